This is an optimization exercise on Yosys and OpenROAD, whose aim is small area, a short achievable clock period and few clock cycles, not a production implementation.
The RTL was checked by simulation tests, not by an equivalence proof against the original design.
Order is by start time. A run may have started before the one above it ended, and the first run may already hold edits.
The series may have gaps, and a smaller design here may also do less where the tests do not look.

==> flow/design.v <==
module rs1294 (
  input  wire        clk,
  input  wire        rst,           
  input  wire        req_valid,
  input  wire        req_write,
  input  wire [7:0]  req_addr,
  input  wire [31:0] req_wdata,
  output wire        req_ready,
  output reg         rsp_valid,
  output reg  [31:0] rsp_rdata
);
  localparam [7:0] OP_GFMUL   = 8'h01;
  localparam [7:0] OP_GFINV   = 8'h02;
  localparam [7:0] OP_PMUL    = 8'h03;
  localparam [7:0] OP_RSENC   = 8'h10;
  localparam [7:0] OP_RSSYN   = 8'h11;
  localparam [7:0] OP_RSDEC   = 8'h12;
  localparam [7:0] OP_CRCCOMP = 8'h20;
  localparam [7:0] OP_CRCVFY  = 8'h21;
  localparam [3:0] E_ILLEGAL  = 4'd1;
  localparam [3:0] E_RESERVED = 4'd2;
  localparam [3:0] E_LENGTH   = 4'd3;
  localparam [3:0] E_INVZERO  = 4'd4;
  localparam [3:0] S_IDLE   = 4'd0;
  localparam [3:0] S_PMUL   = 4'd1;
  localparam [3:0] S_ENC    = 4'd2;
  localparam [3:0] S_SYN    = 4'd3;
  localparam [3:0] S_LOC    = 4'd4;
  localparam [3:0] S_CHIEN  = 4'd5;
  localparam [3:0] S_VAL0   = 4'd6;
  localparam [3:0] S_VAL1   = 4'd7;
  localparam [3:0] S_FIX    = 4'd8;
  localparam [3:0] S_CRC    = 4'd9;
  localparam [3:0] S_CRCEND = 4'd10;
  function automatic [7:0] gf_mul;
    input [7:0] a;
    input [7:0] b;
    reg   [7:0] p;
    reg   [7:0] x;
    integer k;
    begin
      p = 8'h00;
      x = a;
      for (k = 0; k < 8; k = k + 1) begin
        if (b[k]) p = p ^ x;
        x = x[7] ? ((x << 1) ^ 8'h1D) : (x << 1);
      end
      gf_mul = p;
    end
  endfunction
  function automatic [7:0] gf_inv;
    input [7:0] a;
    begin
      case (a)
        8'h00: gf_inv = 8'h00;
        8'h01: gf_inv = 8'h01;
        8'h02: gf_inv = 8'h8E;
        8'h03: gf_inv = 8'hF4;
        8'h04: gf_inv = 8'h47;
        8'h05: gf_inv = 8'hA7;
        8'h06: gf_inv = 8'h7A;
        8'h07: gf_inv = 8'hBA;
        8'h08: gf_inv = 8'hAD;
        8'h09: gf_inv = 8'h9D;
        8'h0A: gf_inv = 8'hDD;
        8'h0B: gf_inv = 8'h98;
        8'h0C: gf_inv = 8'h3D;
        8'h0D: gf_inv = 8'hAA;
        8'h0E: gf_inv = 8'h5D;
        8'h0F: gf_inv = 8'h96;
        8'h10: gf_inv = 8'hD8;
        8'h11: gf_inv = 8'h72;
        8'h12: gf_inv = 8'hC0;
        8'h13: gf_inv = 8'h58;
        8'h14: gf_inv = 8'hE0;
        8'h15: gf_inv = 8'h3E;
        8'h16: gf_inv = 8'h4C;
        8'h17: gf_inv = 8'h66;
        8'h18: gf_inv = 8'h90;
        8'h19: gf_inv = 8'hDE;
        8'h1A: gf_inv = 8'h55;
        8'h1B: gf_inv = 8'h80;
        8'h1C: gf_inv = 8'hA0;
        8'h1D: gf_inv = 8'h83;
        8'h1E: gf_inv = 8'h4B;
        8'h1F: gf_inv = 8'h2A;
        8'h20: gf_inv = 8'h6C;
        8'h21: gf_inv = 8'hED;
        8'h22: gf_inv = 8'h39;
        8'h23: gf_inv = 8'h51;
        8'h24: gf_inv = 8'h60;
        8'h25: gf_inv = 8'h56;
        8'h26: gf_inv = 8'h2C;
        8'h27: gf_inv = 8'h8A;
        8'h28: gf_inv = 8'h70;
        8'h29: gf_inv = 8'hD0;
        8'h2A: gf_inv = 8'h1F;
        8'h2B: gf_inv = 8'h4A;
        8'h2C: gf_inv = 8'h26;
        8'h2D: gf_inv = 8'h8B;
        8'h2E: gf_inv = 8'h33;
        8'h2F: gf_inv = 8'h6E;
        8'h30: gf_inv = 8'h48;
        8'h31: gf_inv = 8'h89;
        8'h32: gf_inv = 8'h6F;
        8'h33: gf_inv = 8'h2E;
        8'h34: gf_inv = 8'hA4;
        8'h35: gf_inv = 8'hC3;
        8'h36: gf_inv = 8'h40;
        8'h37: gf_inv = 8'h5E;
        8'h38: gf_inv = 8'h50;
        8'h39: gf_inv = 8'h22;
        8'h3A: gf_inv = 8'hCF;
        8'h3B: gf_inv = 8'hA9;
        8'h3C: gf_inv = 8'hAB;
        8'h3D: gf_inv = 8'h0C;
        8'h3E: gf_inv = 8'h15;
        8'h3F: gf_inv = 8'hE1;
        8'h40: gf_inv = 8'h36;
        8'h41: gf_inv = 8'h5F;
        8'h42: gf_inv = 8'hF8;
        8'h43: gf_inv = 8'hD5;
        8'h44: gf_inv = 8'h92;
        8'h45: gf_inv = 8'h4E;
        8'h46: gf_inv = 8'hA6;
        8'h47: gf_inv = 8'h04;
        8'h48: gf_inv = 8'h30;
        8'h49: gf_inv = 8'h88;
        8'h4A: gf_inv = 8'h2B;
        8'h4B: gf_inv = 8'h1E;
        8'h4C: gf_inv = 8'h16;
        8'h4D: gf_inv = 8'h67;
        8'h4E: gf_inv = 8'h45;
        8'h4F: gf_inv = 8'h93;
        8'h50: gf_inv = 8'h38;
        8'h51: gf_inv = 8'h23;
        8'h52: gf_inv = 8'h68;
        8'h53: gf_inv = 8'h8C;
        8'h54: gf_inv = 8'h81;
        8'h55: gf_inv = 8'h1A;
        8'h56: gf_inv = 8'h25;
        8'h57: gf_inv = 8'h61;
        8'h58: gf_inv = 8'h13;
        8'h59: gf_inv = 8'hC1;
        8'h5A: gf_inv = 8'hCB;
        8'h5B: gf_inv = 8'h63;
        8'h5C: gf_inv = 8'h97;
        8'h5D: gf_inv = 8'h0E;
        8'h5E: gf_inv = 8'h37;
        8'h5F: gf_inv = 8'h41;
        8'h60: gf_inv = 8'h24;
        8'h61: gf_inv = 8'h57;
        8'h62: gf_inv = 8'hCA;
        8'h63: gf_inv = 8'h5B;
        8'h64: gf_inv = 8'hB9;
        8'h65: gf_inv = 8'hC4;
        8'h66: gf_inv = 8'h17;
        8'h67: gf_inv = 8'h4D;
        8'h68: gf_inv = 8'h52;
        8'h69: gf_inv = 8'h8D;
        8'h6A: gf_inv = 8'hEF;
        8'h6B: gf_inv = 8'hB3;
        8'h6C: gf_inv = 8'h20;
        8'h6D: gf_inv = 8'hEC;
        8'h6E: gf_inv = 8'h2F;
        8'h6F: gf_inv = 8'h32;
        8'h70: gf_inv = 8'h28;
        8'h71: gf_inv = 8'hD1;
        8'h72: gf_inv = 8'h11;
        8'h73: gf_inv = 8'hD9;
        8'h74: gf_inv = 8'hE9;
        8'h75: gf_inv = 8'hFB;
        8'h76: gf_inv = 8'hDA;
        8'h77: gf_inv = 8'h79;
        8'h78: gf_inv = 8'hDB;
        8'h79: gf_inv = 8'h77;
        8'h7A: gf_inv = 8'h06;
        8'h7B: gf_inv = 8'hBB;
        8'h7C: gf_inv = 8'h84;
        8'h7D: gf_inv = 8'hCD;
        8'h7E: gf_inv = 8'hFE;
        8'h7F: gf_inv = 8'hFC;
        8'h80: gf_inv = 8'h1B;
        8'h81: gf_inv = 8'h54;
        8'h82: gf_inv = 8'hA1;
        8'h83: gf_inv = 8'h1D;
        8'h84: gf_inv = 8'h7C;
        8'h85: gf_inv = 8'hCC;
        8'h86: gf_inv = 8'hE4;
        8'h87: gf_inv = 8'hB0;
        8'h88: gf_inv = 8'h49;
        8'h89: gf_inv = 8'h31;
        8'h8A: gf_inv = 8'h27;
        8'h8B: gf_inv = 8'h2D;
        8'h8C: gf_inv = 8'h53;
        8'h8D: gf_inv = 8'h69;
        8'h8E: gf_inv = 8'h02;
        8'h8F: gf_inv = 8'hF5;
        8'h90: gf_inv = 8'h18;
        8'h91: gf_inv = 8'hDF;
        8'h92: gf_inv = 8'h44;
        8'h93: gf_inv = 8'h4F;
        8'h94: gf_inv = 8'h9B;
        8'h95: gf_inv = 8'hBC;
        8'h96: gf_inv = 8'h0F;
        8'h97: gf_inv = 8'h5C;
        8'h98: gf_inv = 8'h0B;
        8'h99: gf_inv = 8'hDC;
        8'h9A: gf_inv = 8'hBD;
        8'h9B: gf_inv = 8'h94;
        8'h9C: gf_inv = 8'hAC;
        8'h9D: gf_inv = 8'h09;
        8'h9E: gf_inv = 8'hC7;
        8'h9F: gf_inv = 8'hA2;
        8'hA0: gf_inv = 8'h1C;
        8'hA1: gf_inv = 8'h82;
        8'hA2: gf_inv = 8'h9F;
        8'hA3: gf_inv = 8'hC6;
        8'hA4: gf_inv = 8'h34;
        8'hA5: gf_inv = 8'hC2;
        8'hA6: gf_inv = 8'h46;
        8'hA7: gf_inv = 8'h05;
        8'hA8: gf_inv = 8'hCE;
        8'hA9: gf_inv = 8'h3B;
        8'hAA: gf_inv = 8'h0D;
        8'hAB: gf_inv = 8'h3C;
        8'hAC: gf_inv = 8'h9C;
        8'hAD: gf_inv = 8'h08;
        8'hAE: gf_inv = 8'hBE;
        8'hAF: gf_inv = 8'hB7;
        8'hB0: gf_inv = 8'h87;
        8'hB1: gf_inv = 8'hE5;
        8'hB2: gf_inv = 8'hEE;
        8'hB3: gf_inv = 8'h6B;
        8'hB4: gf_inv = 8'hEB;
        8'hB5: gf_inv = 8'hF2;
        8'hB6: gf_inv = 8'hBF;
        8'hB7: gf_inv = 8'hAF;
        8'hB8: gf_inv = 8'hC5;
        8'hB9: gf_inv = 8'h64;
        8'hBA: gf_inv = 8'h07;
        8'hBB: gf_inv = 8'h7B;
        8'hBC: gf_inv = 8'h95;
        8'hBD: gf_inv = 8'h9A;
        8'hBE: gf_inv = 8'hAE;
        8'hBF: gf_inv = 8'hB6;
        8'hC0: gf_inv = 8'h12;
        8'hC1: gf_inv = 8'h59;
        8'hC2: gf_inv = 8'hA5;
        8'hC3: gf_inv = 8'h35;
        8'hC4: gf_inv = 8'h65;
        8'hC5: gf_inv = 8'hB8;
        8'hC6: gf_inv = 8'hA3;
        8'hC7: gf_inv = 8'h9E;
        8'hC8: gf_inv = 8'hD2;
        8'hC9: gf_inv = 8'hF7;
        8'hCA: gf_inv = 8'h62;
        8'hCB: gf_inv = 8'h5A;
        8'hCC: gf_inv = 8'h85;
        8'hCD: gf_inv = 8'h7D;
        8'hCE: gf_inv = 8'hA8;
        8'hCF: gf_inv = 8'h3A;
        8'hD0: gf_inv = 8'h29;
        8'hD1: gf_inv = 8'h71;
        8'hD2: gf_inv = 8'hC8;
        8'hD3: gf_inv = 8'hF6;
        8'hD4: gf_inv = 8'hF9;
        8'hD5: gf_inv = 8'h43;
        8'hD6: gf_inv = 8'hD7;
        8'hD7: gf_inv = 8'hD6;
        8'hD8: gf_inv = 8'h10;
        8'hD9: gf_inv = 8'h73;
        8'hDA: gf_inv = 8'h76;
        8'hDB: gf_inv = 8'h78;
        8'hDC: gf_inv = 8'h99;
        8'hDD: gf_inv = 8'h0A;
        8'hDE: gf_inv = 8'h19;
        8'hDF: gf_inv = 8'h91;
        8'hE0: gf_inv = 8'h14;
        8'hE1: gf_inv = 8'h3F;
        8'hE2: gf_inv = 8'hE6;
        8'hE3: gf_inv = 8'hF0;
        8'hE4: gf_inv = 8'h86;
        8'hE5: gf_inv = 8'hB1;
        8'hE6: gf_inv = 8'hE2;
        8'hE7: gf_inv = 8'hF1;
        8'hE8: gf_inv = 8'hFA;
        8'hE9: gf_inv = 8'h74;
        8'hEA: gf_inv = 8'hF3;
        8'hEB: gf_inv = 8'hB4;
        8'hEC: gf_inv = 8'h6D;
        8'hED: gf_inv = 8'h21;
        8'hEE: gf_inv = 8'hB2;
        8'hEF: gf_inv = 8'h6A;
        8'hF0: gf_inv = 8'hE3;
        8'hF1: gf_inv = 8'hE7;
        8'hF2: gf_inv = 8'hB5;
        8'hF3: gf_inv = 8'hEA;
        8'hF4: gf_inv = 8'h03;
        8'hF5: gf_inv = 8'h8F;
        8'hF6: gf_inv = 8'hD3;
        8'hF7: gf_inv = 8'hC9;
        8'hF8: gf_inv = 8'h42;
        8'hF9: gf_inv = 8'hD4;
        8'hFA: gf_inv = 8'hE8;
        8'hFB: gf_inv = 8'h75;
        8'hFC: gf_inv = 8'h7F;
        8'hFD: gf_inv = 8'hFF;
        8'hFE: gf_inv = 8'h7E;
        8'hFF: gf_inv = 8'hFD;
        default: gf_inv = 8'h00;
      endcase
    end
  endfunction
  function automatic [7:0] alpha_neg;
    input [3:0] i;
    begin
      case (i)
        4'd0: alpha_neg = 8'h01;
        4'd1: alpha_neg = 8'h8E;
        4'd2: alpha_neg = 8'h47;
        4'd3: alpha_neg = 8'hAD;
        4'd4: alpha_neg = 8'hD8;
        4'd5: alpha_neg = 8'h6C;
        4'd6: alpha_neg = 8'h36;
        4'd7: alpha_neg = 8'h1B;
        4'd8: alpha_neg = 8'h83;
        4'd9: alpha_neg = 8'hCF;
        4'd10: alpha_neg = 8'hE9;
        4'd11: alpha_neg = 8'hFA;
        default: alpha_neg = 8'h00;
      endcase
    end
  endfunction
  function automatic [15:0] crc_step;
    input [15:0] c;
    begin
      crc_step = c[15] ? ((c << 1) ^ 16'h1021) : (c << 1);
    end
  endfunction
  reg [7:0]  in_mem  [0:31];
  reg [7:0]  out_mem [0:12];
  reg        st_valid, st_sz, st_unc, st_crcok;
  reg [3:0]  st_errcnt, st_err;
  reg        masken;
  reg [15:0] crc_mask;
  wire [31:0] status_word = {20'd0, st_err, st_errcnt, st_crcok, st_unc, st_sz, st_valid};
  reg [3:0]  state;
  reg [7:0]  cur_op;
  reg [7:0]  cur_len;
  reg [4:0]  cnt_i;
  reg [2:0]  cnt_j;
  reg [7:0]  cnt_r;
  reg [7:0]  acc;
  reg [7:0]  s1, s2, s3;         
  reg [7:0]  lam1, lam3;         
  reg [7:0]  omg0, omg1, omg2;   
  reg [7:0]  t1, t2, t3;         
  reg [1:0]  nroots;
  reg [7:0]  pos0, pos1;
  reg [7:0]  val0, val1;
  reg        dz0;
  reg [15:0] crc;
  integer k;
  assign req_ready = (state == S_IDLE);
  wire acc_req   = req_valid && req_ready;
  wire acc_write = acc_req && req_write;
  wire acc_read  = acc_req && !req_write;
  wire [7:0] w_op  = req_wdata[7:0];
  wire [7:0] w_a   = req_wdata[15:8];
  wire [7:0] w_b   = req_wdata[23:16];
  wire [7:0] w_len = req_wdata[15:8];
  reg        op_legal;
  reg [31:0] op_mbz;
  always @(*) begin
    op_legal = 1'b1;
    op_mbz   = 32'hFFFF0000;
    case (w_op)
      OP_GFMUL:   op_mbz = 32'hFF000000;
      OP_GFINV:   op_mbz = 32'hFFFF0000;
      OP_PMUL:    op_mbz = 32'hFFFFFF00;
      OP_RSENC, OP_RSSYN, OP_RSDEC, OP_CRCCOMP, OP_CRCVFY: op_mbz = 32'hFFFF0000;
      default:    op_legal = 1'b0;
    endcase
  end
  wire op_resv = |(req_wdata & op_mbz);
  wire [7:0] syn_alpha = (cnt_j == 3'd0) ? 8'h02 : (cnt_j == 3'd1) ? 8'h04 : 8'h08;
  wire [7:0] syn_next  = gf_mul(acc, syn_alpha) ^ in_mem[cnt_i];
  wire [7:0] enc_fb = in_mem[cnt_i] ^ s3;
  wire [7:0] enc_p2 = s2 ^ gf_mul(8'h0E, enc_fb);
  wire [7:0] enc_p1 = s1 ^ gf_mul(8'h38, enc_fb);
  wire [7:0] enc_p0 = gf_mul(8'h40, enc_fb);
  wire [7:0] pm_prod = gf_mul(in_mem[cnt_i], in_mem[5'd7 + {2'b00, cnt_j}]);
  wire [3:0] pm_k    = cnt_i[3:0] + {1'b0, cnt_j};
  wire [7:0] loc_inv  = gf_inv((s1 != 8'h00) ? s1 : s2);
  wire [7:0] loc_a1   = gf_mul(s2, loc_inv);
  wire [7:0] loc_a2   = gf_mul(gf_mul(s1, s3) ^ gf_mul(s2, s2), gf_mul(loc_inv, loc_inv));
  wire [7:0] loc_b1   = gf_mul(s3, loc_inv);
  wire [7:0] ch_t1 = gf_mul(t1, 8'h02);
  wire [7:0] ch_t2 = gf_mul(t2, 8'h04);
  wire [7:0] ch_t3 = gf_mul(t3, 8'h08);
  wire       ch_root = ((8'h01 ^ ch_t1 ^ ch_t2 ^ ch_t3) == 8'h00);
  wire [7:0] ev_pos = (state == S_VAL0) ? pos0 : pos1;
  wire [7:0] ev_x   = alpha_neg(ev_pos[3:0]);
  wire [7:0] ev_x2  = gf_mul(ev_x, ev_x);
  wire [7:0] ev_num = omg0 ^ gf_mul(omg1, ev_x) ^ gf_mul(omg2, ev_x2);
  wire [7:0] ev_den = lam1 ^ gf_mul(lam3, ev_x2);
  wire [7:0] ev_val = gf_mul(ev_num, gf_inv(ev_den));
  wire [15:0] crc_in   = (cnt_j == 3'd0) ? (crc ^ {in_mem[cnt_i], 8'h00}) : crc;
  wire [15:0] crc_next = crc_step(crc_in);
  wire [7:0]  crc_n    = (cur_op == OP_CRCVFY) ? (cur_len - 8'd2) : cur_len;
  wire [15:0] crc_fin  = crc ^ 16'hFFFF;
  wire [15:0] crc_v    = crc_fin ^ (masken ? crc_mask : 16'h0000);
  wire [15:0] crc_t    = {in_mem[cur_len[4:0] - 5'd2], in_mem[cur_len[4:0] - 5'd1]};
  wire pos_bad = (pos0 >= 8'd12) || ((nroots == 2'd2) && (pos1 >= 8'd12));
  always @(posedge clk) begin
    if (rst) begin
      state     <= S_IDLE;
      rsp_valid <= 1'b0;
      rsp_rdata <= 32'd0;
      st_valid  <= 1'b0;
      st_sz     <= 1'b0;
      st_unc    <= 1'b0;
      st_crcok  <= 1'b0;
      st_errcnt <= 4'd0;
      st_err    <= 4'd0;
      masken    <= 1'b0;
      crc_mask  <= 16'h0000;
    end else begin
      rsp_valid <= acc_read;
      if (acc_read) begin
        if (req_addr == 8'h01)
          rsp_rdata <= status_word;
        else if (req_addr == 8'h02)
          rsp_rdata <= {31'd0, masken};
        else if (req_addr == 8'h03)
          rsp_rdata <= {16'd0, crc_mask};
        else if (req_addr[7:5] == 3'b010)
          rsp_rdata <= {24'd0, in_mem[req_addr[4:0]]};
        else if (req_addr >= 8'h80 && req_addr <= 8'h8C)
          rsp_rdata <= {24'd0, out_mem[req_addr[3:0]]};
        else
          rsp_rdata <= 32'd0;
      end
      if (acc_write) begin
        if (req_addr == 8'h02)
          masken <= req_wdata[0];
        else if (req_addr == 8'h03)
          crc_mask <= req_wdata[15:0];
        else if (req_addr[7:5] == 3'b010)
          in_mem[req_addr[4:0]] <= req_wdata[7:0];
        else if (req_addr == 8'h00) begin
          st_valid  <= 1'b1;
          st_sz     <= 1'b0;
          st_unc    <= 1'b0;
          st_crcok  <= 1'b0;
          st_errcnt <= 4'd0;
          st_err    <= 4'd0;
          cur_op    <= w_op;
          cur_len   <= w_len;
          cnt_i     <= 5'd0;
          cnt_j     <= 3'd0;
          acc       <= 8'h00;
          crc       <= 16'h0000;
          if (!op_legal)
            st_err <= E_ILLEGAL;
          else if (op_resv)
            st_err <= E_RESERVED;
          else begin
            case (w_op)
              OP_GFMUL: out_mem[0] <= gf_mul(w_a, w_b);
              OP_GFINV: begin
                if (w_a == 8'h00) st_err <= E_INVZERO;
                else              out_mem[0] <= gf_inv(w_a);
              end
              OP_PMUL: begin
                for (k = 0; k < 13; k = k + 1) out_mem[k] <= 8'h00;
                state <= S_PMUL;
              end
              OP_RSENC: begin
                if (w_len != 8'd9) st_err <= E_LENGTH;
                else begin
                  s1 <= 8'h00; s2 <= 8'h00; s3 <= 8'h00;
                  state <= S_ENC;
                end
              end
              OP_RSSYN: begin
                if (w_len != 8'd12) st_err <= E_LENGTH;
                else                state <= S_SYN;
              end
              OP_RSDEC: begin
                if (w_len != 8'd12) st_unc <= 1'b1;
                else                state  <= S_SYN;
              end
              OP_CRCCOMP: begin
                if (w_len > 8'd32)       st_err <= E_LENGTH;
                else if (w_len == 8'd0)  state  <= S_CRCEND;
                else                     state  <= S_CRC;
              end
              OP_CRCVFY: begin
                if (w_len < 8'd2 || w_len > 8'd32) st_err <= E_LENGTH;
                else if (w_len == 8'd2)            state  <= S_CRCEND;
                else                               state  <= S_CRC;
              end
              default: ;
            endcase
          end
        end
      end
      case (state)
        S_PMUL: begin
          out_mem[pm_k] <= out_mem[pm_k] ^ pm_prod;
          if (cnt_j == 3'd6) begin
            cnt_j <= 3'd0;
            if (cnt_i == 5'd6) state <= S_IDLE;
            else               cnt_i <= cnt_i + 5'd1;
          end else
            cnt_j <= cnt_j + 3'd1;
        end
        S_ENC: begin
          s3 <= enc_p2;
          s2 <= enc_p1;
          s1 <= enc_p0;
          if (cnt_i == 5'd8) begin
            for (k = 0; k < 9; k = k + 1) out_mem[k] <= in_mem[k];
            out_mem[9]  <= enc_p2;
            out_mem[10] <= enc_p1;
            out_mem[11] <= enc_p0;
            state <= S_IDLE;
          end else
            cnt_i <= cnt_i + 5'd1;
        end
        S_SYN: begin
          if (cnt_i == 5'd11) begin
            acc   <= 8'h00;
            cnt_i <= 5'd0;
            cnt_j <= cnt_j + 3'd1;
            if (cnt_j == 3'd0) s1 <= syn_next;
            if (cnt_j == 3'd1) s2 <= syn_next;
            if (cnt_j == 3'd2) begin
              s3 <= syn_next;
              if (cur_op == OP_RSSYN) begin
                out_mem[0] <= s1;
                out_mem[1] <= s2;
                out_mem[2] <= syn_next;
                st_sz <= (s1 == 8'h00) && (s2 == 8'h00) && (syn_next == 8'h00);
                state <= S_IDLE;
              end else if ((s1 == 8'h00) && (s2 == 8'h00) && (syn_next == 8'h00)) begin
                for (k = 0; k < 12; k = k + 1) out_mem[k] <= in_mem[k];
                st_sz <= 1'b1;
                state <= S_IDLE;
              end else
                state <= S_LOC;
            end
          end else begin
            acc   <= syn_next;
            cnt_i <= cnt_i + 5'd1;
          end
        end
        S_LOC: begin
          if (s1 != 8'h00) begin
            lam1 <= loc_a1;  lam3 <= 8'h00;
            omg0 <= s1;      omg1 <= 8'h00;   omg2 <= 8'h00;
            t1   <= loc_a1;  t2   <= loc_a2;  t3   <= 8'h00;
          end else if (s2 != 8'h00) begin
            lam1 <= loc_b1;  lam3 <= 8'h00;
            omg0 <= 8'h00;   omg1 <= s2;      omg2 <= 8'h00;
            t1   <= loc_b1;  t2   <= s2;      t3   <= 8'h00;
          end else begin
            lam1 <= 8'h00;   lam3 <= s3;
            omg0 <= 8'h00;   omg1 <= 8'h00;   omg2 <= s3;
            t1   <= 8'h00;   t2   <= 8'h00;   t3   <= s3;
          end
          nroots <= 2'd0;
          cnt_r  <= 8'd1;
          state  <= S_CHIEN;
        end
        S_CHIEN: begin
          t1 <= ch_t1;
          t2 <= ch_t2;
          t3 <= ch_t3;
          if (ch_root) begin
            if (nroots == 2'd0) pos0 <= 8'd255 - cnt_r;
            if (nroots == 2'd1) pos1 <= 8'd255 - cnt_r;
            nroots <= nroots + 2'd1;
          end
          if (cnt_r == 8'd255) state <= S_VAL0;
          cnt_r <= cnt_r + 8'd1;
        end
        S_VAL0: begin
          st_errcnt <= {2'b00, nroots};
          if (nroots == 2'd0) begin
            for (k = 0; k < 12; k = k + 1) out_mem[k] <= in_mem[k];
            state <= S_IDLE;
          end else if (nroots == 2'd3 || pos_bad) begin
            for (k = 0; k < 12; k = k + 1) out_mem[k] <= in_mem[k];
            st_unc <= 1'b1;
            state  <= S_IDLE;
          end else begin
            val0  <= ev_val;
            dz0   <= (ev_den == 8'h00);
            state <= S_VAL1;
          end
        end
        S_VAL1: begin
          val1  <= ev_val;
          if (nroots == 2'd2 && ev_den == 8'h00) dz0 <= 1'b1;
          state <= S_FIX;
        end
        S_FIX: begin
          for (k = 0; k < 12; k = k + 1)
            out_mem[k] <= in_mem[k]
                        ^ ((!dz0 && ({24'd0, pos0} == 11 - k)) ? val0 : 8'h00)
                        ^ ((!dz0 && nroots == 2'd2 && ({24'd0, pos1} == 11 - k)) ? val1 : 8'h00);
          st_unc <= dz0;
          state  <= S_IDLE;
        end
        S_CRC: begin
          crc <= crc_next;
          cnt_j <= cnt_j + 3'd1;
          if (cnt_j == 3'd7) begin
            if ({3'b000, cnt_i} == crc_n - 8'd1) state <= S_CRCEND;
            else                                 cnt_i <= cnt_i + 5'd1;
          end
        end
        S_CRCEND: begin
          if (cur_op == OP_CRCCOMP) begin
            out_mem[0] <= crc_fin[15:8];
            out_mem[1] <= crc_fin[7:0];
          end else begin
            out_mem[0] <= crc_v[15:8];
            out_mem[1] <= crc_v[7:0];
            st_crcok   <= (crc_v == crc_t);
          end
          state <= S_IDLE;
        end
        default: ;
      endcase
    end
  end
endmodule
==> flow/run.sh <==
#!/bin/bash
# synth_recipe.tcl (not shown) runs the flow's synth.tcl, then flattens the netlist and writes it again
# the make line also repeats each setting of config.mk as NAME=value (left out here)
make -C /OpenROAD-flow-scripts/flow DESIGN_CONFIG=/design/flow/config.mk WORK_HOME=/design/flow/orfs CLKGATE_MAP_FILE= SYNTH_SCRIPT=/design/flow/synth_recipe.tcl finish
==> flow/config.mk <==
export PLATFORM = sky130hd
export DESIGN_NAME = rs1294
export DESIGN_NICKNAME = rs1294
export VERILOG_FILES = /design/flow/design.v
export SDC_FILE = /design/flow/constraint.sdc
export NUM_CORES = 4
export LEC_CHECK = 0
export CAP_MARGIN = 20
export CORE_MARGIN = 2
export CORE_UTILIZATION = 40
export PLACE_DENSITY = 0.6
export SLEW_MARGIN = 20
==> flow/constraint.sdc <==
create_clock -name core_clock -period 11.0 [get_ports {clk}]
set_input_delay 2.2000 -clock core_clock [delete_from_list [all_inputs] [get_ports {clk}]]
set_output_delay 2.2000 -clock core_clock [all_outputs]
set_load 0.01 [all_outputs]
==> metrics.csv, run 1 <==
metric,value,unit
die_h,405,um
totalWireLength,273000,um
yosys_warnings,1,
finalHoldViolCount,0,
worst_pin_slew,1.18,ns
status,no timing/DRC/antenna violations,
min_from,st_err[1]$_SDFFE_PP0P_,
busiest_layer,met2,
timing.final.crit_share,93.2,%
maxSlewViolCount,0,
seq_area_frac_synth,27.5,%
antenna_found_initial,15,
cts_hold_buf,0,
met1_usage,43.6,%
synth_top_area_share,25.9,%
cp_top_family,compound AO/OA/AOI/OAI gates,
use_met3,9.00,%
ys_types,126,
slew_headroom,18.9,%
synth_seq_cells,607,
num_io_pins,78,
cts-root-buf,clkbuf_16,
reg2reg_depth,30,
first_iter_violations,10200,
final.fill_count,15500,
cts_buffers,73,
routedWlPerCell,30.5,um
grt_pass1_wl,393000,um
viasPerCell,6.76,
drc_errors,0,
post_cts_buffers,0,
cp.buffers_inverters,4,
fp.coreArea,0.160,mm2
overflow,0,
cp_num_cells,30,
reg2reg_from,state[3]$_SDFF_PP0_,
synth.area.top_cells,"edfxtp_1 26%, mux4_2 15%, xnor2_1 11%, nand2_1 5.9%, nor2_1 3.7%",
cp_slowest_stage_delay,0.86,ns
post_cts_resized,0,
worstSetupPathType,reg -> reg,
num_rows,147,
fin_skew,0.0687,ns
synth.cell_area,0.0643,mm2
worst_ep_required_time,11.42,ns
start_util,40.2,%
whs_endpoint,st_err[1]$_SDFFE_PP0P_,
clk_latency,0.71,ns
synth.avg_cell_area,9.07,um2
dieArea,0.164,mm2
clock-sinks,607,
most-common-layout-cells,"1008 x nand2_1, 836 x xnor2_1, 623 x nor2_1",
multi_input_area,0.0438,mm2
hp-class,reg -> reg,
max_cap_violations,0,
use_met2,48.9,%
layout_commonest_cell,nand2_1,
nNetsFinal,6924,
vias,60500,
asyncSetResetFlopFracSynth,0,%
place.gp.congestion,1.05,
crit_fanout,30,
synth_top_flop_cell,edfxtp_1,
cp-end-kind,flop,
whs_path_depth,2,
syn_inst,7083,
portBuffers,61,
area_growth_syn_to_layout,7.71,%
synth_edf_count,555,
fmax,97.6,MHz
grt_util_all_layers,32.3,%
final_core_util,43.3,%
arrival,10.67,ns
drive_gt1_share,13.8,%
clk_pin_slew,0.07,ns
drtPass1Iterations,11,
min_period,10.25,ns
clockBufferDepth,3,
grt_pass1_vias,55300,
die_w,405,um
cts_tree,built,
reg2reg_setup_slack,0.75,ns
start_kind,flop,
ant_nets,0,
cpMostUsedCell,xnor2_1,
regArea,0.0177,mm2
dp_hpwl,196000,um
synth_area_leader_cell,edfxtp_1,
grt_setup_unrepaired,no,
finalSetupViolations,0,
reg2reg_to,val0[6]$_DFFE_PP_,
tns,0,ns
critPathSlowestCell,a2111oi_4,
cts_htree_levels,3,
grt_max_degree,120,
==> metal layers <==
layer	vias up	wire length, um
met5	-	45
met3	739	35800
met1	29600	105000
li1	25600	-
met2	4543	119000
met4	6	13300
==> worst min-delay path, cell delays in order, from the launching register on <==
cell     delay, ns
dfxtp_1       0.31
nand2_1       0.05
a21oi_1       0.05
==> Yosys cell counts, types with 28 or more instances <==
cell type     n
and3_1       47
or3_1        33
nand4_1      30
mux2i_1     111
dfxtp_1      52
nor4_1       28
nor2_1      627
nor3_1      126
nand3_1     137
xnor2_1     842
clkbuf_1    446
buf_2        43
a31oi_1      63
o21ai_0     352
nor2b_1      41
buf_4        31
mux4_2      429
a211oi_1    106
a22oi_1      40
a311oi_1     38
edfxtp_1    555
o211ai_1     80
o221ai_1     50
buf_1       110
o22ai_1     172
and2_1       33
nand2_1    1008
xor2_1      243
inv_1       104
ha_1         78
a21oi_1     380
mux2_2       28
o311ai_0     32
nand2b_1     59
==> through the flow <==
step / cell area (um2) / setup slack (ns) / hold WS [ns] / instances
after floorplan: 64300 / 1.78 / 0.432 / 7098
after CTS: 69200 / 0.631 / 0.461 / 8943
after global routing: 69200 / 0.0792 / 0.480 / 8945
final: 69200 / 0.750 / 0.461 / 8949
after detailed placement: 66700 / 0.729 / 0.455 / 8811
after global placement: 66700 / 0.828 / 0.452 / 8811
==> sequential cells by signal, summed over array words and instances, names as in the netlist, 16 cells and up, named ones only <==
register   count
crc           16
crc_mask      16
in_mem       256
out_mem      128
rsp_rdata     16
==> worst max path at each step <==
stage,start,end,slack (ns)
floorplan,state[3]$_SDFF_PP0_,val0[2]$_DFFE_PP_,1.78
global placement,state[2]$_SDFF_PP0_,val0[2]$_DFFE_PP_,0.83
detailed placement,state[2]$_SDFF_PP0_,val1[2]$_DFFE_PP_,0.73
CTS,state[2]$_SDFF_PP0_,val0[6]$_DFFE_PP_,0.63
global route,state[1]$_SDFF_PP0_,val0[6]$_DFFE_PP_,0.08
finish,state[3]$_SDFF_PP0_,val0[6]$_DFFE_PP_,0.75
==> area by class of cell <==
type | instances | share of cell area [%]
antenna | 5 | 0.0181
clock buffer | 91 | 2.92
clock inverter | 41 | 0.665
inverter | 118 | 0.640
multi-input combinational | 5724 | 63.2
sequential | 607 | 25.6
tap | 2086 | 3.77
timing repair buffer | 277 | 3.17
==> cell families (layout without fill, tap and decap cells) <==
group | after synthesis | after routing | share of synthesized area, %
adder cells (fa/ha/maj) | 79 | 79 | 1.55
flip-flops | 607 | 607 | 27.5
buffers and inverters | 767 | 527 | 4.96
multiplexers | 578 | 578 | 17.5
AND/OR/NAND/NOR | 2274 | 2274 | 15.5
AO/OA/AOI/OAI | 1657 | 1657 | 17.0
XOR/XNOR | 1120 | 1120 | 15.9
other | 1 | 21 | 0.00583
Testbench counts, summed over its fixed seeds: cycles 251,267.
Power of run 1 is not shown: the default activity estimate is doubtful for this run.
==> inputs of run 2 (changes only) <==
==> flow/design.v (replaced) <==
module rs1294 (
  input  wire        clk,
  input  wire        rst,           
  input  wire        req_valid,
  input  wire        req_write,
  input  wire [7:0]  req_addr,
  input  wire [31:0] req_wdata,
  output wire        req_ready,
  output reg         rsp_valid,
  output wire [31:0] rsp_rdata
);
  function automatic [7:0] gf_mul;
    input [7:0] a;
    input [7:0] b;
    reg   [7:0] p;
    reg   [7:0] x;
    integer k;
    begin
      p = 8'h00;
      x = a;
      for (k = 0; k < 8; k = k + 1) begin
        if (b[k]) p = p ^ x;
        x = x[7] ? ((x << 1) ^ 8'h1D) : (x << 1);
      end
      gf_mul = p;
    end
  endfunction
  function automatic [7:0] gf_sq;
    input [7:0] a;
    begin
      gf_sq[0] = a[0] ^ a[4] ^ a[6] ^ a[7];
      gf_sq[1] = a[7];
      gf_sq[2] = a[1] ^ a[4] ^ a[5] ^ a[6];
      gf_sq[3] = a[4] ^ a[6];
      gf_sq[4] = a[2] ^ a[4] ^ a[5] ^ a[7];
      gf_sq[5] = a[5];
      gf_sq[6] = a[3] ^ a[5] ^ a[6];
      gf_sq[7] = a[6];
    end
  endfunction
  function automatic [7:0] aneg_kb;
    input [3:0] k;
    begin
      case (k)
        4'd11: aneg_kb = 8'h01;
        4'd10: aneg_kb = 8'h8E;
        4'd9:  aneg_kb = 8'h47;
        4'd8:  aneg_kb = 8'hAD;
        4'd7:  aneg_kb = 8'hD8;
        4'd6:  aneg_kb = 8'h6C;
        4'd5:  aneg_kb = 8'h36;
        4'd4:  aneg_kb = 8'h1B;
        4'd3:  aneg_kb = 8'h83;
        4'd2:  aneg_kb = 8'hCF;
        4'd1:  aneg_kb = 8'hE9;
        4'd0:  aneg_kb = 8'hFA;
        default: aneg_kb = 8'h00;
      endcase
    end
  endfunction
  function automatic [15:0] crc8;
    input [15:0] c;
    input [7:0]  d;
    reg   [15:0] x;
    integer k;
    begin
      x = c ^ {d, 8'h00};
      for (k = 0; k < 8; k = k + 1)
        x = x[15] ? ((x << 1) ^ 16'h1021) : (x << 1);
      crc8 = x;
    end
  endfunction
  localparam [7:0] OP_GFMUL   = 8'h01;
  localparam [7:0] OP_GFINV   = 8'h02;
  localparam [7:0] OP_PMUL    = 8'h03;
  localparam [7:0] OP_RSENC   = 8'h10;
  localparam [7:0] OP_RSSYN   = 8'h11;
  localparam [7:0] OP_RSDEC   = 8'h12;
  localparam [7:0] OP_CRCCOMP = 8'h20;
  localparam [7:0] OP_CRCVFY  = 8'h21;
  localparam [3:0] PH_IDLE = 4'd0;
  localparam [3:0] PH_SCAN = 4'd1;    
  localparam [3:0] PH_OUT3 = 4'd2;    
  localparam [3:0] PH_D0   = 4'd3;    
  localparam [3:0] PH_A1   = 4'd4;    
  localparam [3:0] PH_A2   = 4'd5;    
  localparam [3:0] PH_CH   = 4'd6;    
  localparam [3:0] PH_DEC  = 4'd7;    
  localparam [3:0] PH_FIX  = 4'd8;    
  localparam [3:0] PH_EXP  = 4'd9;    
  localparam [3:0] PH_PMA  = 4'd10;   
  localparam [3:0] PH_PMB  = 4'd11;   
  localparam [3:0] PH_CRC  = 4'd12;
  localparam [3:0] PH_CRCO = 4'd13;
  localparam [3:0] PH_GFM  = 4'd14;
  localparam [2:0] K_MUL = 3'd0, K_INV = 3'd1, K_PM = 3'd2, K_ENC = 3'd3,
                   K_SYN = 3'd4, K_DEC = 3'd5, K_CMP = 3'd6, K_VFY = 3'd7;
  reg [7:0]  in_mem  [0:31];
  reg [7:0]  out_mem [0:12];
  reg        st_valid, st_sz, st_unc, st_crcok;
  reg [3:0]  st_errcnt, st_err;
  reg        masken;
  reg [15:0] crc_mask;
  wire [15:0] status_word = {4'd0, st_err, st_errcnt, st_crcok, st_unc, st_sz, st_valid};
  reg        rdy;
  reg [3:0]  ph;
  reg [2:0]  opk;
  reg [4:0]  cnt;
  reg [4:0]  ei;           
  reg [15:0] rdq;          
  reg [7:0]  s1, s2, s3;   
  reg [7:0]  u0, u1, u2;   
  reg [7:0]  x1;           
  reg [15:0] crc;
  reg        cb, tflag, okhi;
  reg [3:0]  pos0, pos1;
  reg [1:0]  nr;
  reg [3:0]  pk;
  reg [2:0]  pi;
  assign req_ready = rdy;
  assign rsp_rdata = {16'd0, rdq};
  wire acc    = req_valid & rdy;
  wire acc_wr = acc & req_write;
  wire acc_rd = acc & ~req_write;
  wire [7:0] rd = rdq[7:0];
  wire [4:0] isel  = rdy ? req_addr[4:0] : ei;
  wire [7:0] in_rd = in_mem[isel];
  reg  [7:0] out_rd;
  integer k;
  always @(*) begin
    out_rd = 8'h00;
    for (k = 0; k < 13; k = k + 1)
      if (req_addr[3:0] == k) out_rd = out_mem[k];
  end
  reg [15:0] hsel;
  always @(*) begin
    if (req_addr[7])
      hsel = {8'h00, out_rd};
    else if (req_addr[6] || (req_write && req_addr[1:0] == 2'd0))
      hsel = {8'h00, in_rd};
    else case (req_addr[1:0])
      2'd1:    hsel = status_word;
      2'd2:    hsel = {15'd0, masken};
      2'd3:    hsel = crc_mask;
      default: hsel = 16'h0000;
    endcase
  end
  always @(posedge clk)
    rdq <= rdy ? hsel : {8'h00, in_rd};
  always @(posedge clk)
    if (acc_wr && req_addr[7:6] == 2'b01)
      in_mem[req_addr[4:0]] <= req_wdata[7:0];
  wire [7:0] w_op  = req_wdata[7:0];
  wire [7:0] w_a   = req_wdata[15:8];
  wire [7:0] w_len = req_wdata[15:8];
  wire acc_cmd = acc_wr && req_addr[7:6] == 2'b00 && req_addr[1:0] == 2'b00;
  reg        d_legal, d_resv, d_len, d_unc;
  reg [2:0]  d_k;
  always @(*) begin
    d_legal = 1'b1;
    d_resv  = |req_wdata[31:16];
    d_len   = 1'b0;
    d_unc   = 1'b0;
    d_k     = K_MUL;
    case (w_op)
      OP_GFMUL:   begin d_k = K_MUL; d_resv = |req_wdata[31:24]; end
      OP_GFINV:   begin d_k = K_INV; end
      OP_PMUL:    begin d_k = K_PM;  d_resv = |req_wdata[31:8]; end
      OP_RSENC:   begin d_k = K_ENC; d_len = (w_len != 8'd9); end
      OP_RSSYN:   begin d_k = K_SYN; d_len = (w_len != 8'd12); end
      OP_RSDEC:   begin d_k = K_DEC; d_unc = (w_len != 8'd12); end
      OP_CRCCOMP: begin d_k = K_CMP; d_len = (w_len > 8'd32); end
      OP_CRCVFY:  begin d_k = K_VFY; d_len = (w_len < 8'd2) || (w_len > 8'd32); end
      default:    d_legal = 1'b0;
    endcase
  end
  wire d_inv0 = (w_op == OP_GFINV) && (w_a == 8'h00);
  wire [3:0] d_err = !d_legal ? 4'd1 : d_resv ? 4'd2 : d_len ? 4'd3 : d_inv0 ? 4'd4 : 4'd0;
  wire d_start = d_legal && !d_resv && !d_len && !d_inv0 && !d_unc;
  wire d_crc0 = ((w_op == OP_CRCCOMP) && (w_len == 8'd0)) || ((w_op == OP_CRCVFY) && (w_len == 8'd2));
  reg [3:0] d_ph;
  always @(*) begin
    case (d_k)
      K_MUL:   d_ph = PH_GFM;
      K_INV:   d_ph = PH_EXP;
      K_PM:    d_ph = PH_PMA;
      K_CMP,
      K_VFY:   d_ph = d_crc0 ? PH_CRCO : PH_CRC;
      default: d_ph = PH_SCAN;
    endcase
  end
  wire is_enc = (opk == K_ENC);
  wire is_dec = (opk == K_DEC);
  wire is_vfy = (opk == K_VFY);
  wire first  = (cnt == 5'd0);
  wire [7:0] e254 = 8'b11111110;
  wire [7:0] e85  = 8'b01010101;
  wire       ebit = (ph == PH_EXP && opk == K_DEC) ? e85[3'd7 - cnt[2:0]] : e254[3'd7 - cnt[2:0]];
  wire [3:0] pm_hi  = (pk > 4'd6) ? 4'd6 : pk;
  wire       pm_end = ({1'b0, pi} == pm_hi);
  wire [3:0] pk_n   = pm_end ? pk + 4'd1 : pk;
  wire [2:0] pi_n   = pm_end ? ((pk_n > 4'd6) ? pk_n[2:0] - 3'd6 : 3'd0) : pi + 3'd1;
  wire [3:0] kb    = 4'd11 - cnt[3:0];
  wire       root  = ((u0 ^ u1 ^ u2) == 8'h00);
  wire [3:0] fpos  = cnt[0] ? pos1 : pos0;
  reg [7:0] ma, mb;
  always @(*) begin
    ma = s1;
    mb = s2;
    case (ph)
      PH_PMB: begin ma = x1; mb = rd; end
      PH_A2:  begin ma = s1; mb = cb ? gf_sq(s1) : s3; end
      PH_EXP: begin ma = gf_sq(x1); mb = ebit ? s2 : 8'h01; end
      PH_CH: begin
        if (cnt[3:0] < 4'd8)       begin ma = gf_sq(x1); mb = ebit ? s2 : 8'h01; end
        else if (cnt[3:0] == 4'd8) begin ma = gf_sq(x1); mb = s3; end
        else                       begin ma = x1;        mb = u0; end
      end
      PH_FIX: begin ma = x1; mb = cb ? aneg_kb(fpos) : 8'h01; end
      default: ;
    endcase
  end
  wire [7:0] mo = gf_mul(ma, mb);
  wire [15:0] crc_v = ~crc ^ ((is_vfy && masken) ? crc_mask : 16'h0000);
  wire [5:0]  crc_n = s1[5:0] - (is_vfy ? 6'd2 : 6'd0);
  wire        crc_last = ({1'b0, cnt} + 6'd1 == crc_n);
  wire        c1z = (u1 == 8'h00);
  wire        c2z = (u2 == 8'h00);
  wire [1:0]  nroot = (c1z && c2z) ? 2'd0 : (c1z || c2z) ? 2'd1 : (tflag ? 2'd0 : 2'd2);
  reg       ow;
  reg [3:0] oi;
  reg [7:0] ov;
  always @(*) begin
    ow = 1'b0;
    oi = cnt[3:0];
    ov = rd;
    case (ph)
      PH_SCAN: begin ow = is_enc || is_dec; oi = cnt[3:0]; ov = rd; end
      PH_OUT3: begin ow = 1'b1; oi = cnt[3:0]; ov = s1; end
      PH_GFM:  begin ow = 1'b1; oi = 4'd0; ov = mo; end
      PH_EXP:  begin ow = (opk == K_INV) && (cnt[2:0] == 3'd7); oi = 4'd0; ov = mo; end
      PH_PMB:  begin ow = pm_end; oi = pk; ov = u1 ^ mo; end
      PH_FIX:  begin ow = 1'b1; oi = fpos; ov = rd ^ mo; end
      PH_CRCO: begin ow = 1'b1; oi = {3'd0, cnt[0]}; ov = cnt[0] ? crc_v[7:0] : crc_v[15:8]; end
      default: ;
    endcase
  end
  always @(posedge clk)
    if (ow) out_mem[oi] <= ov;
  wire [7:0] s1e = first ? 8'h00 : s1;
  wire [7:0] s2e = first ? 8'h00 : s2;
  wire [7:0] s3e = first ? 8'h00 : s3;
  wire [7:0] fb  = rd ^ s1e;
  always @(posedge clk) begin
    if (rst) begin
      rdy       <= 1'b1;
      ph        <= PH_IDLE;
      rsp_valid <= 1'b0;
      st_valid  <= 1'b0;
      st_sz     <= 1'b0;
      st_unc    <= 1'b0;
      st_crcok  <= 1'b0;
      st_errcnt <= 4'd0;
      st_err    <= 4'd0;
      masken    <= 1'b0;
      crc_mask  <= 16'h0000;
    end else begin
      rsp_valid <= acc_rd;
      if (acc_wr && req_addr[7:6] == 2'b00 && req_addr[1:0] == 2'd2)
        masken <= req_wdata[0];
      if (acc_wr && req_addr[7:6] == 2'b00 && req_addr[1:0] == 2'd3)
        crc_mask <= req_wdata[15:0];
      if (acc_cmd) begin
        st_valid  <= 1'b1;
        st_sz     <= 1'b0;
        st_unc    <= d_legal && !d_resv && d_unc;
        st_crcok  <= 1'b0;
        st_errcnt <= 4'd0;
        st_err    <= d_err;
        opk       <= d_k;
        s1        <= w_a;
        s2        <= (w_op == OP_GFINV) ? w_a : req_wdata[23:16];
        x1        <= 8'h01;
        u1        <= 8'h00;
        crc       <= 16'h0000;
        cnt       <= 5'd0;
        pk        <= 4'd0;
        pi        <= 3'd0;
        ei        <= (w_op == OP_PMUL) ? 5'd7 : 5'd1;
        if (d_start) begin
          rdy <= 1'b0;
          ph  <= d_ph;
        end
      end
      case (ph)
        PH_GFM: begin
          rdy <= 1'b1; ph <= PH_IDLE;
        end
        PH_SCAN: begin
          ei  <= ei + 5'd1;
          cnt <= cnt + 5'd1;
          if (is_enc) begin
            s1 <= s2e ^ gf_mul(fb, 8'h0E);
            s2 <= s3e ^ gf_mul(fb, 8'h38);
            s3 <= gf_mul(fb, 8'h40);
            if (cnt == 5'd8) ph <= PH_OUT3;
          end else begin
            s1 <= gf_mul(s1e, 8'h02) ^ rd;
            s2 <= gf_mul(s2e, 8'h04) ^ rd;
            s3 <= gf_mul(s3e, 8'h08) ^ rd;
            if (cnt == 5'd11) begin
              ph  <= is_dec ? PH_D0 : PH_OUT3;
              cnt <= 5'd0;
            end
          end
        end
        PH_OUT3: begin
          s1  <= s2;
          s2  <= s3;
          cnt <= cnt + 5'd1;
          if (!is_enc && cnt == 5'd0)
            st_sz <= (s1 == 8'h00) && (s2 == 8'h00) && (s3 == 8'h00);
          if (is_enc ? (cnt == 5'd11) : (cnt == 5'd2)) begin
            rdy <= 1'b1; ph <= PH_IDLE;
          end
        end
        PH_D0: begin
          cb <= (s1 == 8'h00);
          x1 <= 8'h01;
          cnt <= 5'd0;
          if (s1 == 8'h00) begin
            s1 <= s2;
            s2 <= s3;
          end
          if (s1 == 8'h00 && s2 == 8'h00 && s3 == 8'h00) begin
            st_sz <= 1'b1;
            rdy <= 1'b1; ph <= PH_IDLE;
          end else if (s1 == 8'h00 && s2 == 8'h00)
            ph <= PH_EXP;             
          else
            ph <= PH_A1;
        end
        PH_A1: begin
          u1 <= mo;                   
          u0 <= gf_sq(s1);            
          u2 <= cb ? 8'h00 : gf_sq(s2);
          ph <= PH_A2;
        end
        PH_A2: begin
          u2  <= u2 ^ mo;             
          s3  <= u2 ^ mo;
          cnt <= 5'd0;
          nr  <= 2'd0;
          ph  <= PH_CH;
        end
        PH_CH: begin
          cnt <= cnt + 5'd1;
          if (root) begin
            if (nr == 2'd0) begin pos0 <= kb; ei <= {1'b0, kb}; end
            else            pos1 <= kb;
            nr <= nr + 2'd1;
          end
          u1 <= gf_mul(u1, 8'h8E);
          u2 <= gf_mul(u2, 8'h47);
          if (cnt[3:0] < 4'd8)  x1 <= mo;           
          if (cnt[3:0] == 4'd8) tflag <= mo[5];     
          if (cnt[3:0] == 4'd9) x1 <= mo;           
          if (cnt[3:0] == 4'd11) ph <= PH_DEC;
        end
        PH_DEC: begin
          cnt <= 5'd0;
          st_errcnt <= {2'b00, nroot};
          ei <= {1'b0, pos1};
          if (nroot == 2'd0) begin
            rdy <= 1'b1; ph <= PH_IDLE;
          end else if (c1z || nr != nroot) begin
            st_unc <= 1'b1;
            rdy <= 1'b1; ph <= PH_IDLE;
          end else
            ph <= PH_FIX;
        end
        PH_FIX: begin
          cnt <= cnt + 5'd1;
          if (cnt[0] || nr == 2'd1) begin
            rdy <= 1'b1; ph <= PH_IDLE;
          end
        end
        PH_EXP: begin
          cnt <= cnt + 5'd1;
          x1  <= mo;
          if (cnt[2:0] == 3'd7) begin
            if (opk == K_DEC) begin
              st_errcnt <= (mo == 8'h01) ? 4'd3 : 4'd0;
              st_unc    <= (mo == 8'h01);
            end
            rdy <= 1'b1; ph <= PH_IDLE;
          end
        end
        PH_PMA: begin
          x1 <= rd;
          ei <= {2'b00, pi_n};
          ph <= PH_PMB;
        end
        PH_PMB: begin
          pk <= pk_n;
          pi <= pi_n;
          u1 <= pm_end ? 8'h00 : (u1 ^ mo);
          ei <= 5'd7 + {1'b0, pk_n} - {2'b00, pi_n};
          if (pm_end && pk == 4'd12) begin
            rdy <= 1'b1; ph <= PH_IDLE;
          end else
            ph <= PH_PMA;
        end
        PH_CRC: begin
          crc <= crc8(crc, rd);
          cnt <= cnt + 5'd1;
          ei  <= ei + 5'd1;
          if (crc_last) begin
            cnt <= 5'd0;
            ph  <= PH_CRCO;
          end
        end
        PH_CRCO: begin
          cnt <= cnt + 5'd1;
          ei  <= ei + 5'd1;
          if (!cnt[0])
            okhi <= (rd == crc_v[15:8]);
          else begin
            st_crcok <= is_vfy && okhi && (rd == crc_v[7:0]);
            rdy <= 1'b1; ph <= PH_IDLE;
          end
        end
        default: ;
      endcase
    end
  end
endmodule
==> run 2 against run 1 <==
Net effect: still clean on timing, DRC and antenna; non-clock buffer count is 141 lower; synthesized area is 54% lower; sequential share of layout area is 20 points higher; cell area is 52% lower; critical path depth is 13 lower; clock skew is 0.025 ns lower; final cell count is 59% lower; register-to-register slack better by 3.6 ns; die area is 53% lower; core utilization is 1.5 points higher; largest cell class is now sequential cells.
==> metrics.csv, run 2 <==
metric,value,unit
holdWs,0.473,ns
max_cap_violations,0,
use_met2,37.8,%
routedWlPerCell,25.2,um
maxSlewViolCount,0,
dp_hpwl,63200,um
num_io_pins,78,
cp-end-kind,flop,
worst_pin_slew,1.21,ns
die_w,277,um
final_core_util,44.8,%
clock-sinks,515,
yosys_warnings,1,
syn_inst,2652,
tns,0,ns
final.fill_count,6937,
post_cts_resized,0,
slew_headroom,19.5,%
diodes,0,
num_rows,100,
grt_util_all_layers,23.5,%
min_period,6.62,ns
vias,22200,
grt_pass1_wl,138000,um
start_util,40.2,%
synth_most_common_cell,edfxtp_1,
cts-root-buf,clkbuf_16,
synth_top_area_share,46.9,%
area_growth_syn_to_layout,11.5,%
reg2reg_depth,17,
grt_pass1_vias,21600,
reg2reg_from,ph[3]$_SDFF_PP0_,
cts_hold_buf,0,
synth_edf_count,465,
clk_pin_slew,0.06,ns
most-common-layout-cells,"465 x edfxtp_1, 307 x nand2_1, 202 x nor2_1",
synth_seq_cells,515,
totalWireLength,92700,um
crit_start,ph[3]$_SDFF_PP0_,
fp.coreArea,0.0741,mm2
drc_errors,0,
synth_top_flop_cell,edfxtp_1,
viasPerCell,6.05,
start_kind,flop,
dieArea,0.0766,mm2
hp-class,reg -> reg,
antenna_found_initial,1,
timing.final.crit_share,60.2,%
fin_skew,0.0436,ns
clockBufferDepth,3,
synth_area_leader_cell,edfxtp_1,
seq_area_frac_synth,50.3,%
first_iter_violations,2551,
ant_nets,0,
layout_commonest_cell,edfxtp_1,
arrival,7.09,ns
busiest_layer,met2,
synth.area.top_cells,"edfxtp_1 47%, mux4_2 5.5%, xnor2_1 5.3%, nand2_1 3.9%, dfxtp_1 3.4%",
drive_gt1_share,11.8,%
drtPass1Iterations,8,
place.gp.congestion,0.944,
synth.cell_area,0.0298,mm2
status,no timing/DRC/antenna violations,
synth.avg_cell_area,11.2,um2
worst_ep_required_time,11.46,ns
reg2reg_setup_slack,4.38,ns
reg2reg_to,out_mem[2][7]$_DFFE_PP_,
worstSetupPathType,reg -> reg,
grt_setup_unrepaired,no,
cts_buffers,55,
finalSetupViolations,0,
asyncSetResetFlopFracSynth,0,%
finalHoldViolCount,0,
ys_types,121,
portBuffers,60,
clk_latency,0.63,ns
fmax,151,MHz
overflow,0,
grt_max_degree,52,
die_h,277,um
use_met3,3.60,%
nNetsFinal,2743,
cts_tree,built,
synthTopCellsByCount,"465 x edfxtp_1, 307 x nand2_1, 202 x nor2_1",
met1_usage,32.1,%
crit_fanout,32,
critPathCapture,out_mem[2][7]$_DFFE_PP_,
post_cts_buffers,0,
largest_reg_flops,256,
cts_htree_levels,2,
## run 2: cell types whose count changed in the layout (fill, tap and decap cells not counted), moves of 129 or more
cell / delta
xnor2_1: -655
a21oi_1: -246
buf_4: -140
xor2_1: -129
o21ai_0: -248
o22ai_1: -140
mux4_2: -356
nand2_1: -701
nor2_1: -421
## run 2: metrics by stage
step	cell area, um2	setup WS, ns	std cells
floorplan	29800	6.12	2667
global placement	31300	4.65	3570
detailed placement	31300	4.39	3570
CTS	33100	4.37	3674
global route	33200	4.08	3676
finish	33200	4.38	3676
## run 2: metal layers
metal / vias to the layer above / part of all wire [%]
li1: 9880 / -
met1: 11100 / 42
met2: 1031 / 46
met3: 191 / 8.3
met4: 0 / 3.9
met5: - / 0
## run 2: kinds of logic after synthesis
| family | share of synthesized area, % |
|---|---|
| adder cells (fa/ha/maj) | 1.74 |
| XOR/XNOR | 9.83 |
| buffers and inverters | 3.78 |
| multiplexers | 8.03 |
| flip-flops | 50.3 |
| other | 0.0126 |
| AO/OA/AOI/OAI | 13.1 |
| AND/OR/NAND/NOR | 13.2 |
## run 2: worst min-delay path by stage
stage | from | endpoint | slack [ns] | depth (start not counted)
finish | crc_mask[1]$_SDFFE_PP0P_ | crc_mask[1]$_SDFFE_PP0P_ | 0.47 | 2
global route | masken$_SDFFE_PP0P_ | masken$_SDFFE_PP0P_ | 0.49 | 2
CTS | crc_mask[1]$_SDFFE_PP0P_ | crc_mask[1]$_SDFFE_PP0P_ | 0.47 | 2
detailed placement | crc_mask[1]$_SDFFE_PP0P_ | crc_mask[1]$_SDFFE_PP0P_ | 0.46 | 2
global placement | st_valid$_SDFFE_PP0P_ | st_valid$_SDFFE_PP0P_ | 0.46 | 2
floorplan | s1[6]$_DFFE_PN_ | u0[7]$_DFFE_PP_ | 0.43 | 0
## run 2: critical path: stages, from the launching register on
cell,delay [ns]
dfxtp_1,0.31
buf_4,0.34
or4bb_1,0.86
nor2_1,0.26
ha_1,0.25
nand3b_1,0.30
nand2_1,0.34
o311ai_1,0.18
a2111oi_4,0.99
or4b_1,0.51
o31a_1,0.13
o21ai_2,0.07
xor2_1,0.15
xnor3_2,0.61
xnor2_1,0.28
nand2_1,0.08
a32oi_1,0.47
buf_4,0.29
## run 2: final cells by class
| cell class | instances | area [um2] | share of cell area [%] |
|---|---|---|---|
| repair buffers | 136 | 1130 | 3.42 |
| inverters | 57 | 214 | 0.645 |
| flip-flops and latches | 515 | 15000 | 45.1 |
| well taps | 969 | 1210 | 3.65 |
| clock buffers | 74 | 1490 | 4.49 |
| clock inverters | 30 | 343 | 1.03 |
| multi-input cells | 1895 | 13800 | 41.6 |
Testbench counts for the RTL of run 2, summed over its fixed seeds: cycles 80,698.
Power of run 2 is not shown: the default activity estimate is doubtful for this run.
==> inputs of run 3 (changes only) <==
==> flow/design.v (replaced) <==
module rs1294 (
  input  wire        clk,
  input  wire        rst,           
  input  wire        req_valid,
  input  wire        req_write,
  input  wire [7:0]  req_addr,
  input  wire [31:0] req_wdata,
  output wire        req_ready,
  output reg         rsp_valid,
  output wire [31:0] rsp_rdata
);
  function automatic [7:0] gf_mul;
    input [7:0] a;
    input [7:0] b;
    reg   [7:0] p;
    reg   [7:0] x;
    integer k;
    begin
      p = 8'h00;
      x = a;
      for (k = 0; k < 8; k = k + 1) begin
        if (b[k]) p = p ^ x;
        x = x[7] ? ((x << 1) ^ 8'h1D) : (x << 1);
      end
      gf_mul = p;
    end
  endfunction
  function automatic [7:0] gf_sq;
    input [7:0] a;
    begin
      gf_sq[0] = a[0] ^ a[4] ^ a[6] ^ a[7];
      gf_sq[1] = a[7];
      gf_sq[2] = a[1] ^ a[4] ^ a[5] ^ a[6];
      gf_sq[3] = a[4] ^ a[6];
      gf_sq[4] = a[2] ^ a[4] ^ a[5] ^ a[7];
      gf_sq[5] = a[5];
      gf_sq[6] = a[3] ^ a[5] ^ a[6];
      gf_sq[7] = a[6];
    end
  endfunction
  function automatic [7:0] aneg_kb;
    input [3:0] k;
    begin
      case (k)
        4'd11: aneg_kb = 8'h01;
        4'd10: aneg_kb = 8'h8E;
        4'd9:  aneg_kb = 8'h47;
        4'd8:  aneg_kb = 8'hAD;
        4'd7:  aneg_kb = 8'hD8;
        4'd6:  aneg_kb = 8'h6C;
        4'd5:  aneg_kb = 8'h36;
        4'd4:  aneg_kb = 8'h1B;
        4'd3:  aneg_kb = 8'h83;
        4'd2:  aneg_kb = 8'hCF;
        4'd1:  aneg_kb = 8'hE9;
        4'd0:  aneg_kb = 8'hFA;
        default: aneg_kb = 8'h00;
      endcase
    end
  endfunction
  function automatic [15:0] crc8;
    input [15:0] c;
    input [7:0]  d;
    reg   [15:0] x;
    integer k;
    begin
      x = c ^ {d, 8'h00};
      for (k = 0; k < 8; k = k + 1)
        x = x[15] ? ((x << 1) ^ 16'h1021) : (x << 1);
      crc8 = x;
    end
  endfunction
  localparam [7:0] OP_GFMUL   = 8'h01;
  localparam [7:0] OP_GFINV   = 8'h02;
  localparam [7:0] OP_PMUL    = 8'h03;
  localparam [7:0] OP_RSENC   = 8'h10;
  localparam [7:0] OP_RSSYN   = 8'h11;
  localparam [7:0] OP_RSDEC   = 8'h12;
  localparam [7:0] OP_CRCCOMP = 8'h20;
  localparam [7:0] OP_CRCVFY  = 8'h21;
  localparam [3:0] PH_IDLE = 4'd0;
  localparam [3:0] PH_SCAN = 4'd1;    
  localparam [3:0] PH_OUT3 = 4'd2;    
  localparam [3:0] PH_D0   = 4'd3;    
  localparam [3:0] PH_A1   = 4'd4;    
  localparam [3:0] PH_A2   = 4'd5;    
  localparam [3:0] PH_CH   = 4'd6;    
  localparam [3:0] PH_DEC  = 4'd7;    
  localparam [3:0] PH_FIX  = 4'd8;    
  localparam [3:0] PH_EXP  = 4'd9;    
  localparam [3:0] PH_PMH  = 4'd10;   
  localparam [3:0] PH_PMP  = 4'd11;   
  localparam [3:0] PH_CRCR = 4'd12;   
  localparam [3:0] PH_CRCF = 4'd13;   
  localparam [3:0] PH_CRCO = 4'd14;   
  localparam [3:0] PH_WAIT = 4'd15;   
  reg [7:0]  in_mem  [0:31];
  reg [7:0]  out_mem [0:12];
  reg        st_valid, st_sz, st_unc, st_crcok;
  reg [3:0]  st_errcnt, st_err;
  reg        masken;
  reg [15:0] crc_mask;
  wire [15:0] status_word = {4'd0, st_err, st_errcnt, st_crcok, st_unc, st_sz, st_valid};
  reg        rdy;
  reg        bad;          
  reg [3:0]  ph;
  reg        k_mul, k_inv, k_enc, k_syn, k_dec, k_vfy;
  reg [4:0]  cnt;
  reg [4:0]  ei;           
  reg [3:0]  oidx;         
  reg [15:0] rdq;          
  reg [7:0]  orq;          
  reg [7:0]  s1, s2, s3;   
  reg [7:0]  u0, u1, u2;   
  reg [7:0]  x1;           
  reg [15:0] cacc;         
  reg [7:0]  cd1, cd2;     
  reg [5:0]  cn;           
  reg [3:0]  sp;           
  reg [5:0]  clen;         
  reg        cpy;          
  reg [3:0]  ci, cend;
  reg        cb, tflag;
  reg [3:0]  pos0, pos1;
  reg [1:0]  nr;
  reg [2:0]  pi, pj;
  reg [3:0]  pw;
  assign req_ready = rdy;
  assign rsp_rdata = {16'd0, rdq};
  wire acc    = req_valid & rdy;
  wire acc_wr = acc & req_write;
  wire acc_rd = acc & ~req_write;
  wire [7:0] rd = rdq[7:0];
  wire [4:0] isel  = rdy ? req_addr[4:0] : ei;
  wire [7:0] in_rd = in_mem[isel];
  wire [3:0] osel  = rdy ? req_addr[3:0] : oidx;
  reg  [7:0] out_rd;
  always @(*) begin
    case (osel)
      4'd0:  out_rd = out_mem[0];
      4'd1:  out_rd = out_mem[1];
      4'd2:  out_rd = out_mem[2];
      4'd3:  out_rd = out_mem[3];
      4'd4:  out_rd = out_mem[4];
      4'd5:  out_rd = out_mem[5];
      4'd6:  out_rd = out_mem[6];
      4'd7:  out_rd = out_mem[7];
      4'd8:  out_rd = out_mem[8];
      4'd9:  out_rd = out_mem[9];
      4'd10: out_rd = out_mem[10];
      4'd11: out_rd = out_mem[11];
      default: out_rd = out_mem[12];
    endcase
  end
  reg [15:0] hsel;
  always @(*) begin
    if (req_addr[7])
      hsel = {8'h00, out_rd};
    else if (req_addr[6] || (req_write && req_addr[1:0] == 2'd0))
      hsel = {8'h00, in_rd};
    else case (req_addr[1:0])
      2'd1:    hsel = status_word;
      2'd2:    hsel = {15'd0, masken};
      2'd3:    hsel = crc_mask;
      default: hsel = 16'h0000;
    endcase
  end
  always @(posedge clk) begin
    rdq <= rdy ? hsel : {8'h00, in_rd};
    orq <= out_rd;
  end
  wire       in_wr = acc_wr && req_addr[7:6] == 2'b01;
  wire [4:0] wk    = req_addr[4:0];
  wire [7:0] wd    = req_wdata[7:0];
  always @(posedge clk)
    if (in_wr) in_mem[wk] <= wd;
  wire [7:0] w_op  = req_wdata[7:0];
  wire [7:0] w_a   = req_wdata[15:8];
  wire [7:0] w_b   = req_wdata[23:16];
  wire [7:0] w_len = req_wdata[15:8];
  wire acc_cmd = acc_wr && req_addr[7:6] == 2'b00 && req_addr[1:0] == 2'b00;
  wire o_mul = (w_op == OP_GFMUL);
  wire o_inv = (w_op == OP_GFINV);
  wire o_pm  = (w_op == OP_PMUL);
  wire o_enc = (w_op == OP_RSENC);
  wire o_syn = (w_op == OP_RSSYN);
  wire o_dec = (w_op == OP_RSDEC);
  wire o_cmp = (w_op == OP_CRCCOMP);
  wire o_vfy = (w_op == OP_CRCVFY);
  wire d_legal = o_mul | o_inv | o_pm | o_enc | o_syn | o_dec | o_cmp | o_vfy;
  wire d_resv  = o_mul ? |req_wdata[31:24] : o_pm ? |req_wdata[31:8] : |req_wdata[31:16];
  wire len_gt32 = (w_len > 8'd32);
  wire d_len   = (o_enc && w_len != 8'd9) || (o_syn && w_len != 8'd12) || (o_cmp && len_gt32) ||
                 (o_vfy && (w_len < 8'd2 || len_gt32));
  wire d_inv0  = o_inv && (w_a == 8'h00);
  wire d_unc   = o_dec && (w_len != 8'd12);
  wire [3:0] d_err = !d_legal ? 4'd1 : d_resv ? 4'd2 : d_len ? 4'd3 : d_inv0 ? 4'd4 : 4'd0;
  wire d_bad   = !d_legal || d_resv || d_len || d_inv0 || d_unc;
  wire sp_hit  = (sp == 4'd12);
  wire cn_hit  = (cn == w_len[5:0]) && (w_len[7:6] == 2'b00) && (cn != 6'd0);
  reg [3:0] d_ph;
  always @(*) begin
    d_ph = PH_WAIT;                                    
    if (o_inv)      d_ph = PH_EXP;
    else if (o_pm)  d_ph = PH_PMH;
    else if (o_enc) d_ph = PH_SCAN;
    else if (o_syn) d_ph = sp_hit ? PH_OUT3 : PH_SCAN;
    else if (o_dec) d_ph = sp_hit ? PH_D0 : PH_SCAN;
    else if (o_cmp) d_ph = (cn_hit || w_len == 8'd0) ? PH_CRCF : PH_CRCR;
    else if (o_vfy) d_ph = cn_hit ? PH_CRCO : PH_CRCR;
  end
  wire first = (cnt == 5'd0);
  wire ebit = (ph == PH_EXP && k_dec) ? cnt[0] : (cnt[2:0] != 3'd6);
  wire [3:0] kb   = 4'd11 - cnt[3:0];
  wire       root = ((s1 ^ u1 ^ u2) == 8'h00);
  wire [3:0] fpos = cnt[0] ? pos1 : pos0;
  reg [7:0] ma, mb;
  always @(*) begin
    ma = x1;
    mb = u1;                                           
    case (ph)
      PH_PMP: begin ma = x1; mb = rd; end
      PH_A1:  begin ma = s1; mb = s2; end
      PH_A2:  begin ma = s1; mb = s3; end
      PH_EXP: begin ma = gf_sq(x1); mb = ebit ? u0 : 8'h01; end
      PH_CH: begin
        if (cnt[3:0] < 4'd7)       begin ma = gf_sq(x1); mb = ebit ? u0 : 8'h01; end
        else if (cnt[3:0] == 4'd7) begin ma = gf_sq(x1); mb = s3; end
        else                       begin ma = x1;        mb = s1; end
      end
      PH_FIX: begin ma = x1; mb = cb ? aneg_kb(fpos) : 8'h01; end
      default: ;
    endcase
  end
  wire [7:0] mo = gf_mul(ma, mb);
  wire [15:0] crc_v = ~cacc ^ ((k_vfy && masken) ? crc_mask : 16'h0000);
  wire        crc_rlast = ({1'b0, cnt} + 6'd1 == clen);
  wire        c1z = (u1 == 8'h00);
  wire        c2z = (u2 == 8'h00);
  wire [1:0]  nroot = (c1z && c2z) ? 2'd0 : (c1z || c2z) ? 2'd1 : (tflag ? 2'd0 : 2'd2);
  wire cdone = !cpy || (ci == cend);
  reg       ow;
  reg [3:0] oi;
  reg [7:0] ov;
  always @(*) begin
    ow = 1'b0;
    oi = ci;
    ov = rd;
    if (cpy) begin
      ow = 1'b1; oi = ci; ov = rd;
    end else case (ph)
      PH_OUT3: begin ow = 1'b1; oi = cnt[3:0]; ov = s1; end
      PH_WAIT: begin ow = k_mul; oi = 4'd0; ov = mo; end
      PH_EXP:  begin ow = k_inv && (cnt[2:0] == 3'd6); oi = 4'd0; ov = mo; end
      PH_PMP:  begin ow = 1'b1; oi = pw; ov = ((pi == 3'd0 || pj == 3'd6) ? 8'h00 : orq) ^ mo; end
      PH_FIX:  begin ow = 1'b1; oi = fpos; ov = orq ^ mo; end
      PH_CRCO: begin ow = 1'b1; oi = {3'd0, cnt[0]}; ov = cnt[0] ? crc_v[7:0] : crc_v[15:8]; end
      default: ;
    endcase
  end
  always @(posedge clk)
    if (ow && !bad) out_mem[oi] <= ov;
  wire       sy_adv = rdy ? (in_wr && (wk == 5'd0 || (wk == {1'b0, sp} && sp != 4'd12)))
                          : (ph == PH_SCAN && !k_enc);
  wire       sy_rst = rdy ? (wk == 5'd0) : first;
  wire [7:0] hd     = rdy ? wd : rd;
  wire [7:0] s1e    = sy_rst ? 8'h00 : s1;
  wire [7:0] s2e    = sy_rst ? 8'h00 : s2;
  wire [7:0] s3e    = sy_rst ? 8'h00 : s3;
  wire       cr_adv = rdy ? (in_wr && (wk == 5'd0 || ({1'b0, wk} == cn && cn != 6'd32)))
                          : (ph == PH_CRCR);
  wire       cr_rst = rdy && (wk == 5'd0);
  wire [7:0] fb = rd ^ s1e;
  always @(posedge clk) begin
    if (rst) begin
      rdy       <= 1'b1;
      bad       <= 1'b0;
      ph        <= PH_IDLE;
      cpy       <= 1'b0;
      sp        <= 4'd0;
      cn        <= 6'd0;
      rsp_valid <= 1'b0;
      st_valid  <= 1'b0;
      st_sz     <= 1'b0;
      st_unc    <= 1'b0;
      st_crcok  <= 1'b0;
      st_errcnt <= 4'd0;
      st_err    <= 4'd0;
      masken    <= 1'b0;
      crc_mask  <= 16'h0000;
    end else begin
      rsp_valid <= acc_rd;
      bad <= 1'b0;
      pw  <= oidx;
      if (acc_wr && req_addr[7:6] == 2'b00 && req_addr[1:0] == 2'd2)
        masken <= req_wdata[0];
      if (acc_wr && req_addr[7:6] == 2'b00 && req_addr[1:0] == 2'd3)
        crc_mask <= req_wdata[15:0];
      if (sy_adv) begin
        s1 <= gf_mul(s1e, 8'h02) ^ hd;
        s2 <= gf_mul(s2e, 8'h04) ^ hd;
        s3 <= gf_mul(s3e, 8'h08) ^ hd;
      end
      if (in_wr) begin
        if (wk == 5'd0)
          sp <= 4'd1;
        else if (wk == {1'b0, sp} && sp != 4'd12)
          sp <= sp + 4'd1;
        else if (wk < {1'b0, sp})
          sp <= 4'd0;
        if (wk == 5'd0)
          cn <= 6'd1;
        else if ({1'b0, wk} == cn)
          cn <= cn + 6'd1;
        else if ({1'b0, wk} < cn)
          cn <= 6'd0;
      end
      if (cr_adv) begin
        cacc <= cr_rst ? 16'h0000 : crc8(cacc, cd2);
        cd2  <= cr_rst ? 8'h00 : cd1;
        cd1  <= hd;
      end
      if (acc_cmd) begin
        st_valid  <= 1'b1;
        st_sz     <= 1'b0;
        st_unc    <= d_legal && !d_resv && d_unc;
        st_crcok  <= 1'b0;
        st_errcnt <= 4'd0;
        st_err    <= d_err;
        rdy       <= 1'b0;
        bad       <= d_bad;
        ph        <= d_ph;
        k_mul     <= o_mul;
        k_inv     <= o_inv;
        k_enc     <= o_enc;
        k_syn     <= o_syn;
        k_dec     <= o_dec;
        k_vfy     <= o_vfy;
        sp        <= 4'd0;
        cn        <= 6'd0;
        x1        <= w_a;
        u0        <= w_a;
        u1        <= w_b;
        cnt       <= 5'd0;
        clen      <= w_len[5:0];
        ci        <= 4'd0;
        cend      <= o_enc ? 4'd8 : 4'd11;
        cpy       <= (o_enc || o_dec) && !d_bad;
        ei        <= o_pm ? 5'd7 : 5'd1;
        oidx      <= 4'd0;
        pi        <= 3'd0;
        pj        <= 3'd0;
        if ((o_cmp || o_vfy) && !cn_hit) begin
          cacc <= 16'h0000;
          cd2  <= 8'h00;
          cd1  <= 8'h00;
        end
      end
      if (cpy) begin
        ci <= ci + 4'd1;
        ei <= ei + 5'd1;
        if (ci == cend) cpy <= 1'b0;
      end
      if (bad) begin
        rdy <= 1'b1;
        ph  <= PH_IDLE;
        cpy <= 1'b0;
      end else case (ph)
        PH_WAIT: begin
          if (cdone) begin rdy <= 1'b1; ph <= PH_IDLE; end
        end
        PH_SCAN: begin
          ei  <= ei + 5'd1;
          cnt <= cnt + 5'd1;
          if (k_enc) begin
            s1 <= s2e ^ gf_mul(fb, 8'h0E);
            s2 <= s3e ^ gf_mul(fb, 8'h38);
            s3 <= gf_mul(fb, 8'h40);
            if (cnt == 5'd8) begin
              ph  <= PH_OUT3;
              cnt <= 5'd9;
            end
          end else if (cnt == 5'd11) begin
            ph  <= k_dec ? PH_D0 : PH_OUT3;
            cnt <= 5'd0;
          end
        end
        PH_OUT3: begin
          s1  <= s2;
          s2  <= s3;
          cnt <= cnt + 5'd1;
          if (k_syn && cnt == 5'd0)
            st_sz <= (s1 == 8'h00) && (s2 == 8'h00) && (s3 == 8'h00);
          if (k_enc ? (cnt == 5'd11) : (cnt == 5'd2)) begin
            rdy <= 1'b1; ph <= PH_IDLE;
          end
        end
        PH_D0: begin
          cb  <= (s1 == 8'h00);
          cnt <= 5'd0;
          x1  <= s3;
          u0  <= s3;
          if (s1 == 8'h00) begin
            s1 <= s2;
            s2 <= s3;
            s3 <= gf_sq(s2);
          end
          if (s1 == 8'h00 && s2 == 8'h00 && s3 == 8'h00) begin
            st_sz <= 1'b1;
            ph    <= PH_WAIT;
            if (cdone) begin rdy <= 1'b1; ph <= PH_IDLE; end
          end else if (s1 == 8'h00 && s2 == 8'h00)
            ph <= PH_EXP;             
          else
            ph <= PH_A1;
        end
        PH_A1: begin
          u1 <= mo;                   
          u0 <= s2;                   
          u2 <= cb ? 8'h00 : gf_sq(s2);
          ph <= PH_A2;
        end
        PH_A2: begin
          u2  <= u2 ^ mo;             
          s3  <= u2 ^ mo;
          s1  <= gf_sq(s1);           
          x1  <= s2;
          cnt <= 5'd0;
          nr  <= 2'd0;
          ph  <= PH_CH;
        end
        PH_CH: begin
          cnt <= cnt + 5'd1;
          if (root) begin
            if (nr == 2'd0) begin pos0 <= kb; oidx <= kb; end
            else            pos1 <= kb;
            nr <= nr + 2'd1;
          end
          u1 <= gf_mul(u1, 8'h8E);
          u2 <= gf_mul(u2, 8'h47);
          if (cnt[3:0] < 4'd7)  x1 <= mo;           
          if (cnt[3:0] == 4'd7) tflag <= mo[5];     
          if (cnt[3:0] == 4'd8) x1 <= mo;           
          if (cnt[3:0] == 4'd11) ph <= PH_DEC;
        end
        PH_DEC: begin
          cnt <= 5'd0;
          st_errcnt <= {2'b00, nroot};
          oidx <= pos1;
          if (nroot == 2'd0) begin
            rdy <= 1'b1; ph <= PH_IDLE;
          end else if (c1z || nr != nroot) begin
            st_unc <= 1'b1;
            rdy <= 1'b1; ph <= PH_IDLE;
          end else
            ph <= PH_FIX;
        end
        PH_FIX: begin
          cnt <= cnt + 5'd1;
          if (cnt[0] || nr == 2'd1) begin
            rdy <= 1'b1; ph <= PH_IDLE;
          end
        end
        PH_EXP: begin
          cnt <= cnt + 5'd1;
          x1  <= mo;
          if (k_dec ? (cnt[2:0] == 3'd5) : (cnt[2:0] == 3'd6)) begin
            if (k_dec) begin
              st_errcnt <= (mo == 8'h01) ? 4'd3 : 4'd0;
              st_unc    <= (mo == 8'h01);
            end
            ph <= PH_WAIT;
            if (cdone) begin rdy <= 1'b1; ph <= PH_IDLE; end
          end
        end
        PH_PMH: begin
          x1   <= rd;
          ei   <= 5'd8;
          oidx <= oidx + 4'd1;
          ph   <= PH_PMP;
        end
        PH_PMP: begin
          pj   <= pj + 3'd1;
          ei   <= (pj < 3'd5) ? ei + 5'd1 : (pj == 3'd5) ? {2'b00, pi} + 5'd1 : 5'd7;
          oidx <= (pj == 3'd6) ? {1'b0, pi} + 4'd1 : oidx + 4'd1;
          if (pj == 3'd6) begin
            pj <= 3'd0;
            pi <= pi + 3'd1;
            if (pi == 3'd6) begin rdy <= 1'b1; ph <= PH_IDLE; end
            else            ph <= PH_PMH;
          end
        end
        PH_CRCR: begin
          cnt <= cnt + 5'd1;
          ei  <= ei + 5'd1;
          if (crc_rlast) begin
            cnt <= 5'd0;
            ph  <= k_vfy ? PH_CRCO : PH_CRCF;
          end
        end
        PH_CRCF: begin
          cnt  <= cnt + 5'd1;
          cacc <= crc8(cacc, cd2);
          cd2  <= cd1;
          if (cnt[0]) begin
            cnt <= 5'd0;
            ph  <= PH_CRCO;
          end
        end
        PH_CRCO: begin
          cnt <= cnt + 5'd1;
          if (cnt[0]) begin
            st_crcok <= k_vfy && ({cd2, cd1} == crc_v);
            rdy <= 1'b1; ph <= PH_IDLE;
          end
        end
        default: ;
      endcase
    end
  end
endmodule
--- a/flow/config.mk
+++ b/flow/config.mk
@@ -11,2 +11,3 @@
 export PLACE_DENSITY = 0.6
+export SETUP_SLACK_MARGIN = 5
 export SLEW_MARGIN = 20
==> run 3 against run 2 <==
Net effect: setup slack gained 0.79 ns; highest routed layer unchanged; critical endpoint is now s3[5]$_DFFE_PN_; largest cell class unchanged; via count grew 18%; critical path type is now in -> reg; fmax grew 14%.
==> metrics.csv, run 3 <==
metric,value,unit
antenna_found_initial,3,
reg2reg_from,ph[3]$_SDFF_PN0_,
maxSlewViolCount,0,
worst_ep_required_time,11.36,ns
synth.cell_area,0.0327,mm2
asyncSetResetFlopFracSynth,0,%
hp-class,reg -> reg,
status,no timing/DRC/antenna violations,
cp.buffers_inverters,3,
fp.coreArea,0.0808,mm2
start_util,40.5,%
grt_pass1_wl,166000,um
yosys_warnings,1,
whs_path_depth,2,
clock-sinks,571,
grt_util_all_layers,26.1,%
clk_latency,0.64,ns
die_w,290,um
crit_fanout,48,
num_io_pins,78,
cts_tree,built,
cp_top_family,compound AO/OA/AOI/OAI gates,
first_iter_violations,3435,
drive_gt1_share,11.0,%
cts_hold_buf,0,
slew_headroom,19.4,%
clockBufferDepth,3,
cts_htree_levels,3,
finalSetupViolations,0,
seq_area_frac_synth,50.2,%
final.fill_count,7335,
synth_most_common_cell,edfxtp_1,
finalHoldViolCount,0,
synth.avg_cell_area,10.8,um2
synth_top_area_share,45.9,%
routedWlPerCell,27.3,um
grt_setup_unrepaired,no,
place.gp.congestion,0.946,
fin_skew,0.0348,ns
ys_types,109,
nNetsFinal,3116,
whs_endpoint,st_valid$_SDFFE_PP0P_,
fmax,171,MHz
synth.area.top_cells,"edfxtp_1 46%, xnor2_1 5.7%, mux4_2 4.5%, dfxtp_1 4.3%, nand2_1 3.4%",
cp-end-kind,flop,
synth_top_flop_cell,edfxtp_1,
grt_max_degree,65,
worstSetupPathType,in -> reg,
reg2reg_to,out_mem[2][3]$_DFFE_PP_,
cp_slowest_stage_delay,0.79,ns
grt_pass1_vias,25000,
dp_hpwl,78300,um
largest_reg_flops,256,
area_growth_syn_to_layout,12.7,%
drtPass1Iterations,7,
reg2reg_setup_slack,5.25,ns
die_h,290,um
timing.final.crit_share,53.0,%
dieArea,0.0842,mm2
most-common-layout-cells,"501 x edfxtp_1, 298 x nand2_1, 289 x nor2_1",
portBuffers,60,
start_kind,input pin,
syn_inst,3024,
synth_seq_cells,571,
vias,26100,
overflow,0,
layout_commonest_cell,edfxtp_1,
totalWireLength,113000,um
tns,0,ns
min_from,st_valid$_SDFFE_PP0P_,
cpMostUsedCell,a21oi_1,
arrival,6.19,ns
synth_area_leader_cell,edfxtp_1,
crit_chain,"clkdlybuf4s50_1, inv_1, ha_1, and3_1, o21ai_0, a21boi_4, buf_4, nor2_1, a21oi_1, mux2i_1, a22o_1, a21oi_1, o31ai_1",
max_cap_violations,0,
cts-root-buf,clkbuf_16,
clk_pin_slew,0.06,ns
reg2reg_depth,13,
ant_nets,0,
worst_pin_slew,1.20,ns
critPathSlowestCell,clkdlybuf4s50_1,
cts_buffers,66,
drc_errors,0,
num_rows,104,
viasPerCell,6.30,
synthTopCellsByCount,"501 x edfxtp_1, 298 x nand2_1, 295 x nor2_1",
min_period,5.84,ns
synth_edf_count,501,
-- run 3: changes by cell type in the layout (fill, tap and decap cells not counted), moves of 18 or more --
cell      before  now
edfxtp_1     465  501
a21oi_1      133  188
a22o_1         7   25
nor2_1       202  289
nand3_1       46   69
xnor2_1      181  211
o22ai_1       32   57
a22oi_1       39   59
xor2_1       110   87
-- run 3: worst min-delay path: stages (launching register included) --
cell and delay [ns]:
dfxtp_1 0.33, nor2_1 0.05, nor2_1 0.07
-- run 3: cell families after synthesis --
group	Yosys count	synth area share (%)
AOI/OAI and AO/OA	757	15.8
xor gates and xnor gates	314	8.98
adders and majority gates	43	1.64
buffers and inverters	285	3.65
DFF	571	50.2
muxes	127	6.43
other	1	0.0115
and+or+nand+nor	926	13.3
-- run 3: worst max-delay path by stage --
| stage | startpoint | endpoint | slack, ns | depth (start not counted) |
|---|---|---|---|---|
| global route | cnt[0]$_DFFE_PN_ | out_mem[9][0]$_DFFE_PP_ | 5.04 | 14 |
| finish | req_addr[0] | s3[5]$_DFFE_PN_ | 5.16 | 13 |
| global placement | req_addr[1] | s1[4]$_DFFE_PN_ | 3.24 | 12 |
| CTS | req_addr[3] | s1[4]$_DFFE_PN_ | 4.94 | 12 |
| floorplan | req_addr[0] | s1[4]$_DFFE_PN_ | 5.58 | 12 |
| detailed placement | req_addr[1] | s1[4]$_DFFE_PN_ | 3.19 | 12 |
-- run 3: metrics by stage --
step / cells / util [%] / hold WS, ns / setup slack, ns / area [um2]
6_report: 4144 / 45.7 / 0.484 / 5.16 / 36900
5_1_grt: 4143 / 45.7 / 0.497 / 5.04 / 36900
4_1_cts: 4137 / 45.6 / 0.483 / 4.94 / 36800
3_5_place_dp: 4015 / 42.6 / 0.474 / 3.19 / 34400
3_3_place_gp: 4015 / 42.6 / 0.454 / 3.24 / 34400
2_1_floorplan: 3039 / - / 0.440 / 5.58 / 32800
-- run 3: layer usage --
metal / track usage, % / routed length, um / up-vias
li1: - / - / 11300
met1: 36.2 / 47300 / 13000
met2: 40.5 / 50500 / 1490
met3: 4.85 / 10700 / 301
met4: 10.3 / 4650 / 0
met5: 0 / 0 / -
-- run 3: layout make-up --
| cell class | count | area, um2 | area share [%] |
|---|---|---|---|
| clock inverters | 46 | 647 | 1.75 |
| well taps | 1060 | 1330 | 3.59 |
| inverters | 65 | 246 | 0.668 |
| repair buffers | 142 | 1200 | 3.25 |
| clock buffers | 75 | 1690 | 4.57 |
| flip-flops and latches | 571 | 16400 | 44.6 |
| diodes | 2 | 5.00 | 0.0136 |
| multi-input cells | 2183 | 15400 | 41.6 |
-- run 3: repair_timing --
item / CTS / global route
pin swaps: 0 / 2
endpoints found under the setup margin: 60 / 109
setup buffers: 1 / 5
resized for setup: 14 / 10
Testbench counts for the RTL of run 3, summed over its fixed seeds: cycles 65,193.
Power of run 3 is not shown: the default activity estimate is doubtful for this run.
==> inputs of run 4 (changes only) <==
--- a/flow/config.mk
+++ b/flow/config.mk
@@ -11,3 +11,2 @@
 export PLACE_DENSITY = 0.6
-export SETUP_SLACK_MARGIN = 5
 export SLEW_MARGIN = 20
==> run 4 against run 3 <==
Net effect: still clean on timing, DRC and antenna; cell area decreased by 0.36%; worst hold slack improved by 0.0034 ns; global-route usage about the same; synthesized area unchanged.
==> metrics.csv, run 4 <==
metric,value,unit
timing.final.crit_share,66.6,%
clock-sinks,571,
area_growth_syn_to_layout,12.3,%
dieArea,0.0842,mm2
grt_max_degree,65,
synth.cell_area,0.0327,mm2
dp_hpwl,78300,um
synth_mux_area_share,6.43,%
num_io_pins,78,
cp_top_family,simple AND/OR/NAND/NOR gates,
drc_errors,0,
cts_tree,built,
synth_edf_count,501,
post_cts_buffers,0,
largest_reg_flops,256,
nNetsFinal,3110,
layout.cells.non_filler,4137,
yosys_warnings,1,
start_kind,input pin,
crit_fanout,37,
fmax,137,MHz
synth_area_leader_cell,edfxtp_1,
synth_comb_area_leader,compound AO/OA/AOI/OAI gates,
final.fill_count,7333,
drtPass1Iterations,7,
slew_headroom,19.9,%
worst_ep_required_time,11.33,ns
vias,26000,
synth_seq_cells,571,
synth_adder_area_share,1.64,%
synth_top_area_share,45.9,%
synthSimpleGateAreaFrac,13.3,%
seq_area_frac_synth,50.2,%
clockBufferDepth,3,
post_cts_resized,0,
portBuffers,60,
grt_pass1_vias,24900,
clk_latency,0.64,ns
antenna_found_initial,3,
syn_inst,3024,
max_cap_violations,0,
die_h,290,um
arrival,7.65,ns
num_rows,104,
cp-end-kind,flop,
worstSetupPathType,in -> reg,
grt_pass1_wl,166000,um
worst_pin_slew,1.20,ns
layout_commonest_cell,edfxtp_1,
synth_top_flop_cell,edfxtp_1,
most-common-layout-cells,"501 x edfxtp_1, 298 x nand2_1, 293 x nor2_1",
first_iter_violations,3655,
grt_setup_unrepaired,no,
finalHoldViolCount,0,
cts_buffers,66,
overflow,0,
cts_htree_levels,3,
synth.area.top_cells,"edfxtp_1 46%, xnor2_1 5.7%, mux4_2 4.5%, dfxtp_1 4.3%, nand2_1 3.4%",
dp.cells,4015,
cts_hold_buf,0,
synth.avg_cell_area,10.8,um2
die_w,290,um
ys_types,109,
synth_compound_area_share,15.8,%
cp.buffers_inverters,1,
multi_input_area,0.0153,mm2
maxSlewViolCount,0,
start_util,40.5,%
fp.coreArea,0.0808,mm2
min_period,7.32,ns
synthTopCellsByCount,"501 x edfxtp_1, 298 x nand2_1, 295 x nor2_1",
synth_most_common_cell,edfxtp_1,
tns,0,ns
critPathSlowestCell,clkdlybuf4s50_1,
synth_xor_area_share,8.98,%
drive_gt1_share,10.4,%
ant_nets,0,
asyncSetResetFlopFracSynth,0,%
regArea,0.0164,mm2
status,no timing/DRC/antenna violations,
crit_chain,"clkdlybuf4s50_1, nor2_1, nand3b_1, mux2_2, nand2_1, xor2_1, xor2_1, xnor2_1, xnor2_1, o21ai_0, a222oi_1, o22ai_1",
viasPerCell,6.28,
clk_pin_slew,0.06,ns
hp-class,reg -> reg,
totalWireLength,113000,um
fin_skew,0.0357,ns
finalSetupViolations,0,
cts-root-buf,clkbuf_16,
place.gp.congestion,0.946,
cp_slowest_stage_delay,1.01,ns
grt_util_all_layers,26.1,%
routedWlPerCell,27.4,um
run 4: changes by cell type in the layout (fill, tap and decap cells not counted), moves of 2 or more:
| cell | previous run | this run |
|---|---|---|
| buf_4 | 81 | 76 |
| mux2i_1 | 45 | 47 |
| nor2_2 | 5 | 2 |
| a31oi_4 | 2 | 0 |
| nor2_1 | 289 | 293 |
| a31oi_2 | 3 | 5 |
run 4: cell type report:
class	instances	area share, %
Sequential cell	571	44.7
Multi-Input combinational cell	2183	41.5
Clock buffer	75	4.58
Tap cell	1060	3.61
Timing Repair Buffer	136	3.13
Clock inverter	46	1.76
Inverter	65	0.670
Antenna cell	1	0.00680
run 4: routing by layer:
| metal | GRT usage [%] | routed length (um) | vias to the layer above |
|---|---|---|---|
| met4 | 9.87 | 4410 | 0 |
| met5 | 0 | 0 | - |
| met1 | 36.0 | 46700 | 12900 |
| li1 | - | - | 11300 |
| met2 | 40.6 | 50700 | 1496 |
| met3 | 5.13 | 11300 | 270 |
run 4: kinds of logic (layout without fill, tap and decap cells):
logic type	Yosys count	after routing
and+or+nand+nor	926	926
other	1	17
xor gates and xnor gates	314	314
buffers and inverters	285	322
AOI/OAI and AO/OA	757	757
muxes	127	127
DFF	571	571
adders and majority gates	43	43
run 4: metrics by stage:
stage | cell area [um2] | hold WS (ns) | worst slack (ns) | utilization [%]
floorplan | 32800 | 0.440 | 5.58 | -
global placement | 34400 | 0.454 | 3.24 | 42.6
detailed placement | 34400 | 0.474 | 3.19 | 42.6
CTS | 36800 | 0.483 | 3.82 | 45.5
global route | 36800 | 0.497 | 3.43 | 45.5
finish | 36800 | 0.487 | 3.68 | 45.5
run 4: worst reg2reg max path, delay by kind of cell (launching register included):
kind	cells	cell delay, ns
flops	1	0.78
compound gates	6	1.94
xor+xnor	3	0.99
simple gates	3	1.53
buf+inv	2	0.67
run 4: path summary, 6_finish.rpt:
kind | slack, ns | to | start | depth (start not counted)
setup / recovery | 3.68 | s1[4]$_DFFE_PN_ | req_addr[1] | 12
hold reg to reg | 0.49 | st_errcnt[3]$_SDFF_PP0_ | st_errcnt[3]$_SDFF_PP0_ | 1
setup reg to reg | 4.80 | out_mem[0][7]$_DFFE_PP_ | ph[2]$_SDFF_PN0_ | 14
hold / removal | 0.49 | st_errcnt[3]$_SDFF_PP0_ | st_errcnt[3]$_SDFF_PP0_ | 1
Power of run 4 is not shown: the default activity estimate is doubtful for this run.
==> inputs of run 5 (changes only) <==
--- a/flow/design.v
+++ b/flow/design.v
@@ -40,2 +40,28 @@
   endfunction
+  function automatic [7:0] gf_p8;
+    input [7:0] a;
+    begin
+      gf_p8[0] = a[0] ^ a[1] ^ a[3] ^ a[4] ^ a[7];
+      gf_p8[1] = a[3] ^ a[5] ^ a[6];
+      gf_p8[2] = a[1] ^ a[2] ^ a[3] ^ a[4] ^ a[6] ^ a[7];
+      gf_p8[3] = a[1] ^ a[2] ^ a[3] ^ a[4] ^ a[5] ^ a[7];
+      gf_p8[4] = a[1] ^ a[4] ^ a[7];
+      gf_p8[5] = a[5];
+      gf_p8[6] = a[2] ^ a[5] ^ a[6] ^ a[7];
+      gf_p8[7] = a[3] ^ a[4];
+    end
+  endfunction
+  function automatic [7:0] gf_q4;
+    input [7:0] a;
+    begin
+      gf_q4[0] = a[0] ^ a[1] ^ a[2] ^ a[6] ^ a[7];
+      gf_q4[1] = a[1] ^ a[3] ^ a[4] ^ a[5] ^ a[6];
+      gf_q4[2] = a[1] ^ a[2] ^ a[5] ^ a[6];
+      gf_q4[3] = a[1] ^ a[5] ^ a[7];
+      gf_q4[4] = a[1] ^ a[5] ^ a[6] ^ a[7];
+      gf_q4[5] = a[5];
+      gf_q4[6] = a[1];
+      gf_q4[7] = a[2] ^ a[3] ^ a[5];
+    end
+  endfunction
   function automatic [7:0] aneg_kb;
@@ -95,3 +121,3 @@
   localparam [3:0] PH_CRCO = 4'd14;   
-  localparam [3:0] PH_WAIT = 4'd15;   
+  localparam [3:0] PH_FIN  = 4'd15;   
   reg [7:0]  in_mem  [0:31];
@@ -105,2 +131,3 @@
   reg        bad;          
+  reg        cp1;          
   reg [3:0]  ph;
@@ -113,2 +140,3 @@
   reg [7:0]  s1, s2, s3;   
+  reg [7:0]  e0, e1, e2;   
   reg [7:0]  u0, u1, u2;   
@@ -119,5 +147,5 @@
   reg [3:0]  sp;           
-  reg [5:0]  clen;         
-  reg        cpy;          
-  reg [3:0]  ci, cend;
+  reg        swv;          
+  reg [4:0]  swk;
+  reg [7:0]  swd;
   reg        cb, tflag;
@@ -198,10 +226,25 @@
   wire d_bad   = !d_legal || d_resv || d_len || d_inv0 || d_unc;
-  wire sp_hit  = (sp == 4'd12);
-  wire cn_hit  = (cn == w_len[5:0]) && (w_len[7:6] == 2'b00) && (cn != 6'd0);
+  reg [3:0] sp_n;
+  reg [5:0] cn_n;
+  always @(*) begin
+    sp_n = sp;
+    cn_n = cn;
+    if (swv) begin
+      if (swk == 5'd0)                           sp_n = 4'd1;
+      else if (swk == {1'b0, sp} && sp != 4'd12) sp_n = sp + 4'd1;
+      else if (swk < {1'b0, sp})                 sp_n = 4'd0;
+      if (swk == 5'd0)                           cn_n = 6'd1;
+      else if ({1'b0, swk} == cn)                cn_n = cn + 6'd1;
+      else if ({1'b0, swk} < cn)                 cn_n = 6'd0;
+    end
+  end
+  wire sp_hit  = (sp_n == 4'd12);
+  wire ep_hit  = (sp_n >= 4'd9);
+  wire cn_hit  = (cn_n == w_len[5:0]) && (w_len[7:6] == 2'b00) && (cn_n != 6'd0);
   reg [3:0] d_ph;
   always @(*) begin
-    d_ph = PH_WAIT;                                    
+    d_ph = PH_FIN;                                     
     if (o_inv)      d_ph = PH_EXP;
     else if (o_pm)  d_ph = PH_PMH;
-    else if (o_enc) d_ph = PH_SCAN;
+    else if (o_enc) d_ph = ep_hit ? PH_FIN : PH_SCAN;
     else if (o_syn) d_ph = sp_hit ? PH_OUT3 : PH_SCAN;
@@ -212,6 +255,7 @@
   wire first = (cnt == 5'd0);
-  wire ebit = (ph == PH_EXP && k_dec) ? cnt[0] : (cnt[2:0] != 3'd6);
-  wire [3:0] kb   = 4'd11 - cnt[3:0];
-  wire       root = ((s1 ^ u1 ^ u2) == 8'h00);
-  wire [3:0] fpos = cnt[0] ? pos1 : pos0;
+  wire ebit = k_dec ? cnt[0] : (cnt[2:0] != 3'd6);
+  wire [3:0] kbe  = {cnt[2:0], 1'b1};
+  wire [3:0] kbo  = {cnt[2:0], 1'b0};
+  wire       re   = ((s1 ^ u1 ^ u2) == 8'h00);
+  wire       ro   = ((s1 ^ gf_mul(u1, 8'h8E) ^ gf_mul(u2, 8'h47)) == 8'h00);
   reg [7:0] ma, mb;
@@ -226,7 +270,10 @@
       PH_CH: begin
-        if (cnt[3:0] < 4'd7)       begin ma = gf_sq(x1); mb = ebit ? u0 : 8'h01; end
-        else if (cnt[3:0] == 4'd7) begin ma = gf_sq(x1); mb = s3; end
-        else                       begin ma = x1;        mb = s1; end
+        case (cnt[2:0])
+          3'd3:    begin ma = gf_p8(x1); mb = x1; end            
+          3'd1:    begin ma = x1; mb = gf_q4(s3); end            
+          3'd0:    begin ma = gf_sq(x1); mb = s1; end            
+          default: begin ma = gf_sq(x1); mb = u0; end            
+        endcase
       end
-      PH_FIX: begin ma = x1; mb = cb ? aneg_kb(fpos) : 8'h01; end
+      PH_FIX: begin ma = x1; mb = u0; end
       default: ;
@@ -236,3 +283,3 @@
   wire [15:0] crc_v = ~cacc ^ ((k_vfy && masken) ? crc_mask : 16'h0000);
-  wire        crc_rlast = ({1'b0, cnt} + 6'd1 == clen);
+  wire        crc_rlast = (ei == u0[4:0]);
   wire        c1z = (u1 == 8'h00);
@@ -240,3 +287,2 @@
   wire [1:0]  nroot = (c1z && c2z) ? 2'd0 : (c1z || c2z) ? 2'd1 : (tflag ? 2'd0 : 2'd2);
-  wire cdone = !cpy || (ci == cend);
   reg       ow;
@@ -246,12 +292,10 @@
     ow = 1'b0;
-    oi = ci;
-    ov = rd;
-    if (cpy) begin
-      ow = 1'b1; oi = ci; ov = rd;
-    end else case (ph)
+    oi = cnt[3:0];
+    ov = s1;
+    case (ph)
       PH_OUT3: begin ow = 1'b1; oi = cnt[3:0]; ov = s1; end
-      PH_WAIT: begin ow = k_mul; oi = 4'd0; ov = mo; end
+      PH_FIN:  begin ow = k_mul; oi = 4'd0; ov = mo; end
       PH_EXP:  begin ow = k_inv && (cnt[2:0] == 3'd6); oi = 4'd0; ov = mo; end
       PH_PMP:  begin ow = 1'b1; oi = pw; ov = ((pi == 3'd0 || pj == 3'd6) ? 8'h00 : orq) ^ mo; end
-      PH_FIX:  begin ow = 1'b1; oi = fpos; ov = orq ^ mo; end
+      PH_FIX:  begin ow = 1'b1; oi = pw; ov = orq ^ mo; end
       PH_CRCO: begin ow = 1'b1; oi = {3'd0, cnt[0]}; ov = cnt[0] ? crc_v[7:0] : crc_v[15:8]; end
@@ -260,8 +304,19 @@
   end
-  always @(posedge clk)
-    if (ow && !bad) out_mem[oi] <= ov;
-  wire       sy_adv = rdy ? (in_wr && (wk == 5'd0 || (wk == {1'b0, sp} && sp != 4'd12)))
-                          : (ph == PH_SCAN && !k_enc);
-  wire       sy_rst = rdy ? (wk == 5'd0) : first;
-  wire [7:0] hd     = rdy ? wd : rd;
+  wire cpall = !bad && (cp1 || (ph == PH_FIN && k_enc));
+  integer k;
+  always @(posedge clk) begin
+    for (k = 0; k < 13; k = k + 1) begin
+      if (cpall && k < 9)
+        out_mem[k] <= in_mem[k];
+      else if (cpall && k < 12)
+        out_mem[k] <= k_enc ? ((k == 9) ? e2 : (k == 10) ? e1 : e0) : in_mem[k];
+      else if (ow && !bad && oi == k)
+        out_mem[k] <= ov;
+    end
+  end
+  wire       pre    = swv && (swk == 5'd0 || (swk == {1'b0, sp} && sp != 4'd12));
+  wire       sy_adv = rdy ? pre : (ph == PH_SCAN && !k_enc);
+  wire       en_adv = rdy ? (pre && swk < 5'd9) : (ph == PH_SCAN && k_enc);
+  wire       sy_rst = rdy ? (swk == 5'd0) : first;
+  wire [7:0] hd     = rdy ? swd : rd;
   wire [7:0] s1e    = sy_rst ? 8'h00 : s1;
@@ -269,6 +324,9 @@
   wire [7:0] s3e    = sy_rst ? 8'h00 : s3;
-  wire       cr_adv = rdy ? (in_wr && (wk == 5'd0 || ({1'b0, wk} == cn && cn != 6'd32)))
+  wire [7:0] e0e    = sy_rst ? 8'h00 : e0;
+  wire [7:0] e1e    = sy_rst ? 8'h00 : e1;
+  wire [7:0] e2e    = sy_rst ? 8'h00 : e2;
+  wire [7:0] fb     = hd ^ e2e;
+  wire       cr_adv = rdy ? (swv && (swk == 5'd0 || ({1'b0, swk} == cn && cn != 6'd32)))
                           : (ph == PH_CRCR);
-  wire       cr_rst = rdy && (wk == 5'd0);
-  wire [7:0] fb = rd ^ s1e;
+  wire       cr_rst = rdy && (swk == 5'd0);
   always @(posedge clk) begin
@@ -277,6 +335,7 @@
       bad       <= 1'b0;
+      cp1       <= 1'b0;
       ph        <= PH_IDLE;
-      cpy       <= 1'b0;
       sp        <= 4'd0;
       cn        <= 6'd0;
+      swv       <= 1'b0;
       rsp_valid <= 1'b0;
@@ -293,2 +352,3 @@
       bad <= 1'b0;
+      cp1 <= 1'b0;
       pw  <= oidx;
@@ -298,2 +358,7 @@
         crc_mask <= req_wdata[15:0];
+      swv <= in_wr;
+      swk <= wk;
+      swd <= wd;
+      sp  <= sp_n;
+      cn  <= cn_n;
       if (sy_adv) begin
@@ -303,15 +368,6 @@
       end
-      if (in_wr) begin
-        if (wk == 5'd0)
-          sp <= 4'd1;
-        else if (wk == {1'b0, sp} && sp != 4'd12)
-          sp <= sp + 4'd1;
-        else if (wk < {1'b0, sp})
-          sp <= 4'd0;
-        if (wk == 5'd0)
-          cn <= 6'd1;
-        else if ({1'b0, wk} == cn)
-          cn <= cn + 6'd1;
-        else if ({1'b0, wk} < cn)
-          cn <= 6'd0;
+      if (en_adv) begin
+        e2 <= e1e ^ gf_mul(fb, 8'h0E);
+        e1 <= e0e ^ gf_mul(fb, 8'h38);
+        e0 <= gf_mul(fb, 8'h40);
       end
@@ -331,2 +387,3 @@
         bad       <= d_bad;
+        cp1       <= o_enc || o_dec;
         ph        <= d_ph;
@@ -344,6 +401,2 @@
         cnt       <= 5'd0;
-        clen      <= w_len[5:0];
-        ci        <= 4'd0;
-        cend      <= o_enc ? 4'd8 : 4'd11;
-        cpy       <= (o_enc || o_dec) && !d_bad;
         ei        <= o_pm ? 5'd7 : 5'd1;
@@ -358,7 +411,2 @@
       end
-      if (cpy) begin
-        ci <= ci + 4'd1;
-        ei <= ei + 5'd1;
-        if (ci == cend) cpy <= 1'b0;
-      end
       if (bad) begin
@@ -366,6 +414,5 @@
         ph  <= PH_IDLE;
-        cpy <= 1'b0;
       end else case (ph)
-        PH_WAIT: begin
-          if (cdone) begin rdy <= 1'b1; ph <= PH_IDLE; end
+        PH_FIN: begin
+          rdy <= 1'b1; ph <= PH_IDLE;
         end
@@ -374,12 +421,4 @@
           cnt <= cnt + 5'd1;
-          if (k_enc) begin
-            s1 <= s2e ^ gf_mul(fb, 8'h0E);
-            s2 <= s3e ^ gf_mul(fb, 8'h38);
-            s3 <= gf_mul(fb, 8'h40);
-            if (cnt == 5'd8) begin
-              ph  <= PH_OUT3;
-              cnt <= 5'd9;
-            end
-          end else if (cnt == 5'd11) begin
-            ph  <= k_dec ? PH_D0 : PH_OUT3;
+          if (k_enc ? (cnt == 5'd8) : (cnt == 5'd11)) begin
+            ph  <= k_enc ? PH_FIN : k_dec ? PH_D0 : PH_OUT3;
             cnt <= 5'd0;
@@ -391,5 +430,5 @@
           cnt <= cnt + 5'd1;
-          if (k_syn && cnt == 5'd0)
+          if (cnt == 5'd0)
             st_sz <= (s1 == 8'h00) && (s2 == 8'h00) && (s3 == 8'h00);
-          if (k_enc ? (cnt == 5'd11) : (cnt == 5'd2)) begin
+          if (cnt == 5'd2) begin
             rdy <= 1'b1; ph <= PH_IDLE;
@@ -409,4 +448,3 @@
             st_sz <= 1'b1;
-            ph    <= PH_WAIT;
-            if (cdone) begin rdy <= 1'b1; ph <= PH_IDLE; end
+            rdy <= 1'b1; ph <= PH_IDLE;
           end else if (s1 == 8'h00 && s2 == 8'h00)
@@ -427,3 +465,3 @@
           x1  <= s2;
-          cnt <= 5'd0;
+          cnt <= 5'd5;
           nr  <= 2'd0;
@@ -432,14 +470,18 @@
         PH_CH: begin
-          cnt <= cnt + 5'd1;
-          if (root) begin
-            if (nr == 2'd0) begin pos0 <= kb; oidx <= kb; end
-            else            pos1 <= kb;
-            nr <= nr + 2'd1;
+          cnt <= cnt - 5'd1;
+          if (nr == 2'd0) begin
+            if (re)      begin pos0 <= kbe; oidx <= kbe; end
+            else if (ro) begin pos0 <= kbo; oidx <= kbo; end
+            if (re && ro) pos1 <= kbo;
+          end else if (nr == 2'd1) begin
+            if (re)      pos1 <= kbe;
+            else if (ro) pos1 <= kbo;
           end
-          u1 <= gf_mul(u1, 8'h8E);
-          u2 <= gf_mul(u2, 8'h47);
-          if (cnt[3:0] < 4'd7)  x1 <= mo;           
-          if (cnt[3:0] == 4'd7) tflag <= mo[5];     
-          if (cnt[3:0] == 4'd8) x1 <= mo;           
-          if (cnt[3:0] == 4'd11) ph <= PH_DEC;
+          if (re && ro)      nr <= (nr == 2'd0) ? 2'd2 : 2'd3;
+          else if (re || ro) nr <= (nr == 2'd3) ? 2'd3 : nr + 2'd1;
+          u1 <= gf_mul(u1, 8'h47);    
+          u2 <= gf_mul(u2, 8'hD8);    
+          if (cnt[2:0] != 3'd1) x1 <= mo;
+          if (cnt[2:0] == 3'd1) tflag <= mo[5];     
+          if (cnt[2:0] == 3'd0) ph <= PH_DEC;
         end
@@ -449,2 +491,3 @@
           oidx <= pos1;
+          u0   <= cb ? aneg_kb(pos0) : 8'h01;
           if (nroot == 2'd0) begin
@@ -459,2 +502,3 @@
           cnt <= cnt + 5'd1;
+          u0  <= cb ? aneg_kb(pos1) : 8'h01;
           if (cnt[0] || nr == 2'd1) begin
@@ -471,4 +515,3 @@
             end
-            ph <= PH_WAIT;
-            if (cdone) begin rdy <= 1'b1; ph <= PH_IDLE; end
+            rdy <= 1'b1; ph <= PH_IDLE;
           end
@@ -493,3 +536,2 @@
         PH_CRCR: begin
-          cnt <= cnt + 5'd1;
           ei  <= ei + 5'd1;
--- a/flow/config.mk
+++ b/flow/config.mk
@@ -11,2 +11,3 @@
 export PLACE_DENSITY = 0.6
+export SETUP_SLACK_MARGIN = 5
 export SLEW_MARGIN = 20
==> run 5 against run 4 <==
Net effect: still clean on timing, DRC and antenna; non-clock buffer count rose by 15; first-iteration DRC count fell by 3.9%; register-to-register slack improved by 0.40 ns; clock skew rose by 0.026 ns; cell area rose by 7.4%; sequential share of layout area fell by 0.72 points; routed wire length rose by 5.5%; final cell count rose by 7.7%; count of clock-buffer cells in the layout rose by 20; fmax rose by 25%; synthesized area rose by 7.6%; core utilization fell by 0.13 points.
==> metrics.csv, run 5 <==
metric,value,unit
synth.avg_cell_area,10.9,um2
use_met2,40.4,%
drtPass1Iterations,8,
worstSetupPathType,in -> reg,
synth_adder_area_share,1.70,%
finalSetupViolations,0,
synth_comb_area_leader,compound AO/OA/AOI/OAI gates,
regArea,0.0174,mm2
routedWlPerCell,26.8,um
grt_max_degree,90,
hp-class,reg -> reg,
die_h,301,um
seq_area_frac_synth,49.3,%
synth_mux_area_share,6.58,%
clk_pin_slew,0.06,ns
synth_edf_count,526,
num_rows,108,
synth_xor_area_share,9.51,%
synth_most_common_cell,edfxtp_1,
synthSimpleGateAreaFrac,12.1,%
cts_buffers,70,
status,no timing/DRC/antenna violations,
syn_inst,3247,
worst_ep_required_time,11.49,ns
grt_setup_unrepaired,no,
start_util,40.5,%
yosys_warnings,2,
overflow,0,
clk_latency,0.65,ns
busiest_layer,met2,
synth_top_area_share,44.8,%
portBuffers,60,
synth.area.top_cells,"edfxtp_1 45%, xnor2_1 5.2%, dfxtp_1 4.5%, mux4_2 4.1%, nand2_1 3.8%",
area_growth_syn_to_layout,12.1,%
use_met3,5.05,%
first_iter_violations,3511,
cp-end-kind,flop,
place.gp.congestion,0.954,
nNetsFinal,3334,
dieArea,0.0905,mm2
multi_input_area,0.0167,mm2
num_io_pins,78,
clockBufferDepth,3,
finalHoldViolCount,0,
synth.cell_area,0.0352,mm2
worst_pin_slew,1.38,ns
met1_usage,34.7,%
antenna_found_initial,2,
fmax,170,MHz
synthTopCellsByCount,"526 x edfxtp_1, 356 x nand2_1, 234 x nor2_1",
fin_skew,0.0614,ns
fp.coreArea,0.0870,mm2
dp_hpwl,84200,um
max_cap_violations,0,
cts_tree,built,
vias,27500,
cts-root-buf,clkbuf_16,
grt_pass1_wl,174000,um
grt_pass1_vias,26000,
clock-sinks,605,
drive_gt1_share,10.2,%
tns,0,ns
synth_top_flop_cell,edfxtp_1,
grt_util_all_layers,25.8,%
synth_area_leader_cell,edfxtp_1,
maxSlewViolCount,0,
ys_types,104,
crit_fanout,50,
layout_commonest_cell,edfxtp_1,
cts_htree_levels,3,
final.fill_count,8158,
drc_errors,0,
synth_compound_area_share,17.1,%
ant_nets,0,
synth_seq_cells,605,
totalWireLength,119000,um
arrival,6.36,ns
min_period,5.87,ns
asyncSetResetFlopFracSynth,0,%
timing.final.crit_share,53.3,%
largest_reg_flops,256,
most-common-layout-cells,"526 x edfxtp_1, 356 x nand2_1, 232 x nor2_1",
viasPerCell,6.18,
diodes,0,
slew_headroom,7.47,%
start_kind,input pin,
die_w,301,um
[run 5: changes by cell type in the layout (fill, tap and decap cells not counted), moves of 23 or more]
cell | before | now
o21a_1 | 8 | 80
nand2_1 | 298 | 356
edfxtp_1 | 501 | 526
a21boi_0 | 5 | 29
a21oi_1 | 188 | 161
mux2i_1 | 47 | 70
o21ai_0 | 113 | 159
nor2_1 | 293 | 232
[run 5: through the flow]
stage / worst slack, ns / instances / util (%) / hold slack, ns / cell area, um2
after floorplan: 5.51 / 3262 / - / 0.408 / 35300
after global placement: 4.14 / 4314 / 42.4 / 0.419 / 36900
after detailed placement: 4.13 / 4314 / 42.5 / 0.420 / 36900
after CTS: 4.99 / 4445 / 45.3 / 0.429 / 39400
after global routing: 5.02 / 4454 / 45.4 / 0.459 / 39500
final: 5.13 / 4454 / 45.4 / 0.430 / 39500
[run 5: path summary, 6_finish.rpt]
kind,from,to,slack (ns),cells after the start
setup / recovery,req_addr[1],rdq[5]$_DFF_P_,5.13,10
hold / removal,st_errcnt[2]$_SDFF_PP0_,st_errcnt[2]$_SDFF_PP0_,0.43,2
setup reg to reg,cnt[0]$_DFFE_PN_,out_mem[11][1]$_DFFE_PP_,5.20,16
hold reg to reg,st_errcnt[2]$_SDFF_PP0_,st_errcnt[2]$_SDFF_PP0_,0.43,2
[run 5: critical path: stages]
cell	delay [ns]
clkdlybuf4s50_1	0.39
buf_4	0.24
mux2i_4	0.66
buf_4	0.74
mux4_2	0.41
and2_1	0.17
a211oi_1	0.67
a311oi_1	0.09
a21oi_1	0.56
o21ai_0	0.16
[run 5: area by class of cell]
class / count / area share [%]
flip-flops and latches: 605 / 44.0
multi-input cells: 2348 / 42.3
clock buffers: 95 / 4.90
well taps: 1155 / 3.66
repair buffers: 151 / 3.23
clock inverters: 33 / 1.23
inverters: 67 / 0.653
[run 5: per-layer routing]
layer  share of wire [%]  vias up  wire length (um)
met3                 9.2      322             11000
met1                  41    13500             48400
li1                    -    12200                 -
met2                  45     1552             53900
met4                 5.0        2              5960
met5              0.0067        -                 8
[run 5: cells by family (layout without fill, tap and decap cells)]
group	count (synthesis)	after routing
and+or+nand+nor	923	923
other	1	16
xor gates and xnor gates	343	343
DFF	605	605
muxes	150	150
adders and majority gates	48	48
AOI/OAI and AO/OA	868	868
buffers and inverters	309	346
[run 5: repair_timing]
action                     in CTS  in global routing
setup endpoints to repair      34                 81
gates resized for setup         2                  4
hold buffers                    0                  0
setup buffers                   3                  9
cloned                          0                  0
Testbench counts for the RTL of run 5, summed over its fixed seeds: cycles 54,020.
Power of run 5 is not shown: the default activity estimate is doubtful for this run.
==> inputs of run 6 (changes only) <==
--- a/flow/design.v
+++ b/flow/design.v
@@ -151,2 +151,5 @@
   reg        cb, tflag;
+  reg [5:0]  chs;          
+  reg        ebit, elast;  
+  reg        pz;           
   reg [3:0]  pos0, pos1;
@@ -255,3 +258,2 @@
   wire first = (cnt == 5'd0);
-  wire ebit = k_dec ? cnt[0] : (cnt[2:0] != 3'd6);
   wire [3:0] kbe  = {cnt[2:0], 1'b1};
@@ -270,8 +272,6 @@
       PH_CH: begin
-        case (cnt[2:0])
-          3'd3:    begin ma = gf_p8(x1); mb = x1; end            
-          3'd1:    begin ma = x1; mb = gf_q4(s3); end            
-          3'd0:    begin ma = gf_sq(x1); mb = s1; end            
-          default: begin ma = gf_sq(x1); mb = u0; end            
-        endcase
+        if (chs[3])      begin ma = gf_p8(x1); mb = x1; end      
+        else if (chs[1]) begin ma = x1; mb = gf_q4(s3); end      
+        else if (chs[0]) begin ma = gf_sq(x1); mb = s1; end      
+        else             begin ma = gf_sq(x1); mb = u0; end      
       end
@@ -297,4 +297,4 @@
       PH_FIN:  begin ow = k_mul; oi = 4'd0; ov = mo; end
-      PH_EXP:  begin ow = k_inv && (cnt[2:0] == 3'd6); oi = 4'd0; ov = mo; end
-      PH_PMP:  begin ow = 1'b1; oi = pw; ov = ((pi == 3'd0 || pj == 3'd6) ? 8'h00 : orq) ^ mo; end
+      PH_EXP:  begin ow = k_inv && elast; oi = 4'd0; ov = mo; end
+      PH_PMP:  begin ow = 1'b1; oi = pw; ov = (pz ? 8'h00 : orq) ^ mo; end
       PH_FIX:  begin ow = 1'b1; oi = pw; ov = orq ^ mo; end
@@ -405,2 +405,4 @@
         pj        <= 3'd0;
+        ebit      <= 1'b1;
+        elast     <= 1'b0;
         if ((o_cmp || o_vfy) && !cn_hit) begin
@@ -439,2 +441,4 @@
           cnt <= 5'd0;
+          ebit  <= 1'b0;
+          elast <= 1'b0;
           x1  <= s3;
@@ -466,2 +470,3 @@
           cnt <= 5'd5;
+          chs <= 6'b100000;
           nr  <= 2'd0;
@@ -483,5 +488,6 @@
           u2 <= gf_mul(u2, 8'hD8);    
-          if (cnt[2:0] != 3'd1) x1 <= mo;
-          if (cnt[2:0] == 3'd1) tflag <= mo[5];     
-          if (cnt[2:0] == 3'd0) ph <= PH_DEC;
+          chs <= chs >> 1;
+          if (!chs[1]) x1 <= mo;
+          if (chs[1])  tflag <= mo[5];              
+          if (chs[0])  ph <= PH_DEC;
         end
@@ -510,3 +516,5 @@
           x1  <= mo;
-          if (k_dec ? (cnt[2:0] == 3'd5) : (cnt[2:0] == 3'd6)) begin
+          ebit  <= k_dec ? !cnt[0] : (cnt[2:0] != 3'd5);
+          elast <= k_dec ? (cnt[2:0] == 3'd4) : (cnt[2:0] == 3'd5);
+          if (elast) begin
             if (k_dec) begin
@@ -519,2 +527,3 @@
         PH_PMH: begin
+          pz   <= (pi == 3'd0);
           x1   <= rd;
@@ -525,2 +534,3 @@
         PH_PMP: begin
+          pz   <= (pi == 3'd0) || (pj == 3'd5);
           pj   <= pj + 3'd1;
==> run 6 against run 5 <==
Net effect: synthesized area grew 2.2%; first-iteration DRC count grew 3.4%; global-route usage increased by 1.1 points; clock skew shrank 0.018 ns; die area increased by 2.2%; sequential cell count rose by 9; routed wire length rose by 6.3%; critical path type is now reg -> reg.
==> metrics.csv, run 6 <==
metric,value,unit
worst_pin_slew,1.25,ns
totalWireLength,127000,um
drtPass1Iterations,8,
tns,0,ns
place.gp.congestion,0.979,
antenna_found_initial,6,
fp.coreArea,0.0896,mm2
synth_top_area_share,44.6,%
grt_pass1_wl,185000,um
start_kind,flop,
cp-end-kind,flop,
die_h,304,um
fmax,176,MHz
cts_buffers,71,
crit_fanout,42,
post_cts_resized,0,
worst_ep_required_time,11.51,ns
seq_area_frac_synth,49.0,%
cts_htree_levels,3,
routedWlPerCell,27.5,um
viasPerCell,6.18,
dieArea,0.0924,mm2
maxSlewViolCount,0,
timing.final.crit_share,51.7,%
most-common-layout-cells,"535 x edfxtp_1, 353 x nand2_1, 275 x nor2_1",
grt_max_degree,94,
grt_util_all_layers,26.9,%
first_iter_violations,3631,
ys_types,106,
max_cap_violations,0,
yosys_warnings,2,
asyncSetResetFlopFracSynth,0,%
die_w,304,um
vias,28500,
nNetsFinal,3466,
synth_top_flop_cell,edfxtp_1,
clk_pin_slew,0.06,ns
num_rows,110,
placed_area,0.0379,mm2
grt_pass1_vias,26800,
drc_errors,0,
clk_latency,0.65,ns
worstSetupPathType,reg -> reg,
synth.cell_area,0.0360,mm2
finalHoldViolCount,0,
clockBufferDepth,3,
synth_seq_cells,614,
synth_area_leader_cell,edfxtp_1,
cts_hold_buf,0,
largest_reg_flops,256,
ant_nets,0,
dp.cells,4478,
layout_commonest_cell,edfxtp_1,
min_period,5.68,ns
dp_hpwl,89600,um
cts_tree,built,
synth.area.top_cells,"edfxtp_1 45%, xnor2_1 5.1%, dfxtp_1 4.4%, mux4_2 4.0%, nand2_1 3.7%",
portBuffers,60,
synth_most_common_cell,edfxtp_1,
synth_edf_count,535,
fin_skew,0.0432,ns
final.fill_count,8316,
post_cts_buffers,0,
finalSetupViolations,0,
finalInstanceArea,0.0403,mm2
cts-root-buf,clkbuf_16,
start_util,40.2,%
synth.avg_cell_area,10.6,um2
clock-sinks,614,
drive_gt1_share,10.5,%
status,no timing/DRC/antenna violations,
grt_setup_unrepaired,no,
area_growth_syn_to_layout,12.0,%
synthTopCellsByCount,"535 x edfxtp_1, 353 x nand2_1, 279 x nor2_1",
hp-class,reg -> reg,
arrival,6.20,ns
overflow,0,
slew_headroom,16.2,%
syn_inst,3389,
num_io_pins,78,
layout.cells.non_filler,4611,
## run 6: cell type report
class / count / area [um2] / area share [%]
repair buffers: 158 / 1310 / 3.24
clock buffers: 89 / 1920 / 4.75
diodes: 3 / 7.51 / 0.0186
multi-input cells: 2453 / 17200 / 42.7
flip-flops and latches: 614 / 17600 / 43.8
inverters: 77 / 293 / 0.726
well taps: 1176 / 1470 / 3.65
clock inverters: 41 / 483 / 1.20
## run 6: per-layer routing
metal | vias up | GRT usage (%) | routed length [um] | share of wire [%]
met2 | 1499 | 41.9 | 57100 | 45
met1 | 14000 | 36.6 | 51100 | 40
li1 | 12700 | - | - | -
met5 | - | 0 | 52 | 0.041
met3 | 298 | 4.96 | 12200 | 9.6
met4 | 8 | 12.3 | 6470 | 5.1
## run 6: cells by family after synthesis
family          count (synthesis)  synth area share [%]
simple gates                 1006                  12.9
compound gates                885                  16.9
flops                         614                  49.0
xor+xnor                      343                  9.10
buf+inv                       337                  3.86
mux                           155                  6.58
fa+ha+maj                      48                  1.66
other cells                     1                0.0104
## run 6: critical path: stages, from the launching register on
cell	delay, ns
dfxtp_1	0.30
buf_4	0.27
and4bb_1	0.37
inv_2	0.23
or3_1	0.45
a32oi_1	0.29
a211o_1	0.38
xnor3_1	0.52
mux2i_1	0.17
xnor3_1	0.48
nor4b_1	0.19
or4_1	0.86
o2111ai_2	0.77
a21boi_2	0.26
## run 6: path summary, 6_finish.rpt
| path | start | to | slack, ns | depth (start not counted) |
|---|---|---|---|---|
| max | ph[0]$_SDFF_PN0_ | out_mem[9][3]$_DFFE_PP_ | 5.32 | 13 |
| min reg2reg | st_errcnt[2]$_SDFF_PP0_ | st_errcnt[2]$_SDFF_PP0_ | 0.46 | 1 |
| min | st_errcnt[2]$_SDFF_PP0_ | st_errcnt[2]$_SDFF_PP0_ | 0.46 | 1 |
| max reg2reg | ph[0]$_SDFF_PN0_ | out_mem[9][3]$_DFFE_PP_ | 5.32 | 13 |
## run 6: metrics by stage
stage,util [%],hold WS (ns),setup WS (ns)
floorplan,-,0.424,5.43
global placement,42.2,0.443,4.83
detailed placement,42.3,0.447,4.79
CTS,44.9,0.464,5.09
global route,45.0,0.484,5.02
finish,45.0,0.461,5.32
Testbench counts for the RTL of run 6, summed over its fixed seeds: cycles 54,020.
Power of run 6 is not shown: the default activity estimate is doubtful for this run.
==> inputs of run 7 (changes only) <==
==> flow/flow/run.sh (new file) <==
#!/bin/bash
set -euo pipefail
bash standard.sh SETUP_SLACK_MARGIN=6.0 finish > standard_flow.log 2>&1
==> flow/standard.sh (new file) <==
#!/bin/bash
# synth_recipe.tcl (not shown) runs the flow's synth.tcl, then flattens the netlist and writes it again
# the make line also repeats each setting of config.mk as NAME=value (left out here)
make -C /OpenROAD-flow-scripts/flow DESIGN_CONFIG=/design/flow/config.mk WORK_HOME=/design/flow/orfs CLKGATE_MAP_FILE= SYNTH_SCRIPT=/design/flow/synth_recipe.tcl "${@:-finish}"
--- a/flow/config.mk
+++ b/flow/config.mk
@@ -11,3 +11,2 @@
 export PLACE_DENSITY = 0.6
-export SETUP_SLACK_MARGIN = 5
 export SLEW_MARGIN = 20
removed: flow/run.sh
==> run 7 against run 6 <==
Net effect: fmax rose by 15%; synthesized area did not move; global-route usage shrank 0.19 points; synthesized cell count unchanged; setup slack gained 0.72 ns; critical path depth is 3 lower; worst hold slack lost 0.0025 ns; first-iteration DRC count rose by 12%; highest routed layer unchanged; clock skew shrank 0.019 ns; sequential cell count unchanged; count of clock-buffer cells in the layout rose by 2; via count rose by 0.95%.
==> metrics.csv, run 7 <==
metric,value,unit
grt_pass1_vias,26900,
min_period,4.96,ns
area_growth_syn_to_layout,13.3,%
fin_skew,0.0246,ns
worst_pin_slew,1.15,ns
synth_edf_count,535,
drc_errors,0,
synth_area_leader_cell,edfxtp_1,
start_kind,input pin,
clock-sinks,614,
overflow,0,
maxSlewViolCount,0,
fp.coreArea,0.0896,mm2
status,no timing/DRC/antenna violations,
clockBufferDepth,3,
cp_slowest_stage_delay,0.69,ns
drive_gt1_share,12.4,%
grt_setup_unrepaired,yes,
clk_pin_slew,0.06,ns
final.fill_count,8281,
num_rows,110,
synthTopCellsByCount,"535 x edfxtp_1, 353 x nand2_1, 279 x nor2_1",
vias,28800,
grt_util_all_layers,26.7,%
dp_hpwl,88600,um
synth.area.top_cells,"edfxtp_1 45%, xnor2_1 5.1%, dfxtp_1 4.4%, mux4_2 4.0%, nand2_1 3.7%",
cts_tree,built,
first_iter_violations,4083,
synth_seq_cells,614,
fmax,202,MHz
crit_fanout,9,
most-common-layout-cells,"535 x edfxtp_1, 351 x nand2_1, 260 x nor2_1",
synth.avg_cell_area,10.6,um2
viasPerCell,6.22,
finalHoldViolCount,0,
finalSetupViolations,0,
worstSetupPathType,in -> reg,
hp-class,reg -> reg,
layout_commonest_cell,edfxtp_1,
grt_pass1_wl,184000,um
yosys_warnings,2,
crit_chain,"clkdlybuf4s50_1, nor2b_1, a22oi_2, nor2_2, a22o_1, a221o_1, a221oi_1, nand3_1, a21oi_1, o22ai_1",
critPathSlowestCell,clkdlybuf4s50_1,
drtPass1Iterations,11,
nNetsFinal,3485,
dieArea,0.0924,mm2
worst_ep_required_time,11.48,ns
totalWireLength,127000,um
die_w,304,um
portBuffers,60,
cts_htree_levels,3,
cts-root-buf,clkbuf_16,
antenna_found_initial,7,
final_core_util,45.5,%
tns,0,ns
arrival,5.44,ns
place.gp.congestion,0.966,
syn_inst,3389,
largest_reg_flops,256,
clk_latency,0.64,ns
ant_nets,0,
synth_top_area_share,44.6,%
synth.cell_area,0.0360,mm2
die_h,304,um
routedWlPerCell,27.5,um
ys_types,106,
start_util,40.2,%
synth_most_common_cell,edfxtp_1,
max_cap_violations,0,
grt_max_degree,63,
seq_area_frac_synth,49.0,%
cts_buffers,71,
cts_hold_buf,0,
asyncSetResetFlopFracSynth,0,%
synth_top_flop_cell,edfxtp_1,
cp-end-kind,flop,
timing.final.crit_share,45.1,%
slew_headroom,23.1,%
num_io_pins,78,
-- run 7: cell counts after synthesis --
Identical to the previous run, type by type.
-- run 7: final cells by class --
type / count / area [um2] / area share, %
well taps: 1176 / 1470 / 3.61
flip-flops and latches: 614 / 17600 / 43.3
repair inverters: 1 / 5.00 / 0.0123
clock buffers: 91 / 1920 / 4.72
multi-input cells: 2454 / 17500 / 43.0
clock inverters: 34 / 423 / 1.04
inverters: 77 / 299 / 0.733
diodes: 2 / 5.00 / 0.0123
repair buffers: 175 / 1500 / 3.67
-- run 7: metal layers --
metal	track usage [%]	share of wire, %	up-vias
li1	-	-	12700
met1	35.9	40	14200
met2	41.9	45	1567
met3	5.81	10	296
met4	11.3	4.7	10
met5	0	0.043	-
-- run 7: final timing paths --
path | startpoint | to | slack, ns | cells past startpoint
max | req_addr[3] | rdq[3]$_DFF_P_ | 6.04 | 10
min | st_errcnt[2]$_SDFF_PP0_ | st_errcnt[2]$_SDFF_PP0_ | 0.46 | 1
max reg2reg | ph[3]$_SDFF_PN0_ | out_mem[11][0]$_DFFE_PP_ | 6.11 | 12
min reg2reg | st_errcnt[2]$_SDFF_PP0_ | st_errcnt[2]$_SDFF_PP0_ | 0.46 | 1
-- run 7: timing repair --
action                                  in CTS  in global routing
setup buffers                                4                 17
pin swaps                                    3                  6
gates cloned                                 2                  1
endpoints found under the setup margin     129                189
gates resized for setup                     41                 43
hold endpoints to repair                     0                  0
-- run 7: cells by family after synthesis --
kind of cell / Yosys count / share of synthesized area (%)
simple gates: 1006 / 12.9
compound gates: 885 / 16.9
flops: 614 / 49.0
xor+xnor: 343 / 9.10
buf+inv: 337 / 3.86
mux: 155 / 6.58
fa+ha+maj: 48 / 1.66
other cells: 1 / 0.0104
-- run 7: per-stage QoR --
| step | cells | area (um2) | setup WS (ns) | hold WS (ns) |
|---|---|---|---|---|
| floorplan | 3404 | 36100 | 5.65 | 0.424 |
| global placement | 4470 | 37800 | 4.81 | 0.441 |
| detailed placement | 4472 | 37800 | 4.76 | 0.443 |
| CTS | 4603 | 40400 | 5.95 | 0.459 |
| global route | 4622 | 40800 | 5.92 | 0.478 |
| finish | 4624 | 40800 | 6.04 | 0.458 |
-- run 7: critical path, delay by kind of cell --
kind                   cells  cell delay (ns)
and+or+nand+nor            3             0.93
buffers and inverters      1             0.69
AOI/OAI and AO/OA          6             1.62
Power of run 7 is not shown: the default activity estimate is doubtful for this run.
==> inputs of run 8 (changes only) <==
==> flow/flow/run.sh (replaced) <==
#!/bin/bash
set -euo pipefail
bash standard.sh SETUP_SLACK_MARGIN=6.5 finish > standard_flow.log 2>&1
--- a/flow/config.mk
+++ b/flow/config.mk
@@ -9,4 +9,4 @@
 export CORE_MARGIN = 2
-export CORE_UTILIZATION = 40
-export PLACE_DENSITY = 0.6
+export CORE_UTILIZATION = 65
+export PLACE_DENSITY = 0.75
 export SLEW_MARGIN = 20
==> run 8 against run 7 <==
Net effect: still clean on timing, DRC and antenna; first-iteration DRC count is 32% higher; register-to-register slack better by 0.28 ns; critical endpoint is now out_mem[10][5]$_DFFE_PP_; synthesized cell count stayed put; final cell count is 7.6% lower.
==> metrics.csv, run 8 <==
metric,value,unit
status,no timing/DRC/antenna violations,
crit_start,ph[0]$_SDFF_PN0_,
cts-root-buf,clkbuf_16,
start_kind,flop,
finalSetupViolations,0,
slew_headroom,14.7,%
maxSlewViolCount,0,
synth.cell_area,0.0360,mm2
portBuffers,60,
yosys_warnings,2,
holdWs,0.482,ns
largest_reg_flops,256,
viasPerCell,7.29,
drtPass1Iterations,11,
fp.coreArea,0.0550,mm2
grt_pass1_vias,29300,
synth_compound_area_share,16.9,%
synth_most_common_cell,edfxtp_1,
cts_tree,built,
tns,0,ns
finalHoldViolCount,0,
synth_adder_area_share,1.66,%
cts_buffers,66,
grt_setup_unrepaired,yes,
reg2reg_setup_slack,6.39,ns
num_rows,86,
first_iter_violations,5402,
fmax,217,MHz
seq_area_frac_synth,49.0,%
drive_gt1_share,16.7,%
synth_seq_cells,614,
area_growth_syn_to_layout,15.8,%
hp-class,reg -> reg,
dp_hpwl,86500,um
arrival,5.07,ns
timing.final.crit_share,41.9,%
dieArea,0.0573,mm2
fin_skew,0.0376,ns
worst_pin_slew,1.28,ns
layout_commonest_cell,edfxtp_1,
grt_util_all_layers,45.5,%
syn_inst,3389,
synth_area_leader_cell,edfxtp_1,
ant_nets,0,
die_w,239,um
synth_top_flop_cell,edfxtp_1,
min_period,4.61,ns
synthSimpleGateAreaFrac,12.9,%
most-common-layout-cells,"535 x edfxtp_1, 348 x nand2_1, 231 x nor2_1",
totalWireLength,132000,um
synth_top_area_share,44.6,%
clock-sinks,614,
asyncSetResetFlopFracSynth,0,%
synth.area.top_cells,"edfxtp_1 45%, xnor2_1 5.1%, dfxtp_1 4.4%, mux4_2 4.0%, nand2_1 3.7%",
synthTopCellsByCount,"535 x edfxtp_1, 353 x nand2_1, 279 x nor2_1",
min_from,st_errcnt[3]$_SDFF_PP0_,
drc_errors,0,
clk_pin_slew,0.06,ns
clk_latency,0.64,ns
place.gp.congestion,1.02,
grt_max_degree,69,
max_cap_violations,0,
grt_pass1_wl,190000,um
start_util,65.5,%
vias,31200,
synth_edf_count,535,
cts_htree_levels,3,
crit_fanout,21,
reg2reg_from,ph[0]$_SDFF_PN0_,
routedWlPerCell,30.9,um
cp-end-kind,flop,
worstSetupPathType,reg -> reg,
final.fill_count,3588,
antenna_found_initial,6,
synth_comb_area_leader,compound AO/OA/AOI/OAI gates,
synth_mux_area_share,6.58,%
overflow,0,
die_h,239,um
worst_ep_required_time,11.46,ns
synth_xor_area_share,9.10,%
nNetsFinal,3563,
num_io_pins,78,
synth.avg_cell_area,10.6,um2
ys_types,106,
clockBufferDepth,3,
-- run 8: cell counts after synthesis --
Identical to the previous run, type by type.
-- run 8: area by class of cell --
type	count	area [um2]	share of cell area [%]
repair inverters	1	8.76	0.0210
well taps	748	936	2.24
repair buffers	258	2470	5.92
multi-input cells	2454	18100	43.4
inverters	77	309	0.741
flip-flops and latches	614	17700	42.4
clock inverters	38	380	0.912
clock buffers	81	1810	4.35
diodes	2	5.00	0.0120
-- run 8: final timing paths --
path                              endpoint  cells past startpoint
setup / recovery  out_mem[10][5]$_DFFE_PP_                     15
hold / removal     st_errcnt[3]$_SDFF_PP0_                      1
setup reg to reg  out_mem[10][5]$_DFFE_PP_                     15
hold reg to reg    st_errcnt[3]$_SDFF_PP0_                      1
-- run 8: repair_timing --
action / 4_1_cts / 5_1_grt
gates resized for setup: 160 / 99
hold buffers: 0 / 0
cloned: 8 / 2
endpoints found under the setup margin: 432 / 411
pin swaps: 20 / 28
setup buffers: 46 / 44
-- run 8: worst max-delay path: stages (launching register included) --
cell and delay, ns:
dfxtp_2 0.38, buf_12 0.18, and4bb_4 0.26, buf_12 0.18, nand2_1 0.18, inv_1 0.15, a22o_1 0.29, o32a_2 0.50
nand2_2 0.14, nor3_1 0.06, or4_4 0.55, or3b_4 0.40, a21o_4 0.26, a2111o_2 0.46, buf_12 0.17, a32oi_2 0.22
-- run 8: cell families (layout without fill, tap and decap cells) --
logic type,count (synthesis),after routing
simple gates,1006,1006
compound gates,885,886
flops,614,614
xor+xnor,343,343
buf+inv,337,455
mux,155,155
fa+ha+maj,48,48
other cells,1,18
-- run 8: per-stage QoR --
stage	utilization, %	cells	area [um2]	setup WS, ns
after floorplan	-	3404	36100	5.65
after global placement	68.0	4049	37400	4.97
after detailed placement	68.0	4051	37400	4.88
after CTS	74.2	4224	40800	6.32
after global routing	75.8	4271	41700	6.38
final	75.8	4273	41700	6.39
-- run 8: metal layers --
metal	wire length [um]	up-vias	global-route usage [%]
met3	17800	727	13.1
met4	11900	12	32.3
li1	-	12900	-
met5	76	-	0
met2	57600	2622	68.3
met1	44700	14900	56.8
Power of run 8 is not shown: the default activity estimate is doubtful for this run.
==> inputs of run 9 (changes only) <==
==> flow/flow/run.sh (replaced) <==
#!/bin/bash
set -euo pipefail
bash standard.sh SETUP_SLACK_MARGIN=6.5 "BUFFER_PORTS_ARGS=-buffer_cell sky130_fd_sc_hd__buf_4" finish > standard_flow.log 2>&1
==> run 9 against run 8 <==
Net effect: count of clock-buffer cells in the layout grew 2; critical path depth fell by 1; synthesized area unchanged; sequential cell count did not move; worst hold slack worse by 0.0084 ns; global-route usage fell by 1.0 points; synthesized cell count is the same; non-clock buffer count is 11 lower; setup slack improved by 0.029 ns; die area stayed put; critical path type unchanged.
==> metrics.csv, run 9 <==
metric,value,unit
status,no timing/DRC/antenna violations,
worst_ep_required_time,11.46,ns
synth.area.top_cells,"edfxtp_1 45%, xnor2_1 5.1%, dfxtp_1 4.4%, mux4_2 4.0%, nand2_1 3.7%",
dieArea,0.0573,mm2
ant_nets,0,
synth_edf_count,535,
viasPerCell,7.23,
clockBufferDepth,3,
synth.cell_area,0.0360,mm2
clk_latency,0.65,ns
holdWs,0.474,ns
synthTopCellsByCount,"535 x edfxtp_1, 353 x nand2_1, 279 x nor2_1",
arrival,5.04,ns
dp.cells,4040,
min_period,4.58,ns
cts_buffers,66,
num_rows,86,
antenna_found_initial,1,
worstSetupPathType,reg -> reg,
num_io_pins,78,
area_growth_syn_to_layout,14.5,%
synth_most_common_cell,edfxtp_1,
drive_gt1_share,16.1,%
drtPass1Iterations,9,
fp.coreArea,0.0550,mm2
final_core_util,75.0,%
grt_max_degree,79,
grt_pass1_vias,28900,
max_cap_violations,0,
cts_htree_levels,3,
ys_types,106,
cp-end-kind,flop,
dp_hpwl,85000,um
worst_pin_slew,1.24,ns
grt_setup_unrepaired,yes,
timing.final.crit_share,41.7,%
hp-class,reg -> reg,
crit_fanout,20,
overflow,0,
place.gp.congestion,1.00,
maxSlewViolCount,0,
start_kind,flop,
vias,30800,
yosys_warnings,2,
synth_top_flop_cell,edfxtp_1,
synth.avg_cell_area,10.6,um2
cts_tree,built,
finalHoldViolCount,0,
die_h,239,um
fin_skew,0.0550,ns
synth_seq_cells,614,
grt_pass1_wl,186000,um
nNetsFinal,3554,
totalWireLength,130000,um
slew_headroom,16.5,%
clk_pin_slew,0.06,ns
cts_hold_buf,0,
syn_inst,3389,
layout.cells.non_filler,4260,
most-common-layout-cells,"535 x edfxtp_1, 349 x nand2_1, 269 x nor2_1",
largest_reg_flops,256,
cts-root-buf,clkbuf_16,
routedWlPerCell,30.5,um
layout_commonest_cell,edfxtp_1,
clock-sinks,614,
asyncSetResetFlopFracSynth,0,%
drc_errors,0,
fmax,218,MHz
tns,0,ns
synth_area_leader_cell,edfxtp_1,
start_util,65.5,%
synth_top_area_share,44.6,%
portBuffers,60,
die_w,239,um
finalSetupViolations,0,
first_iter_violations,5691,
grt_util_all_layers,44.4,%
seq_area_frac_synth,49.0,%
run 9: logic make-up after synthesis:
| logic type | Yosys count | share of synthesized area [%] |
|---|---|---|
| AOI/OAI and AO/OA | 885 | 16.9 |
| other | 1 | 0.0104 |
| buffers and inverters | 337 | 3.86 |
| adders and majority gates | 48 | 1.66 |
| and+or+nand+nor | 1006 | 12.9 |
| muxes | 155 | 6.58 |
| DFF | 614 | 49.0 |
| xor gates and xnor gates | 343 | 9.10 |
run 9: worst max-delay path, stage by stage, from the launching register on:
cell,delay [ns]
dfxtp_4,0.41
buf_12,0.17
and4bb_4,0.39
a31oi_2,0.11
a221o_2,0.51
xnor2_4,0.18
buf_12,0.15
xnor2_4,0.19
nor3_1,0.08
or4_4,0.55
or3b_4,0.42
a21o_4,0.28
a2111o_2,0.54
buf_12,0.20
a32oi_1,0.21
run 9: area by class of cell:
type / instances / area [um2]
Timing Repair inverter: 1 / 8.76
Multi-Input combinational cell: 2456 / 17900
Antenna cell: 1 / 2.50
Timing Repair Buffer: 247 / 2220
Fill cell: 3620 / 13700
Tap cell: 748 / 936
Clock inverter: 33 / 429
Inverter: 77 / 305
Clock buffer: 83 / 1740
Sequential cell: 614 / 17700
run 9: path summary, 6_finish.rpt:
| path | startpoint | slack, ns | endpoint | depth (start not counted) |
|---|---|---|---|---|
| max | ph[2]$_SDFF_PN0_ | 6.42 | out_mem[10][5]$_DFFE_PP_ | 14 |
| min | st_errcnt[3]$_SDFF_PP0_ | 0.47 | st_errcnt[3]$_SDFF_PP0_ | 1 |
| max reg2reg | ph[2]$_SDFF_PN0_ | 6.42 | out_mem[10][5]$_DFFE_PP_ | 14 |
| min reg2reg | st_errcnt[3]$_SDFF_PP0_ | 0.47 | st_errcnt[3]$_SDFF_PP0_ | 1 |
run 9: per-stage QoR:
step	instance area, um2	setup slack [ns]
3_3_place_gp	37100	4.93
3_5_place_dp	37200	4.88
5_1_grt	41200	6.36
2_1_floorplan	36100	5.65
4_1_cts	40200	6.45
6_report	41200	6.42
run 9: layer usage:
metal,vias to the layer above,GRT usage [%],part of all wire (%)
met2,2675,67.8,43
met3,698,10.9,14
met4,2,29.9,8.6
li1,12800,-,-
met5,-,0,0.010
met1,14600,56.5,34
run 9: what timing repair did:
item	CTS	global route
setup buffers	40	49
endpoints found under the setup margin	164	120
pin swaps	18	18
gates resized for setup	97	88
gates cloned	6	6
Power of run 9 is not shown: the default activity estimate is doubtful for this run.
==> inputs of run 10 (changes only) <==
--- a/flow/design.v
+++ b/flow/design.v
@@ -106,18 +106,19 @@
   localparam [7:0] OP_CRCVFY  = 8'h21;
-  localparam [3:0] PH_IDLE = 4'd0;
-  localparam [3:0] PH_SCAN = 4'd1;    
-  localparam [3:0] PH_OUT3 = 4'd2;    
-  localparam [3:0] PH_D0   = 4'd3;    
-  localparam [3:0] PH_A1   = 4'd4;    
-  localparam [3:0] PH_A2   = 4'd5;    
-  localparam [3:0] PH_CH   = 4'd6;    
-  localparam [3:0] PH_DEC  = 4'd7;    
-  localparam [3:0] PH_FIX  = 4'd8;    
-  localparam [3:0] PH_EXP  = 4'd9;    
-  localparam [3:0] PH_PMH  = 4'd10;   
-  localparam [3:0] PH_PMP  = 4'd11;   
-  localparam [3:0] PH_CRCR = 4'd12;   
-  localparam [3:0] PH_CRCF = 4'd13;   
-  localparam [3:0] PH_CRCO = 4'd14;   
-  localparam [3:0] PH_FIN  = 4'd15;   
+  localparam [11:0] PH_IDLE = 12'h000;
+  localparam [11:0] PH_OUT3 = 12'h001;   
+  localparam [11:0] PH_FIN  = 12'h002;   
+  localparam [11:0] PH_EXP  = 12'h004;   
+  localparam [11:0] PH_PMP  = 12'h008;   
+  localparam [11:0] PH_FIX  = 12'h010;   
+  localparam [11:0] PH_CRCO = 12'h020;   
+  localparam [11:0] PH_CH   = 12'h040;   
+  localparam [11:0] PH_D0   = 12'h080;   
+  localparam [11:0] PH_A2   = 12'h100;   
+  localparam [11:0] PH_SCAN = 12'h200;   
+  localparam [11:0] PH_DEC  = 12'h400;   
+  localparam [11:0] PH_PMH  = 12'h600;   
+  localparam [11:0] PH_CRCR = 12'h800;   
+  localparam [11:0] PH_CRCF = 12'hA00;   
+  localparam B_OUT3 = 0, B_FIN = 1, B_EXP = 2, B_PMP = 3, B_FIX = 4, B_CRCO = 5,
+             B_CH = 6, B_D0 = 7, B_A2 = 8;
   reg [7:0]  in_mem  [0:31];
@@ -132,3 +133,3 @@
   reg        cp1;          
-  reg [3:0]  ph;
+  reg [11:0] ph;
   reg        k_mul, k_inv, k_enc, k_syn, k_dec, k_vfy;
@@ -246,3 +247,3 @@
   wire cn_hit  = (cn_n == w_len[5:0]) && (w_len[7:6] == 2'b00) && (cn_n != 6'd0);
-  reg [3:0] d_ph;
+  reg [11:0] d_ph;
   always @(*) begin
@@ -262,21 +263,23 @@
   wire       ro   = ((s1 ^ gf_mul(u1, 8'h8E) ^ gf_mul(u2, 8'h47)) == 8'h00);
-  reg [7:0] ma, mb;
-  always @(*) begin
-    ma = x1;
-    mb = u1;                                           
-    case (ph)
-      PH_PMP: begin ma = x1; mb = rd; end
-      PH_A1:  begin ma = s1; mb = s2; end
-      PH_A2:  begin ma = s1; mb = s3; end
-      PH_EXP: begin ma = gf_sq(x1); mb = ebit ? u0 : 8'h01; end
-      PH_CH: begin
-        if (chs[3])      begin ma = gf_p8(x1); mb = x1; end      
-        else if (chs[1]) begin ma = x1; mb = gf_q4(s3); end      
-        else if (chs[0]) begin ma = gf_sq(x1); mb = s1; end      
-        else             begin ma = gf_sq(x1); mb = u0; end      
-      end
-      PH_FIX: begin ma = x1; mb = u0; end
-      default: ;
-    endcase
-  end
+  wire z1 = (s1 == 8'h00);
+  wire ch_sq = ph[B_CH] & (chs[5] | chs[4] | chs[2] | chs[0]);
+  wire a_sq  = ph[B_EXP] | ch_sq;                      
+  wire a_p8  = ph[B_CH] & chs[3];                      
+  wire a_s1  = ph[B_A2] | (ph[B_D0] & !z1);
+  wire a_s2  = ph[B_D0] & z1;
+  wire a_x1  = !(a_sq | a_p8 | a_s1 | a_s2);           
+  wire b_rd  = ph[B_PMP];
+  wire b_s3  = ph[B_A2] | (ph[B_D0] & z1);
+  wire b_s2  = ph[B_D0] & !z1;
+  wire b_x1  = a_p8;
+  wire b_q4  = ph[B_CH] & chs[1];
+  wire b_s1  = ph[B_CH] & chs[0];
+  wire b_u0  = (ph[B_CH] & (chs[5] | chs[4] | chs[2])) | ph[B_FIX] | (ph[B_EXP] & ebit);
+  wire b_one = ph[B_EXP] & !ebit;
+  wire b_u1  = ph[B_FIN];
+  wire [7:0] ma = ({8{a_sq}} & gf_sq(x1)) | ({8{a_p8}} & gf_p8(x1)) | ({8{a_s1}} & s1) |
+                  ({8{a_s2}} & s2) | ({8{a_x1}} & x1);
+  wire [7:0] mb = ({8{b_rd}} & rd) | ({8{b_s3}} & s3) | ({8{b_s2}} & s2) | ({8{b_x1}} & x1) |
+                  ({8{b_q4}} & gf_q4(s3)) | ({8{b_s1}} & s1) | ({8{b_u0}} & u0) |
+                  {7'd0, b_one} | ({8{b_u1}} & u1);
   wire [7:0] mo = gf_mul(ma, mb);
@@ -287,20 +290,9 @@
   wire [1:0]  nroot = (c1z && c2z) ? 2'd0 : (c1z || c2z) ? 2'd1 : (tflag ? 2'd0 : 2'd2);
-  reg       ow;
-  reg [3:0] oi;
-  reg [7:0] ov;
-  always @(*) begin
-    ow = 1'b0;
-    oi = cnt[3:0];
-    ov = s1;
-    case (ph)
-      PH_OUT3: begin ow = 1'b1; oi = cnt[3:0]; ov = s1; end
-      PH_FIN:  begin ow = k_mul; oi = 4'd0; ov = mo; end
-      PH_EXP:  begin ow = k_inv && elast; oi = 4'd0; ov = mo; end
-      PH_PMP:  begin ow = 1'b1; oi = pw; ov = (pz ? 8'h00 : orq) ^ mo; end
-      PH_FIX:  begin ow = 1'b1; oi = pw; ov = orq ^ mo; end
-      PH_CRCO: begin ow = 1'b1; oi = {3'd0, cnt[0]}; ov = cnt[0] ? crc_v[7:0] : crc_v[15:8]; end
-      default: ;
-    endcase
-  end
-  wire cpall = !bad && (cp1 || (ph == PH_FIN && k_enc));
+  wire       ow = ph[B_OUT3] | (ph[B_FIN] & k_mul) | (ph[B_EXP] & k_inv & elast) |
+                  ph[B_PMP] | ph[B_FIX] | ph[B_CRCO];
+  wire [3:0] oi = ({4{ph[B_OUT3]}} & cnt[3:0]) | ({4{ph[B_PMP] | ph[B_FIX]}} & pw);
+  wire [7:0] ov = (({8{ph[B_PMP] & !pz | ph[B_FIX]}} & orq) ^
+                   ({8{ph[B_PMP] | ph[B_FIX] | ph[B_FIN] | ph[B_EXP]}} & mo)) |
+                  ({8{ph[B_OUT3]}} & s1) | ({8{ph[B_CRCO]}} & crc_v[15:8]);
+  wire cpall = !bad && (cp1 || (ph[B_FIN] && k_enc));
   integer k;
@@ -312,2 +304,4 @@
         out_mem[k] <= k_enc ? ((k == 9) ? e2 : (k == 10) ? e1 : e0) : in_mem[k];
+      else if (k == 1 && ph[B_CRCO] && !bad)
+        out_mem[k] <= crc_v[7:0];
       else if (ow && !bad && oi == k)
@@ -439,3 +433,3 @@
         PH_D0: begin
-          cb  <= (s1 == 8'h00);
+          cb  <= z1;
           cnt <= 5'd0;
@@ -444,4 +438,6 @@
           x1  <= s3;
-          u0  <= s3;
-          if (s1 == 8'h00) begin
+          u1  <= mo;                  
+          u0  <= z1 ? s3 : s2;        
+          u2  <= z1 ? 8'h00 : gf_sq(s2);
+          if (z1) begin
             s1 <= s2;
@@ -450,15 +446,9 @@
           end
-          if (s1 == 8'h00 && s2 == 8'h00 && s3 == 8'h00) begin
+          if (z1 && s2 == 8'h00 && s3 == 8'h00) begin
             st_sz <= 1'b1;
             rdy <= 1'b1; ph <= PH_IDLE;
-          end else if (s1 == 8'h00 && s2 == 8'h00)
+          end else if (z1 && s2 == 8'h00)
             ph <= PH_EXP;             
           else
-            ph <= PH_A1;
-        end
-        PH_A1: begin
-          u1 <= mo;                   
-          u0 <= s2;                   
-          u2 <= cb ? 8'h00 : gf_sq(s2);
-          ph <= PH_A2;
+            ph <= PH_A2;
         end
@@ -562,7 +552,4 @@
         PH_CRCO: begin
-          cnt <= cnt + 5'd1;
-          if (cnt[0]) begin
-            st_crcok <= k_vfy && ({cd2, cd1} == crc_v);
-            rdy <= 1'b1; ph <= PH_IDLE;
-          end
+          st_crcok <= k_vfy && ({cd2, cd1} == crc_v);
+          rdy <= 1'b1; ph <= PH_IDLE;
         end
==> run 10 against run 9 <==
Net effect: synthesized area is 1.2% lower; still clean on timing, DRC and antenna; critical path type is now in -> reg; fmax is 0.12% higher; worst hold slack worse by 0.0074 ns; routed wire length is 4.0% lower; die area is 1.2% lower; cell area is 2.2% lower.
==> metrics.csv, run 10 <==
metric,value,unit
status,no timing/DRC/antenna violations,
first_iter_violations,4628,
clockBufferDepth,3,
crit_fanout,9,
maxSlewViolCount,0,
ant_nets,0,
nNetsFinal,3449,
start_util,66.0,%
cts_buffers,67,
layout.cells.non_filler,4106,
start_kind,input pin,
synth_top_flop_cell,edfxtp_1,
dieArea,0.0566,mm2
timing.final.crit_share,41.6,%
ys_types,101,
worstSetupPathType,in -> reg,
fp.coreArea,0.0539,mm2
synth_top_area_share,45.2,%
grt_pass1_vias,27300,
portBuffers,60,
num_rows,85,
hp-class,reg -> reg,
place.gp.congestion,1.03,
most-common-layout-cells,"535 x edfxtp_1, 305 x nand2_1, 256 x nor2_1",
slew_headroom,25.7,%
seq_area_frac_synth,50.1,%
area_growth_syn_to_layout,13.4,%
num_io_pins,78,
grt_pass1_wl,180000,um
largest_reg_flops,256,
viasPerCell,7.16,
clk_latency,0.63,ns
synth.cell_area,0.0356,mm2
vias,29400,
synth_seq_cells,622,
synth_most_common_cell,edfxtp_1,
tns,0,ns
grt_max_degree,94,
diodes,0,
cpMostUsedCell,nand2_1,
syn_inst,3264,
worst_pin_slew,1.10,ns
drive_gt1_share,16.4,%
clock-sinks,622,
synth_edf_count,535,
die_h,238,um
synth.area.top_cells,"edfxtp_1 45%, xnor2_1 5.9%, dfxtp_1 4.9%, mux4_2 4.1%, nand2_1 3.2%",
fmax,218,MHz
routedWlPerCell,30.4,um
dp_hpwl,82800,um
die_w,238,um
dp.cells,3848,
asyncSetResetFlopFracSynth,0,%
cts-root-buf,clkbuf_16,
drc_errors,0,
critPathSlowestCell,a21oi_1,
finalHoldViolCount,0,
cp-end-kind,flop,
dpl_worst_slack,4.74,ns
fin_ws,6.42,ns
antenna_found_initial,5,
drtPass1Iterations,10,
totalWireLength,125000,um
arrival,5.06,ns
cts_htree_levels,3,
synthTopCellsByCount,"535 x edfxtp_1, 307 x nand2_1, 263 x nor2_1",
synth.avg_cell_area,10.9,um2
grt_util_all_layers,43.3,%
cts_tree,built,
synth_area_leader_cell,edfxtp_1,
max_cap_violations,0,
crit_chain,"buf_4, nor2b_1, a21oi_1, nor2_1, a22oi_1, nand2_1, a221oi_1, nand3_1, nand2_1, o21ai_0, nand2_1, o21ai_0",
finalSetupViolations,0,
worst_ep_required_time,11.49,ns
yosys_warnings,2,
layout_commonest_cell,edfxtp_1,
overflow,0,
clk_pin_slew,0.06,ns
cp.buffers_inverters,1,
min_period,4.58,ns
fin_skew,0.0445,ns
grt_setup_unrepaired,yes,
final.fill_count,3561,
cp_top_family,compound AO/OA/AOI/OAI gates,
cp_slowest_stage_delay,0.62,ns
## run 10: cell count changes in the layout (fill, tap and decap cells not counted), sizes merged, moves of 14 or more
cell | previous run | this run
o21ai | 168 | 151
and2 | 32 | 50
o21a | 34 | 71
a31oi | 63 | 28
nor2b | 35 | 18
xor2 | 114 | 95
nand4 | 11 | 33
nor2 | 279 | 265
nand2 | 353 | 310
a21oi | 199 | 179
xnor2 | 212 | 245
a21boi | 18 | 32
## run 10: cells by family (layout without fill, tap and decap cells)
logic type	Yosys count	count (layout)	synth area share [%]
AND/OR/NAND/NOR	941	943	12.6
AO/OA/AOI/OAI	826	826	15.9
buffers and inverters	326	455	3.82
other	1	16	0.0105
XOR/XNOR	358	358	9.72
flip-flops	622	622	50.1
multiplexers	142	142	6.28
adder cells (fa/ha/maj)	48	48	1.68
## run 10: worst min-delay path, cell delays in order (launching register included)
cell and delay [ns]:
dfxtp_1 0.33, nand2_1 0.04, o21ai_0 0.06
## run 10: metrics by stage
stage	util [%]	hold slack [ns]	instance area (um2)
after CTS	72.8	0.465	39300
after floorplan	-	0.415	35700
after global routing	74.8	0.478	40300
after global placement	67.5	0.423	36400
after detailed placement	67.5	0.449	36400
final	74.8	0.466	40300
## run 10: worst paths after layout
check	slack, ns	to	depth (start not counted)	start
worst min register to register	0.47	st_err[1]$_SDFFE_PP0P_	2	st_err[1]$_SDFFE_PP0P_
worst min-delay path	0.47	st_err[1]$_SDFFE_PP0P_	2	st_err[1]$_SDFFE_PP0P_
worst max-delay path	6.42	rdq[4]$_DFF_P_	12	req_addr[2]
worst max register to register	6.48	out_mem[10][4]$_DFFE_PP_	16	s1[0]$_DFFE_PN_
## run 10: per-layer routing
metal  vias to the layer above  GRT usage (%)  wire length (um)
met5                         -              0                47
met4                         6           26.7              9770
met3                       584           9.69             15900
met2                      2477           67.7             55900
met1                     14000           55.5             43000
li1                      12300              -                 -
## run 10: final cells by class
type / instances / area (um2) / share of cell area, %
Sequential cell: 622 / 17800 / 44.1
Multi-Input combinational cell: 2333 / 17100 / 42.4
Timing Repair Buffer: 248 / 1950 / 4.83
Clock buffer: 76 / 1750 / 4.34
Tap cell: 696 / 871 / 2.16
Clock inverter: 45 / 517 / 1.28
Inverter: 84 / 335 / 0.831
Timing Repair inverter: 2 / 17.5 / 0.0434
## run 10: what timing repair did
action | CTS | global route
gates cloned | 1 | 4
pin swaps | 18 | 35
hold buffers | 0 | 0
setup buffers | 53 | 79
gates resized for setup | 47 | 71
setup endpoints to repair | 159 | 148
Testbench counts for the RTL of run 10, summed over its fixed seeds: cycles 53,065.
Power of run 10 is not shown: the default activity estimate is doubtful for this run.
==> inputs of run 11 (changes only) <==
==> flow/flow/run.sh (replaced) <==
#!/bin/bash
set -euo pipefail
bash standard.sh SETUP_SLACK_MARGIN=7.0 "BUFFER_PORTS_ARGS=-buffer_cell sky130_fd_sc_hd__buf_4" finish > standard_flow.log 2>&1
==> run 11 against run 10 <==
Net effect: fmax rose by 0.55%; highest routed layer unchanged; via count is 2.6% higher; first-iteration DRC count is 13% higher; routed wire length increased by 3.5%; clock skew decreased by 0.019 ns; critical path type is now reg -> reg; final cell count rose by 1.7%; largest cell class is now multi-input combinational cells.
==> metrics.csv, run 11 <==
metric,value,unit
status,no timing/DRC/antenna violations,
reg2reg_depth,16,
largest_reg_flops,256,
routedWlPerCell,30.9,um
nNetsFinal,3519,
multi_input_area,0.0178,mm2
final.fill_count,3357,
clk_latency,0.62,ns
area_growth_syn_to_layout,17.6,%
fp.coreArea,0.0539,mm2
first_iter_violations,5221,
syn_inst,3264,
clockBufferDepth,3,
drtPass1Iterations,9,
worst_pin_slew,1.15,ns
synth.area.top_cells,"edfxtp_1 45%, xnor2_1 5.9%, dfxtp_1 4.9%, mux4_2 4.1%, nand2_1 3.2%",
fmax,220,MHz
synth_seq_cells,622,
viasPerCell,7.22,
finalSetupViolations,0,
cts_tree,built,
synth.avg_cell_area,10.9,um2
synth_compound_area_share,15.9,%
grt_util_all_layers,44.7,%
holdWs,0.448,ns
cts_htree_levels,3,
ant_nets,0,
cp-end-kind,flop,
reg2reg_setup_slack,6.45,ns
yosys_warnings,2,
synth_adder_area_share,1.68,%
final_core_util,77.6,%
reg2reg_from,chs[0]$_SDFFCE_PN0P_,
finalHoldViolCount,0,
asyncSetResetFlopFracSynth,0,%
seq_area_frac_synth,50.1,%
die_h,238,um
clk_pin_slew,0.06,ns
synth_area_leader_cell,edfxtp_1,
grt_pass1_wl,186000,um
dp_hpwl,81900,um
most-common-layout-cells,"535 x edfxtp_1, 302 x nand2_1, 271 x buf_4",
start_kind,flop,
overflow,0,
cts_buffers,67,
tns,0,ns
synth_mux_area_share,6.28,%
layout_commonest_cell,edfxtp_1,
drive_gt1_share,21.7,%
crit_fanout,6,
cts-root-buf,clkbuf_16,
hp-class,reg -> reg,
synthSimpleGateAreaFrac,12.6,%
antenna_found_initial,4,
synth_comb_area_leader,compound AO/OA/AOI/OAI gates,
timing.final.crit_share,41.4,%
synth_xor_area_share,9.72,%
ys_types,101,
synth_most_common_cell,edfxtp_1,
grt_setup_unrepaired,yes,
portBuffers,60,
synth_top_flop_cell,edfxtp_1,
grt_max_degree,97,
vias,30200,
finalInstanceArea,0.0418,mm2
worstSetupPathType,reg -> reg,
synth_edf_count,535,
arrival,4.91,ns
num_rows,85,
die_w,238,um
dieArea,0.0566,mm2
slew_headroom,22.7,%
num_io_pins,78,
fin_skew,0.0254,ns
place.gp.congestion,1.05,
synth.cell_area,0.0356,mm2
drc_errors,0,
regArea,0.0178,mm2
max_cap_violations,0,
totalWireLength,129000,um
synthTopCellsByCount,"535 x edfxtp_1, 307 x nand2_1, 263 x nor2_1",
grt_pass1_vias,28400,
synth_top_area_share,45.2,%
critPathCapture,out_mem[9][4]$_DFFE_PP_,
crit_start,chs[0]$_SDFFCE_PN0P_,
clock-sinks,622,
placed_area,0.0366,mm2
maxSlewViolCount,0,
min_period,4.55,ns
reg2reg_to,out_mem[9][4]$_DFFE_PP_,
worst_ep_required_time,11.36,ns
start_util,66.0,%
[run 11: through the flow]
step / setup WS, ns / instances
2_1_floorplan: 6.37 / 3279
3_3_place_gp: 4.92 / 3851
3_5_place_dp: 4.80 / 3851
4_1_cts: 6.65 / 4118
5_1_grt: 6.43 / 4173
6_report: 6.45 / 4177
[run 11: area by class of cell]
| class | instances | area share [%] |
|---|---|---|
| multi-input combinational | 2337 | 42.7 |
| sequential | 622 | 42.6 |
| timing repair buffer | 314 | 6.49 |
| clock buffer | 86 | 4.36 |
| tap | 696 | 2.08 |
| clock inverter | 32 | 0.948 |
| inverter | 84 | 0.793 |
| timing repair inverter | 2 | 0.0329 |
| antenna | 4 | 0.0239 |
[run 11: routing by layer]
layer  GRT usage [%]  wire [um]  vias to the layer above
li1                -          -                    12500
met1            57.4      43900                    14400
met2            69.3      57900                     2633
met4            28.5      10500                        4
met5               0         32                        -
met3            9.96      16800                      649
[run 11: timing repair]
item / CTS / global route
gates resized for setup: 166 / 133
gates cloned: 10 / 2
hold buffers: 0 / 0
setup endpoints to repair: 291 / 296
pin swaps: 49 / 50
setup buffers: 139 / 53
[run 11: worst min-delay path by stage]
| stage | end | cells after the start | startpoint | slack (ns) |
|---|---|---|---|---|
| after floorplan | st_err[2]$_SDFFE_PP0P_ | 2 | st_err[2]$_SDFFE_PP0P_ | 0.41 |
| after global placement | st_err[2]$_SDFFE_PP0P_ | 2 | st_err[2]$_SDFFE_PP0P_ | 0.43 |
| after detailed placement | st_err[2]$_SDFFE_PP0P_ | 2 | st_err[2]$_SDFFE_PP0P_ | 0.43 |
| after CTS | st_err[2]$_SDFFE_PP0P_ | 2 | st_err[2]$_SDFFE_PP0P_ | 0.44 |
| after global routing | st_err[2]$_SDFFE_PP0P_ | 2 | st_err[2]$_SDFFE_PP0P_ | 0.47 |
| final | st_err[2]$_SDFFE_PP0P_ | 2 | st_err[2]$_SDFFE_PP0P_ | 0.45 |
[run 11: worst max-delay path: stages, from the launching register on]
cell and delay (ns):
edfxtp_1 0.54, o41ai_4 0.53, buf_4 0.19, a211oi_2 0.05
a31o_1 0.21, and4bb_4 0.41, buf_6 0.15, xor2_4 0.19
o221a_2 0.20, o221ai_1 0.13, xor2_1 0.20, xnor3_4 0.38
buf_4 0.15, buf_12 0.12, a21o_1 0.34, nand3_4 0.23
a21boi_2 0.26
[run 11: kinds of logic (layout without fill, tap and decap cells)]
family | Yosys count | count (layout)
AND/OR/NAND/NOR | 941 | 946
XOR/XNOR | 358 | 358
buffers and inverters | 326 | 518
adder cells (fa/ha/maj) | 48 | 48
AO/OA/AOI/OAI | 826 | 827
flip-flops | 622 | 622
other | 1 | 20
multiplexers | 142 | 142
Power of run 11 is not shown: the default activity estimate is doubtful for this run.
==> inputs of run 12 (changes only) <==
==> flow/flow/run.sh (replaced) <==
#!/bin/bash
set -euo pipefail
bash standard.sh SETUP_SLACK_MARGIN=6.5 "BUFFER_PORTS_ARGS=-buffer_cell sky130_fd_sc_hd__buf_4" finish > standard_flow.log 2>&1
--- a/flow/config.mk
+++ b/flow/config.mk
@@ -10,2 +10,4 @@
 export CORE_UTILIZATION = 65
+export CTS_CLUSTER_DIAMETER = 100
+export CTS_CLUSTER_SIZE = 20
 export PLACE_DENSITY = 0.75
==> run 12 against run 11 <==
Net effect: die area is the same; sequential share of layout area rose by 3.1 points; critical endpoint is now out_mem[10][3]$_DFFE_PP_; critical path depth decreased by 4; final cell count down 3.5%; routed wire length shrank 6.2%; register-to-register slack got worse by 0.08 ns; setup slack worse by 0.083 ns; still clean; fmax shrank 1.8%; first-iteration DRC count shrank 14%.
==> metrics.csv, run 12 <==
metric,value,unit
synthTopCellsByCount,"535 x edfxtp_1, 307 x nand2_1, 263 x nor2_1",
max_cap_violations,0,
drtPass1Iterations,9,
synth_area_leader_cell,edfxtp_1,
overflow,0,
area_growth_syn_to_layout,9.52,%
layout_commonest_cell,edfxtp_1,
synth_seq_cells,622,
grt_pass1_wl,176000,um
synth_top_area_share,45.2,%
worstSetupPathType,reg -> reg,
cts_tree,built,
worst_ep_required_time,11.34,ns
cts_buffers,37,
most-common-layout-cells,"535 x edfxtp_1, 305 x nand2_1, 253 x nor2_1",
tns,0,ns
fmax,216,MHz
asyncSetResetFlopFracSynth,0,%
nNetsFinal,3395,
yosys_warnings,2,
fin_skew,0.0272,ns
synth_comb_area_leader,compound AO/OA/AOI/OAI gates,
crit_chain,"o41a_4, o41ai_4, o211ai_4, xnor2_2, xnor2_2, xnor2_1, a2111oi_0, a221oi_2, xnor3_2, a21o_1, nand3_4, a21boi_2",
synth_most_common_cell,edfxtp_1,
synth_edf_count,535,
synth_compound_area_share,15.9,%
totalWireLength,121000,um
cp_top_family,compound AO/OA/AOI/OAI gates,
slew_headroom,23.4,%
first_iter_violations,4492,
worst_pin_slew,1.14,ns
die_w,238,um
vias,28800,
synthSimpleGateAreaFrac,12.6,%
timing.final.crit_share,42.1,%
synth_adder_area_share,1.68,%
grt_util_all_layers,42.2,%
dp_hpwl,82800,um
cpMostUsedCell,xnor2_2,
fp.coreArea,0.0539,mm2
num_io_pins,78,
die_h,238,um
drive_gt1_share,14.2,%
synth_mux_area_share,6.28,%
synth.avg_cell_area,10.9,um2
finalHoldViolCount,0,
status,no timing/DRC/antenna violations,
maxSlewViolCount,0,
synth_xor_area_share,9.72,%
cts_hold_buf,0,
place.gp.congestion,1.03,
viasPerCell,7.14,
clk_latency,0.61,ns
crit_fanout,8,
hp-class,reg -> reg,
cp.buffers_inverters,0,
synth.area.top_cells,"edfxtp_1 45%, xnor2_1 5.9%, dfxtp_1 4.9%, mux4_2 4.1%, nand2_1 3.2%",
ys_types,101,
drc_errors,0,
critPathSlowestCell,o41a_4,
min_period,4.63,ns
routedWlPerCell,30.0,um
reg2reg_setup_slack,6.37,ns
start_util,66.0,%
ant_nets,0,
clk_pin_slew,0.09,ns
synth_top_flop_cell,edfxtp_1,
largest_reg_flops,256,
cts_htree_levels,2,
seq_area_frac_synth,50.1,%
grt_max_degree,94,
grt_setup_unrepaired,yes,
grt_pass1_vias,26600,
num_rows,85,
antenna_found_initial,3,
dieArea,0.0566,mm2
finalSetupViolations,0,
arrival,4.98,ns
clock-sinks,622,
cts-root-buf,clkbuf_16,
start_kind,flop,
cp_slowest_stage_delay,0.62,ns
final.fill_count,3793,
portBuffers,60,
synth.cell_area,0.0356,mm2
cp-end-kind,flop,
syn_inst,3264,
clockBufferDepth,3,
==> run 12: routing by layer <==
layer | up-vias | wire length (um) | track usage [%]
li1 | 12200 | - | -
met1 | 13900 | 42600 | 54.6
met2 | 2230 | 54300 | 66.1
met3 | 519 | 14700 | 8.56
met4 | 2 | 9420 | 25.6
met5 | - | 16 | 0
==> run 12: area by class of cell <==
cell class / instances / area (um2) / share of cell area (%)
antenna: 2 / 5.00 / 0.0128
multi-input combinational: 2333 / 17000 / 43.7
inverter: 84 / 340 / 0.874
timing repair buffer: 226 / 1780 / 4.58
clock inverter: 5 / 57.6 / 0.148
clock buffer: 63 / 1070 / 2.74
sequential: 622 / 17800 / 45.7
tap: 696 / 871 / 2.24
==> run 12: per-stage QoR <==
stage	worst slack, ns	cell area, um2	instances	hold slack (ns)	utilization, %
final	6.37	39000	4031	0.472	72.3
after global routing	6.25	39000	4029	0.481	72.2
after CTS	6.51	38200	3969	0.469	70.8
after detailed placement	4.74	36400	3848	0.449	67.5
after global placement	4.84	36400	3848	0.423	67.5
after floorplan	6.35	35700	3279	0.415	-
==> run 12: logic make-up after synthesis <==
logic type | after synthesis
mux | 142
xor+xnor | 358
simple gates | 941
flops | 622
other cells | 1
compound gates | 826
buf+inv | 326
fa+ha+maj | 48
==> run 12: timing repair <==
item	4_1_cts	5_1_grt
cloned	1	1
gates resized for setup	50	57
setup buffers	52	59
setup endpoints to repair	157	171
pin swaps	18	21
==> run 12: worst paths after layout <==
| check | from | to | cells after the start |
|---|---|---|---|
| worst min-delay path | st_errcnt[3]$_SDFF_PP0_ | st_errcnt[3]$_SDFF_PP0_ | 1 |
| worst min register to register | st_errcnt[3]$_SDFF_PP0_ | st_errcnt[3]$_SDFF_PP0_ | 1 |
| worst max register to register | chs[0]$_SDFFCE_PN0P_ | out_mem[10][3]$_DFFE_PP_ | 12 |
| worst max-delay path | chs[0]$_SDFFCE_PN0P_ | out_mem[10][3]$_DFFE_PP_ | 12 |
Power of run 12 is not shown: the default activity estimate is doubtful for this run.
==> inputs of run 13 (changes only) <==
==> flow/flow/run.sh (replaced) <==
#!/bin/bash
set -euo pipefail
bash standard.sh SETUP_SLACK_MARGIN=6.0 "BUFFER_PORTS_ARGS=-buffer_cell sky130_fd_sc_hd__buf_4" finish > standard_flow.log 2>&1
==> run 13 against run 12 <==
Net effect: first-iteration DRC count decreased by 6.5%; count of clock-buffer cells in the layout did not move; clock skew is 0.0065 ns lower; global-route usage down 1.7 points; highest routed layer unchanged; register-to-register slack worse by 0.33 ns; final cell count is 1.9% lower; setup slack got worse by 0.33 ns; fmax down 6.6%; synthesized area did not move; die area stayed put; cell area is 2.6% lower; synthesized cell count unchanged.
==> metrics.csv, run 13 <==
metric,value,unit
drtPass1Iterations,12,
viasPerCell,7.11,
hp-class,reg -> reg,
synth_most_common_cell,edfxtp_1,
cts_htree_levels,2,
min_period,4.96,ns
grt_setup_unrepaired,yes,
synth.cell_area,0.0356,mm2
maxSlewViolCount,0,
cts_tree,built,
synth.area.top_cells,"edfxtp_1 45%, xnor2_1 5.9%, dfxtp_1 4.9%, mux4_2 4.1%, nand2_1 3.2%",
crit_fanout,24,
regArea,0.0178,mm2
synth_top_area_share,45.2,%
place.gp.congestion,1.05,
clk_pin_slew,0.09,ns
fin_skew,0.0207,ns
multi_input_area,0.0167,mm2
num_io_pins,78,
dp_hpwl,79800,um
reg2reg_to,out_mem[9][1]$_DFFE_PP_,
start_kind,flop,
finalSetupViolations,0,
fp.coreArea,0.0539,mm2
grt_pass1_vias,26500,
most-common-layout-cells,"535 x edfxtp_1, 306 x nand2_1, 261 x nor2_1",
status,no timing/DRC/antenna violations,
timing.final.crit_share,45.1,%
cts-root-buf,clkbuf_16,
drc_errors,0,
asyncSetResetFlopFracSynth,0,%
routedWlPerCell,29.0,um
totalWireLength,115000,um
cts_hold_buf,0,
reg2reg_from,s1[5]$_DFFE_PP_,
first_iter_violations,4202,
synthTopCellsByCount,"535 x edfxtp_1, 307 x nand2_1, 263 x nor2_1",
num_rows,85,
nNetsFinal,3319,
worst_ep_required_time,11.33,ns
reg2reg_depth,13,
ys_types,101,
crit_start,s1[5]$_DFFE_PP_,
cts_buffers,37,
slew_headroom,29.1,%
critPathCapture,out_mem[9][1]$_DFFE_PP_,
largest_reg_flops,256,
overflow,0,
ant_nets,0,
layout_commonest_cell,edfxtp_1,
grt_max_degree,94,
start_util,66.0,%
seq_area_frac_synth,50.1,%
synth_top_flop_cell,edfxtp_1,
grt_pass1_wl,170000,um
clockBufferDepth,3,
antenna_found_initial,3,
reg2reg_setup_slack,6.04,ns
grt_util_all_layers,40.4,%
synth_seq_cells,622,
yosys_warnings,2,
fmax,201,MHz
clock-sinks,622,
arrival,5.29,ns
area_growth_syn_to_layout,6.68,%
clk_latency,0.60,ns
tns,0,ns
synth.avg_cell_area,10.9,um2
synth_area_leader_cell,edfxtp_1,
worstSetupPathType,reg -> reg,
final.fill_count,3888,
portBuffers,60,
worst_pin_slew,1.06,ns
drive_gt1_share,11.0,%
synth_edf_count,535,
max_cap_violations,0,
vias,28100,
syn_inst,3264,
cp-end-kind,flop,
dieArea,0.0566,mm2
die_h,238,um
finalHoldViolCount,0,
die_w,238,um
==> run 13: changes by cell type in the layout (fill, tap and decap cells not counted), moves of 4 or more <==
cell     change
buf_12       -6
nor2_2       -6
buf_4       -67
xnor2_1      +4
nor2_1       +8
==> run 13: worst max-delay path: stages (launching register included) <==
cell      delay, ns
edfxtp_1       0.51
nor4_4         0.49
nand2_8        0.23
inv_8          0.23
mux2_2         0.44
a221o_2        0.49
nand3_1        0.13
o21ai_0        0.08
a21oi_1        0.19
xnor3_1        0.67
and3_1         0.30
nor3_2         0.40
nand2_2        0.28
a21boi_0       0.24
==> run 13: per-stage QoR <==
stage	instance area, um2	util [%]	worst slack (ns)	cells	hold WS [ns]
detailed placement	36400	67.5	4.92	3849	0.436
global route	37900	70.4	5.89	3953	0.466
floorplan	35600	-	6.01	3279	0.415
CTS	37800	70.0	6.01	3941	0.449
global placement	36400	67.5	4.97	3849	0.426
finish	37900	70.4	6.04	3955	0.452
==> run 13: logic make-up (layout without fill, tap and decap cells) <==
group                      count (synthesis)  count (layout)  synth area share [%]
muxes                                    142             142                  6.28
and+or+nand+nor                          941             941                  12.6
xor gates and xnor gates                 358             358                  9.72
adders and majority gates                 48              48                  1.68
AOI/OAI and AO/OA                        826             826                  15.9
other                                      1              18                0.0105
buffers and inverters                    326             304                  3.82
DFF                                      622             622                  50.1
==> run 13: repair_timing <==
item                       in CTS  in global routing
setup buffers                  24                 11
pin swaps                       4                  6
setup endpoints to repair     118                 87
resized for setup              12                 19
==> run 13: final cells by class <==
class | count | share of cell area, %
multi-input combinational | 2331 | 43.9
antenna | 2 | 0.0132
clock buffer | 63 | 2.81
tap | 696 | 2.29
sequential | 622 | 46.9
inverter | 84 | 0.861
clock inverter | 5 | 0.148
timing repair buffer | 152 | 3.01
==> run 13: worst min path at each step <==
stage	depth (start not counted)	end	start
final	2	st_err[2]$_SDFFE_PP0P_	st_err[2]$_SDFFE_PP0P_
after detailed placement	2	st_err[2]$_SDFFE_PP0P_	st_err[2]$_SDFFE_PP0P_
after CTS	2	st_err[2]$_SDFFE_PP0P_	st_err[2]$_SDFFE_PP0P_
after global placement	2	st_err[2]$_SDFFE_PP0P_	st_err[2]$_SDFFE_PP0P_
after floorplan	2	st_err[2]$_SDFFE_PP0P_	st_err[2]$_SDFFE_PP0P_
after global routing	2	st_err[2]$_SDFFE_PP0P_	st_err[2]$_SDFFE_PP0P_
==> run 13: metal layers <==
metal | global-route usage, % | wire length (um) | part of all wire (%) | vias up
li1 | - | - | - | 12000
met1 | 52.3 | 41200 | 36 | 13600
met5 | 0 | 27 | 0.024 | -
met2 | 64.6 | 52600 | 46 | 2007
met3 | 8.20 | 13300 | 12 | 452
met4 | 21.8 | 7560 | 6.6 | 4
Power of run 13 is not shown: the default activity estimate is doubtful for this run.
==> inputs of run 14 (changes only) <==
==> flow/flow/run.sh (replaced) <==
#!/bin/bash
set -euo pipefail
bash standard.sh SETUP_SLACK_MARGIN=6.5 "BUFFER_PORTS_ARGS=-buffer_cell sky130_fd_sc_hd__buf_4" finish > standard_flow.log 2>&1
--- a/flow/config.mk
+++ b/flow/config.mk
@@ -9,6 +9,6 @@
 export CORE_MARGIN = 2
-export CORE_UTILIZATION = 65
+export CORE_UTILIZATION = 75
 export CTS_CLUSTER_DIAMETER = 100
 export CTS_CLUSTER_SIZE = 20
-export PLACE_DENSITY = 0.75
+export PLACE_DENSITY = 0.85
 export SLEW_MARGIN = 20
==> run 14 against run 13 <==
Net effect: final cell count rose by 0.10%; synthesized cell count stayed put; worst hold slack improved by 0.014 ns.
==> metrics.csv, run 14 <==
metric,value,unit
fp.coreArea,0.0467,mm2
drtPass1Iterations,20,
antenna_found_initial,7,
final_core_util,83.5,%
grt_setup_unrepaired,yes,
fin_skew,0.0337,ns
most-common-layout-cells,"535 x edfxtp_1, 305 x nand2_1, 258 x nor2_1",
worst_pin_slew,1.26,ns
synth.area.top_cells,"edfxtp_1 45%, xnor2_1 5.9%, dfxtp_1 4.9%, mux4_2 4.1%, nand2_1 3.2%",
place.gp.congestion,1.08,
ys_types,101,
start_kind,input pin,
synth_most_common_cell,edfxtp_1,
clock-sinks,622,
grt_pass1_wl,180000,um
synth.avg_cell_area,10.9,um2
syn_inst,3264,
vias,30400,
tns,0,ns
maxSlewViolCount,0,
max_cap_violations,0,
ant_nets,0,
arrival,5.25,ns
min_from,st_err[2]$_SDFFE_PP0P_,
status,no timing/DRC/antenna violations,
finalSetupViolations,0,
cts_htree_levels,2,
slew_headroom,15.1,%
dpl_worst_slack,4.92,ns
synth_top_area_share,45.2,%
reg2reg_depth,15,
reg2reg_from,s3[3]$_DFFE_PN_,
cts_buffers,37,
synthTopCellsByCount,"535 x edfxtp_1, 307 x nand2_1, 263 x nor2_1",
synth_area_leader_cell,edfxtp_1,
synth.cell_area,0.0356,mm2
start_util,76.2,%
nNetsFinal,3411,
grt_max_degree,94,
synth_seq_cells,622,
whs_path_depth,2,
fin_ws,6.22,ns
whs_endpoint,st_err[2]$_SDFFE_PP0P_,
drive_gt1_share,14.5,%
clk_latency,0.60,ns
cts_hold_buf,0,
crit_fanout,14,
overflow,0,
yosys_warnings,2,
viasPerCell,7.69,
seq_area_frac_synth,50.1,%
dp_hpwl,80600,um
cp-end-kind,flop,
num_io_pins,78,
die_w,222,um
grt_util_all_layers,49.0,%
hp-class,reg -> reg,
totalWireLength,124000,um
grt_pass1_vias,28200,
worst_ep_required_time,11.47,ns
largest_reg_flops,256,
reg2reg_to,out_mem[11][6]$_DFFE_PP_,
first_iter_violations,6414,
num_rows,79,
portBuffers,60,
layout_commonest_cell,edfxtp_1,
dieArea,0.0492,mm2
finalHoldViolCount,0,
holdWs,0.465,ns
cts_tree,built,
die_h,222,um
timing.final.crit_share,43.5,%
worstSetupPathType,in -> reg,
reg2reg_setup_slack,6.33,ns
clockBufferDepth,3,
asyncSetResetFlopFracSynth,0,%
synth_edf_count,535,
area_growth_syn_to_layout,9.51,%
clk_pin_slew,0.09,ns
min_period,4.78,ns
fmax,209,MHz
cts-root-buf,clkbuf_16,
drc_errors,0,
routedWlPerCell,31.4,um
synth_top_flop_cell,edfxtp_1,
[run 14: cell counts after synthesis]
No cell type changed its count.
[run 14: logic make-up after synthesis]
kind of cell,count (synthesis),share of synthesized area [%]
AOI/OAI and AO/OA,826,15.9
xor gates and xnor gates,358,9.72
adders and majority gates,48,1.68
buffers and inverters,326,3.82
DFF,622,50.1
muxes,142,6.28
other,1,0.0105
and+or+nand+nor,941,12.6
[run 14: layout make-up]
| class | instances | area [um2] |
|---|---|---|
| flip-flops and latches | 622 | 17800 |
| multi-input cells | 2333 | 17100 |
| fillers | 2367 | 7700 |
| repair buffers | 240 | 1890 |
| clock buffers | 64 | 1030 |
| well taps | 607 | 759 |
| inverters | 84 | 334 |
| clock inverters | 3 | 37.5 |
| repair inverters | 2 | 17.5 |
| diodes | 4 | 10.0 |
[run 14: how the worst max path moves through the flow]
stage | to | cells after the start | slack [ns] | startpoint
floorplan | st_errcnt[2]$_SDFF_PP0_ | 5 | 6.35 | rst
finish | rdq[4]$_DFF_P_ | 13 | 6.22 | req_addr[0]
detailed placement | out_mem[10][4]$_DFFE_PP_ | 12 | 4.92 | s1[5]$_DFFE_PP_
global placement | out_mem[9][4]$_DFFE_PP_ | 12 | 4.97 | s1[5]$_DFFE_PP_
global route | rdq[4]$_DFF_P_ | 13 | 6.16 | req_addr[0]
CTS | out_mem[9][1]$_DFFE_PP_ | 12 | 6.35 | chs[4]$_SDFFCE_PN0P_
[run 14: per-stage QoR]
step	instances	area, um2
final	3959	39000
after global routing	3955	38900
after CTS	3874	37900
after detailed placement	3758	36300
after global placement	3758	36300
after floorplan	3279	35700
[run 14: worst max-delay path, cell delays in order]
cell and delay, ns:
buf_4 0.18, nand2_1 0.14, o21ai_0 0.48, nand2_1 0.31, nor2_1 0.21, a22oi_1 0.26, nand2_1 0.09, a221oi_2 0.52
nand3_1 0.44, nand2_1 0.16, o21ai_0 0.09, nand2_1 0.07, o21ai_0 0.08
[run 14: timing repair]
item | CTS | global route
setup buffers | 48 | 78
resized for setup | 39 | 71
endpoints found under the setup margin | 160 | 143
pin swaps | 11 | 29
hold endpoints to repair | 0 | 0
gates cloned | 1 | 3
[run 14: routing by layer]
metal | part of all wire, % | up-vias | track usage [%]
met5 | 0 | - | 0
met4 | 9.7 | 0 | 32.8
met3 | 16 | 866 | 16.0
met2 | 44 | 3158 | 75.1
met1 | 31 | 14200 | 59.7
li1 | - | 12200 | -
Power of run 14 is not shown: the default activity estimate is doubtful for this run.

==> re-timing with driven ports <==
The flow's constraints put no driver on any port. The routed layouts listed below were extracted and timed again, unchanged, in two steps. Step 1 sets driving cells, clkbuf_16 on the clock port and buf_2 on the other inputs (assumed; they add their load-dependent delay and slew). Step 2, shift: input delay + t, output delay - t, t = (earliest + latest rising clock arrival at the registers) / 2. This alone moves slack from input paths to output paths. Slacks: no drivers / after step 1 / after step 2; pairs: no drivers / after step 1.
run	shift t [ns]	slack for setup (ns)	worst hold slack (ns)	clock arrival spread, ns
run 1	0.757	0.750 / 0.750 / 0.750	0.461 / 0.461 / 0.461	0.074 / 0.074
run 2	0.672	4.376 / 4.376 / 4.376	0.473 / 0.473 / 0.473	0.044 / 0.043
run 3	0.685	5.165 / 5.146 / 4.460	0.484 / 0.484 / 0.484	0.041 / 0.041
run 4	0.688	3.678 / 3.724 / 3.036	0.487 / 0.487 / 0.487	0.041 / 0.041
run 5	0.690	5.132 / 5.174 / 4.484	0.430 / 0.430 / 0.430	0.065 / 0.065
run 6	0.695	5.317 / 5.317 / 4.881	0.461 / 0.461 / 0.461	0.045 / 0.046
run 7	0.690	6.039 / 6.073 / 5.383	0.458 / 0.458 / 0.458	0.025 / 0.025
run 8	0.685	6.388 / 6.388 / 5.797	0.482 / 0.482 / 0.482	0.039 / 0.039
run 9	0.685	6.418 / 6.418 / 5.872	0.474 / 0.474 / 0.474	0.055 / 0.055
run 10	0.677	6.423 / 6.463 / 5.786	0.466 / 0.466 / 0.466	0.045 / 0.044
run 11	0.667	6.448 / 6.448 / 6.155	0.448 / 0.448 / 0.448	0.028 / 0.027
run 12	0.657	6.365 / 6.365 / 5.834	0.472 / 0.472 / 0.472	0.027 / 0.027
run 13	0.652	6.035 / 6.035 / 5.674	0.452 / 0.452 / 0.452	0.024 / 0.024
run 14	0.655	6.220 / 6.258 / 5.603	0.465 / 0.465 / 0.465	0.034 / 0.034
After both steps every run listed still meets setup and hold. The setup slack of run 3, which loses most, moves by -0.019 ns with the drivers and by -0.705 ns with both steps.
